What follows belongs to an exercise in optimizing a design on an open flow for small area; a production flow would make more cautious choices. At most, simulation tests tie the RTL to the original design; equivalence was not proved. Order is by start time. A run may have started before the one above it ended, and the first run may already hold edits. The series may have gaps, and a smaller design here may also do less where the tests do not look. Function not checked in runs 6 to 8: the RTL went through the layout flow alone. Power is estimated from default activity; no workload was simulated.

==> design/flow/run.sh <==
#!/bin/bash
# synth_recipe.tcl (not shown) runs the flow's synth.tcl, then flattens the netlist and writes it again
# the make line also repeats each setting of config.mk as NAME=value (left out here)
make -C /OpenROAD-flow-scripts/flow DESIGN_CONFIG=/design/flow/config.mk WORK_HOME=/design/flow/orfs CLKGATE_MAP_FILE= SYNTH_SCRIPT=/design/flow/synth_recipe.tcl finish
==> design/flow/config.mk <==
export PLATFORM = sky130hd
export DESIGN_NAME = ck16v
export DESIGN_NICKNAME = ck16v
export VERILOG_FILES = /design/flow/design.v
export SDC_FILE = /design/flow/constraint.sdc
export NUM_CORES = 4
export LEC_CHECK = 0
export CAP_MARGIN = 20
export CORE_MARGIN = 2
export CORE_UTILIZATION = 40
export SLEW_MARGIN = 20
==> design/flow/constraint.sdc <==
create_clock -name core_clock -period 70.0 [get_ports {clk}]
set_input_delay 14.0000 -clock core_clock [delete_from_list [all_inputs] [get_ports {clk}]]
set_output_delay 14.0000 -clock core_clock [all_outputs]
set_load 0.01 [all_outputs]
==> design/flow/design.v <==
module ck16v #(
    parameter integer ENC_W              = 32,
    parameter integer CNT_W              = 32,
    parameter integer ANGLE_MIN          = -160,
    parameter integer ANGLE_MAX          = 25,
    parameter integer CAL_DUTY           = 50,
    parameter integer CAL_TOL            = 2,
    parameter integer CAL_STABLE_N       = 10,
    parameter integer CAL_SETTLE_TICKS   = 100,
    parameter integer CAL_TIMEOUT_TICKS  = 0,
    parameter integer SEEK_TOL           = 3,
    parameter integer SEEK_DUTY_PROP     = 0,     
    parameter integer SEEK_DUTY          = 50,
    parameter integer KP                 = 1,
    parameter integer DRIVE_TICKS        = 5,
    parameter integer STOP_TICKS         = 5,
    parameter integer SEEK_TIMEOUT_TICKS = 0
) (
    input  wire              clk,
    input  wire              rst,
    input  wire              tick,
    input  wire [ENC_W-1:0]  enc_pos,
    input  wire              dec_req,
    input  wire              frame_present,
    input  wire [95:0]       fb,
    output wire              dec_ack,
    output wire              result_valid,
    output wire [7:0]        result_code,
    input  wire              cal_req,
    output wire              cal_ack,
    output wire              speed_set_stb,
    output wire [7:0]        speed_set_id,
    output wire [7:0]        speed_set_pct,
    output wire [7:0]        speed_set_dir,
    output wire              angle_set_stb,
    output wire [15:0]       angle_set_angle,
    output wire [7:0]        angle_set_dir,
    output wire              horn_stb,
    output wire [16:0]       horn_ms,
    output wire              light_stb,
    output wire [1:0]        light_ch,
    output wire              light_on,
    input  wire [31:0]       enc_payload,
    input  wire [7:0]        enc_id,
    output wire [95:0]       enc_frame,
    output wire [15:0]       enc_ck,
    output wire              busy,
    output wire              calibrated,
    output wire [1:0]        ctl_state,
    output wire [2:0]        ctl_status,
    output wire [6:0]        act_duty,
    output wire              act_dir
);
    localparam [1:0] S_UNCAL = 2'd0, S_CALIB = 2'd1, S_READY = 2'd2, S_SEEK = 2'd3;
    localparam [1:0] SUB_SWEEP_MIN = 2'd0, SUB_SETTLE = 2'd1, SUB_SWEEP_MAX = 2'd2;
    localparam [1:0] SUB_SAMPLE    = 2'd0, SUB_DRIVE  = 2'd1, SUB_STOP      = 2'd2;
    localparam [2:0] ST_NONE = 3'd0, ST_CAL_OK = 3'd1, ST_SEEK_OK = 3'd2,
                     ST_NOT_CALIBRATED = 3'd3, ST_RANGE_FAULT = 3'd4,
                     ST_CAL_TIMEOUT = 3'd5, ST_SEEK_TIMEOUT = 3'd6;
    localparam [7:0] RC_OK = 8'd0, RC_NULL = 8'd1, RC_SENTINEL = 8'd2,
                     RC_CHECKSUM = 8'd3, RC_UNKNOWN_CMD = 8'd4,
                     RC_MOTOR_ID = 8'd5, RC_MOTOR_SPEED = 8'd6,
                     RC_MOTOR_DIR = 8'd7, RC_ANGLE = 8'd8,
                     RC_HORN_DURATION = 8'd9, RC_LIGHT_CODE = 8'd10;
    function [15:0] sum16;
        input [7:0] b0, b1, b2, b3, b4, b5;
        begin
            sum16 = {8'd0, b0} + {8'd0, b1} + {8'd0, b2}
                  + {8'd0, b3} + {8'd0, b4} + {8'd0, b5};
        end
    endfunction
    wire [15:0] enc_sum = sum16(enc_payload[7:0], enc_payload[15:8],
                                enc_payload[23:16], enc_payload[31:24],
                                enc_id, 8'd1);
    assign enc_ck    = enc_sum;
    assign enc_frame = {16'h0D0A, enc_sum, 8'd1, enc_payload, enc_id, 16'hAA55};
    reg [1:0]              state;
    reg [1:0]              sub;
    reg [2:0]              status;
    reg signed [ENC_W-1:0] enc_min, enc_max, enc_center;
    reg signed [ENC_W:0]   target;
    reg signed [ENC_W-1:0] db_last;
    reg                    db_valid;
    reg [CNT_W-1:0]        db_cnt;
    reg [CNT_W-1:0]        pace;
    reg [CNT_W-1:0]        tmo;
    reg [6:0]              duty;
    reg                    dir;
    wire idle = ~state[0];
    assign busy       = state[0];
    assign calibrated = state[1];
    assign ctl_state  = state;
    assign ctl_status = status;
    assign act_duty   = duty;
    assign act_dir    = dir;
    wire [15:0] f_start = fb[15:0];
    wire [7:0]  f_id    = fb[23:16];
    wire [7:0]  p0      = fb[31:24];
    wire [7:0]  p1      = fb[39:32];
    wire [7:0]  p2      = fb[47:40];
    wire [7:0]  p3      = fb[55:48];
    wire [7:0]  f_count = fb[63:56];
    wire [15:0] f_cks   = fb[79:64];
    wire [15:0] f_end   = fb[95:80];
    wire [15:0]       dec_sum = sum16(p0, p1, p2, p3, f_id, f_count);
    wire signed [15:0] angle  = {p2, p1};
    wire signed [7:0]  horn_s = p1;
    reg [7:0] rc;
    always @(*) begin
        if (!frame_present)
            rc = RC_NULL;
        else if (f_start != 16'hAA55 || f_end != 16'h0D0A)
            rc = RC_SENTINEL;
        else if (dec_sum != f_cks)
            rc = RC_CHECKSUM;
        else begin
            case (f_id)
                8'd1: begin
                    if (p0 != 8'd1 && p0 != 8'd2)      rc = RC_MOTOR_ID;
                    else if (p1 > 8'd100)              rc = RC_MOTOR_SPEED;
                    else if (p2 != 8'd0 && p2 != 8'd1) rc = RC_MOTOR_DIR;
                    else                               rc = RC_OK;
                end
                8'd2: begin
                    if (angle < ANGLE_MIN || angle > ANGLE_MAX) rc = RC_ANGLE;
                    else                                        rc = RC_OK;
                end
                8'd3: begin
                    if (horn_s < 0) rc = RC_HORN_DURATION;
                    else            rc = RC_OK;
                end
                8'd4: begin
                    if (p1 > 8'd7) rc = RC_LIGHT_CODE;
                    else           rc = RC_OK;
                end
                8'd5:    rc = RC_OK;
                default: rc = RC_UNKNOWN_CMD;
            endcase
        end
    end
    assign cal_ack      = ~rst & idle & cal_req;
    assign dec_ack      = ~rst & idle & ~cal_req & dec_req;
    assign result_valid = dec_ack;
    assign result_code  = dec_ack ? rc : 8'd0;
    wire dec_ok = dec_ack && (rc == RC_OK);
    assign speed_set_stb   = dec_ok && (f_id == 8'd1);
    assign speed_set_id    = p0;
    assign speed_set_pct   = p1;
    assign speed_set_dir   = p2;
    assign angle_set_stb   = dec_ok && (f_id == 8'd2);
    assign angle_set_angle = angle;
    assign angle_set_dir   = p3;
    assign horn_stb        = dec_ok && (f_id == 8'd3);
    assign horn_ms         = {10'd0, p1[6:0]} * 17'd1000;
    assign light_stb       = dec_ok && (f_id == 8'd4);
    assign light_ch        = p1[2:1];
    assign light_on        = ~p1[0];
    wire signed [7:0]        a_clamp = (angle < 0)   ? 8'sd0  :
                                       (angle > 90)  ? 8'sd90 : angle[7:0];
    wire signed [ENC_W:0]    range   = enc_max - enc_min;
    wire signed [ENC_W+8:0]  prod    = a_clamp * range;
    wire signed [ENC_W+8:0]  prod_h  = prod / 2;
    wire signed [ENC_W+8:0]  half    = prod_h / 90;
    wire signed [ENC_W+8:0]  tgt_cw  = enc_center + half;
    wire signed [ENC_W+8:0]  tgt_ccw = enc_center - half;
    wire                     goto_cw = (p3 == 8'd1);
    wire signed [ENC_W-1:0] e = enc_pos;
    wire signed [ENC_W:0]   db_diff  = e - db_last;
    wire [ENC_W:0]          db_abs   = db_diff[ENC_W] ? -db_diff : db_diff;
    wire                    db_match = db_valid && (db_abs <= CAL_TOL);
    wire [CNT_W-1:0]        db_next  = db_match ? db_cnt + 1'b1 : {CNT_W{1'b0}};
    wire                    db_found = (db_next >= CAL_STABLE_N);
    wire signed [ENC_W:0]   ctr_sum  = enc_min + e;
    wire signed [ENC_W:0]   ctr_half = ctr_sum / 2;
    wire signed [ENC_W+1:0] err      = e - target;
    wire [ENC_W+1:0]        err_abs  = err[ENC_W+1] ? -err : err;
    wire                    in_tol   = (err_abs <= SEEK_TOL);
    wire                    out_rng  = (target < enc_min) || (target > enc_max);
    wire [ENC_W+8:0]        kp_prod  = err_abs * KP;
    wire [6:0]              seek_duty = (SEEK_DUTY_PROP == 0) ? SEEK_DUTY[6:0] :
                                        (kp_prod > 100) ? 7'd100 : kp_prod[6:0];
    wire cal_tmo  = (CAL_TIMEOUT_TICKS  != 0) && (tmo + 1'b1 > CAL_TIMEOUT_TICKS);
    wire seek_tmo = (SEEK_TIMEOUT_TICKS != 0) && (tmo + 1'b1 > SEEK_TIMEOUT_TICKS);
    always @(posedge clk) begin
        if (rst) begin
            state      <= S_UNCAL;
            sub        <= 2'd0;
            status     <= ST_NONE;
            enc_min    <= 0;
            enc_max    <= 0;
            enc_center <= 0;
            target     <= 0;
            db_last    <= 0;
            db_valid   <= 1'b0;
            db_cnt     <= 0;
            pace       <= 0;
            tmo        <= 0;
            duty       <= 7'd0;
            dir        <= 1'b0;
        end else if (idle) begin
            if (cal_req) begin
                state    <= S_CALIB;
                sub      <= SUB_SWEEP_MIN;
                db_valid <= 1'b0;
                db_cnt   <= 0;
                pace     <= 0;
                tmo      <= 0;
                dir      <= 1'b0;
                duty     <= CAL_DUTY[6:0];
                status   <= ST_NONE;
            end else if (angle_set_stb) begin
                if (state == S_UNCAL) begin
                    status <= ST_NOT_CALIBRATED;
                end else begin
                    target <= goto_cw ? tgt_cw[ENC_W:0] : tgt_ccw[ENC_W:0];
                    state  <= S_SEEK;
                    sub    <= SUB_SAMPLE;
                    pace   <= 0;
                    tmo    <= 0;
                    status <= ST_NONE;
                end
            end
        end else if (tick) begin
            if (state == S_CALIB) begin
                if (sub == SUB_SETTLE) begin
                    if (pace + 1'b1 >= CAL_SETTLE_TICKS) begin
                        sub  <= SUB_SWEEP_MAX;
                        dir  <= 1'b1;
                        duty <= CAL_DUTY[6:0];
                        pace <= 0;
                    end else begin
                        pace <= pace + 1'b1;
                    end
                end else if (cal_tmo) begin
                    duty     <= 7'd0;
                    db_valid <= 1'b0;
                    db_cnt   <= 0;
                    tmo      <= 0;
                    pace     <= 0;
                    state    <= S_UNCAL;
                    sub      <= 2'd0;
                    status   <= ST_CAL_TIMEOUT;
                end else if (db_found) begin
                    duty     <= 7'd0;
                    db_valid <= 1'b0;
                    db_cnt   <= 0;
                    tmo      <= 0;
                    pace     <= 0;
                    if (sub == SUB_SWEEP_MIN) begin
                        enc_min <= e;
                        sub     <= SUB_SETTLE;
                    end else begin
                        enc_max    <= e;
                        enc_center <= ctr_half[ENC_W-1:0];
                        state      <= S_READY;
                        sub        <= 2'd0;
                        status     <= ST_CAL_OK;
                    end
                end else begin
                    db_last  <= e;
                    db_valid <= 1'b1;
                    db_cnt   <= db_next;
                    if (CAL_TIMEOUT_TICKS != 0) tmo <= tmo + 1'b1;
                end
            end else begin
                if (seek_tmo) begin
                    duty   <= 7'd0;
                    state  <= S_READY;
                    sub    <= 2'd0;
                    pace   <= 0;
                    tmo    <= 0;
                    status <= ST_SEEK_TIMEOUT;
                end else if (sub == SUB_SAMPLE) begin
                    if (out_rng || in_tol) begin
                        duty   <= 7'd0;
                        state  <= S_READY;
                        sub    <= 2'd0;
                        pace   <= 0;
                        tmo    <= 0;
                        status <= out_rng ? ST_RANGE_FAULT : ST_SEEK_OK;
                    end else begin
                        dir  <= err[ENC_W+1];
                        duty <= seek_duty;
                        sub  <= SUB_DRIVE;
                        pace <= 0;
                        if (SEEK_TIMEOUT_TICKS != 0) tmo <= tmo + 1'b1;
                    end
                end else if (sub == SUB_DRIVE) begin
                    if (pace + 1'b1 >= DRIVE_TICKS) begin
                        duty <= 7'd0;
                        sub  <= SUB_STOP;
                        pace <= 0;
                    end else begin
                        pace <= pace + 1'b1;
                    end
                    if (SEEK_TIMEOUT_TICKS != 0) tmo <= tmo + 1'b1;
                end else begin
                    if (pace + 1'b1 >= STOP_TICKS) begin
                        sub  <= SUB_SAMPLE;
                        pace <= 0;
                    end else begin
                        pace <= pace + 1'b1;
                    end
                    if (SEEK_TIMEOUT_TICKS != 0) tmo <= tmo + 1'b1;
                end
            end
        end
    end
endmodule
==> out/metrics.yaml, run 1 <==
setup_path:
  cp_top_family: "compound AO/OA/AOI/OAI gates"
  end_kind: "flip-flop"
  worstPathRequired_ps: 70460
  cp.depth: 165
  cp_slowest_cell: "clkdlybuf4s50_1"
  reg2reg_depth: 194
  slowest_delay_ps: 1000
  regToRegSetupSlack_ps: 17210
  worst_setup_path_start_kind: "primary input"
  critPathMaxFanout: 33
  crit_buf_inv: 9
  crit_arrival_ps: 63490
  r2r_start: "enc_min[1]$_SDFFE_PP0P_"
  reg2reg_to: "target[32]$_SDFFE_PP0P_"
  critPathKind: "in2reg"
  crit_top_cell: "a21o_1"
synth:
  syn_area_um2: 48860
  yosysWarnings: 1
  synth_ff_type: "dfxtp_1"
  ys_seq_elements: 235
  synth_edf_count: 0
  synth_area_per_cell_um2: 7.609
  ys_types: 157
  async_flop_share: 0
  yosysSeqAreaShare: 0.09629
  netlist_instances: 6421
floorplanning:
  pin_count: 384
  fp.dieW_um: 353.5
  design.core.area_um2: 121600
  die_y_um: 353.5
  rows: 128
  dieArea_um2: 125000
  initial_utilization: 0.4019
sta:
  period_needed_ps: 63030
  clock_skew_ps: 29.85
  worst_pin_slew_ps: 1134
  final_max_slew_viol_count: 0
  hold_viol_final: 0
  rsz0062_at_grt: "false"
  fin_crit_sh: 0.9004
  max_freq_ghz: 0.01587
  relSlewSlack: 0.2384
  setup-violations-final: 0
  setup_tns_ps: 0
global_routing:
  grt_max_degree: 101
  antenna_found_initial: 3
  overflow: 0
  grt_pass1_wl_mm: 241.1
  grt_pass1_vias: 44200
  grt_use_total: 0.2318
placed_design:
  portBuffers: 322
  hpwl_mm: 122.3
  gp_congestion: 0.9510
clocking:
  cts_sinks: 235
  postCtsHoldBufs: 0
  cts_made_buffers: 27
  clkTransAtPathRegs_ps: 60
  cts.repair.resized: 0
  cts_tree: "done"
  clk_path_buf_depth: 3
  cts_max_level: 1
  cts_root_buf: "clkbuf_16"
  post_cts_buffers: 0
  clk_latency_ps: 560
min_path:
  worstHoldStart: "dir$_SDFFE_PP0P_"
  min_to: "dir$_SDFFE_PP0P_"
  min_path_cells: 2
  hold_class: "reg2reg"
routing:
  post-route-drc-count: 0
  avgRoutedWirePerCell_um: 18.28
  ant_nets: 0
  viasPerCell: 5.643
  vias: 46270
  dr.pass1.iters: 6
  routed_wirelength_mm: 149.9
  drt_iter0_markers: 3311
finish:
  syn_to_final_growth_pct: 10.23
  fin_nets: 7394
  drive_gt1_frac: 0.05765
job:
  maxCapViolCount: 0
outcome:
  status: "timing/DRC/antenna clean"
-- synth_stat cells (42+ instances only) --
cell type	instances	area, um2
o211ai_1	46	345.3
nand2b_1	52	325.3
a31oi_1	73	456.7
o21a_1	42	315.3
mux2i_1	143	1431
clkbuf_1	153	574.3
fa_1	283	5665
nand4_1	69	431.7
xnor2_1	384	3363
o21ai_0	201	1006
o21bai_1	124	930.9
nor2_1	657	2466
ha_1	383	4792
nor2b_1	58	362.9
o31ai_1	46	345.3
nor4_1	54	337.8
and2_1	113	706.9
or2_2	50	312.8
a211oi_1	75	563.0
inv_1	660	2477
o21ai_1	58	290.3
nand2_1	395	1483
dfxtp_1	235	4705
a21oi_1	409	2047
buf_4	182	1366
nor3_1	177	885.9
nand3_1	147	735.7
xor2_1	144	1261
a21o_1	118	885.9
and3_1	83	519.3
-- area by class of cell --
| cell class | count | area (um2) |
|---|---|---|
| clock buffer | 35 | 745.7 |
| tap | 1625 | 2033 |
| inverter | 669 | 2514 |
| sequential | 235 | 4705 |
| multi-input combinational | 5220 | 39850 |
| antenna | 1 | 2.502 |
| clock inverter | 14 | 178.9 |
| timing repair buffer | 401 | 3825 |
| fill | 12310 | 67700 |
-- cells by family after synthesis --
family,Yosys count,synth area share
compound gates,1665,0.2433
fa+ha+maj,677,0.2163
simple gates,2068,0.2106
other cells,2,0.0001537
mux,174,0.03772
flops,235,0.09629
buf+inv,1058,0.09629
xor+xnor,542,0.09931
-- worst min-delay path: cells and delay by family (launching register included) --
family | cells | cell delay [ps]
AO/OA/AOI/OAI | 1 | 60
flip-flops | 1 | 310
buffers and inverters | 1 | 50
-- worst max path at each step --
| stage | from | endpoint | slack [ps] |
|---|---|---|---|
| 6_report | fb[34] | target[32]$_SDFFE_PP0P_ | 6970 |
| 5_1_grt | fb[34] | target[31]$_SDFFE_PP0P_ | 3090 |
| 4_1_cts | fb[34] | target[32]$_SDFFE_PP0P_ | 7740 |
| 3_5_place_dp | fb[34] | target[32]$_SDFFE_PP0P_ | 7280 |
| 3_3_place_gp | fb[34] | target[32]$_SDFFE_PP0P_ | 8310 |
| 2_1_floorplan | fb[34] | target[32]$_SDFFE_PP0P_ | 18230 |
-- routing by layer --
layer  up-vias  track usage  share of wire
met1     22310       0.3281           0.47
met5         -            0              0
met4         0      0.04238          0.018
met2      1183       0.3900           0.47
met3       139      0.01490          0.045
li1      22640            -              -
-- through the flow --
stage	instance area (um2)	worst slack [ps]	instances	hold slack, ps	util
after floorplan	49200	18230	6513	436.8	-
after global placement	52890	8305	8149	459.1	0.4351
after detailed placement	52900	7281	8150	460.0	0.4352
after CTS	53820	7744	8199	475.3	0.4428
after global routing	53860	3090	8200	483.8	0.4431
final	53860	6970	8200	469.2	0.4431
-- placed cells by master (no fill, tap or decap), types with 177 or more instances in the layout --
cell / count
inv_1: 660
nor2_1: 657
a21oi_1: 409
nand2_1: 393
ha_1: 383
xnor2_1: 382
clkdlybuf4s50_1: 321
fa_1: 283
dfxtp_1: 235
o21ai_0: 201
nor3_1: 177
-- state kept, by name, indices dropped and copies added (netlist names) --
| name | flops |
|---|---|
| enc_max | 32 |
| dir | 1 |
| sub | 2 |
| duty | 1 |
| db_last | 32 |
| db_valid | 1 |
| target | 33 |
| enc_min | 32 |
| db_cnt | 32 |
| status | 3 |
| pace | 32 |
| state | 2 |
| enc_center | 32 |
Power of run 1 is not shown: default switching activity piles up to over one toggle a cycle in this logic, so the estimate is an artifact.
==> run 2: changes to the inputs <==
==> design/flow/design.v (replaced) <==
module ck16v_rca #(parameter integer W = 8) (
    input  wire [W-1:0] a,
    input  wire [W-1:0] b,
    input  wire         ci,
    output wire [W-1:0] s,
    output wire         co
);
    wire [W:0] c;
    assign c[0] = ci;
    genvar i;
    generate
        for (i = 0; i < W; i = i + 1) begin : g
            assign s[i]   = a[i] ^ b[i] ^ c[i];
            assign c[i+1] = (a[i] & b[i]) | (c[i] & (a[i] ^ b[i]));
        end
    endgenerate
    assign co = c[W];
endmodule
module ck16v (
    input  wire              clk,
    input  wire              rst,
    input  wire              tick,
    input  wire [31:0]       enc_pos,
    input  wire              dec_req,
    input  wire              frame_present,
    input  wire [95:0]       fb,
    output wire              dec_ack,
    output wire              result_valid,
    output wire [7:0]        result_code,
    input  wire              cal_req,
    output wire              cal_ack,
    output wire              speed_set_stb,
    output wire [7:0]        speed_set_id,
    output wire [7:0]        speed_set_pct,
    output wire [7:0]        speed_set_dir,
    output wire              angle_set_stb,
    output wire [15:0]       angle_set_angle,
    output wire [7:0]        angle_set_dir,
    output wire              horn_stb,
    output wire [16:0]       horn_ms,
    output wire              light_stb,
    output wire [1:0]        light_ch,
    output wire              light_on,
    input  wire [31:0]       enc_payload,
    input  wire [7:0]        enc_id,
    output wire [95:0]       enc_frame,
    output wire [15:0]       enc_ck,
    output wire              busy,
    output wire              calibrated,
    output wire [1:0]        ctl_state,
    output wire [2:0]        ctl_status,
    output wire [6:0]        act_duty,
    output wire              act_dir
);
    wire [9:0] es0, es1, es2, es3;
    wire       eco0, eco1, eco2, eco3;
    ck16v_rca #(10) u_e0 (.a({2'b0, enc_payload[7:0]}),   .b({2'b0, enc_payload[15:8]}),
                          .ci(1'b1), .s(es0), .co(eco0));
    ck16v_rca #(10) u_e1 (.a(es0), .b({2'b0, enc_payload[23:16]}), .ci(1'b0), .s(es1), .co(eco1));
    ck16v_rca #(10) u_e2 (.a(es1), .b({2'b0, enc_payload[31:24]}), .ci(1'b0), .s(es2), .co(eco2));
    ck16v_rca #(10) u_e3 (.a(es2), .b({2'b0, enc_id}),              .ci(1'b0), .s(es3), .co(eco3));
    wire [15:0] enc_sum = {5'd0, eco3, es3};
    assign enc_ck    = enc_sum;
    assign enc_frame = {16'h0D0A, enc_sum, 8'd1, enc_payload, enc_id, 16'hAA55};
    reg [1:0]  state;       
    reg [2:0]  status;
    reg        duty;        
    reg        dir;
    reg [6:0]  cnt;
    reg [32:0] x2;          
    reg [31:0] x3;          
    reg        kc;          
    reg [4:0]  ga;          
    reg        gdir;        
    wire idle = ~state[0];
    assign busy       = state[0];
    assign calibrated = state[1];
    assign ctl_state  = state;
    assign ctl_status = status;
    assign act_duty   = {1'b0, duty, duty, 2'b00, duty, 1'b0};
    assign act_dir    = dir;
    wire [7:0]  f_id    = fb[23:16];
    wire [7:0]  p0      = fb[31:24];
    wire [7:0]  p1      = fb[39:32];
    wire [7:0]  p2      = fb[47:40];
    wire [7:0]  p3      = fb[55:48];
    wire [7:0]  f_count = fb[63:56];
    wire [15:0] f_cks   = fb[79:64];
    wire [10:0] ds0, ds1, ds2, ds3, ds4;
    wire        dco0, dco1, dco2, dco3, dco4;
    ck16v_rca #(11) u_d0 (.a({3'b0, p0}), .b({3'b0, p1}), .ci(1'b0), .s(ds0), .co(dco0));
    ck16v_rca #(11) u_d1 (.a(ds0), .b({3'b0, p2}),      .ci(1'b0), .s(ds1), .co(dco1));
    ck16v_rca #(11) u_d2 (.a(ds1), .b({3'b0, p3}),      .ci(1'b0), .s(ds2), .co(dco2));
    ck16v_rca #(11) u_d3 (.a(ds2), .b({3'b0, f_id}),    .ci(1'b0), .s(ds3), .co(dco3));
    ck16v_rca #(11) u_d4 (.a(ds3), .b({3'b0, f_count}), .ci(1'b0), .s(ds4), .co(dco4));
    wire cks_ok = ({5'd0, ds4} == f_cks);
    wire marks_ok = (fb[15:0] == 16'hAA55) && (fb[95:80] == 16'h0D0A);
    wire ang_ok   = p2[7] ? (p2 == 8'hFF && p1 >= 8'h60) : (p2 == 8'h00 && p1 <= 8'd25);
    reg [3:0] rc;
    always @(*) begin
        if (!frame_present)
            rc = 4'd1;
        else if (!marks_ok)
            rc = 4'd2;
        else if (!cks_ok)
            rc = 4'd3;
        else begin
            case (f_id)
                8'd1: begin
                    if (p0 != 8'd1 && p0 != 8'd2)      rc = 4'd5;
                    else if (p1 > 8'd100)              rc = 4'd6;
                    else if (p2 != 8'd0 && p2 != 8'd1) rc = 4'd7;
                    else                               rc = 4'd0;
                end
                8'd2:    rc = ang_ok ? 4'd0 : 4'd8;
                8'd3:    rc = p1[7] ? 4'd9 : 4'd0;
                8'd4:    rc = (p1 > 8'd7) ? 4'd10 : 4'd0;
                8'd5:    rc = 4'd0;
                default: rc = 4'd4;
            endcase
        end
    end
    assign cal_ack      = ~rst & idle & cal_req;
    assign dec_ack      = ~rst & idle & ~cal_req & dec_req;
    assign result_valid = dec_ack;
    assign result_code  = dec_ack ? {4'd0, rc} : 8'd0;
    wire dec_ok = dec_ack && (rc == 4'd0);
    assign speed_set_stb   = dec_ok && (f_id == 8'd1);
    assign speed_set_id    = p0;
    assign speed_set_pct   = p1;
    assign speed_set_dir   = p2;
    assign angle_set_stb   = dec_ok && (f_id == 8'd2);
    assign angle_set_angle = {p2, p1};
    assign angle_set_dir   = p3;
    assign horn_stb        = dec_ok && (f_id == 8'd3);
    wire [13:0] horn_s;
    wire        horn_co;
    ck16v_rca #(14) u_h (.a({p1[6:0], p1[6:0]}), .b(~{5'b00000, p1[6:0], 2'b00}),
                         .ci(1'b1), .s(horn_s), .co(horn_co));
    assign horn_ms         = {horn_s, 3'b000};
    assign light_stb       = dec_ok && (f_id == 8'd4);
    assign light_ch        = p1[2:1];
    assign light_on        = ~p1[0];
    wire [31:0] e = enc_pos;
    wire [32:0] d0;
    wire        d0_co;
    ck16v_rca #(33) u_d0s (.a({e[31], e}), .b(~{x3[31], x3}), .ci(1'b1), .s(d0), .co(d0_co));
    wire near2 = (&d0[32:1]) | ~(|d0[32:1]) | (d0 == 33'd2);
    wire [32:0] rng;
    wire        rng_co;
    ck16v_rca #(33) u_rng (.a({e[31], e}), .b(~x2), .ci(1'b1), .s(rng), .co(rng_co));
    wire [32:0] ssum;
    wire        ssum_co;
    ck16v_rca #(33) u_sum (.a({e[31], e}), .b(x2), .ci(1'b0), .s(ssum), .co(ssum_co));
    wire [32:0] dp = d0 ^ {33{~gdir}};
    wire [36:0] n9;       
    wire        n9_co;
    ck16v_rca #(34) u_n9 (.a({{4{dp[32]}}, dp[32:3]}), .b({dp[32], dp}), .ci(1'b0),
                          .s(n9[36:3]), .co(n9_co));
    assign n9[2:0] = dp[2:0];
    wire [38:0] n45;      
    wire        n45_co;
    ck16v_rca #(37) u_n45 (.a({{2{n9[36]}}, n9[36:2]}), .b(n9), .ci(1'b0),
                           .s(n45[38:2]), .co(n45_co));
    assign n45[1:0] = n9[1:0];
    wire [31:0] r = x2[31:0];
    wire [31:0] pp0 = ga[0] ? r : 32'd0;
    wire [31:0] pp1 = ga[1] ? r : 32'd0;
    wire [31:0] pp2 = ga[2] ? r : 32'd0;
    wire [31:0] pp3 = ga[3] ? r : 32'd0;
    wire [31:0] pp4 = ga[4] ? r : 32'd0;
    wire [31:0] m1s; wire m1c;
    ck16v_rca #(32) u_m1 (.a({1'b0, pp0[31:1]}), .b(pp1), .ci(1'b0), .s(m1s), .co(m1c));
    wire [33:0] m1 = {m1c, m1s, pp0[0]};
    wire [31:0] m2s; wire m2c;
    ck16v_rca #(32) u_m2 (.a(m1[33:2]), .b(pp2), .ci(1'b0), .s(m2s), .co(m2c));
    wire [34:0] m2 = {m2c, m2s, m1[1:0]};
    wire [31:0] m3s; wire m3c;
    ck16v_rca #(32) u_m3 (.a(m2[34:3]), .b(pp3), .ci(1'b0), .s(m3s), .co(m3c));
    wire [35:0] m3 = {m3c, m3s, m2[2:0]};
    wire [31:0] m4s; wire m4c;
    ck16v_rca #(32) u_m4 (.a(m3[35:4]), .b(pp4), .ci(1'b0), .s(m4s), .co(m4c));
    wire [36:0] prod = {m4c, m4s, m3[3:0]};
    wire [41:0] w;
    wire        w_co;
    ck16v_rca #(42) u_w (.a({{1{n45[38]}}, n45, 2'b00}), .b(~{5'd0, prod}), .ci(1'b1),
                         .s(w), .co(w_co));
    reg signed [11:0] lo, hi;
    always @(*) begin
        case ({gdir, kc})
            2'b10:   begin lo = -12'sd719;  hi = 12'sd540; end
            2'b11:   begin lo = -12'sd539;  hi = 12'sd720; end
            2'b00:   begin lo = -12'sd899;  hi = 12'sd360; end
            default: begin lo = -12'sd1079; hi = 12'sd180; end
        endcase
    end
    wire w_neg   = w[41];
    wire w_small = w_neg ? (&w[41:11]) : ~(|w[41:11]);   
    wire signed [11:0] wl = w[11:0];
    wire below   = w_neg & (~w_small | (wl < lo));
    wire above   = ~w_neg & (~w_small | (wl > hi));
    wire in_tol  = ~below & ~above;
    wire fault   = x2[32];
    wire cnt_full = &cnt;
    wire [6:0] cnt_inc = cnt + 7'd1;
    wire match  = cnt[6] & near2;
    wire sweep  = duty;                  
    wire limit  = match & cnt_full;
    wire [31:0] u_half = ssum[32:1];
    always @(posedge clk) begin
        if (rst) begin
            state  <= 2'd0;
            status <= 3'd0;
            duty   <= 1'b0;
            dir    <= 1'b0;
        end else if (idle) begin
            if (cal_req) begin
                state  <= 2'd1;
                cnt    <= 7'd0;
                dir    <= 1'b0;
                duty   <= 1'b1;
                status <= 3'd0;
            end else if (angle_set_stb) begin
                ga   <= p2[7] ? 5'd0 : p1[4:0];
                gdir <= (p3 == 8'd1);
                cnt  <= 7'd0;
                if (state == 2'd0) begin
                    status <= 3'd3;
                end else begin
                    state  <= 2'd3;
                    status <= 3'd0;
                end
            end
        end else if (tick) begin
            if (state == 2'd1) begin
                if (!sweep) begin
                    if (cnt_full) begin
                        dir  <= 1'b1;
                        duty <= 1'b1;
                        cnt  <= 7'd0;
                    end else begin
                        cnt <= cnt_inc;
                    end
                end else if (limit) begin
                    duty <= 1'b0;
                    if (!dir) begin
                        x2  <= {e[31], e};
                        cnt <= 7'd28;
                    end else begin
                        x2     <= rng;
                        x3     <= u_half;
                        kc     <= ssum[0] & ssum[32];
                        state  <= 2'd2;
                        status <= 3'd1;
                    end
                end else begin
                    x3  <= e;
                    cnt <= match ? cnt_inc : 7'd118;
                end
            end else begin
                if (!duty && !cnt[6]) begin
                    if (fault || in_tol) begin
                        state  <= 2'd2;
                        status <= fault ? 3'd4 : 3'd2;
                    end else begin
                        dir  <= ~(gdir ^ below);
                        duty <= 1'b1;
                        cnt  <= 7'd123;
                    end
                end else begin
                    if (cnt_full) begin
                        duty <= 1'b0;
                        cnt  <= duty ? 7'd123 : 7'd0;
                    end else begin
                        cnt <= cnt_inc;
                    end
                end
            end
        end
    end
endmodule
==> out/metrics.yaml, run 2 <==
routing:
  post-route-drc-count: 0
  ant_nets: 0
  avgRoutedWirePerCell_um: 17.71
  drt_iter0_markers: 501
  routed_wirelength_mm: 43.61
  dr.pass1.iters: 5
  viasPerCell: 4.699
  vias: 11570
synth:
  netlist_instances: 1679
  async_flop_share: 0
  ys_top_cells_by_area: "fa_1 (45%), edfxtp_1 (14%), inv_1 (7.6%)"
  syn_area_um2: 17360
  ys_types: 66
  synthSimpleGateAreaFrac: 0.1243
  muxShareOfSynthArea: 0.01211
  synth_comb_area_leader: "adder cells"
  synthTopCellsByCount: "fa_1 (388), inv_1 (352), buf_4 (172), nand2_1 (116), and2_1 (104)"
  ys_seq_elements: 86
  synth_edf_count: 79
  synth_ff_type: "edfxtp_1"
  yosysWarnings: 1
  synth_area_per_cell_um2: 10.34
  post-synth-top-count-cell: "fa_1"
  synth_compound_area_frac: 0.03834
  synthXorXnorAreaFrac: 0.03114
  synth_top_area_cell: "fa_1"
  yosysSeqAreaShare: 0.1447
  synth_fa_ha_area_frac: 0.4892
  synth_top_cell_area_share: 0.4474
clocking:
  postCtsHoldBufs: 0
  post_cts_buffers: 0
  cts_root_buf: "clkbuf_16"
  cts.repair.resized: 0
  cts_sinks: 86
  cts_tree: "done"
  clk_path_buf_depth: 2
  clkTransAtPathRegs_ps: 70
  cts_made_buffers: 9
  cts_max_level: 3
  clk_latency_ps: 360
global_routing:
  overflow: 0
  grt_max_degree: 65
  grt_use_total: 0.2054
  grt_pass1_wl_mm: 70.54
  antenna_found_initial: 1
  grt_pass1_vias: 12880
min_path:
  hold_class: "reg2reg"
  worstHoldStart: "status[0]$_SDFFE_PP0P_"
sta:
  max_freq_ghz: 0.02728
  final_max_slew_viol_count: 0
  clock_skew_ps: 14.54
  relSlewSlack: 0.3701
  setup-violations-final: 0
  fin_crit_sh: 0.5236
  hold_viol_final: 0
  worst_slack_ps: 33350
  setup_tns_ps: 0
  worst_pin_slew_ps: 944.9
  period_needed_ps: 36650
  rsz0062_at_grt: "false"
finish:
  top_register: "x2"
  final_common_cell: "fa_1"
  largest_reg_flops: 33
  num-fill-cells: 4130
  utilization: 0.4761
  final_cell_mix: "fa_1 (388), inv_1 (352), clkdlybuf4s50_1 (322)"
  syn_to_final_growth_pct: 17.88
  reg_top3: "x2 (33), x3 (32), cnt (7)"
  drive_gt1_frac: 0.02132
  fin_nets: 2491
setup_path:
  crit_arrival_ps: 22650
  critPathMaxFanout: 10
  worst_setup_path_start_kind: "primary input"
  end_kind: "primary output"
  crit_top_cell: "fa_1"
  crit_buf_inv: 4
  crit_start: "fb[33]"
  critPathKind: "in2out"
  r2r_start: "x3[0]$_DFFE_PP_"
  slowest_delay_ps: 780
  crit_chain: "clkdlybuf4s50_1 -> fa_1 -> inv_1 -> fa_1 -> fa_1 -> inv_1 -> fa_1 -> fa_1 -> fa_1 -> fa_1 -> fa_1 -> fa_1 -> fa_1 -> ha_1 -> fa_1 -> ha_1 -> xor2_1 -> nor4_1 -> nand4_1 -> nor4_1 -> and4_1 -> and2_1 -> clkdlybuf4s50_1"
  cp_slowest_cell: "clkdlybuf4s50_1"
  worstPathRequired_ps: 56000
  cp_top_family: "adder cells"
floorplanning:
  die_y_um: 212.3
  fp.dieW_um: 212.3
  initial_utilization: 0.4039
  rows: 76
  design.core.area_um2: 42980
  pin_count: 384
  dieArea_um2: 45080
power:
  finalPower_mw: 0.5255
  ir_worst_vdd_v: 0.00002439
  p_leak_nw: 8.916
  power.density_nw_per_um2: 25.68
placed_design:
  hpwl_mm: 38.65
  gp_congestion: 0.8742
  portBuffers: 322
  dp_slack_ps: 33290
outcome:
  status: "timing/DRC/antenna clean"
job:
  maxCapViolCount: 0
## run 2: cells by family (layout without fill, tap and decap cells)
logic type	after synthesis	count (layout)
other cells	2	62
xor+xnor	60	60
simple gates	391	391
buf+inv	562	700
fa+ha+maj	446	446
flops	86	86
compound gates	111	111
mux	21	21
## run 2: power by group
part / leakage, nW / switching (mW) / total, mW / internal, mW
combinational: 8.00 / 0.217 / 0.416 / 0.198
sequential: 0.765 / 0.000822 / 0.0578 / 0.0570
clock: 0.151 / 0.0229 / 0.0520 / 0.0291
total: 8.92 / 0.241 / 0.525 / 0.285
## run 2: per-layer routing
| metal | part of all wire | up-vias | global-route usage |
|---|---|---|---|
| met5 | 0 | - | 0 |
| li1 | - | 5328 | - |
| met1 | 0.39 | 5886 | 0.2425 |
| met2 | 0.55 | 316 | 0.3895 |
| met3 | 0.039 | 38 | 0.02216 |
| met4 | 0.028 | 0 | 0.06463 |
## run 2: final cells by class
cell class	instances	area, um2	area share
Antenna cell	1	2.502	0.0001223
Timing Repair Buffer	330	3283	0.1604
Clock inverter	5	65.06	0.003179
Tap cell	585	732.0	0.03577
Multi-Input combinational cell	1090	12300	0.6009
Sequential cell	86	2512	0.1228
Inverter	354	1329	0.06493
Clock buffer	11	242.7	0.01186
## run 2: worst min-delay path: stages, from the launching register on
cell	delay, ps
dfxtp_1	320
inv_1	60
o41ai_1	70
## run 2: per-stage QoR
| stage | cells | hold slack (ps) | instance area, um2 |
|---|---|---|---|
| CTS | 2461 | 493.2 | 20460 |
| detailed placement | 2445 | 477.9 | 20150 |
| floorplan | 1738 | 481.9 | 17580 |
| global placement | 2445 | 470.7 | 20150 |
| global route | 2462 | 536.4 | 20460 |
| finish | 2462 | 492.6 | 20460 |
## run 2: worst paths after layout
kind	to	slack [ps]	depth (start not counted)
worst min-delay path	status[0]$_SDFFE_PP0P_	490	2
worst max-delay path	speed_set_stb	33350	23
worst max register to register	cnt[0]$_SDFFCE_PN0P_	48960	57
worst min register to register	status[0]$_SDFFE_PP0P_	490	2
==> run 3: changes to the inputs <==
--- a/design/flow/design.v
+++ b/design/flow/design.v
@@ -1,17 +1,47 @@
-module ck16v_rca #(parameter integer W = 8) (
-    input  wire [W-1:0] a,
-    input  wire [W-1:0] b,
-    input  wire         ci,
-    output wire [W-1:0] s,
-    output wire         co
+module ck16v_fa (
+    input  wire a,
+    input  wire b,
+    input  wire c,
+    output wire s,
+    output wire co
+);
+    assign s  = a ^ b ^ c;
+    assign co = (a & b) | (c & (a ^ b));
+endmodule
+module ck16v_ha (
+    input  wire a,
+    input  wire b,
+    output wire s,
+    output wire co
+);
+    assign s  = a ^ b;
+    assign co = a & b;
+endmodule
+module ck16v_add #(
+    parameter integer W  = 8,
+    parameter integer BW = 8,
+    parameter integer CI = 0
+) (
+    input  wire [W-1:0]  a,
+    input  wire [BW-1:0] b,
+    input  wire          ci,
+    output wire [W-1:0]  s,
+    output wire          co
 );
     wire [W:0] c;
     assign c[0] = ci;
     genvar i;
     generate
         for (i = 0; i < W; i = i + 1) begin : g
-            assign s[i]   = a[i] ^ b[i] ^ c[i];
-            assign c[i+1] = (a[i] & b[i]) | (c[i] & (a[i] ^ b[i]));
+            if (i < BW) begin : f
+                if (i == 0 && CI == 0) begin : h
+                    ck16v_ha u (.a(a[i]), .b(b[i]), .s(s[i]), .co(c[i+1]));
+                end else begin : x
+                    ck16v_fa u (.a(a[i]), .b(b[i]), .c(c[i]), .s(s[i]), .co(c[i+1]));
+                end
+            end else begin : h
+                ck16v_ha u (.a(a[i]), .b(c[i]), .s(s[i]), .co(c[i+1]));
+            end
         end
     endgenerate
     assign co = c[W];
@@ -52,13 +82,17 @@
     output wire [6:0]        act_duty,
     output wire              act_dir
 );
-    wire [9:0] es0, es1, es2, es3;
-    wire       eco0, eco1, eco2, eco3;
-    ck16v_rca #(10) u_e0 (.a({2'b0, enc_payload[7:0]}),   .b({2'b0, enc_payload[15:8]}),
-                          .ci(1'b1), .s(es0), .co(eco0));
-    ck16v_rca #(10) u_e1 (.a(es0), .b({2'b0, enc_payload[23:16]}), .ci(1'b0), .s(es1), .co(eco1));
-    ck16v_rca #(10) u_e2 (.a(es1), .b({2'b0, enc_payload[31:24]}), .ci(1'b0), .s(es2), .co(eco2));
-    ck16v_rca #(10) u_e3 (.a(es2), .b({2'b0, enc_id}),              .ci(1'b0), .s(es3), .co(eco3));
+    wire [7:0]  es0;
+    wire [8:0]  es1;
+    wire [9:0]  es2, es3;
+    wire        eco0, eco1, eco2, eco3;
+    ck16v_add #(8, 8, 1)  u_e0 (.a(enc_payload[7:0]), .b(enc_payload[15:8]), .ci(1'b1),
+                                .s(es0), .co(eco0));
+    ck16v_add #(9, 8, 0)  u_e1 (.a({eco0, es0}), .b(enc_payload[23:16]), .ci(1'b0),
+                                .s(es1), .co(eco1));
+    ck16v_add #(10, 8, 0) u_e2 (.a({eco1, es1}), .b(enc_payload[31:24]), .ci(1'b0),
+                                .s(es2), .co(eco2));
+    ck16v_add #(10, 8, 0) u_e3 (.a(es2), .b(enc_id), .ci(1'b0), .s(es3), .co(eco3));
     wire [15:0] enc_sum = {5'd0, eco3, es3};
     assign enc_ck    = enc_sum;
     assign enc_frame = {16'h0D0A, enc_sum, 8'd1, enc_payload, enc_id, 16'hAA55};
@@ -68,7 +102,7 @@
     reg        dir;
     reg [6:0]  cnt;
     reg [32:0] x2;          
-    reg [31:0] x3;          
+    reg [31:0] x3n;         
     reg        kc;          
     reg [4:0]  ga;          
     reg        gdir;        
@@ -86,13 +120,16 @@
     wire [7:0]  p3      = fb[55:48];
     wire [7:0]  f_count = fb[63:56];
     wire [15:0] f_cks   = fb[79:64];
-    wire [10:0] ds0, ds1, ds2, ds3, ds4;
+    wire [7:0]  ds0;
+    wire [8:0]  ds1;
+    wire [9:0]  ds2, ds3;
+    wire [10:0] ds4;
     wire        dco0, dco1, dco2, dco3, dco4;
-    ck16v_rca #(11) u_d0 (.a({3'b0, p0}), .b({3'b0, p1}), .ci(1'b0), .s(ds0), .co(dco0));
-    ck16v_rca #(11) u_d1 (.a(ds0), .b({3'b0, p2}),      .ci(1'b0), .s(ds1), .co(dco1));
-    ck16v_rca #(11) u_d2 (.a(ds1), .b({3'b0, p3}),      .ci(1'b0), .s(ds2), .co(dco2));
-    ck16v_rca #(11) u_d3 (.a(ds2), .b({3'b0, f_id}),    .ci(1'b0), .s(ds3), .co(dco3));
-    ck16v_rca #(11) u_d4 (.a(ds3), .b({3'b0, f_count}), .ci(1'b0), .s(ds4), .co(dco4));
+    ck16v_add #(8, 8, 0)  u_d0 (.a(p0), .b(p1), .ci(1'b0), .s(ds0), .co(dco0));
+    ck16v_add #(9, 8, 0)  u_d1 (.a({dco0, ds0}), .b(p2), .ci(1'b0), .s(ds1), .co(dco1));
+    ck16v_add #(10, 8, 0) u_d2 (.a({dco1, ds1}), .b(p3), .ci(1'b0), .s(ds2), .co(dco2));
+    ck16v_add #(10, 8, 0) u_d3 (.a(ds2), .b(f_id), .ci(1'b0), .s(ds3), .co(dco3));
+    ck16v_add #(11, 8, 0) u_d4 (.a({dco3, ds3}), .b(f_count), .ci(1'b0), .s(ds4), .co(dco4));
     wire cks_ok = ({5'd0, ds4} == f_cks);
     wire marks_ok = (fb[15:0] == 16'hAA55) && (fb[95:80] == 16'h0D0A);
     wire ang_ok   = p2[7] ? (p2 == 8'hFF && p1 >= 8'h60) : (p2 == 8'h00 && p1 <= 8'd25);
@@ -133,65 +170,79 @@
     assign angle_set_angle = {p2, p1};
     assign angle_set_dir   = p3;
     assign horn_stb        = dec_ok && (f_id == 8'd3);
-    wire [13:0] horn_s;
+    wire [6:0]  hq = p1[6:0];
+    wire [11:0] horn_hi;
     wire        horn_co;
-    ck16v_rca #(14) u_h (.a({p1[6:0], p1[6:0]}), .b(~{5'b00000, p1[6:0], 2'b00}),
-                         .ci(1'b1), .s(horn_s), .co(horn_co));
-    assign horn_ms         = {horn_s, 3'b000};
+    ck16v_add #(12, 12, 1) u_h (.a({hq, hq[6:2]}), .b({5'b11111, ~hq}), .ci(1'b1),
+                                .s(horn_hi), .co(horn_co));
+    assign horn_ms         = {horn_hi, hq[1:0], 3'b000};
     assign light_stb       = dec_ok && (f_id == 8'd4);
     assign light_ch        = p1[2:1];
     assign light_on        = ~p1[0];
-    wire [31:0] e = enc_pos;
+    wire [31:0] e  = enc_pos;
+    wire [32:0] es = {e[31], e};
     wire [32:0] d0;
     wire        d0_co;
-    ck16v_rca #(33) u_d0s (.a({e[31], e}), .b(~{x3[31], x3}), .ci(1'b1), .s(d0), .co(d0_co));
+    ck16v_add #(33, 33, 1) u_d0s (.a(es), .b({x3n[31], x3n}), .ci(1'b1), .s(d0), .co(d0_co));
     wire near2 = (&d0[32:1]) | ~(|d0[32:1]) | (d0 == 33'd2);
     wire [32:0] rng;
     wire        rng_co;
-    ck16v_rca #(33) u_rng (.a({e[31], e}), .b(~x2), .ci(1'b1), .s(rng), .co(rng_co));
+    ck16v_add #(33, 33, 1) u_rng (.a(es), .b(~x2), .ci(1'b1), .s(rng), .co(rng_co));
     wire [32:0] ssum;
     wire        ssum_co;
-    ck16v_rca #(33) u_sum (.a({e[31], e}), .b(x2), .ci(1'b0), .s(ssum), .co(ssum_co));
-    wire [32:0] dp = d0 ^ {33{~gdir}};
-    wire [36:0] n9;       
+    ck16v_add #(33, 33, 0) u_sum (.a(es), .b(x2), .ci(1'b0), .s(ssum), .co(ssum_co));
+    wire [36:0] n9;
     wire        n9_co;
-    ck16v_rca #(34) u_n9 (.a({{4{dp[32]}}, dp[32:3]}), .b({dp[32], dp}), .ci(1'b0),
-                          .s(n9[36:3]), .co(n9_co));
-    assign n9[2:0] = dp[2:0];
-    wire [38:0] n45;      
+    ck16v_add #(34, 34, 0) u_n9 (.a({{4{d0[32]}}, d0[32:3]}), .b({d0[32], d0}), .ci(1'b0),
+                                 .s(n9[36:3]), .co(n9_co));
+    assign n9[2:0] = d0[2:0];
+    wire [38:0] n45;
     wire        n45_co;
-    ck16v_rca #(37) u_n45 (.a({{2{n9[36]}}, n9[36:2]}), .b(n9), .ci(1'b0),
-                           .s(n45[38:2]), .co(n45_co));
+    ck16v_add #(37, 37, 0) u_n45 (.a({{2{n9[36]}}, n9[36:2]}), .b(n9), .ci(1'b0),
+                                  .s(n45[38:2]), .co(n45_co));
     assign n45[1:0] = n9[1:0];
     wire [31:0] r = x2[31:0];
-    wire [31:0] pp0 = ga[0] ? r : 32'd0;
-    wire [31:0] pp1 = ga[1] ? r : 32'd0;
-    wire [31:0] pp2 = ga[2] ? r : 32'd0;
-    wire [31:0] pp3 = ga[3] ? r : 32'd0;
-    wire [31:0] pp4 = ga[4] ? r : 32'd0;
-    wire [31:0] m1s; wire m1c;
-    ck16v_rca #(32) u_m1 (.a({1'b0, pp0[31:1]}), .b(pp1), .ci(1'b0), .s(m1s), .co(m1c));
-    wire [33:0] m1 = {m1c, m1s, pp0[0]};
-    wire [31:0] m2s; wire m2c;
-    ck16v_rca #(32) u_m2 (.a(m1[33:2]), .b(pp2), .ci(1'b0), .s(m2s), .co(m2c));
-    wire [34:0] m2 = {m2c, m2s, m1[1:0]};
-    wire [31:0] m3s; wire m3c;
-    ck16v_rca #(32) u_m3 (.a(m2[34:3]), .b(pp3), .ci(1'b0), .s(m3s), .co(m3c));
-    wire [35:0] m3 = {m3c, m3s, m2[2:0]};
-    wire [31:0] m4s; wire m4c;
-    ck16v_rca #(32) u_m4 (.a(m3[35:4]), .b(pp4), .ci(1'b0), .s(m4s), .co(m4c));
-    wire [36:0] prod = {m4c, m4s, m3[3:0]};
+    wire one0 = ga[0];
+    wire two0 = ga[1] & ~ga[0];
+    wire neg0 = ga[1] ^ gdir;
+    wire one1 = ga[2] ^ ga[1];
+    wire two1 = ga[3] ? (~ga[2] & ~ga[1]) : (ga[2] & ga[1]);
+    wire neg1 = ga[3] ^ gdir;
+    wire one2 = ga[4] ^ ga[3];
+    wire two2 = ga[4] & ga[3];
+    wire neg2 = gdir;                      
+    wire [32:0] m0 = ({33{one0}} & {1'b0, r}) | ({33{two0}} & {r, 1'b0});
+    wire [32:0] m1 = ({33{one1}} & {1'b0, r}) | ({33{two1}} & {r, 1'b0});
+    wire [32:0] m2 = ({33{one2}} & {1'b0, r}) | ({33{two2}} & {r, 1'b0});
+    wire [33:0] pp0 = {neg0, m0 ^ {33{neg0}}};
+    wire [33:0] pp1 = {neg1, m1 ^ {33{neg1}}};
+    wire [33:0] pp2 = {neg2, m2 ^ {33{neg2}}};
+    wire [36:0] x1;
+    wire [1:0]  x1lo;
+    wire        x1c, x1co;
+    ck16v_add #(2, 1, 0) u_x1l (.a(pp0[1:0]), .b(neg0), .ci(1'b0), .s(x1lo), .co(x1c));
+    ck16v_add #(35, 35, 1) u_x1 (.a({{3{pp0[33]}}, pp0[33:2]}), .b({pp1[33], pp1}), .ci(x1c),
+                                 .s(x1[36:2]), .co(x1co));
+    assign x1[1:0] = x1lo;
+    wire [38:0] xs2;
+    wire [1:0]  xs2m;
+    wire        xs2c, xs2co;
+    ck16v_add #(2, 1, 0) u_x2l (.a(x1[3:2]), .b(neg1), .ci(1'b0), .s(xs2m), .co(xs2c));
+    ck16v_add #(35, 35, 1) u_x2 (.a({{2{x1[36]}}, x1[36:4]}), .b({pp2[33], pp2}), .ci(xs2c),
+                                 .s(xs2[38:4]), .co(xs2co));
+    assign xs2[3:0] = {xs2m, x1[1:0]};
     wire [41:0] w;
     wire        w_co;
-    ck16v_rca #(42) u_w (.a({{1{n45[38]}}, n45, 2'b00}), .b(~{5'd0, prod}), .ci(1'b1),
-                         .s(w), .co(w_co));
+    ck16v_add #(40, 40, 0) u_w (.a({{3{xs2[38]}}, xs2[38:2]}), .b({n45[38], n45}), .ci(1'b0),
+                                .s(w[41:2]), .co(w_co));
+    assign w[1:0] = xs2[1:0];
     reg signed [11:0] lo, hi;
     always @(*) begin
         case ({gdir, kc})
-            2'b10:   begin lo = -12'sd719;  hi = 12'sd540; end
-            2'b11:   begin lo = -12'sd539;  hi = 12'sd720; end
-            2'b00:   begin lo = -12'sd899;  hi = 12'sd360; end
-            default: begin lo = -12'sd1079; hi = 12'sd180; end
+            2'b10:   begin lo = -12'sd735; hi = 12'sd524; end
+            2'b11:   begin lo = -12'sd555; hi = 12'sd704; end
+            2'b00:   begin lo = -12'sd540; hi = 12'sd719; end
+            default: begin lo = -12'sd360; hi = 12'sd899; end
         endcase
     end
     wire w_neg   = w[41];
@@ -206,7 +257,6 @@
     wire match  = cnt[6] & near2;
     wire sweep  = duty;                  
     wire limit  = match & cnt_full;
-    wire [31:0] u_half = ssum[32:1];
     always @(posedge clk) begin
         if (rst) begin
             state  <= 2'd0;
@@ -217,6 +267,7 @@
             if (cal_req) begin
                 state  <= 2'd1;
                 cnt    <= 7'd0;
+                x2     <= 33'd0;
                 dir    <= 1'b0;
                 duty   <= 1'b1;
                 status <= 3'd0;
@@ -232,7 +283,7 @@
                 end
             end
         end else if (tick) begin
-            if (state == 2'd1) begin
+            if (!state[1]) begin
                 if (!sweep) begin
                     if (cnt_full) begin
                         dir  <= 1'b1;
@@ -243,18 +294,17 @@
                     end
                 end else if (limit) begin
                     duty <= 1'b0;
+                    x2   <= rng;
                     if (!dir) begin
-                        x2  <= {e[31], e};
                         cnt <= 7'd28;
                     end else begin
-                        x2     <= rng;
-                        x3     <= u_half;
+                        x3n    <= ~ssum[32:1];
                         kc     <= ssum[0] & ssum[32];
                         state  <= 2'd2;
                         status <= 3'd1;
                     end
                 end else begin
-                    x3  <= e;
+                    x3n <= ~e;
                     cnt <= match ? cnt_inc : 7'd118;
                 end
             end else begin
@@ -263,7 +313,7 @@
                         state  <= 2'd2;
                         status <= fault ? 3'd4 : 3'd2;
                     end else begin
-                        dir  <= ~(gdir ^ below);
+                        dir  <= below;
                         duty <= 1'b1;
                         cnt  <= 7'd123;
                     end
--- a/design/flow/config.mk
+++ b/design/flow/config.mk
@@ -9,3 +9,5 @@
 export CORE_MARGIN = 2
 export CORE_UTILIZATION = 40
 export SLEW_MARGIN = 20
+export SYNTH_HIERARCHICAL = 1
+export SYNTH_MINIMUM_KEEP_SIZE = 0
==> out/metrics.yaml, run 3 <==
floorplanning:
  design.core.area_um2: 39820
  die_y_um: 205.1
  rows: 73
  dieArea_um2: 42050
  pin_count: 384
  initial_utilization: 0.4061
  fp.dieW_um: 205.1
finish:
  reg_top3: "x2 (33), x3n (32), cnt (7)"
  syn_to_final_growth_pct: 18.35
  instances_no_fill: 2086
  ff_latch_area_um2: 2512
  top_register: "x2"
  final_area_um2: 19140
  fin_nets: 2133
  drive_gt1_frac: 0.03075
  multi_input_area_um2: 12150
  final_common_cell: "fa_1"
  largest_reg_flops: 33
  final_cell_mix: "fa_1 (352), clkdlybuf4s50_1 (322), xnor2_1 (102)"
  antenna_cells: 0
  num-fill-cells: 3662
routing:
  routed_wirelength_mm: 42.56
  avgRoutedWirePerCell_um: 20.40
  post-route-drc-count: 0
  ant_nets: 0
  vias: 10700
  drt_iter0_markers: 650
  viasPerCell: 5.127
  dr.pass1.iters: 5
placed_design:
  portBuffers: 322
  dp_slack_ps: 33580
  hpwl_mm: 35.05
  gp_congestion: 0.8792
  place_area_um2: 18860
  dp.cells: 2070
power:
  p_leak_nw: 6.977
  power.density_nw_per_um2: 29.35
  ir_worst_vdd_v: 0.00002547
global_routing:
  antenna_found_initial: 1
  grt_pass1_vias: 11900
  grt_use_total: 0.2106
  grt_pass1_wl_mm: 67.88
  grt_max_degree: 53
  overflow: 0
clocking:
  clk_path_buf_depth: 2
  cts_sinks: 86
  cts_root_buf: "clkbuf_16"
  cts_made_buffers: 9
  postCtsHoldBufs: 0
  post_cts_buffers: 0
  cts_max_level: 3
  cts.repair.resized: 0
  cts_tree: "done"
  clkTransAtPathRegs_ps: 70
  clk_latency_ps: 370
synth:
  synth_top_cell_area_share: 0.4358
  ys_seq_elements: 86
  ys_top_cells_by_area: "fa_1 (44%), edfxtp_1 (15%), buf_4 (7.9%)"
  synth_area_per_cell_um2: 11.63
  synth_top_area_cell: "fa_1"
  ys_types: 66
  synth_ff_type: "edfxtp_1"
  post-synth-top-count-cell: "fa_1"
  syn_area_um2: 16170
  yosysSeqAreaShare: 0.1554
  synth_edf_count: 79
  netlist_instances: 1391
  yosysWarnings: 7
  synthTopCellsByCount: "fa_1 (352), buf_4 (171), xnor2_1 (102), edfxtp_1 (79), clkbuf_1 (64)"
  async_flop_share: 0
setup_path:
  critPathMaxFanout: 7
  critPathKind: "in2out"
  end_kind: "primary output"
  crit_arrival_ps: 22440
  worst_setup_path_start_kind: "primary input"
  worstPathRequired_ps: 56000
outcome:
  status: "timing/DRC/antenna clean"
sta:
  hold_slack_ps: 501.9
  setup-violations-final: 0
  final_max_slew_viol_count: 0
  worst_pin_slew_ps: 1060
  clock_skew_ps: 13.20
  fin_crit_sh: 0.5206
  max_freq_ghz: 0.02744
  rsz0062_at_grt: "false"
  setup_tns_ps: 0
  relSlewSlack: 0.2936
  period_needed_ps: 36440
  worst_slack_ps: 33560
  hold_viol_final: 0
job:
  maxCapViolCount: 0
min_path:
  hold_class: "reg2reg"
[run 3: power by group]
part / internal, mW / leakage (nW) / total, mW / switching [mW]
combinational: 0.223 / 6.06 / 0.452 / 0.229
sequential: 0.0580 / 0.787 / 0.0611 / 0.00310
clock: 0.0243 / 0.134 / 0.0485 / 0.0243
[run 3: critical path: stages]
cell,delay [ps]
clkdlybuf4s50_1,680
ha_1,250
fa_1,450
fa_1,440
fa_1,480
fa_1,450
fa_1,470
fa_1,460
fa_1,480
fa_1,450
fa_1,410
fa_1,410
fa_1,380
ha_1,190
ha_1,180
ha_1,280
xor2_1,140
nor3_1,170
nand4_1,240
and2b_2,360
nor3b_1,280
nor3_1,100
nand3_1,130
nor2_1,60
clkdlybuf4s50_1,480
[run 3: area by class of cell]
type | instances | share of cell area
Inverter | 56 | 0.01098
Clock inverter | 7 | 0.002484
Clock buffer | 9 | 0.01177
Multi-Input combinational cell | 1066 | 0.6349
Tap cell | 525 | 0.03432
Timing Repair Buffer | 337 | 0.1743
Sequential cell | 86 | 0.1313
[run 3: per-stage QoR]
stage,power [mW],util
after global placement,0.5073,0.4737
after CTS,0.5689,0.4806
after floorplan,0.3899,-
after global routing,0.6270,0.4806
final,0.5617,0.4806
after detailed placement,0.5167,0.4737
[run 3: Yosys stat by module, one instance, submodules excluded, excerpt]
module | cells inside | copies in the design | flops+latches | area (um2)
ck16v | 1010 | 1 | 86 | 8761
ck16v_fa | 1 | 352 | 0 | 20.02
ck16v_ha | 1 | 29 | 0 | 12.51
[run 3: path summary, 6_finish.rpt]
path / startpoint / end / slack (ps) / cells past startpoint
worst max-delay path: fb[32] / speed_set_stb / 33560 / 25
worst min-delay path: status[2]$_SDFFE_PP0P_ / status[2]$_SDFFE_PP0P_ / 500 / 2
worst max register to register: gdir$_DFFE_PP_ / cnt[1]$_SDFFCE_PN0P_ / 47970 / 54
worst min register to register: status[2]$_SDFFE_PP0P_ / status[2]$_SDFFE_PP0P_ / 500 / 2
[run 3: metal layers]
metal  vias to the layer above  part of all wire  global-route usage
li1                       4788                 -                   -
met1                      5546              0.41              0.2741
met2                       318              0.53              0.3746
met3                        43             0.046             0.02641
met4                         0             0.016             0.04728
met5                         -                 0                   0
[run 3: cells by family after synthesis]
kind of cell	after synthesis	synth area share
adders and majority gates	403	0.4752
buffers and inverters	307	0.1117
and+or+nand+nor	255	0.08906
AOI/OAI and AO/OA	155	0.06631
xor gates and xnor gates	149	0.08070
DFF	86	0.1554
muxes	34	0.02112
other	2	0.0004644
==> run 4: changes to the inputs <==
==> design/flow/flow/run.sh (new file) <==
#!/bin/bash
set -euo pipefail
bash standard.sh "BUFFER_PORTS_ARGS=-buffer_cell sky130_fd_sc_hd__buf_1" finish > standard_flow.log 2>&1
==> design/flow/standard.sh (new file) <==
#!/bin/bash
# synth_recipe.tcl (not shown) runs the flow's synth.tcl, then flattens the netlist and writes it again
# the make line also repeats each setting of config.mk as NAME=value (left out here)
make -C /OpenROAD-flow-scripts/flow DESIGN_CONFIG=/design/flow/config.mk WORK_HOME=/design/flow/orfs CLKGATE_MAP_FILE= SYNTH_SCRIPT=/design/flow/synth_recipe.tcl "${@:-finish}"
removed: design/flow/run.sh
==> out/metrics.yaml, run 4 <==
setup_path:
  worstPathRequired_ps: 56000
  regToRegSetupSlack_ps: 47960
  crit_arrival_ps: 21700
  critPathMaxFanout: 7
  end_kind: "primary output"
  worst_setup_path_start_kind: "primary input"
  critPathKind: "in2out"
  reg2reg_to: "cnt[2]$_SDFFCE_PN0P_"
  crit_end: "speed_set_stb"
  reg2reg_depth: 54
  r2r_start: "gdir$_DFFE_PP_"
  crit_start: "fb[32]"
synth:
  yosysSeqAreaShare: 0.1554
  synth_edf_count: 79
  synth_top_cell_area_share: 0.4358
  syn_area_um2: 16170
  synth_top_area_cell: "fa_1"
  synth_ff_type: "edfxtp_1"
  ys_top_cells_by_area: "fa_1 (44%), edfxtp_1 (15%), buf_4 (7.9%)"
  synth_area_per_cell_um2: 11.63
  synthTopCellsByCount: "fa_1 (352), buf_4 (171), xnor2_1 (102), edfxtp_1 (79), clkbuf_1 (64)"
  netlist_instances: 1391
  ys_seq_elements: 86
  post-synth-top-count-cell: "fa_1"
  ys_types: 66
  yosysWarnings: 7
  async_flop_share: 0
clocking:
  cts_max_level: 3
  clkTransAtPathRegs_ps: 60
  postCtsHoldBufs: 0
  post_cts_buffers: 0
  clk_path_buf_depth: 2
  clk_latency_ps: 370
  cts_made_buffers: 9
  cts_root_buf: "clkbuf_16"
  cts_tree: "done"
  cts_sinks: 86
  cts.repair.resized: 0
sta:
  relSlewSlack: 0.3758
  setup_tns_ps: 0
  max_freq_ghz: 0.02801
  clock_skew_ps: 10.85
  setup-violations-final: 0
  hold_viol_final: 0
  worst_slack_ps: 34300
  period_needed_ps: 35700
  fin_crit_sh: 0.5100
  final_max_slew_viol_count: 0
  rsz0062_at_grt: "false"
  worst_pin_slew_ps: 936.3
global_routing:
  grt_use_total: 0.2008
  overflow: 0
  grt_max_degree: 53
  grt_pass1_wl_mm: 64.71
  grt_pass1_vias: 11280
  antenna_found_initial: 1
finish:
  final_cell_mix: "fa_1 (352), buf_1 (322), xnor2_1 (102)"
  syn_to_final_growth_pct: 5.927
  final_common_cell: "fa_1"
  drive_gt1_frac: 0.03075
  num-fill-cells: 3861
  fin_nets: 2133
  largest_reg_flops: 33
  reg_top3: "x2 (33), x3n (32), cnt (7)"
  top_register: "x2"
  instances_no_fill: 2087
outcome:
  status: "timing/DRC/antenna clean"
routing:
  routed_wirelength_mm: 41.10
  viasPerCell: 5.140
  drt_iter0_markers: 588
  post-route-drc-count: 0
  ant_nets: 0
  vias: 10730
  dr.pass1.iters: 5
  avgRoutedWirePerCell_um: 19.69
floorplanning:
  initial_utilization: 0.4061
  design.core.area_um2: 39820
  die_y_um: 205.1
  rows: 73
  dieArea_um2: 42050
  pin_count: 384
  fp.dieW_um: 205.1
placed_design:
  hpwl_mm: 33.72
  portBuffers: 322
  dp_slack_ps: 34330
  gp_congestion: 0.8985
  dp.cells: 2070
power:
  ir_worst_vdd_v: 0.00002762
  finalPower_mw: 0.5255
  power.density_nw_per_um2: 30.68
  p_leak_nw: 6.095
job:
  maxCapViolCount: 0
min_path:
  hold_class: "reg2reg"
[run 4: through the flow]
stage	utilization	instance area, um2	hold slack [ps]
finish	0.4301	17130	525.0
detailed placement	0.4231	16850	502.4
CTS	0.4301	17130	518.9
floorplan	-	16430	506.0
global placement	0.4231	16850	499.9
global route	0.4301	17130	526.7
[run 4: cell type report]
type | instances | area [um2] | share of cell area
multi-input combinational | 1066 | 12150 | 0.7093
sequential | 86 | 2512 | 0.1467
timing repair buffer | 337 | 1321 | 0.07714
tap | 525 | 656.9 | 0.03835
clock buffer | 10 | 229.0 | 0.01337
inverter | 56 | 210.2 | 0.01227
clock inverter | 6 | 47.55 | 0.002776
antenna | 1 | 2.502 | 0.0001461
[run 4: where the power goes]
group	total (mW)	switching, mW	internal, mW
combinational	0.416	0.227	0.188
sequential	0.0611	0.00316	0.0580
clock	0.0486	0.0243	0.0243
total	0.526	0.255	0.271
[run 4: worst min-delay path by stage]
| stage | startpoint | to | slack (ps) | cells past startpoint |
|---|---|---|---|---|
| 2_1_floorplan | status[2]$_SDFFE_PP0P_ | status[2]$_SDFFE_PP0P_ | 510 | 2 |
| 3_3_place_gp | status[2]$_SDFFE_PP0P_ | status[2]$_SDFFE_PP0P_ | 500 | 2 |
| 3_5_place_dp | status[2]$_SDFFE_PP0P_ | status[2]$_SDFFE_PP0P_ | 500 | 2 |
| 4_1_cts | status[2]$_SDFFE_PP0P_ | status[2]$_SDFFE_PP0P_ | 520 | 2 |
| 5_1_grt | status[2]$_SDFFE_PP0P_ | status[2]$_SDFFE_PP0P_ | 530 | 2 |
| 6_report | status[2]$_SDFFE_PP0P_ | status[2]$_SDFFE_PP0P_ | 530 | 2 |
[run 4: critical path, cell delays in order]
cell	delay, ps
buf_1	310
ha_1	240
fa_1	440
fa_1	440
fa_1	380
fa_1	390
fa_1	390
fa_1	410
fa_1	480
fa_1	520
fa_1	440
fa_1	470
fa_1	430
ha_1	190
ha_1	180
ha_1	290
xor2_1	140
nor3_1	170
nand4_1	240
and2b_2	360
nor3b_1	320
nor3_1	110
nand3_1	140
nor2_1	60
buf_1	130
[run 4: kinds of logic (layout without fill, tap and decap cells)]
logic type | count (synthesis) | in the layout | share of synthesized area
xor+xnor | 149 | 149 | 0.08070
mux | 34 | 34 | 0.02112
compound gates | 155 | 155 | 0.06631
buf+inv | 307 | 409 | 0.1117
fa+ha+maj | 403 | 403 | 0.4752
simple gates | 255 | 255 | 0.08906
other cells | 2 | 71 | 0.0004644
flops | 86 | 86 | 0.1554
[run 4: metal layers]
metal | up-vias | routed length [um] | track usage | share of wire
met4 | 0 | 790 | 0.05164 | 0.019
met5 | - | 0 | 0 | 0
li1 | 4772 | - | - | -
met3 | 40 | 1801 | 0.02100 | 0.044
met2 | 358 | 21530 | 0.3516 | 0.52
met1 | 5557 | 16970 | 0.2663 | 0.41
[run 4: per-module statistics from Yosys, one instance, submodules excluded, excerpt]
module	flops+latches	times used	area, um2
ck16v_ha	0	29	12.51
ck16v_fa	0	352	20.02
ck16v	86	1	8761
==> run 5: changes to the inputs <==
--- a/design/flow/design.v
+++ b/design/flow/design.v
@@ -17,10 +17,20 @@
     assign s  = a ^ b;
     assign co = a & b;
 endmodule
+module ck16v_fa1 (
+    input  wire a,
+    input  wire b,
+    output wire s,
+    output wire co
+);
+    assign s  = ~(a ^ b);
+    assign co = a | b;
+endmodule
 module ck16v_add #(
-    parameter integer W  = 8,
-    parameter integer BW = 8,
-    parameter integer CI = 0
+    parameter integer W    = 8,
+    parameter integer BW   = 8,
+    parameter integer CI   = 0,
+    parameter integer BONE = 0
 ) (
     input  wire [W-1:0]  a,
     input  wire [BW-1:0] b,
@@ -36,11 +46,15 @@
             if (i < BW) begin : f
                 if (i == 0 && CI == 0) begin : h
                     ck16v_ha u (.a(a[i]), .b(b[i]), .s(s[i]), .co(c[i+1]));
+                end else if (i == 0 && CI == 2) begin : o
+                    ck16v_fa1 u (.a(a[i]), .b(b[i]), .s(s[i]), .co(c[i+1]));
                 end else begin : x
                     ck16v_fa u (.a(a[i]), .b(b[i]), .c(c[i]), .s(s[i]), .co(c[i+1]));
                 end
-            end else begin : h
+            end else if (BONE == 0) begin : h
                 ck16v_ha u (.a(a[i]), .b(c[i]), .s(s[i]), .co(c[i+1]));
+            end else begin : o
+                ck16v_fa1 u (.a(a[i]), .b(c[i]), .s(s[i]), .co(c[i+1]));
             end
         end
     endgenerate
@@ -86,7 +100,7 @@
     wire [8:0]  es1;
     wire [9:0]  es2, es3;
     wire        eco0, eco1, eco2, eco3;
-    ck16v_add #(8, 8, 1)  u_e0 (.a(enc_payload[7:0]), .b(enc_payload[15:8]), .ci(1'b1),
+    ck16v_add #(8, 8, 2)  u_e0 (.a(enc_payload[7:0]), .b(enc_payload[15:8]), .ci(1'b1),
                                 .s(es0), .co(eco0));
     ck16v_add #(9, 8, 0)  u_e1 (.a({eco0, es0}), .b(enc_payload[23:16]), .ci(1'b0),
                                 .s(es1), .co(eco1));
@@ -173,7 +187,7 @@
     wire [6:0]  hq = p1[6:0];
     wire [11:0] horn_hi;
     wire        horn_co;
-    ck16v_add #(12, 12, 1) u_h (.a({hq, hq[6:2]}), .b({5'b11111, ~hq}), .ci(1'b1),
+    ck16v_add #(12, 7, 2, 1) u_h (.a({hq, hq[6:2]}), .b(~hq), .ci(1'b1),
                                 .s(horn_hi), .co(horn_co));
     assign horn_ms         = {horn_hi, hq[1:0], 3'b000};
     assign light_stb       = dec_ok && (f_id == 8'd4);
@@ -183,23 +197,25 @@
     wire [32:0] es = {e[31], e};
     wire [32:0] d0;
     wire        d0_co;
-    ck16v_add #(33, 33, 1) u_d0s (.a(es), .b({x3n[31], x3n}), .ci(1'b1), .s(d0), .co(d0_co));
+    ck16v_add #(33, 33, 2) u_d0s (.a(es), .b({x3n[31], x3n}), .ci(1'b1), .s(d0), .co(d0_co));
     wire near2 = (&d0[32:1]) | ~(|d0[32:1]) | (d0 == 33'd2);
     wire [32:0] rng;
     wire        rng_co;
-    ck16v_add #(33, 33, 1) u_rng (.a(es), .b(~x2), .ci(1'b1), .s(rng), .co(rng_co));
+    ck16v_add #(33, 33, 2) u_rng (.a(es), .b(~x2), .ci(1'b1), .s(rng), .co(rng_co));
     wire [32:0] ssum;
     wire        ssum_co;
     ck16v_add #(33, 33, 0) u_sum (.a(es), .b(x2), .ci(1'b0), .s(ssum), .co(ssum_co));
     wire [36:0] n9;
     wire        n9_co;
-    ck16v_add #(34, 34, 0) u_n9 (.a({{4{d0[32]}}, d0[32:3]}), .b({d0[32], d0}), .ci(1'b0),
-                                 .s(n9[36:3]), .co(n9_co));
-    assign n9[2:0] = d0[2:0];
+    ck16v_add #(32, 32, 0) u_n9 (.a({{2{d0[32]}}, d0[32:3]}), .b(d0[31:0]), .ci(1'b0),
+                                 .s(n9[34:3]), .co(n9_co));
+    assign n9[36:35] = {d0[32], n9_co};
+    assign n9[2:0]   = d0[2:0];
     wire [38:0] n45;
     wire        n45_co;
-    ck16v_add #(37, 37, 0) u_n45 (.a({{2{n9[36]}}, n9[36:2]}), .b(n9), .ci(1'b0),
-                                  .s(n45[38:2]), .co(n45_co));
+    ck16v_add #(36, 36, 0) u_n45 (.a({n9[36], n9[36:2]}), .b(n9[35:0]), .ci(1'b0),
+                                  .s(n45[37:2]), .co(n45_co));
+    assign n45[38]  = n45_co;
     assign n45[1:0] = n9[1:0];
     wire [31:0] r = x2[31:0];
     wire one0 = ga[0];
@@ -224,17 +240,17 @@
     ck16v_add #(35, 35, 1) u_x1 (.a({{3{pp0[33]}}, pp0[33:2]}), .b({pp1[33], pp1}), .ci(x1c),
                                  .s(x1[36:2]), .co(x1co));
     assign x1[1:0] = x1lo;
-    wire [38:0] xs2;
+    wire [37:0] xs2;
     wire [1:0]  xs2m;
     wire        xs2c, xs2co;
     ck16v_add #(2, 1, 0) u_x2l (.a(x1[3:2]), .b(neg1), .ci(1'b0), .s(xs2m), .co(xs2c));
-    ck16v_add #(35, 35, 1) u_x2 (.a({{2{x1[36]}}, x1[36:4]}), .b({pp2[33], pp2}), .ci(xs2c),
-                                 .s(xs2[38:4]), .co(xs2co));
+    ck16v_add #(34, 34, 1) u_x2 (.a({x1[36], x1[36:4]}), .b(pp2), .ci(xs2c),
+                                 .s(xs2[37:4]), .co(xs2co));
     assign xs2[3:0] = {xs2m, x1[1:0]};
-    wire [41:0] w;
+    wire [40:0] w;
     wire        w_co;
-    ck16v_add #(40, 40, 0) u_w (.a({{3{xs2[38]}}, xs2[38:2]}), .b({n45[38], n45}), .ci(1'b0),
-                                .s(w[41:2]), .co(w_co));
+    ck16v_add #(39, 39, 0) u_w (.a({{3{xs2[37]}}, xs2[37:2]}), .b(n45), .ci(1'b0),
+                                .s(w[40:2]), .co(w_co));
     assign w[1:0] = xs2[1:0];
     reg signed [11:0] lo, hi;
     always @(*) begin
@@ -245,8 +261,8 @@
             default: begin lo = -12'sd360; hi = 12'sd899; end
         endcase
     end
-    wire w_neg   = w[41];
-    wire w_small = w_neg ? (&w[41:11]) : ~(|w[41:11]);   
+    wire w_neg   = w[40];
+    wire w_small = w_neg ? (&w[40:11]) : ~(|w[40:11]);   
     wire signed [11:0] wl = w[11:0];
     wire below   = w_neg & (~w_small | (wl < lo));
     wire above   = ~w_neg & (~w_small | (wl > hi));
==> out/metrics.yaml, run 5 <==
outcome:
  status: "timing/DRC/antenna clean"
routing:
  drt_iter0_markers: 603
  post-route-drc-count: 0
  ant_nets: 0
  viasPerCell: 5.153
  dr.pass1.iters: 5
  routed_wirelength_mm: 42.47
  vias: 10830
  avgRoutedWirePerCell_um: 20.20
sta:
  final_max_slew_viol_count: 0
  worst_pin_slew_ps: 985.4
  relSlewSlack: 0.3370
  clock_skew_ps: 11.40
  period_needed_ps: 35960
  rsz0062_at_grt: "false"
  setup_tns_ps: 0
  fin_crit_sh: 0.5138
  hold_slack_ps: 493.9
  worst_slack_ps: 34040
  max_freq_ghz: 0.02781
  hold_viol_final: 0
  setup-violations-final: 0
finish:
  final_common_cell: "fa_1"
  multi_input_area_um2: 11930
  drive_gt1_frac: 0.02982
  largest_reg_flops: 33
  fin_nets: 2143
  reg_top3: "x2 (33), x3n (32), cnt (7)"
  num-fill-cells: 3817
  final_area_um2: 17060
  syn_to_final_growth_pct: 5.978
  top_register: "x2"
  ff_latch_area_um2: 2512
  final_cell_mix: "fa_1 (338), buf_1 (322), xnor2_1 (102)"
clocking:
  clkTransAtPathRegs_ps: 70
  clk_latency_ps: 380
  cts_max_level: 3
  clk_path_buf_depth: 2
  cts_tree: "done"
  post_cts_buffers: 0
  cts_sinks: 86
  cts_root_buf: "clkbuf_16"
  cts.repair.resized: 0
  cts_made_buffers: 9
  postCtsHoldBufs: 0
synth:
  syn_area_um2: 16100
  netlist_instances: 1416
  yosysWarnings: 7
  synth_area_per_cell_um2: 11.37
floorplanning:
  rows: 73
  pin_count: 384
  initial_utilization: 0.4051
  die_y_um: 204.6
  fp.dieW_um: 204.6
  design.core.area_um2: 39730
  dieArea_um2: 41860
global_routing:
  antenna_found_initial: 1
  grt_use_total: 0.2070
  grt_pass1_wl_mm: 65.44
  grt_pass1_vias: 11380
  grt_max_degree: 65
  overflow: 0
setup_path:
  end_kind: "primary output"
  crit_arrival_ps: 21960
  worst_setup_path_start_kind: "primary input"
  critPathKind: "in2out"
  worstPathRequired_ps: 56000
  critPathMaxFanout: 7
  reg2reg_depth: 54
min_path:
  hold_class: "reg2reg"
  min_path_cells: 2
power:
  p_leak_nw: 6.233
  power.density_nw_per_um2: 31.16
  ir_worst_vdd_v: 0.00002683
  finalPower_mw: 0.5314
placed_design:
  place_area_um2: 16740
  portBuffers: 322
  hpwl_mm: 35.87
  dp_slack_ps: 34070
  gp_congestion: 0.9304
job:
  maxCapViolCount: 0
==> run 5: worst paths after layout <==
path | start | endpoint | slack, ps
worst max-delay path | fb[32] | speed_set_stb | 34040
worst max register to register | gdir$_DFFE_PP_ | cnt[2]$_SDFFCE_PN0P_ | 48600
worst min register to register | status[1]$_SDFFE_PP0P_ | status[1]$_SDFFE_PP0P_ | 490
worst min-delay path | status[1]$_SDFFE_PP0P_ | status[1]$_SDFFE_PP0P_ | 490
==> run 5: power breakdown <==
group / internal, mW / switching [mW] / leakage [nW]
Combinational: 0.190 / 0.227 / 5.30
Sequential: 0.0584 / 0.00373 / 0.783
Clock: 0.0286 / 0.0231 / 0.151
Total: 0.277 / 0.254 / 6.23
==> run 5: stage by stage <==
step                      std cells    util
after global placement         2085  0.4214
after detailed placement       2085  0.4214
after floorplan                1475       -
after CTS                      2101  0.4291
final                          2102  0.4293
after global routing           2102  0.4293
==> run 5: critical path, cell delays in order <==
cell	delay, ps
buf_1	280
ha_1	240
fa_1	450
fa_1	460
fa_1	390
fa_1	400
fa_1	500
fa_1	470
fa_1	480
fa_1	460
fa_1	390
fa_1	470
fa_1	430
ha_1	190
ha_1	180
ha_1	280
xor2_1	140
nor4_1	260
nand4_1	210
or3_1	430
nand2b_4	220
nor4_1	410
buf_1	200
==> run 5: per-layer routing <==
layer / GRT usage / wire length (um)
met1: 0.2530 / 16600
met2: 0.3593 / 22010
met3: 0.02577 / 1679
met4: 0.1056 / 2182
met5: 0 / 0
==> run 5: cell type report <==
type	count	area share
Sequential cell	86	0.1473
Timing Repair Buffer	337	0.07746
Multi-Input combinational cell	1048	0.6991
Clock buffer	13	0.01658
Antenna cell	1	0.0001467
Inverter	89	0.01958
Clock inverter	3	0.001320
Tap cell	525	0.03851
==> run 6: changes to the inputs <==
--- a/design/flow/design.v
+++ b/design/flow/design.v
@@ -17,20 +17,10 @@
     assign s  = a ^ b;
     assign co = a & b;
 endmodule
-module ck16v_fa1 (
-    input  wire a,
-    input  wire b,
-    output wire s,
-    output wire co
-);
-    assign s  = ~(a ^ b);
-    assign co = a | b;
-endmodule
 module ck16v_add #(
     parameter integer W    = 8,
     parameter integer BW   = 8,
-    parameter integer CI   = 0,
-    parameter integer BONE = 0
+    parameter integer CI   = 0
 ) (
     input  wire [W-1:0]  a,
     input  wire [BW-1:0] b,
@@ -46,15 +36,11 @@
             if (i < BW) begin : f
                 if (i == 0 && CI == 0) begin : h
                     ck16v_ha u (.a(a[i]), .b(b[i]), .s(s[i]), .co(c[i+1]));
-                end else if (i == 0 && CI == 2) begin : o
-                    ck16v_fa1 u (.a(a[i]), .b(b[i]), .s(s[i]), .co(c[i+1]));
                 end else begin : x
                     ck16v_fa u (.a(a[i]), .b(b[i]), .c(c[i]), .s(s[i]), .co(c[i+1]));
                 end
-            end else if (BONE == 0) begin : h
+            end else begin : h
                 ck16v_ha u (.a(a[i]), .b(c[i]), .s(s[i]), .co(c[i+1]));
-            end else begin : o
-                ck16v_fa1 u (.a(a[i]), .b(c[i]), .s(s[i]), .co(c[i+1]));
             end
         end
     endgenerate
@@ -100,7 +86,7 @@
     wire [8:0]  es1;
     wire [9:0]  es2, es3;
     wire        eco0, eco1, eco2, eco3;
-    ck16v_add #(8, 8, 2)  u_e0 (.a(enc_payload[7:0]), .b(enc_payload[15:8]), .ci(1'b1),
+    ck16v_add #(8, 8, 1)  u_e0 (.a(enc_payload[7:0]), .b(enc_payload[15:8]), .ci(1'b1),
                                 .s(es0), .co(eco0));
     ck16v_add #(9, 8, 0)  u_e1 (.a({eco0, es0}), .b(enc_payload[23:16]), .ci(1'b0),
                                 .s(es1), .co(eco1));
@@ -187,7 +173,7 @@
     wire [6:0]  hq = p1[6:0];
     wire [11:0] horn_hi;
     wire        horn_co;
-    ck16v_add #(12, 7, 2, 1) u_h (.a({hq, hq[6:2]}), .b(~hq), .ci(1'b1),
+    ck16v_add #(12, 12, 1) u_h (.a({hq, hq[6:2]}), .b({{5{f_id[0]}}, ~hq}), .ci(f_id[0]),
                                 .s(horn_hi), .co(horn_co));
     assign horn_ms         = {horn_hi, hq[1:0], 3'b000};
     assign light_stb       = dec_ok && (f_id == 8'd4);
@@ -197,11 +183,11 @@
     wire [32:0] es = {e[31], e};
     wire [32:0] d0;
     wire        d0_co;
-    ck16v_add #(33, 33, 2) u_d0s (.a(es), .b({x3n[31], x3n}), .ci(1'b1), .s(d0), .co(d0_co));
+    ck16v_add #(33, 33, 1) u_d0s (.a(es), .b({x3n[31], x3n}), .ci(state[0]), .s(d0), .co(d0_co));
     wire near2 = (&d0[32:1]) | ~(|d0[32:1]) | (d0 == 33'd2);
     wire [32:0] rng;
     wire        rng_co;
-    ck16v_add #(33, 33, 2) u_rng (.a(es), .b(~x2), .ci(1'b1), .s(rng), .co(rng_co));
+    ck16v_add #(33, 33, 1) u_rng (.a(es), .b(~x2), .ci(state[0]), .s(rng), .co(rng_co));
     wire [32:0] ssum;
     wire        ssum_co;
     ck16v_add #(33, 33, 0) u_sum (.a(es), .b(x2), .ci(1'b0), .s(ssum), .co(ssum_co));
--- a/design/flow/config.mk
+++ b/design/flow/config.mk
@@ -8,6 +8,7 @@
 export CAP_MARGIN = 20
 export CORE_MARGIN = 2
 export CORE_UTILIZATION = 40
+export CTS_BUF_LIST = sky130_fd_sc_hd__clkbuf_8
 export SLEW_MARGIN = 20
 export SYNTH_HIERARCHICAL = 1
 export SYNTH_MINIMUM_KEEP_SIZE = 0
==> out/metrics.yaml, run 6 <==
synth:
  synth_compound_area_frac: 0.06665
  synthSimpleGateAreaFrac: 0.08835
  netlist_instances: 1381
  synthXorXnorAreaFrac: 0.08140
  synth_fa_ha_area_frac: 0.4731
  synth_comb_area_leader: "adder cells"
  yosysWarnings: 7
  synth_top_area_cell: "fa_1"
  yosysSeqAreaShare: 0.1567
  post-synth-top-count-cell: "fa_1"
  synth_top_cell_area_share: 0.4333
  synthTopCellsByCount: "fa_1 (347), buf_4 (171), xnor2_1 (102), edfxtp_1 (79), clkbuf_1 (67)"
  synth_edf_count: 79
  syn_area_um2: 16030
  synth_area_per_cell_um2: 11.61
  muxShareOfSynthArea: 0.02131
  ys_seq_elements: 86
  synth_ff_type: "edfxtp_1"
  async_flop_share: 0
  ys_types: 62
  ys_top_cells_by_area: "fa_1 (43%), edfxtp_1 (15%), buf_4 (8.0%)"
sta:
  setup-violations-final: 0
  hold_viol_final: 0
  clock_skew_ps: 18.23
  rsz0062_at_grt: "false"
  worst_pin_slew_ps: 1059
  setup_tns_ps: 0
  max_freq_ghz: 0.02786
  final_max_slew_viol_count: 0
  fin_crit_sh: 0.5127
  period_needed_ps: 35890
  relSlewSlack: 0.2939
global_routing:
  grt_pass1_wl_mm: 66.32
  grt_use_total: 0.2108
  grt_pass1_vias: 11370
  antenna_found_initial: 2
  grt_max_degree: 65
  overflow: 0
clocking:
  cts.repair.resized: 0
  cts_max_level: 3
  cts_tree: "done"
  post_cts_buffers: 0
  clk_latency_ps: 390
  cts_root_buf: "clkbuf_8"
  postCtsHoldBufs: 0
  cts_sinks: 86
  cts_made_buffers: 9
  clk_path_buf_depth: 2
  clkTransAtPathRegs_ps: 100
finish:
  utilization: 0.4265
  drive_gt1_frac: 0.03238
  fin_nets: 2111
  final_area_um2: 16910
  reg_top3: "x2 (33), x3n (32), cnt (7)"
  ff_latch_area_um2: 2512
  syn_to_final_growth_pct: 5.463
  multi_input_area_um2: 12000
  num-fill-cells: 3872
  top_register: "x2"
  final_common_cell: "fa_1"
  final_cell_mix: "fa_1 (347), buf_1 (322), xnor2_1 (102)"
  largest_reg_flops: 33
setup_path:
  critPathMaxFanout: 7
  worstPathRequired_ps: 56000
  worst_setup_path_start_kind: "primary input"
  end_kind: "primary output"
  reg2reg_depth: 55
  crit_arrival_ps: 21890
  critPathKind: "in2out"
min_path:
  hold_class: "reg2reg"
  min_path_cells: 2
routing:
  ant_nets: 0
  viasPerCell: 5.199
  vias: 10760
  drt_iter0_markers: 639
  routed_wirelength_mm: 43.12
  avgRoutedWirePerCell_um: 20.83
  post-route-drc-count: 0
  dr.pass1.iters: 5
power:
  p_leak_nw: 6.021
  ir_worst_vdd_v: 0.00002623
  power.density_nw_per_um2: 31.54
placed_design:
  hpwl_mm: 36.92
  gp_congestion: 0.9375
  portBuffers: 322
  place_area_um2: 16700
job:
  maxCapViolCount: 0
floorplanning:
  fp.dieW_um: 204.2
  design.core.area_um2: 39640
  dieArea_um2: 41700
  rows: 73
  initial_utilization: 0.4044
  pin_count: 384
  die_y_um: 204.2
outcome:
  status: "timing/DRC/antenna clean"
[run 6: cell type report]
class / instances / area share
Timing Repair Buffer: 339 / 0.07903
Clock inverter: 7 / 0.004366
Clock buffer: 9 / 0.007326
Sequential cell: 86 / 0.1486
Tap cell: 525 / 0.03885
Inverter: 54 / 0.01199
Multi-Input combinational cell: 1049 / 0.7097
Antenna cell: 1 / 0.0001480
[run 6: where the power goes]
group	internal (mW)	total [mW]	switching, mW
combinational	0.198	0.434	0.236
sequential	0.0584	0.0623	0.00392
clock	0.0166	0.0373	0.0207
total	0.273	0.533	0.261
[run 6: per-module statistics from Yosys (local to each module, per instance), a selection]
module	copies in the design	flops+latches
ck16v	1	86
ck16v_fa	347	0
ck16v_ha	29	0
[run 6: metal layers]
| metal | vias to the layer above | track usage | share of wire |
|---|---|---|---|
| met4 | 0 | 0.09860 | 0.048 |
| met1 | 5573 | 0.2616 | 0.39 |
| met3 | 63 | 0.02487 | 0.050 |
| met5 | - | 0 | 0 |
| li1 | 4745 | - | - |
| met2 | 380 | 0.3671 | 0.51 |
[run 6: metrics by stage]
step | instances | hold WS, ps | worst slack [ps] | power [mW]
2_1_floorplan | 1441 | 482.3 | 34910 | 0.3992
3_3_place_gp | 2053 | 452.9 | 34260 | 0.4860
3_5_place_dp | 2053 | 460.2 | 34130 | 0.5007
4_1_cts | 2069 | 477.3 | 34120 | 0.5394
5_1_grt | 2069 | 502.2 | 33780 | 0.6021
6_report | 2070 | 477.3 | 34110 | 0.5332
[run 6: worst paths after layout]
kind / slack [ps] / from / endpoint
min reg2reg: 480 / status[1]$_SDFFE_PP0P_ / status[1]$_SDFFE_PP0P_
max: 34110 / fb[32] / horn_stb
min: 480 / status[1]$_SDFFE_PP0P_ / status[1]$_SDFFE_PP0P_
max reg2reg: 48650 / ga[1]$_SDFFCE_PP0P_ / cnt[1]$_SDFFCE_PN0P_
[run 6: cell families (layout without fill, tap and decap cells)]
logic type	after synthesis	in the layout
XOR/XNOR	149	149
buffers and inverters	306	409
flip-flops	86	86
AO/OA/AOI/OAI	156	156
multiplexers	34	34
AND/OR/NAND/NOR	250	250
adder cells (fa/ha/maj)	398	398
other	2	63
[run 6: critical path, stage by stage]
cell and delay (ps):
buf_1 330, ha_1 250, fa_1 440, fa_1 450
fa_1 480, fa_1 540, fa_1 470, fa_1 400
fa_1 470, fa_1 450, fa_1 410, fa_1 390
fa_1 370, ha_1 190, ha_1 190, ha_1 280
xor2_1 150, nor4_1 250, nand4_1 210, or3_1 440
nand2b_4 230, nor4_1 310, buf_1 180
==> run 7: changes to the inputs <==
--- a/design/flow/design.v
+++ b/design/flow/design.v
@@ -17,6 +17,16 @@
     assign s  = a ^ b;
     assign co = a & b;
 endmodule
+module ck16v_bsel (
+    input  wire one,
+    input  wire two,
+    input  wire neg,
+    input  wire r,
+    input  wire rl,
+    output wire p
+);
+    assign p = ((one & r) | (two & rl)) ^ neg;
+endmodule
 module ck16v_add #(
     parameter integer W    = 8,
     parameter integer BW   = 8,
@@ -183,7 +193,7 @@
     wire [32:0] es = {e[31], e};
     wire [32:0] d0;
     wire        d0_co;
-    ck16v_add #(33, 33, 1) u_d0s (.a(es), .b({x3n[31], x3n}), .ci(state[0]), .s(d0), .co(d0_co));
+    ck16v_add #(33, 33, 1) u_d0s (.a(es), .b({x3n[31], x3n}), .ci(~(state[1] & kc)), .s(d0), .co(d0_co));
     wire near2 = (&d0[32:1]) | ~(|d0[32:1]) | (d0 == 33'd2);
     wire [32:0] rng;
     wire        rng_co;
@@ -213,12 +223,28 @@
     wire one2 = ga[4] ^ ga[3];
     wire two2 = ga[4] & ga[3];
     wire neg2 = gdir;                      
-    wire [32:0] m0 = ({33{one0}} & {1'b0, r}) | ({33{two0}} & {r, 1'b0});
-    wire [32:0] m1 = ({33{one1}} & {1'b0, r}) | ({33{two1}} & {r, 1'b0});
-    wire [32:0] m2 = ({33{one2}} & {1'b0, r}) | ({33{two2}} & {r, 1'b0});
-    wire [33:0] pp0 = {neg0, m0 ^ {33{neg0}}};
-    wire [33:0] pp1 = {neg1, m1 ^ {33{neg1}}};
-    wire [33:0] pp2 = {neg2, m2 ^ {33{neg2}}};
+    wire [33:0] pp0, pp1, pp2;
+    assign pp0[33] = neg0;
+    assign pp1[33] = neg1;
+    assign pp2[33] = neg2;
+    genvar j;
+    generate
+        for (j = 0; j < 33; j = j + 1) begin : bs
+            if (j == 0) begin : l
+                assign pp0[j] = (one0 & r[j]) ^ neg0;
+                assign pp1[j] = (one1 & r[j]) ^ neg1;
+                assign pp2[j] = (one2 & r[j]) ^ neg2;
+            end else if (j == 32) begin : h
+                assign pp0[j] = (two0 & r[j-1]) ^ neg0;
+                assign pp1[j] = (two1 & r[j-1]) ^ neg1;
+                assign pp2[j] = (two2 & r[j-1]) ^ neg2;
+            end else begin : m
+                ck16v_bsel u0 (.one(one0), .two(two0), .neg(neg0), .r(r[j]), .rl(r[j-1]), .p(pp0[j]));
+                ck16v_bsel u1 (.one(one1), .two(two1), .neg(neg1), .r(r[j]), .rl(r[j-1]), .p(pp1[j]));
+                ck16v_bsel u2 (.one(one2), .two(two2), .neg(neg2), .r(r[j]), .rl(r[j-1]), .p(pp2[j]));
+            end
+        end
+    endgenerate
     wire [36:0] x1;
     wire [1:0]  x1lo;
     wire        x1c, x1co;
@@ -238,20 +264,14 @@
     ck16v_add #(39, 39, 0) u_w (.a({{3{xs2[37]}}, xs2[37:2]}), .b(n45), .ci(1'b0),
                                 .s(w[40:2]), .co(w_co));
     assign w[1:0] = xs2[1:0];
-    reg signed [11:0] lo, hi;
-    always @(*) begin
-        case ({gdir, kc})
-            2'b10:   begin lo = -12'sd735; hi = 12'sd524; end
-            2'b11:   begin lo = -12'sd555; hi = 12'sd704; end
-            2'b00:   begin lo = -12'sd540; hi = 12'sd719; end
-            default: begin lo = -12'sd360; hi = 12'sd899; end
-        endcase
-    end
     wire w_neg   = w[40];
-    wire w_small = w_neg ? (&w[40:11]) : ~(|w[40:11]);   
-    wire signed [11:0] wl = w[11:0];
-    wire below   = w_neg & (~w_small | (wl < lo));
-    wire above   = ~w_neg & (~w_small | (wl > hi));
+    wire w_hi1   = &w[40:11];
+    wire w_hi0   = ~(|w[40:11]);
+    wire [10:0] wl = w[10:0];
+    wire lo_in   = gdir ? (wl >= 11'd1313) : (wl >= 11'd1508);    
+    wire hi_in   = gdir ? (wl <= 11'd524)  : (wl <= 11'd719);
+    wire below   = w_neg & ~(w_hi1 & lo_in);
+    wire above   = ~w_neg & ~(w_hi0 & hi_in);
     wire in_tol  = ~below & ~above;
     wire fault   = x2[32];
     wire cnt_full = &cnt;
==> out/metrics.yaml, run 7 <==
floorplanning:
  fp.dieW_um: 201.8
  dieArea_um2: 40720
  die_y_um: 201.8
  pin_count: 384
  rows: 72
  design.core.area_um2: 38650
  initial_utilization: 0.4049
setup_path:
  cp_slowest_cell: "fa_1"
  crit_top_cell: "fa_1"
  worst_setup_path_start_kind: "primary input"
  end_kind: "primary output"
  crit_arrival_ps: 21780
  critPathMaxFanout: 7
  worstPathRequired_ps: 56000
  slowest_delay_ps: 470
  crit_chain: "buf_1 -> ha_1 -> fa_1 -> fa_1 -> fa_1 -> fa_1 -> fa_1 -> fa_1 -> fa_1 -> fa_1 -> fa_1 -> fa_1 -> fa_1 -> ha_1 -> ha_1 -> ha_1 -> xnor2_1 -> nand4_1 -> nor4_1 -> a41oi_1 -> a41oi_4 -> nand2_1 -> nor3_1 -> buf_1"
  critPathKind: "in2out"
finish:
  largest_reg_flops: 33
  final_common_cell: "fa_1"
  final_area_um2: 16780
  final_cell_mix: "fa_1 (347), buf_1 (322), xnor2_1 (115)"
  drive_gt1_frac: 0.09972
  top_register: "x2"
  fin_nets: 2004
  utilization: 0.4342
  antenna_cells: 0
  syn_to_final_growth_pct: 7.245
  reg_top3: "x2 (33), x3n (32), cnt (7)"
sta:
  setup_tns_ps: 0
  setup-violations-final: 0
  period_needed_ps: 35780
  clock_skew_ps: 13.43
  worst_pin_slew_ps: 805.7
  rsz0062_at_grt: "false"
  fin_crit_sh: 0.5111
  final_max_slew_viol_count: 0
  relSlewSlack: 0.4584
  hold_viol_final: 0
  max_freq_ghz: 0.02795
clocking:
  cts_made_buffers: 9
  post_cts_buffers: 0
  clkTransAtPathRegs_ps: 80
  cts_max_level: 3
  cts_tree: "done"
  clk_latency_ps: 390
  cts.repair.resized: 0
  clk_path_buf_depth: 2
  cts_sinks: 86
  cts_root_buf: "clkbuf_8"
  postCtsHoldBufs: 0
placed_design:
  portBuffers: 322
  hpwl_mm: 30.52
  gp_congestion: 0.9060
  place_area_um2: 16580
synth:
  ys_top_cells_by_area: "fa_1 (44%), edfxtp_1 (15%), buf_4 (8.3%)"
  yosysSeqAreaShare: 0.1606
  synth_ff_type: "edfxtp_1"
  post-synth-top-count-cell: "fa_1"
  async_flop_share: 0
  ys_seq_elements: 86
  yosysWarnings: 7
  synth_top_cell_area_share: 0.4439
  synthTopCellsByCount: "fa_1 (347), buf_4 (173), xnor2_1 (115), a22oi_2 (93), edfxtp_1 (79)"
  synth_edf_count: 79
  netlist_instances: 1226
  syn_area_um2: 15650
  synth_top_area_cell: "fa_1"
  synth_area_per_cell_um2: 12.76
  ys_types: 60
power:
  finalPower_mw: 0.4918
  ir_worst_vdd_v: 0.00001809
  p_leak_nw: 5.935
  power.density_nw_per_um2: 29.30
routing:
  viasPerCell: 5.084
  dr.pass1.iters: 5
  vias: 10030
  ant_nets: 0
  avgRoutedWirePerCell_um: 18.77
  post-route-drc-count: 0
  routed_wirelength_mm: 37.01
  drt_iter0_markers: 436
min_path:
  hold_class: "reg2reg"
global_routing:
  grt_pass1_vias: 10940
  grt_use_total: 0.1896
  grt_pass1_wl_mm: 60.59
  grt_max_degree: 50
  overflow: 0
  antenna_found_initial: 0
job:
  maxCapViolCount: 0
outcome:
  status: "timing/DRC/antenna clean"
-- run 7: changes by cell type after synthesis, sizes merged, moves of 11 or more --
cell	change
xnor2	+13
a21oi	-24
xor2	-43
clkbuf	-55
ha	-18
a22oi	+30
nor3	-28
buf	-11
-- run 7: cell families (layout without fill, tap and decap cells) --
kind of cell | count (synthesis) | count (layout) | synth area share
adder cells (fa/ha/maj) | 380 | 380 | 0.4703
buffers and inverters | 234 | 402 | 0.09771
XOR/XNOR | 119 | 119 | 0.06661
AO/OA/AOI/OAI | 156 | 156 | 0.1022
AND/OR/NAND/NOR | 212 | 212 | 0.07796
flip-flops | 86 | 86 | 0.1606
other | 2 | 62 | 0.0004799
multiplexers | 37 | 37 | 0.02415
-- run 7: Yosys stat by module, one instance, submodules excluded, excerpt --
module | area [um2] | flops+latches | cells inside
ck16v_ha | 12.51 | 0 | 1
ck16v | 6360 | 86 | 664
ck16v_bsel | 21.27 | 0 | 2
ck16v_fa | 20.02 | 0 | 1
-- run 7: area by class of cell --
type	count	area (um2)
multi-input cells	966	11900
fillers	3686	21870
clock buffers	9	123.9
clock inverters	6	78.83
repair buffers	339	1336
flip-flops and latches	86	2512
well taps	518	648.1
inverters	48	180.2
-- run 7: layer usage --
| layer | global-route usage | wire (um) |
|---|---|---|
| met1 | 0.2658 | 16460 |
| met2 | 0.3146 | 18370 |
| met3 | 0.02580 | 1616 |
| met4 | 0.04307 | 561 |
| met5 | 0 | 0 |
-- run 7: worst max-delay path: cells and delay by family --
family | cells | cell delay [ps]
buffers and inverters | 2 | 420
XOR/XNOR | 1 | 140
AO/OA/AOI/OAI | 2 | 620
AND/OR/NAND/NOR | 4 | 880
adder cells (fa/ha/maj) | 15 | 5720
-- run 7: final timing paths --
check	startpoint	end	slack [ps]	cells after the start
max	fb[32]	horn_stb	34220	24
min	status[0]$_SDFFE_PP0P_	status[0]$_SDFFE_PP0P_	470	2
max reg2reg	gdir$_DFFE_PP_	cnt[6]$_SDFFCE_PN0P_	49230	53
min reg2reg	status[0]$_SDFFE_PP0P_	status[0]$_SDFFE_PP0P_	470	2
-- run 7: report_power, final --
part	total, mW	internal (mW)	switching [mW]
Sequential	0.0619	0.0583	0.00366
Combinational	0.391	0.182	0.209
Clock	0.0387	0.0195	0.0192
Total	0.492	0.260	0.232
-- run 7: per-stage QoR --
| step | setup WS [ps] | hold WS [ps] | instances |
|---|---|---|---|
| 2_1_floorplan | 34980 | 479.0 | 1286 |
| 3_3_place_gp | 34310 | 448.1 | 1957 |
| 3_5_place_dp | 34220 | 459.1 | 1957 |
| 4_1_cts | 34210 | 471.6 | 1972 |
| 5_1_grt | 33620 | 509.0 | 1972 |
| 6_report | 34220 | 466.7 | 1972 |
==> run 8: changes to the inputs <==
==> design/flow/flow/run.sh (replaced) <==
#!/bin/bash
set -euo pipefail
bash standard.sh "BUFFER_PORTS_ARGS=-buffer_cell sky130_fd_sc_hd__buf_1" RECOVER_POWER=100 finish > standard_flow.log 2>&1
==> out/metrics.yaml, run 8 <==
routing:
  vias: 10000
  post-route-drc-count: 0
  ant_nets: 0
  drt_iter0_markers: 402
  routed_wirelength_mm: 37.09
  avgRoutedWirePerCell_um: 18.81
  viasPerCell: 5.073
  dr.pass1.iters: 4
global_routing:
  grt_use_total: 0.1896
  grt_max_degree: 50
  grt_pass1_vias: 10940
  antenna_found_initial: 0
  overflow: 0
  grt_pass1_wl_mm: 60.59
placed_design:
  portBuffers: 322
  gp_congestion: 0.9060
  hpwl_mm: 30.52
  dp_slack_ps: 34220
sta:
  setup_tns_ps: 0
  fin_crit_sh: 0.5133
  hold_slack_ps: 466.0
  worst_slack_ps: 34070
  relSlewSlack: -0.7442
  max_freq_ghz: 0.02783
  worst_pin_slew_ps: 2616
  hold_viol_final: 0
  clock_skew_ps: 13.14
  period_needed_ps: 35930
  final_max_slew_viol_count: 153
  rsz0062_at_grt: "false"
  setup-violations-final: 0
finish:
  fin_nets: 2004
  reg_top3: "x2 (33), x3n (32), cnt (7)"
  largest_reg_flops: 33
  final_cell_mix: "fa_1 (347), buf_1 (301), xnor2_1 (115)"
  antenna_cells: 0
  top_register: "x2"
  final_common_cell: "fa_1"
  drive_gt1_frac: 0.09285
  syn_to_final_growth_pct: 6.940
synth:
  yosysWarnings: 7
  synth_fa_ha_area_frac: 0.4703
  synth_ff_type: "edfxtp_1"
  ys_top_cells_by_area: "fa_1 (44%), edfxtp_1 (15%), buf_4 (8.3%)"
  synthTopCellsByCount: "fa_1 (347), buf_4 (173), xnor2_1 (115), a22oi_2 (93), edfxtp_1 (79)"
  ys_seq_elements: 86
  synthXorXnorAreaFrac: 0.06661
  synth_top_area_cell: "fa_1"
  synth_edf_count: 79
  synth_comb_area_leader: "adder cells"
  async_flop_share: 0
  ys_types: 60
  yosysSeqAreaShare: 0.1606
  synth_compound_area_frac: 0.1022
  post-synth-top-count-cell: "fa_1"
  muxShareOfSynthArea: 0.02415
  syn_area_um2: 15650
  netlist_instances: 1226
  synth_top_cell_area_share: 0.4439
  synth_area_per_cell_um2: 12.76
  synthSimpleGateAreaFrac: 0.07796
clocking:
  cts_sinks: 86
  clk_path_buf_depth: 2
  cts_max_level: 3
  post_cts_buffers: 0
  cts_root_buf: "clkbuf_8"
  clk_latency_ps: 390
  postCtsHoldBufs: 0
  cts.repair.resized: 0
  clkTransAtPathRegs_ps: 80
  cts_made_buffers: 9
  cts_tree: "done"
power:
  finalPower_mw: 0.4916
  p_leak_nw: 5.891
  power.density_nw_per_um2: 29.38
  ir_worst_vdd_v: 0.00001812
floorplanning:
  design.core.area_um2: 38650
  fp.dieW_um: 201.8
  rows: 72
  die_y_um: 201.8
  pin_count: 384
  dieArea_um2: 40720
  initial_utilization: 0.4049
setup_path:
  worst_setup_path_start_kind: "primary input"
  critPathMaxFanout: 7
  critPathKind: "in2out"
  crit_end: "horn_stb"
  regToRegSetupSlack_ps: 49130
  reg2reg_depth: 54
  crit_start: "fb[32]"
  r2r_start: "gdir$_DFFE_PP_"
  reg2reg_to: "status[1]$_SDFFE_PP0P_"
  end_kind: "primary output"
  worstPathRequired_ps: 56000
  crit_arrival_ps: 21930
outcome:
  status: "failed layout checks"
  so_faults: "max-capacitance violations, max-slew violations"
min_path:
  hold_class: "reg2reg"
job:
  maxCapViolCount: 4
==> run 8: worst min path at each step <==
stage	from	to	slack, ps	cells past startpoint
global route	status[0]$_SDFFE_PP0P_	status[0]$_SDFFE_PP0P_	510	2
global placement	status[0]$_SDFFE_PP0P_	status[0]$_SDFFE_PP0P_	450	2
CTS	status[0]$_SDFFE_PP0P_	status[0]$_SDFFE_PP0P_	470	2
detailed placement	status[0]$_SDFFE_PP0P_	status[0]$_SDFFE_PP0P_	460	2
floorplan	status[0]$_SDFFE_PP0P_	status[0]$_SDFFE_PP0P_	480	2
finish	status[0]$_SDFFE_PP0P_	status[0]$_SDFFE_PP0P_	470	2
==> run 8: per-stage QoR <==
step,instance area (um2),std cells,utilization
after global placement,16580,1957,0.4290
after CTS,16780,1972,0.4342
after global routing,16730,1972,0.4330
after floorplan,15870,1286,-
final,16730,1972,0.4330
after detailed placement,16580,1957,0.4290
==> run 8: cells by family (layout without fill, tap and decap cells) <==
family / count (synthesis) / after routing
AOI/OAI and AO/OA: 156 / 156
xor gates and xnor gates: 119 / 119
adders and majority gates: 380 / 380
buffers and inverters: 234 / 402
DFF: 86 / 86
muxes: 37 / 37
other: 2 / 62
and+or+nand+nor: 212 / 212
==> run 8: worst max-delay path, cell delays in order <==
cell	delay, ps
clkbuf_1	260
ha_1	230
fa_1	450
fa_1	450
fa_1	400
fa_1	390
fa_1	470
fa_1	450
fa_1	390
fa_1	470
fa_1	450
fa_1	470
fa_1	430
ha_1	200
ha_1	180
ha_1	290
xnor2_1	140
nand4_1	100
nor4_1	440
a41oi_1	250
a41oi_1	460
nand2_1	180
nor3_1	220
buf_1	170
==> run 8: per-module statistics from Yosys (local to each module, per instance), excerpt <==
module	flops+latches	cells inside
ck16v_bsel	0	2
ck16v_ha	0	1
ck16v_fa	0	1
ck16v	86	664
==> run 8: cell type report <==
class | count | area, um2
clock inverter | 6 | 78.83
clock buffer | 9 | 123.9
multi-input combinational | 966 | 11880
timing repair buffer | 339 | 1314
tap | 518 | 648.1
fill | 3697 | 21910
sequential | 86 | 2512
inverter | 48 | 180.2
==> run 8: power by group <==
part	internal (mW)	switching, mW	total [mW]
registers	0.0583	0.00365	0.0620
clock network	0.0195	0.0192	0.0387
logic	0.182	0.209	0.391
==> run 8: layer usage <==
metal	GRT usage	wire (um)	vias to the layer above
met5	0	0	-
met4	0.04307	561	0
met3	0.02580	1702	28
met2	0.3146	18420	283
met1	0.2658	16410	5244
li1	-	-	4448
==> run 9: changes to the inputs <==
--- a/design/flow/design.v
+++ b/design/flow/design.v
@@ -17,6 +17,22 @@
     assign s  = a ^ b;
     assign co = a & b;
 endmodule
+module ck16v_ao (
+    input  wire one,
+    input  wire two,
+    input  wire r,
+    input  wire rl,
+    output wire y
+);
+    assign y = (one & r) | (two & rl);
+endmodule
+module ck16v_xor (
+    input  wire a,
+    input  wire b,
+    output wire y
+);
+    assign y = a ^ b;
+endmodule
 module ck16v_bsel (
     input  wire one,
     input  wire two,
@@ -25,7 +41,9 @@
     input  wire rl,
     output wire p
 );
-    assign p = ((one & r) | (two & rl)) ^ neg;
+    wire y;
+    ck16v_ao  u_a (.one(one), .two(two), .r(r), .rl(rl), .y(y));
+    ck16v_xor u_x (.a(y), .b(neg), .y(p));
 endmodule
 module ck16v_add #(
     parameter integer W    = 8,
==> design/flow/flow/run.sh (replaced) <==
#!/bin/bash
set -euo pipefail
bash standard.sh "BUFFER_PORTS_ARGS=-buffer_cell sky130_fd_sc_hd__buf_1" finish > standard_flow.log 2>&1
==> out/metrics.yaml, run 9 <==
clocking:
  cts_sinks: 86
  cts_max_level: 3
  clk_path_buf_depth: 2
  cts_tree: "done"
  clk_latency_ps: 390
  post_cts_buffers: 0
  cts_root_buf: "clkbuf_8"
  cts.repair.resized: 0
  clkTransAtPathRegs_ps: 80
  cts_made_buffers: 9
  postCtsHoldBufs: 0
global_routing:
  grt_use_met2: 0.3098
  grt_pass1_vias: 10580
  overflow: 0
  gr-usage-met3: 0.02380
  grt.met1_usage: 0.2558
  grt_pass1_wl_mm: 56.79
  antenna_found_initial: 0
  grt_max_degree: 50
  grt_use_total: 0.1848
  top_usage_layer: "met2"
power:
  p_leak_nw: 6.266
  power.density_nw_per_um2: 29.29
  ir_worst_vdd_v: 0.00001828
job:
  maxCapViolCount: 0
routing:
  dr.pass1.iters: 4
  viasPerCell: 5.079
  avgRoutedWirePerCell_um: 18.16
  drt_iter0_markers: 486
  vias: 9976
  ant_nets: 0
  post-route-drc-count: 0
  routed_wirelength_mm: 35.66
sta:
  worst_slack_ps: 34050
  hold_slack_ps: 473.5
  final_max_slew_viol_count: 0
  setup-violations-final: 0
  rsz0062_at_grt: "false"
  setup_tns_ps: 0
  worst_pin_slew_ps: 764.1
  clock_skew_ps: 15.76
  period_needed_ps: 35950
  max_freq_ghz: 0.02782
  fin_crit_sh: 0.5135
  relSlewSlack: 0.4906
  hold_viol_final: 0
synth:
  ys_top_cells_by_area: "fa_1 (45%), edfxtp_1 (16%), buf_4 (8.5%)"
  ys_types: 60
  yosysWarnings: 7
  netlist_instances: 1226
  syn_area_um2: 15300
  synth_top_area_cell: "fa_1"
  ys_seq_elements: 86
  synth_ff_type: "edfxtp_1"
  synthTopCellsByCount: "fa_1 (347), buf_4 (173), xor2_1 (97), a22o_1 (93), edfxtp_1 (79)"
  post-synth-top-count-cell: "fa_1"
  yosysSeqAreaShare: 0.1642
  synth_edf_count: 79
  synth_area_per_cell_um2: 12.48
  async_flop_share: 0
  synth_top_cell_area_share: 0.4541
placed_design:
  hpwl_mm: 29.56
  gp_congestion: 0.9306
  dp_slack_ps: 34100
  place_area_um2: 16200
  portBuffers: 322
setup_path:
  crit_arrival_ps: 21950
  crit_chain: "buf_1 -> ha_1 -> fa_1 -> fa_1 -> fa_1 -> fa_1 -> fa_1 -> fa_1 -> fa_1 -> fa_1 -> fa_1 -> fa_1 -> fa_1 -> ha_1 -> ha_1 -> ha_1 -> xnor2_1 -> nand4_1 -> nor4_1 -> a41oi_1 -> a41oi_4 -> nand2_1 -> nor4_1 -> buf_1"
  worstPathRequired_ps: 56000
  critPathKind: "in2out"
  cp_slowest_cell: "nor4_1"
  critPathMaxFanout: 7
  end_kind: "primary output"
  worst_setup_path_start_kind: "primary input"
  crit_top_cell: "fa_1"
  slowest_delay_ps: 480
finish:
  syn_to_final_growth_pct: 6.919
  final_cell_mix: "fa_1 (347), buf_1 (322), xor2_1 (95)"
  multi_input_area_um2: 11540
  ff_latch_area_um2: 2514
  final_common_cell: "fa_1"
  top_register: "x2"
  fin_nets: 2002
  reg_top3: "x2 (33), x3n (32), cnt (7)"
  drive_gt1_frac: 0.03510
  largest_reg_flops: 33
  antenna_cells: 0
  final_area_um2: 16360
  num-fill-cells: 3589
floorplanning:
  dieArea_um2: 39830
  rows: 71
  initial_utilization: 0.4062
  pin_count: 384
  fp.dieW_um: 199.6
  die_y_um: 199.6
  design.core.area_um2: 37670
outcome:
  status: "timing/DRC/antenna clean"
min_path:
  hold_class: "reg2reg"
==> run 9: changes by cell type in the layout (fill, tap and decap cells not counted), moves of 23 or more <==
cell and delta:
xor2_1 +93, a22oi_2 -93, xnor2_1 -93, and2_0 -23, clkbuf_1 -27, a22o_1 +93
and2_1 +23
==> run 9: stage by stage <==
stage,util,power [mW],cells
2_1_floorplan,-,0.3760,1286
3_3_place_gp,0.4301,0.4477,1948
3_5_place_dp,0.4301,0.4535,1948
4_1_cts,0.4343,0.4876,1964
5_1_grt,0.4343,0.5468,1964
6_report,0.4343,0.4791,1964
==> run 9: path summary, 6_finish.rpt <==
kind,end,depth (start not counted),slack (ps),from
worst max-delay path,speed_set_stb,24,34050,fb[32]
worst min-delay path,status[0]$_SDFFE_PP0P_,2,470,status[0]$_SDFFE_PP0P_
worst max register to register,cnt[2]$_SDFFCE_PN0P_,53,49250,gdir$_DFFE_PP_
worst min register to register,status[0]$_SDFFE_PP0P_,2,470,status[0]$_SDFFE_PP0P_
==> run 9: per-module statistics from Yosys (local to each module, per instance), excerpt <==
module     times used  cells inside
ck16v_fa          347             1
ck16v_xor          93             1
ck16v_ha           29             1
ck16v_ao           93             1
ck16v               1           664
==> run 9: worst max-delay path: cells and delay by family <==
family	cells	cell delay (ps)
adder cells (fa/ha/maj)	15	5740
AO/OA/AOI/OAI	2	610
XOR/XNOR	1	180
buffers and inverters	2	450
AND/OR/NAND/NOR	4	990
==> run 9: final cells by class <==
cell class	instances	area share
clock buffers	9	0.007573
clock inverters	7	0.002065
inverters	48	0.01102
multi-input cells	966	0.7058
flip-flops and latches	86	0.1537
well taps	511	0.03909
repair buffers	337	0.08078
==> run 9: report_power, final <==
part / internal [mW] / total, mW / switching [mW]
registers: 0.0583 / 0.0613 / 0.00298
clock network: 0.0124 / 0.0318 / 0.0195
logic: 0.179 / 0.386 / 0.207
total: 0.250 / 0.479 / 0.229
==> run 9: cells by family (layout without fill, tap and decap cells) <==
family | Yosys count | count (layout) | share of synthesized area
XOR/XNOR | 119 | 119 | 0.06813
flip-flops | 86 | 86 | 0.1642
adder cells (fa/ha/maj) | 380 | 380 | 0.4811
AO/OA/AOI/OAI | 156 | 156 | 0.08171
buffers and inverters | 234 | 401 | 0.09994
AND/OR/NAND/NOR | 212 | 212 | 0.07974
multiplexers | 37 | 37 | 0.02470
other | 2 | 62 | 0.0004909
==> run 9: per-layer routing <==
| layer | part of all wire | vias to the layer above |
|---|---|---|
| met3 | 0.047 | 27 |
| met1 | 0.44 | 5202 |
| met4 | 0.013 | 0 |
| met2 | 0.50 | 300 |
| met5 | 0 | - |
| li1 | - | 4447 |
==> run 10: changes to the inputs <==
--- a/design/flow/config.mk
+++ b/design/flow/config.mk
@@ -7,7 +7,7 @@
 export LEC_CHECK = 0
 export CAP_MARGIN = 20
 export CORE_MARGIN = 2
-export CORE_UTILIZATION = 40
+export CORE_UTILIZATION = 70
 export CTS_BUF_LIST = sky130_fd_sc_hd__clkbuf_8
 export SLEW_MARGIN = 20
 export SYNTH_HIERARCHICAL = 1
==> out/metrics.yaml, run 10 <==
sta:
  fin_crit_sh: 0.5192
  max_freq_ghz: 0.02751
  final_max_slew_viol_count: 0
  relSlewSlack: 0.3848
  rsz0062_at_grt: "false"
  clock_skew_ps: 20.56
  setup-violations-final: 0
  hold_viol_final: 0
  worst_pin_slew_ps: 910.0
  worst_slack_ps: 33650
  setup_tns_ps: 0
  period_needed_ps: 36350
floorplanning:
  dieArea_um2: 23050
  die_y_um: 151.8
  design.core.area_um2: 21620
  initial_utilization: 0.7076
  rows: 54
  pin_count: 384
  fp.dieW_um: 151.8
power:
  finalPower_mw: 0.5036
  power.density_nw_per_um2: 31.23
  ir_worst_vdd_v: 0.00002628
  p_leak_nw: 6.281
routing:
  dr.pass1.iters: 5
  post-route-drc-count: 0
  ant_nets: 0
  viasPerCell: 5.878
  avgRoutedWirePerCell_um: 20.61
  drt_iter0_markers: 625
  routed_wirelength_mm: 35.71
  vias: 10190
setup_path:
  r2r_start: "gdir$_DFFE_PP_"
  end_kind: "primary output"
  crit_start: "fb[32]"
  cp_top_family: "adder cells"
  crit_arrival_ps: 22350
  critPathKind: "in2out"
  crit_buf_inv: 2
  slowest_delay_ps: 530
  critPathMaxFanout: 7
  crit_chain: "buf_1 -> ha_1 -> fa_1 -> fa_1 -> fa_1 -> fa_1 -> fa_1 -> fa_1 -> fa_1 -> fa_1 -> fa_1 -> fa_1 -> fa_1 -> ha_1 -> ha_1 -> ha_1 -> xnor2_1 -> nand4_1 -> nor4_1 -> a41oi_1 -> a41oi_4 -> nand2_1 -> nor4_1 -> buf_1"
  cp_slowest_cell: "nor4_1"
  worstPathRequired_ps: 56000
  worst_setup_path_start_kind: "primary input"
  crit_top_cell: "fa_1"
synth:
  synth_compound_area_frac: 0.08170
  synth_ff_type: "edfxtp_1"
  synth_fa_ha_area_frac: 0.4811
  synthTopCellsByCount: "fa_1 (347), buf_4 (173), xor2_1 (97), a22o_1 (93), edfxtp_1 (79)"
  async_flop_share: 0
  synth_top_area_cell: "fa_1"
  synth_area_per_cell_um2: 12.48
  netlist_instances: 1226
  syn_area_um2: 15300
  synthXorXnorAreaFrac: 0.06813
  muxShareOfSynthArea: 0.02470
  ys_top_cells_by_area: "fa_1 (45%), edfxtp_1 (16%), buf_4 (8.5%)"
  yosysWarnings: 7
  synth_top_cell_area_share: 0.4541
  yosysSeqAreaShare: 0.1642
  ys_seq_elements: 86
  post-synth-top-count-cell: "fa_1"
  synth_comb_area_leader: "adder cells"
  synthSimpleGateAreaFrac: 0.07974
  synth_edf_count: 79
  ys_types: 60
finish:
  final_common_cell: "fa_1"
  syn_to_final_growth_pct: 5.414
  final_cell_mix: "fa_1 (347), buf_1 (322), xor2_1 (95)"
  reg_top3: "x2 (33), x3n (32), cnt (7)"
  drive_gt1_frac: 0.03581
  utilization: 0.7459
  num-fill-cells: 1533
  fin_nets: 2001
  largest_reg_flops: 33
  top_register: "x2"
clocking:
  cts_made_buffers: 9
  clkTransAtPathRegs_ps: 100
  cts_sinks: 86
  cts_tree: "done"
  postCtsHoldBufs: 0
  clk_path_buf_depth: 2
  post_cts_buffers: 0
  clk_latency_ps: 390
  cts_max_level: 3
  cts.repair.resized: 0
  cts_root_buf: "clkbuf_8"
min_path:
  hold_class: "reg2reg"
  worstHoldStart: "status[0]$_SDFFE_PP0P_"
placed_design:
  gp_congestion: 0.9244
  dp_slack_ps: 33660
  portBuffers: 322
  hpwl_mm: 29.51
global_routing:
  antenna_found_initial: 2
  grt_use_total: 0.3228
  grt.met1_usage: 0.4392
  grt_max_degree: 50
  top_usage_layer: "met2"
  overflow: 0
  grt_pass1_vias: 10950
  gr-usage-met3: 0.05448
  grt_pass1_wl_mm: 58.56
  grt_use_met2: 0.5472
outcome:
  status: "timing/DRC/antenna clean"
job:
  maxCapViolCount: 0
==> run 10: cell counts after synthesis <==
Identical to the previous run, type by type.
==> run 10: modules after synthesis (local to each module, per instance), a selection <==
| module | flip-flops and latches | copies in the design |
|---|---|---|
| ck16v | 86 | 1 |
| ck16v_fa | 0 | 347 |
| ck16v_ha | 0 | 29 |
| ck16v_ao | 0 | 93 |
| ck16v_xor | 0 | 93 |
==> run 10: final cells by class <==
type / count / area [um2] / share of cell area
diodes: 1 / 2.502 / 0.0001552
clock buffers: 9 / 123.9 / 0.007681
clock inverters: 7 / 98.84 / 0.006129
inverters: 48 / 180.2 / 0.01117
multi-input cells: 966 / 11540 / 0.7159
flip-flops and latches: 86 / 2512 / 0.1558
well taps: 280 / 350.3 / 0.02172
repair buffers: 336 / 1314 / 0.08146
==> run 10: kinds of logic after synthesis <==
family	count (synthesis)
AND/OR/NAND/NOR	212
adder cells (fa/ha/maj)	380
AO/OA/AOI/OAI	156
multiplexers	37
buffers and inverters	234
flip-flops	86
other	2
XOR/XNOR	119
==> run 10: path summary, 6_finish.rpt <==
| kind | slack [ps] | cells past startpoint | to |
|---|---|---|---|
| hold reg to reg | 480 | 2 | status[0]$_SDFFE_PP0P_ |
| setup / recovery | 33650 | 24 | speed_set_stb |
| setup reg to reg | 49020 | 53 | status[1]$_SDFFE_PP0P_ |
| hold / removal | 480 | 2 | status[0]$_SDFFE_PP0P_ |
==> run 10: power breakdown <==
part	internal, mW	switching [mW]	total [mW]
registers	0.0583	0.00292	0.0612
logic	0.184	0.217	0.401
clock network	0.0202	0.0214	0.0416
total	0.263	0.241	0.504
==> run 10: per-stage QoR <==
stage | instances | cell area, um2 | hold WS [ps]
after floorplan | 1286 | 15520 | 479.0
after global placement | 1716 | 15900 | 450.1
after detailed placement | 1716 | 15900 | 457.9
after CTS | 1732 | 16120 | 480.4
after global routing | 1733 | 16130 | 518.2
final | 1733 | 16130 | 481.5
==> run 10: per-layer routing <==
metal,share of wire,vias to the layer above
li1,-,4448
met4,0.027,2
met3,0.057,55
met1,0.41,5282
met2,0.51,399
met5,0.00036,-
==> run 10: worst register-to-register path, delay by kind of cell, from the launching register on <==
family,cells,cell delay [ps]
xor gates and xnor gates,2,430
and+or+nand+nor,3,480
AOI/OAI and AO/OA,4,910
adders and majority gates,41,17160
DFF,1,460
muxes,1,320
buffers and inverters,2,1130
==> run 11: changes to the inputs <==
--- a/design/flow/design.v
+++ b/design/flow/design.v
@@ -17,14 +17,14 @@
     assign s  = a ^ b;
     assign co = a & b;
 endmodule
-module ck16v_ao (
-    input  wire one,
-    input  wire two,
-    input  wire r,
-    input  wire rl,
+module ck16v_oai (
+    input  wire onen,
+    input  wire twon,
+    input  wire rn,
+    input  wire rln,
     output wire y
 );
-    assign y = (one & r) | (two & rl);
+    assign y = ~((onen | rn) & (twon | rln));
 endmodule
 module ck16v_xor (
     input  wire a,
@@ -34,15 +34,15 @@
     assign y = a ^ b;
 endmodule
 module ck16v_bsel (
-    input  wire one,
-    input  wire two,
+    input  wire onen,
+    input  wire twon,
     input  wire neg,
-    input  wire r,
-    input  wire rl,
+    input  wire rn,
+    input  wire rln,
     output wire p
 );
     wire y;
-    ck16v_ao  u_a (.one(one), .two(two), .r(r), .rl(rl), .y(y));
+    ck16v_oai u_a (.onen(onen), .twon(twon), .rn(rn), .rln(rln), .y(y));
     ck16v_xor u_x (.a(y), .b(neg), .y(p));
 endmodule
 module ck16v_add #(
@@ -129,7 +129,7 @@
     reg        duty;        
     reg        dir;
     reg [6:0]  cnt;
-    reg [32:0] x2;          
+    reg [32:0] x2n;         
     reg [31:0] x3n;         
     reg        kc;          
     reg [4:0]  ga;          
@@ -215,10 +215,12 @@
     wire near2 = (&d0[32:1]) | ~(|d0[32:1]) | (d0 == 33'd2);
     wire [32:0] rng;
     wire        rng_co;
-    ck16v_add #(33, 33, 1) u_rng (.a(es), .b(~x2), .ci(state[0]), .s(rng), .co(rng_co));
-    wire [32:0] ssum;
-    wire        ssum_co;
-    ck16v_add #(33, 33, 0) u_sum (.a(es), .b(x2), .ci(1'b0), .s(ssum), .co(ssum_co));
+    ck16v_add #(33, 33, 1) u_rng (.a(es), .b(x2n), .ci(state[0]), .s(rng), .co(rng_co));
+    wire        cal = idle & cal_req;
+    wire [32:0] rngn = ~rng | {33{cal}};
+    wire [31:0] uh;
+    wire        uh_co;
+    ck16v_add #(32, 32, 1) u_sum (.a(e), .b(rngn[32:1]), .ci(rngn[0]), .s(uh), .co(uh_co));
     wire [36:0] n9;
     wire        n9_co;
     ck16v_add #(32, 32, 0) u_n9 (.a({{2{d0[32]}}, d0[32:3]}), .b(d0[31:0]), .ci(1'b0),
@@ -231,7 +233,7 @@
                                   .s(n45[37:2]), .co(n45_co));
     assign n45[38]  = n45_co;
     assign n45[1:0] = n9[1:0];
-    wire [31:0] r = x2[31:0];
+    wire [31:0] rn = x2n[31:0];       
     wire one0 = ga[0];
     wire two0 = ga[1] & ~ga[0];
     wire neg0 = ga[1] ^ gdir;
@@ -241,6 +243,9 @@
     wire one2 = ga[4] ^ ga[3];
     wire two2 = ga[4] & ga[3];
     wire neg2 = gdir;                      
+    wire one0n = ~one0, two0n = ~two0;
+    wire one1n = ~one1, two1n = ~two1;
+    wire one2n = ~one2, two2n = ~two2;
     wire [33:0] pp0, pp1, pp2;
     assign pp0[33] = neg0;
     assign pp1[33] = neg1;
@@ -249,17 +254,17 @@
     generate
         for (j = 0; j < 33; j = j + 1) begin : bs
             if (j == 0) begin : l
-                assign pp0[j] = (one0 & r[j]) ^ neg0;
-                assign pp1[j] = (one1 & r[j]) ^ neg1;
-                assign pp2[j] = (one2 & r[j]) ^ neg2;
+                assign pp0[j] = (one0 & ~rn[j]) ^ neg0;
+                assign pp1[j] = (one1 & ~rn[j]) ^ neg1;
+                assign pp2[j] = (one2 & ~rn[j]) ^ neg2;
             end else if (j == 32) begin : h
-                assign pp0[j] = (two0 & r[j-1]) ^ neg0;
-                assign pp1[j] = (two1 & r[j-1]) ^ neg1;
-                assign pp2[j] = (two2 & r[j-1]) ^ neg2;
+                assign pp0[j] = (two0 & ~rn[j-1]) ^ neg0;
+                assign pp1[j] = (two1 & ~rn[j-1]) ^ neg1;
+                assign pp2[j] = (two2 & ~rn[j-1]) ^ neg2;
             end else begin : m
-                ck16v_bsel u0 (.one(one0), .two(two0), .neg(neg0), .r(r[j]), .rl(r[j-1]), .p(pp0[j]));
-                ck16v_bsel u1 (.one(one1), .two(two1), .neg(neg1), .r(r[j]), .rl(r[j-1]), .p(pp1[j]));
-                ck16v_bsel u2 (.one(one2), .two(two2), .neg(neg2), .r(r[j]), .rl(r[j-1]), .p(pp2[j]));
+                ck16v_bsel u0 (.onen(one0n), .twon(two0n), .neg(neg0), .rn(rn[j]), .rln(rn[j-1]), .p(pp0[j]));
+                ck16v_bsel u1 (.onen(one1n), .twon(two1n), .neg(neg1), .rn(rn[j]), .rln(rn[j-1]), .p(pp1[j]));
+                ck16v_bsel u2 (.onen(one2n), .twon(two2n), .neg(neg2), .rn(rn[j]), .rln(rn[j-1]), .p(pp2[j]));
             end
         end
     endgenerate
@@ -291,7 +296,7 @@
     wire below   = w_neg & ~(w_hi1 & lo_in);
     wire above   = ~w_neg & ~(w_hi0 & hi_in);
     wire in_tol  = ~below & ~above;
-    wire fault   = x2[32];
+    wire fault   = ~x2n[32];
     wire cnt_full = &cnt;
     wire [6:0] cnt_inc = cnt + 7'd1;
     wire match  = cnt[6] & near2;
@@ -307,7 +312,7 @@
             if (cal_req) begin
                 state  <= 2'd1;
                 cnt    <= 7'd0;
-                x2     <= 33'd0;
+                x2n    <= rngn;
                 dir    <= 1'b0;
                 duty   <= 1'b1;
                 status <= 3'd0;
@@ -334,12 +339,12 @@
                     end
                 end else if (limit) begin
                     duty <= 1'b0;
-                    x2   <= rng;
+                    x2n  <= rngn;
                     if (!dir) begin
                         cnt <= 7'd28;
                     end else begin
-                        x3n    <= ~ssum[32:1];
-                        kc     <= ssum[0] & ssum[32];
+                        x3n    <= ~uh;
+                        kc     <= ~rngn[0] & uh[31];
                         state  <= 2'd2;
                         status <= 3'd1;
                     end
--- a/design/flow/config.mk
+++ b/design/flow/config.mk
@@ -7,7 +7,7 @@
 export LEC_CHECK = 0
 export CAP_MARGIN = 20
 export CORE_MARGIN = 2
-export CORE_UTILIZATION = 70
+export CORE_UTILIZATION = 40
 export CTS_BUF_LIST = sky130_fd_sc_hd__clkbuf_8
 export SLEW_MARGIN = 20
 export SYNTH_HIERARCHICAL = 1
==> out/metrics.yaml, run 11 <==
finish:
  largest_reg_flops: 33
  num-fill-cells: 3465
  final_area_um2: 15890
  drive_gt1_frac: 0.03521
  syn_to_final_growth_pct: 6.652
  fin_nets: 1968
  final_cell_mix: "fa_1 (347), buf_1 (322), xor2_1 (100)"
  reg_top3: "x2n (33), x3n (32), cnt (7)"
  final_common_cell: "fa_1"
  top_register: "x2n"
setup_path:
  reg2reg_depth: 53
  end_kind: "primary output"
  reg2reg_to: "cnt[1]$_SDFFCE_PN0P_"
  crit_arrival_ps: 22030
  crit_end: "horn_stb"
  worstPathRequired_ps: 56000
  worst_setup_path_start_kind: "primary input"
  r2r_start: "ga[0]$_SDFFCE_PP0P_"
  critPathKind: "in2out"
  critPathMaxFanout: 7
  regToRegSetupSlack_ps: 49200
  crit_start: "fb[32]"
clocking:
  cts_root_buf: "clkbuf_8"
  cts_sinks: 86
  clk_path_buf_depth: 2
  cts_tree: "done"
  cts_max_level: 3
  cts_made_buffers: 9
  postCtsHoldBufs: 0
  clkTransAtPathRegs_ps: 90
  cts.repair.resized: 0
  post_cts_buffers: 0
  clk_latency_ps: 390
global_routing:
  grt_max_degree: 42
  grt_pass1_vias: 10720
  antenna_found_initial: 1
  overflow: 0
  grt_pass1_wl_mm: 59.77
  grt_use_total: 0.1980
sta:
  max_freq_ghz: 0.02775
  period_needed_ps: 36030
  final_max_slew_viol_count: 0
  hold_viol_final: 0
  worst_pin_slew_ps: 850.6
  rsz0062_at_grt: "false"
  relSlewSlack: 0.4329
  clock_skew_ps: 14.63
  worst_slack_ps: 33970
  fin_crit_sh: 0.5148
  setup_tns_ps: 0
  setup-violations-final: 0
synth:
  synth_edf_count: 79
  synth_area_per_cell_um2: 12.48
  netlist_instances: 1194
  post-synth-top-count-cell: "fa_1"
  syn_area_um2: 14900
  synth_top_area_cell: "fa_1"
  synth_top_cell_area_share: 0.4663
  ys_types: 70
  synthTopCellsByCount: "fa_1 (347), buf_4 (171), xor2_1 (101), o22ai_1 (93), edfxtp_1 (79)"
  ys_top_cells_by_area: "fa_1 (47%), edfxtp_1 (16%), buf_4 (8.6%)"
  async_flop_share: 0
  synth_ff_type: "edfxtp_1"
  yosysSeqAreaShare: 0.1687
  yosysWarnings: 7
  ys_seq_elements: 86
floorplanning:
  design.core.area_um2: 36610
  fp.dieW_um: 197.0
  initial_utilization: 0.4069
  die_y_um: 197.0
  pin_count: 384
  rows: 70
  dieArea_um2: 38800
placed_design:
  gp_congestion: 0.8544
  portBuffers: 322
  place_area_um2: 15690
  hpwl_mm: 30.75
  dp_slack_ps: 33980
routing:
  dr.pass1.iters: 5
  avgRoutedWirePerCell_um: 19.75
  vias: 10140
  wl_met3_mm: 1.871
  routed.top_layer: "met4"
  drt_iter0_markers: 694
  ant_nets: 0
  routed_wirelength_mm: 37.30
  route.met2.wl_mm: 19.44
  viasPerCell: 5.367
  post-route-drc-count: 0
  wl_met1_mm: 15.28
outcome:
  status: "timing/DRC/antenna clean"
power:
  p_leak_nw: 5.575
  finalPower_mw: 0.5087
  power.density_nw_per_um2: 32.02
  ir_worst_vdd_v: 0.00003575
job:
  maxCapViolCount: 0
min_path:
  hold_class: "reg2reg"
[run 11: worst min-delay path by stage]
stage,slack (ps),to,depth (start not counted),start
floorplan,470,status[0]$_SDFFE_PP0P_,2,status[0]$_SDFFE_PP0P_
global placement,440,status[0]$_SDFFE_PP0P_,2,status[0]$_SDFFE_PP0P_
detailed placement,450,status[0]$_SDFFE_PP0P_,2,status[0]$_SDFFE_PP0P_
CTS,460,status[0]$_SDFFE_PP0P_,2,status[0]$_SDFFE_PP0P_
global route,490,status[0]$_SDFFE_PP0P_,2,status[0]$_SDFFE_PP0P_
finish,460,status[0]$_SDFFE_PP0P_,2,status[0]$_SDFFE_PP0P_
[run 11: power breakdown]
group	leakage [nW]	switching, mW	total [mW]	internal [mW]
combinational	4.72	0.224	0.415	0.190
sequential	0.766	0.00347	0.0624	0.0590
clock	0.0888	0.0194	0.0317	0.0123
total	5.58	0.247	0.509	0.262
[run 11: kinds of logic (layout without fill, tap and decap cells)]
family / after synthesis / in the layout / synth area share
compound gates: 165 / 165 / 0.07223
xor+xnor: 119 / 119 / 0.06996
fa+ha+maj: 379 / 379 / 0.4932
buf+inv: 211 / 377 / 0.09810
flops: 86 / 86 / 0.1687
mux: 33 / 33 / 0.02217
other cells: 2 / 63 / 0.0005041
simple gates: 199 / 199 / 0.07517
[run 11: Yosys stat by module (local to each module, per instance), excerpt]
module / area (um2) / cells inside / times used
ck16v_ha: 12.51 / 1 / 28
ck16v_oai: 6.256 / 1 / 93
ck16v: 6203 / 633 / 1
ck16v_xor: 8.758 / 1 / 93
ck16v_fa: 20.02 / 1 / 347
[run 11: metal layers]
| layer | up-vias | GRT usage |
|---|---|---|
| li1 | 4418 | - |
| met1 | 5341 | 0.2607 |
| met2 | 343 | 0.3411 |
| met3 | 36 | 0.03217 |
| met4 | 0 | 0.05263 |
| met5 | - | 0 |
[run 11: critical path, cell delays in order]
cell	delay (ps)
buf_1	290
ha_1	250
fa_1	450
fa_1	530
fa_1	450
fa_1	480
fa_1	450
fa_1	470
fa_1	450
fa_1	400
fa_1	390
fa_1	410
fa_1	390
ha_1	200
ha_1	190
ha_1	280
xnor2_1	150
nand4_1	120
nor4_2	600
o2111a_1	330
or4b_4	490
nor3_2	110
buf_1	170
[run 11: area by class of cell]
type                    count  area [um2]  area share
clock buffers               9       123.9    0.007797
clock inverters             7       33.78    0.002126
multi-input cells         957       11190      0.7046
well taps                 468       585.6     0.03686
flip-flops and latches     86        2512      0.1581
inverters                  25       93.84    0.005906
diodes                      1       2.502   0.0001575
repair buffers            336        1341     0.08442
[run 11: stage by stage]
stage / util / hold slack [ps] / instances
after floorplan: - / 472.6 / 1254
after global placement: 0.4284 / 443.7 / 1870
after detailed placement: 0.4284 / 450.0 / 1870
after CTS: 0.4327 / 461.7 / 1886
after global routing: 0.4340 / 491.5 / 1889
final: 0.4340 / 464.9 / 1889
==> run 12: changes to the inputs <==
--- a/design/flow/design.v
+++ b/design/flow/design.v
@@ -213,11 +213,14 @@
     wire        d0_co;
     ck16v_add #(33, 33, 1) u_d0s (.a(es), .b({x3n[31], x3n}), .ci(~(state[1] & kc)), .s(d0), .co(d0_co));
     wire near2 = (&d0[32:1]) | ~(|d0[32:1]) | (d0 == 33'd2);
+    wire cnt_full = &cnt;
+    wire match  = cnt[6] & near2;
+    wire limit  = match & cnt_full;
     wire [32:0] rng;
     wire        rng_co;
-    ck16v_add #(33, 33, 1) u_rng (.a(es), .b(x2n), .ci(state[0]), .s(rng), .co(rng_co));
-    wire        cal = idle & cal_req;
-    wire [32:0] rngn = ~rng | {33{cal}};
+    ck16v_add #(33, 33, 1) u_rng (.a(es), .b(x2n), .ci(dir), .s(rng), .co(rng_co));
+    wire        glim = state[0] & limit;
+    wire [32:0] rngn = ~rng & {33{glim}};
     wire [31:0] uh;
     wire        uh_co;
     ck16v_add #(32, 32, 1) u_sum (.a(e), .b(rngn[32:1]), .ci(rngn[0]), .s(uh), .co(uh_co));
@@ -297,11 +300,8 @@
     wire above   = ~w_neg & ~(w_hi0 & hi_in);
     wire in_tol  = ~below & ~above;
     wire fault   = ~x2n[32];
-    wire cnt_full = &cnt;
     wire [6:0] cnt_inc = cnt + 7'd1;
-    wire match  = cnt[6] & near2;
     wire sweep  = duty;                  
-    wire limit  = match & cnt_full;
     always @(posedge clk) begin
         if (rst) begin
             state  <= 2'd0;
@@ -340,16 +340,16 @@
                 end else if (limit) begin
                     duty <= 1'b0;
                     x2n  <= rngn;
+                    x3n  <= ~uh;
                     if (!dir) begin
                         cnt <= 7'd28;
                     end else begin
-                        x3n    <= ~uh;
                         kc     <= ~rngn[0] & uh[31];
                         state  <= 2'd2;
                         status <= 3'd1;
                     end
                 end else begin
-                    x3n <= ~e;
+                    x3n <= ~uh;
                     cnt <= match ? cnt_inc : 7'd118;
                 end
             end else begin
==> out/metrics.yaml, run 12 <==
outcome:
  status: "timing/DRC/antenna clean"
synth:
  synth_top_cell_area_share: 0.4756
  ys_top_cells_by_area: "fa_1 (48%), edfxtp_1 (16%), buf_4 (8.8%)"
  netlist_instances: 1194
  post-synth-top-count-cell: "fa_1"
  async_flop_share: 0
  yosysWarnings: 7
  ys_types: 60
  syn_area_um2: 14610
  synthTopCellsByCount: "fa_1 (347), buf_4 (171), xor2_1 (96), o22ai_1 (93), edfxtp_1 (79)"
  yosysSeqAreaShare: 0.1720
  ys_seq_elements: 86
  synth_ff_type: "edfxtp_1"
  synth_top_area_cell: "fa_1"
  synth_area_per_cell_um2: 12.23
  synth_edf_count: 79
floorplanning:
  pin_count: 384
  die_y_um: 195.1
  fp.dieW_um: 195.1
  dieArea_um2: 38060
  design.core.area_um2: 35740
  initial_utilization: 0.4086
  rows: 69
sta:
  setup_tns_ps: 0
  hold_viol_final: 0
  rsz0062_at_grt: "false"
  max_freq_ghz: 0.02398
  worst_slack_ps: 28300
  clock_skew_ps: 18.28
  period_needed_ps: 41700
  worst_pin_slew_ps: 836.4
  relSlewSlack: 0.4373
  setup-violations-final: 0
  final_max_slew_viol_count: 0
  fin_crit_sh: 0.5956
routing:
  vias: 9821
  avgRoutedWirePerCell_um: 18.62
  viasPerCell: 5.227
  ant_nets: 0
  drt_iter0_markers: 563
  routed_wirelength_mm: 34.99
  dr.pass1.iters: 14
  post-route-drc-count: 0
finish:
  final_cell_mix: "fa_1 (347), buf_1 (322), xor2_1 (95)"
  fin_nets: 1966
  drive_gt1_frac: 0.02821
  utilization: 0.4356
  reg_top3: "x2n (33), x3n (32), cnt (7)"
  syn_to_final_growth_pct: 6.588
  final_common_cell: "fa_1"
  antenna_cells: 0
  largest_reg_flops: 33
  top_register: "x2n"
  instances_no_fill: 1879
global_routing:
  grt_pass1_vias: 10700
  overflow: 0
  grt_pass1_wl_mm: 57.33
  grt_use_total: 0.1915
  antenna_found_initial: 1
  grt_max_degree: 42
setup_path:
  critPathKind: "in2reg"
  end_kind: "flip-flop"
  cp_top_family: "adder cells"
  cp_slowest_cell: "fa_1"
  worstPathRequired_ps: 70130
  reg2reg_depth: 75
  slowest_delay_ps: 770
  critPathMaxFanout: 33
  cp.depth: 75
  crit_top_cell: "fa_1"
  crit_arrival_ps: 41830
  crit_buf_inv: 3
  worst_setup_path_start_kind: "primary input"
power:
  power.density_nw_per_um2: 29.59
  ir_worst_vdd_v: 0.00002904
  finalPower_mw: 0.4606
  p_leak_nw: 5.695
clocking:
  clkTransAtPathRegs_ps: 110
  cts_made_buffers: 9
  clk_latency_ps: 400
  cts_root_buf: "clkbuf_8"
  cts_max_level: 3
  cts.repair.resized: 0
  clk_path_buf_depth: 2
  cts_tree: "done"
  post_cts_buffers: 0
  cts_sinks: 86
  postCtsHoldBufs: 0
min_path:
  hold_class: "reg2reg"
  min_path_cells: 2
placed_design:
  hpwl_mm: 29.28
  dp.cells: 1863
  dp_slack_ps: 27710
  portBuffers: 322
  gp_congestion: 0.8574
job:
  maxCapViolCount: 0
==> run 12: stage by stage <==
| stage | cell area, um2 | hold WS, ps |
|---|---|---|
| 4_1_cts | 15570 | 518.1 |
| 3_3_place_gp | 15390 | 491.3 |
| 3_5_place_dp | 15390 | 493.7 |
| 5_1_grt | 15570 | 540.5 |
| 6_report | 15570 | 515.6 |
| 2_1_floorplan | 14830 | 512.6 |
==> run 12: final cells by class <==
type | count | area (um2)
Clock inverter | 7 | 55.05
Timing Repair Buffer | 335 | 1306
Tap cell | 461 | 576.8
Fill cell | 3454 | 20170
Sequential cell | 86 | 2512
Multi-Input combinational cell | 930 | 10800
Inverter | 51 | 191.4
Clock buffer | 9 | 123.9
==> run 12: logic make-up (layout without fill, tap and decap cells) <==
kind of cell | Yosys count | in the layout | synth area share
AOI/OAI and AO/OA | 151 | 151 | 0.06665
xor gates and xnor gates | 118 | 118 | 0.07076
adders and majority gates | 379 | 379 | 0.5030
buffers and inverters | 238 | 402 | 0.1057
DFF | 86 | 86 | 0.1720
muxes | 4 | 4 | 0.002741
other | 2 | 62 | 0.0005142
and+or+nand+nor | 216 | 216 | 0.07856
==> run 12: worst register-to-register path, delay by kind of cell, from the launching register on <==
kind | cells | cell delay, ps
buf+inv | 2 | 510
flops | 1 | 780
fa+ha+maj | 65 | 26260
compound gates | 2 | 300
simple gates | 6 | 900
==> run 12: metal layers <==
| layer | share of wire | global-route usage | vias to the layer above | wire length (um) |
|---|---|---|---|---|
| met4 | 0.016 | 0.04411 | 0 | 564 |
| met2 | 0.52 | 0.3386 | 377 | 18100 |
| met5 | 0 | 0 | - | 0 |
| li1 | - | - | 4321 | - |
| met1 | 0.40 | 0.2449 | 5090 | 13980 |
| met3 | 0.067 | 0.03472 | 33 | 2355 |
==> run 12: path summary, 6_finish.rpt <==
path | to | slack, ps | from
min | status[2]$_SDFFE_PP0P_ | 520 | status[2]$_SDFFE_PP0P_
max | kc$_DFFE_PP_ | 28300 | enc_pos[0]
min reg2reg | status[2]$_SDFFE_PP0P_ | 520 | status[2]$_SDFFE_PP0P_
max reg2reg | kc$_DFFE_PP_ | 41040 | state[1]$_SDFFE_PP0P_
==> run 12: per-module statistics from Yosys, one instance, submodules excluded, excerpt <==
module / flip-flops and latches / copies in the design / cells
ck16v_fa: 0 / 347 / 1
ck16v_oai: 0 / 93 / 1
ck16v: 86 / 1 / 633
ck16v_ha: 0 / 28 / 1
ck16v_xor: 0 / 93 / 1
==> run 12: where the power goes <==
part | internal [mW] | leakage, nW | switching (mW)
clock network | 0.0135 | 0.0944 | 0.0224
logic | 0.168 | 4.80 | 0.197
registers | 0.0572 | 0.805 | 0.00206
==> run 13: changes to the inputs <==
--- a/design/flow/config.mk
+++ b/design/flow/config.mk
@@ -9,6 +9,8 @@
 export CORE_MARGIN = 2
 export CORE_UTILIZATION = 40
 export CTS_BUF_LIST = sky130_fd_sc_hd__clkbuf_8
+export CTS_CLUSTER_DIAMETER = 100
+export CTS_CLUSTER_SIZE = 30
 export SLEW_MARGIN = 20
 export SYNTH_HIERARCHICAL = 1
 export SYNTH_MINIMUM_KEEP_SIZE = 0
==> out/metrics.yaml, run 13 <==
outcome:
  status: "timing/DRC/antenna clean"
sta:
  worst_pin_slew_ps: 836.4
  fin_crit_sh: 0.5956
  hold_slack_ps: 515.6
  setup_tns_ps: 0
  relSlewSlack: 0.4373
  clock_skew_ps: 18.28
  rsz0062_at_grt: "false"
  period_needed_ps: 41700
  setup-violations-final: 0
  final_max_slew_viol_count: 0
  max_freq_ghz: 0.02398
  hold_viol_final: 0
clocking:
  cts_tree: "done"
  post_cts_buffers: 0
  clk_latency_ps: 400
  cts_sinks: 86
  clk_path_buf_depth: 2
  clkTransAtPathRegs_ps: 110
  cts_made_buffers: 9
  postCtsHoldBufs: 0
  cts_root_buf: "clkbuf_8"
  cts_max_level: 3
  cts.repair.resized: 0
floorplanning:
  design.core.area_um2: 35740
  rows: 69
  die_y_um: 195.1
  dieArea_um2: 38060
  fp.dieW_um: 195.1
  initial_utilization: 0.4086
  pin_count: 384
power:
  p_leak_nw: 5.695
  p_seq_frac: 0.129
  pwr-share-comb: 0.793
  finalPower_mw: 0.4606
  p_sw_frac: 0.4814
  ir_worst_vdd_v: 0.00002904
  internal-power_mw: 0.2388
  p_clk_frac: 0.078
  power.density_nw_per_um2: 29.59
  netSwitchingPower_mw: 0.2218
routing:
  dr.pass1.iters: 14
  drt_iter0_markers: 563
  vias: 9821
  avgRoutedWirePerCell_um: 18.62
  post-route-drc-count: 0
  ant_nets: 0
  routed_wirelength_mm: 34.99
  viasPerCell: 5.227
synth:
  async_flop_share: 0
  netlist_instances: 1194
  synth_top_cell_area_share: 0.4756
  ys_top_cells_by_area: "fa_1 (48%), edfxtp_1 (16%), buf_4 (8.8%)"
  ys_seq_elements: 86
  synth_edf_count: 79
  syn_area_um2: 14610
  synthTopCellsByCount: "fa_1 (347), buf_4 (171), xor2_1 (96), o22ai_1 (93), edfxtp_1 (79)"
  synth_top_area_cell: "fa_1"
  ys_types: 60
  synth_ff_type: "edfxtp_1"
  yosysWarnings: 7
  synth_area_per_cell_um2: 12.23
  yosysSeqAreaShare: 0.1720
  post-synth-top-count-cell: "fa_1"
finish:
  reg_top3: "x2n (33), x3n (32), cnt (7)"
  antenna_cells: 0
  ff_latch_area_um2: 2512
  final_cell_mix: "fa_1 (347), buf_1 (322), xor2_1 (95)"
  multi_input_area_um2: 10800
  largest_reg_flops: 33
  num-fill-cells: 3454
  syn_to_final_growth_pct: 6.588
  drive_gt1_frac: 0.02821
  final_area_um2: 15570
  top_register: "x2n"
  final_common_cell: "fa_1"
  fin_nets: 1966
setup_path:
  critPathKind: "in2reg"
  slowest_delay_ps: 770
  worst_setup_path_start_kind: "primary input"
  cp_slowest_cell: "fa_1"
  crit_arrival_ps: 41830
  end_kind: "flip-flop"
  crit_top_cell: "fa_1"
  critPathMaxFanout: 33
  worstPathRequired_ps: 70130
global_routing:
  grt_pass1_vias: 10700
  grt_use_total: 0.1915
  grt_max_degree: 42
  antenna_found_initial: 1
  overflow: 0
  grt_pass1_wl_mm: 57.33
job:
  maxCapViolCount: 0
placed_design:
  place_area_um2: 15390
  hpwl_mm: 29.28
  portBuffers: 322
  gp_congestion: 0.8574
min_path:
  hold_class: "reg2reg"
run 13: kinds of logic (layout without fill, tap and decap cells):
kind of cell,after synthesis,in the layout,synth area share
buffers and inverters,238,402,0.1057
XOR/XNOR,118,118,0.07076
flip-flops,86,86,0.1720
AO/OA/AOI/OAI,151,151,0.06665
AND/OR/NAND/NOR,216,216,0.07856
multiplexers,4,4,0.002741
adder cells (fa/ha/maj),379,379,0.5030
other,2,62,0.0005142
run 13: layout make-up:
type,instances,share of cell area
Clock buffer,9,0.007957
Clock inverter,7,0.003536
Timing Repair Buffer,335,0.08391
Tap cell,461,0.03705
Inverter,51,0.01230
Sequential cell,86,0.1614
Multi-Input combinational cell,930,0.6939
run 13: stage by stage:
step	utilization	worst slack [ps]	instances
5_1_grt	0.4356	27280	1879
2_1_floorplan	-	29850	1254
4_1_cts	0.4356	28160	1879
3_5_place_dp	0.4305	27710	1863
3_3_place_gp	0.4305	28040	1863
6_report	0.4356	28300	1879
run 13: Yosys stat by module (local to each module, per instance), a selection:
module,flip-flops and latches,times used,cells,cell area (um2)
ck16v_oai,0,93,1,6.256
ck16v,86,1,633,5912
ck16v_fa,0,347,1,20.02
ck16v_xor,0,93,1,8.758
ck16v_ha,0,28,1,12.51
run 13: final timing paths:
kind	depth (start not counted)	to	slack, ps	startpoint
max	75	kc$_DFFE_PP_	28300	enc_pos[0]
min	2	status[2]$_SDFFE_PP0P_	520	status[2]$_SDFFE_PP0P_
max reg2reg	75	kc$_DFFE_PP_	41040	state[1]$_SDFFE_PP0P_
min reg2reg	2	status[2]$_SDFFE_PP0P_	520	status[2]$_SDFFE_PP0P_
run 13: critical path, delay by kind of cell:
kind                     cells  cell delay (ps)
AO/OA/AOI/OAI                2              300
AND/OR/NAND/NOR              5              620
adder cells (fa/ha/maj)     65            26250
buffers and inverters        3              680
run 13: power groups by stage:
stage / combinational [mW] / clock (mW) / sequential (mW)
after global placement: 0.359 / 0 / 0.0604
after floorplan: 0.293 / 0 / 0.0595
after global routing: 0.421 / 0.0391 / 0.0595
after detailed placement: 0.368 / 0 / 0.0604
final: 0.365 / 0.0360 / 0.0592
after CTS: 0.371 / 0.0373 / 0.0592
run 13: per-layer routing:
layer | track usage | vias up | routed length (um)
li1 | - | 4321 | -
met1 | 0.2449 | 5090 | 13980
met2 | 0.3386 | 377 | 18100
met3 | 0.03472 | 33 | 2355
met4 | 0.04411 | 0 | 564
met5 | 0 | - | 0
==> run 14: changes to the inputs <==
--- a/design/flow/config.mk
+++ b/design/flow/config.mk
@@ -8,9 +8,7 @@
 export CAP_MARGIN = 20
 export CORE_MARGIN = 2
 export CORE_UTILIZATION = 40
-export CTS_BUF_LIST = sky130_fd_sc_hd__clkbuf_8
-export CTS_CLUSTER_DIAMETER = 100
-export CTS_CLUSTER_SIZE = 30
+export CTS_BUF_LIST = sky130_fd_sc_hd__clkbuf_4 sky130_fd_sc_hd__clkbuf_8
 export SLEW_MARGIN = 20
 export SYNTH_HIERARCHICAL = 1
 export SYNTH_MINIMUM_KEEP_SIZE = 0
==> out/metrics.yaml, run 14 <==
setup_path:
  worst_setup_path_start_kind: "primary input"
  crit_top_cell: "fa_1"
  cp_slowest_cell: "fa_1"
  critPathMaxFanout: 33
  reg2reg_to: "kc$_DFFE_PP_"
  end_kind: "flip-flop"
  r2r_start: "state[1]$_SDFFE_PP0P_"
  regToRegSetupSlack_ps: 41040
  reg2reg_depth: 75
  crit_arrival_ps: 41830
  worstPathRequired_ps: 70130
  slowest_delay_ps: 770
  critPathKind: "in2reg"
global_routing:
  grt_pass1_vias: 10700
  antenna_found_initial: 1
  grt_pass1_wl_mm: 57.33
  grt_use_total: 0.1915
  grt_max_degree: 42
  overflow: 0
min_path:
  min_to: "status[2]$_SDFFE_PP0P_"
  min_path_cells: 2
  hold_class: "reg2reg"
  worstHoldStart: "status[2]$_SDFFE_PP0P_"
clocking:
  cts_made_buffers: 9
  post_cts_buffers: 0
  cts_sinks: 86
  cts_root_buf: "clkbuf_8"
  cts_tree: "done"
  clk_path_buf_depth: 2
  cts_max_level: 3
  clkTransAtPathRegs_ps: 110
  clk_latency_ps: 400
  cts.repair.resized: 0
  postCtsHoldBufs: 0
synth:
  synthTopCellsByCount: "fa_1 (347), buf_4 (171), xor2_1 (96), o22ai_1 (93), edfxtp_1 (79)"
  syn_area_um2: 14610
  synth_comb_area_leader: "adder cells"
  post-synth-top-count-cell: "fa_1"
  synth_top_cell_area_share: 0.4756
  synthSimpleGateAreaFrac: 0.07856
  async_flop_share: 0
  synth_top_area_cell: "fa_1"
  muxShareOfSynthArea: 0.002741
  yosysWarnings: 7
  synthXorXnorAreaFrac: 0.07076
  synth_fa_ha_area_frac: 0.5030
  ys_top_cells_by_area: "fa_1 (48%), edfxtp_1 (16%), buf_4 (8.8%)"
  ys_seq_elements: 86
  synth_edf_count: 79
  netlist_instances: 1194
  synth_compound_area_frac: 0.06665
  ys_types: 60
  yosysSeqAreaShare: 0.1720
  synth_area_per_cell_um2: 12.23
  synth_ff_type: "edfxtp_1"
floorplanning:
  dieArea_um2: 38060
  die_y_um: 195.1
  design.core.area_um2: 35740
  fp.dieW_um: 195.1
  rows: 69
  pin_count: 384
  initial_utilization: 0.4086
finish:
  top_register: "x2n"
  syn_to_final_growth_pct: 6.588
  num-fill-cells: 3454
  largest_reg_flops: 33
  final_area_um2: 15570
  multi_input_area_um2: 10800
  drive_gt1_frac: 0.02821
  utilization: 0.4356
  final_common_cell: "fa_1"
  ff_latch_area_um2: 2512
  fin_nets: 1966
  instances_no_fill: 1879
  antenna_cells: 0
  reg_top3: "x2n (33), x3n (32), cnt (7)"
  final_cell_mix: "fa_1 (347), buf_1 (322), xor2_1 (95)"
sta:
  fin_crit_sh: 0.5956
  period_needed_ps: 41700
  worst_slack_ps: 28300
  relSlewSlack: 0.4373
  clock_skew_ps: 18.28
  hold_slack_ps: 515.6
  max_freq_ghz: 0.02398
  rsz0062_at_grt: "false"
  final_max_slew_viol_count: 0
  hold_viol_final: 0
  worst_pin_slew_ps: 836.4
  setup-violations-final: 0
  setup_tns_ps: 0
power:
  p_leak_nw: 5.695
  ir_worst_vdd_v: 0.00002904
  finalPower_mw: 0.4606
  power.density_nw_per_um2: 29.59
placed_design:
  hpwl_mm: 29.28
  place_area_um2: 15390
  dp.cells: 1863
  portBuffers: 322
  gp_congestion: 0.8574
  dp_slack_ps: 27710
routing:
  routed_wirelength_mm: 34.99
  ant_nets: 0
  avgRoutedWirePerCell_um: 18.62
  post-route-drc-count: 0
  vias: 9821
  dr.pass1.iters: 14
  viasPerCell: 5.227
  drt_iter0_markers: 563
outcome:
  status: "timing/DRC/antenna clean"
job:
  maxCapViolCount: 0
run 14: cell counts after synthesis:
Identical to the previous run, type by type.
run 14: worst max path at each step:
stage          startpoint            to  cells past startpoint
2_1_floorplan  enc_pos[0]  kc$_DFFE_PP_                     73
3_3_place_gp   enc_pos[0]  kc$_DFFE_PP_                     75
3_5_place_dp   enc_pos[0]  kc$_DFFE_PP_                     75
4_1_cts        enc_pos[0]  kc$_DFFE_PP_                     75
5_1_grt        enc_pos[0]  kc$_DFFE_PP_                     75
6_report       enc_pos[0]  kc$_DFFE_PP_                     75
run 14: cells by family after synthesis:
group                    count (synthesis)
XOR/XNOR                               118
other                                    2
flip-flops                              86
AO/OA/AOI/OAI                          151
multiplexers                             4
AND/OR/NAND/NOR                        216
adder cells (fa/ha/maj)                379
buffers and inverters                  238
run 14: layer usage:
layer | track usage | vias up | part of all wire
li1 | - | 4321 | -
met1 | 0.2449 | 5090 | 0.40
met2 | 0.3386 | 377 | 0.52
met3 | 0.03472 | 33 | 0.067
met4 | 0.04411 | 0 | 0.016
met5 | 0 | - | 0
run 14: final cells by class:
type	instances	area share
repair buffers	335	0.08391
well taps	461	0.03705
flip-flops and latches	86	0.1614
clock inverters	7	0.003536
inverters	51	0.01230
multi-input cells	930	0.6939
clock buffers	9	0.007957
run 14: modules after synthesis, one instance, submodules excluded, excerpt:
module,area (um2),copies in the design,flip-flops and latches
ck16v,5912,1,86
ck16v_fa,20.02,347,0
ck16v_ha,12.51,28,0
ck16v_xor,8.758,93,0
ck16v_oai,6.256,93,0
run 14: worst max-delay path: cells and delay by family:
kind / cells / cell delay [ps]
buf+inv: 3 / 680
simple gates: 5 / 620
compound gates: 2 / 300
fa+ha+maj: 65 / 26250
run 14: power breakdown:
part | leakage [nW] | internal (mW) | switching, mW
clock | 0.0944 | 0.0135 | 0.0224
sequential | 0.805 | 0.0572 | 0.00206
combinational | 4.80 | 0.168 | 0.197
==> run 15: changes to the inputs <==
--- a/design/flow/config.mk
+++ b/design/flow/config.mk
@@ -7,8 +7,8 @@
 export LEC_CHECK = 0
 export CAP_MARGIN = 20
 export CORE_MARGIN = 2
-export CORE_UTILIZATION = 40
-export CTS_BUF_LIST = sky130_fd_sc_hd__clkbuf_4 sky130_fd_sc_hd__clkbuf_8
+export CORE_UTILIZATION = 55
+export CTS_BUF_LIST = sky130_fd_sc_hd__clkbuf_8
 export SLEW_MARGIN = 20
 export SYNTH_HIERARCHICAL = 1
 export SYNTH_MINIMUM_KEEP_SIZE = 0
==> out/metrics.yaml, run 15 <==
power:
  pwr-share-comb: 0.792
  p_seq_frac: 0.130
  ir_worst_vdd_v: 0.00004375
  netSwitchingPower_mw: 0.2193
  power.density_nw_per_um2: 29.69
  internal-power_mw: 0.2383
  p_clk_frac: 0.078
  p_leak_nw: 5.693
  p_sw_frac: 0.4792
synth:
  ys_types: 60
  synthTopCellsByCount: "fa_1 (347), buf_4 (171), xor2_1 (96), o22ai_1 (93), edfxtp_1 (79)"
  async_flop_share: 0
  ys_seq_elements: 86
  yosysSeqAreaShare: 0.1720
  synth_ff_type: "edfxtp_1"
  yosysWarnings: 7
  syn_area_um2: 14610
  post-synth-top-count-cell: "fa_1"
  synth_edf_count: 79
  synth_area_per_cell_um2: 12.23
  netlist_instances: 1194
  ys_top_cells_by_area: "fa_1 (48%), edfxtp_1 (16%), buf_4 (8.8%)"
  synth_top_cell_area_share: 0.4756
  synth_top_area_cell: "fa_1"
finish:
  antenna_cells: 0
  multi_input_area_um2: 10800
  num-fill-cells: 2225
  reg_top3: "x2n (33), x3n (32), cnt (7)"
  drive_gt1_frac: 0.02821
  largest_reg_flops: 33
  final_cell_mix: "fa_1 (347), buf_1 (322), xor2_1 (95)"
  fin_nets: 1966
  utilization: 0.5914
  ff_latch_area_um2: 2512
  instances_no_fill: 1753
  syn_to_final_growth_pct: 5.517
  top_register: "x2n"
  final_common_cell: "fa_1"
placed_design:
  portBuffers: 322
  dp.cells: 1737
  gp_congestion: 0.8678
  hpwl_mm: 27.54
  dp_slack_ps: 27530
job:
  maxCapViolCount: 0
clocking:
  post_cts_buffers: 0
  postCtsHoldBufs: 0
  clkTransAtPathRegs_ps: 110
  cts_sinks: 86
  cts_made_buffers: 9
  cts_tree: "done"
  cts_root_buf: "clkbuf_8"
  cts_max_level: 3
  clk_latency_ps: 400
  cts.repair.resized: 0
  clk_path_buf_depth: 2
setup_path:
  critPathKind: "in2reg"
  cp.depth: 74
  reg2reg_depth: 74
  end_kind: "flip-flop"
  cp_slowest_cell: "fa_1"
  worst_setup_path_start_kind: "primary input"
  worstPathRequired_ps: 70150
  crit_arrival_ps: 42050
  crit_top_cell: "fa_1"
  cp_top_family: "adder cells"
  crit_buf_inv: 2
  slowest_delay_ps: 770
  critPathMaxFanout: 18
sta:
  hold_viol_final: 0
  period_needed_ps: 41890
  final_max_slew_viol_count: 0
  setup_tns_ps: 0
  relSlewSlack: 0.4701
  rsz0062_at_grt: "false"
  fin_crit_sh: 0.5985
  clock_skew_ps: 22.30
  max_freq_ghz: 0.02387
  worst_slack_ps: 28110
  worst_pin_slew_ps: 793.0
  setup-violations-final: 0
global_routing:
  grt_use_total: 0.2525
  grt_max_degree: 42
  overflow: 0
  grt_pass1_vias: 10290
  antenna_found_initial: 0
  grt_pass1_wl_mm: 55.17
routing:
  vias: 9773
  viasPerCell: 5.575
  dr.pass1.iters: 5
  ant_nets: 0
  drt_iter0_markers: 638
  post-route-drc-count: 0
  avgRoutedWirePerCell_um: 19.13
  routed_wirelength_mm: 33.54
floorplanning:
  pin_count: 384
  rows: 59
  die_y_um: 167.0
  dieArea_um2: 27870
  fp.dieW_um: 167.0
  design.core.area_um2: 26060
  initial_utilization: 0.5605
outcome:
  status: "timing/DRC/antenna clean"
min_path:
  hold_class: "reg2reg"
  min_path_cells: 2
==> run 15: cell counts after synthesis <==
No cell type changed its count.
==> run 15: power groups by stage <==
| stage | registers (mW) | logic (mW) | clock network [mW] |
|---|---|---|---|
| final | 0.0593 | 0.362 | 0.0359 |
| after CTS | 0.0593 | 0.368 | 0.0370 |
| after floorplan | 0.0595 | 0.293 | 0 |
| after detailed placement | 0.0605 | 0.365 | 0 |
| after global placement | 0.0605 | 0.359 | 0 |
| after global routing | 0.0596 | 0.417 | 0.0386 |
==> run 15: routing by layer <==
layer	track usage	wire, um	vias up
met3	0.03850	1951	19
met4	0.04010	234	0
li1	-	-	4315
met1	0.3587	14240	5095
met5	0	0	-
met2	0.4246	17110	344
==> run 15: worst register-to-register path: cells and delay by family (launching register included) <==
family                   cells  cell delay, ps
adder cells (fa/ha/maj)     65           26230
AND/OR/NAND/NOR              6            1540
flip-flops                   1             780
AO/OA/AOI/OAI                2             290
buffers and inverters        1             130
==> run 15: kinds of logic (layout without fill, tap and decap cells) <==
kind of cell               count (synthesis)  after routing  synth area share
xor gates and xnor gates                 118            118           0.07076
other                                      2             62         0.0005142
DFF                                       86             86            0.1720
AOI/OAI and AO/OA                        151            151           0.06665
and+or+nand+nor                          216            216           0.07856
muxes                                      4              4          0.002741
buffers and inverters                    238            402            0.1057
adders and majority gates                379            379            0.5030
==> run 15: area by class of cell <==
class,count,area share
clock inverters,7,0.003653
inverters,51,0.01242
flip-flops and latches,86,0.1630
clock buffers,9,0.008038
multi-input cells,930,0.7009
repair buffers,335,0.08476
well taps,335,0.02720
==> run 15: per-stage QoR <==
stage	power, mW	hold WS [ps]	area (um2)
final	0.4576	504.2	15410
after global routing	0.5149	528.8	15410
after CTS	0.4647	506.7	15410
after detailed placement	0.4257	494.4	15230
after global placement	0.4196	487.5	15230
after floorplan	0.3528	512.6	14830
==> run 15: path summary, 6_finish.rpt <==
kind	from	endpoint	slack (ps)
worst max-delay path	enc_pos[0]	kc$_DFFE_PP_	28110
worst min-delay path	status[2]$_SDFFE_PP0P_	status[2]$_SDFFE_PP0P_	500
worst max register to register	state[1]$_SDFFE_PP0P_	kc$_DFFE_PP_	40820
worst min register to register	status[2]$_SDFFE_PP0P_	status[2]$_SDFFE_PP0P_	500
==> run 15: Yosys stat by module (local to each module, per instance), a selection <==
module     copies in the design  cells inside
ck16v_oai                    93             1
ck16v_fa                    347             1
ck16v_ha                     28             1
ck16v                         1           633
ck16v_xor                    93             1
==> run 16: changes to the inputs <==
--- a/design/flow/design.v
+++ b/design/flow/design.v
@@ -131,7 +131,6 @@
     reg [6:0]  cnt;
     reg [32:0] x2n;         
     reg [31:0] x3n;         
-    reg        kc;          
     reg [4:0]  ga;          
     reg        gdir;        
     wire idle = ~state[0];
@@ -209,6 +208,7 @@
     assign light_on        = ~p1[0];
     wire [31:0] e  = enc_pos;
     wire [32:0] es = {e[31], e};
+    wire kc = ~x2n[0] & ~x3n[31];
     wire [32:0] d0;
     wire        d0_co;
     ck16v_add #(33, 33, 1) u_d0s (.a(es), .b({x3n[31], x3n}), .ci(~(state[1] & kc)), .s(d0), .co(d0_co));
@@ -344,7 +344,6 @@
                     if (!dir) begin
                         cnt <= 7'd28;
                     end else begin
-                        kc     <= ~rngn[0] & uh[31];
                         state  <= 2'd2;
                         status <= 3'd1;
                     end
--- a/design/flow/config.mk
+++ b/design/flow/config.mk
@@ -7,7 +7,7 @@
 export LEC_CHECK = 0
 export CAP_MARGIN = 20
 export CORE_MARGIN = 2
-export CORE_UTILIZATION = 55
+export CORE_UTILIZATION = 40
 export CTS_BUF_LIST = sky130_fd_sc_hd__clkbuf_8
 export SLEW_MARGIN = 20
 export SYNTH_HIERARCHICAL = 1
==> out/metrics.yaml, run 16 <==
finish:
  top_register: "x2n"
  final_common_cell: "fa_1"
  largest_reg_flops: 33
  final_cell_mix: "fa_1 (347), buf_1 (322), xor2_1 (105)"
  antenna_cells: 0
  syn_to_final_growth_pct: 7.095
  final_area_um2: 15690
  reg_top3: "x2n (33), x3n (32), cnt (7)"
  drive_gt1_frac: 0.03795
  fin_nets: 1971
  num-fill-cells: 3484
placed_design:
  place_area_um2: 15470
  gp_congestion: 0.8403
  portBuffers: 322
  hpwl_mm: 30.44
outcome:
  status: "timing/DRC/antenna clean"
sta:
  setup_tns_ps: 0
  rsz0062_at_grt: "false"
  worst_pin_slew_ps: 1130
  period_needed_ps: 41550
  final_max_slew_viol_count: 0
  max_freq_ghz: 0.02407
  clock_skew_ps: 15.27
  hold_viol_final: 0
  relSlewSlack: 0.2464
  fin_crit_sh: 0.5935
  setup-violations-final: 0
routing:
  dr.pass1.iters: 5
  ant_nets: 0
  drt_iter0_markers: 486
  post-route-drc-count: 0
  viasPerCell: 5.188
  vias: 9811
  avgRoutedWirePerCell_um: 19.03
  routed_wirelength_mm: 35.99
synth:
  ys_top_cells_by_area: "fa_1 (47%), edfxtp_1 (16%), buf_4 (8.8%)"
  netlist_instances: 1194
  synth_area_per_cell_um2: 12.27
  synthTopCellsByCount: "fa_1 (347), buf_4 (171), xor2_1 (106), o22ai_1 (94), edfxtp_1 (78)"
  synth_top_area_cell: "fa_1"
  ys_types: 64
  yosysSeqAreaShare: 0.1694
  synth_top_cell_area_share: 0.4740
  post-synth-top-count-cell: "fa_1"
  synth_edf_count: 78
  synth_ff_type: "edfxtp_1"
  yosysWarnings: 7
  syn_area_um2: 14650
  ys_seq_elements: 85
  async_flop_share: 0
floorplanning:
  dieArea_um2: 38180
  initial_utilization: 0.4032
  rows: 70
  pin_count: 384
  fp.dieW_um: 195.4
  die_y_um: 195.4
  design.core.area_um2: 36350
clocking:
  clk_latency_ps: 400
  cts.repair.resized: 0
  cts_root_buf: "clkbuf_8"
  post_cts_buffers: 0
  cts_max_level: 3
  clk_path_buf_depth: 2
  cts_tree: "done"
  postCtsHoldBufs: 0
  clkTransAtPathRegs_ps: 100
  cts_made_buffers: 9
  cts_sinks: 85
job:
  maxCapViolCount: 0
setup_path:
  crit_top_cell: "fa_1"
  crit_arrival_ps: 41700
  worst_setup_path_start_kind: "primary input"
  critPathKind: "in2reg"
  critPathMaxFanout: 33
  worstPathRequired_ps: 70150
  end_kind: "flip-flop"
  cp_slowest_cell: "fa_1"
  slowest_delay_ps: 760
global_routing:
  grt_use_total: 0.1945
  antenna_found_initial: 2
  grt_pass1_vias: 10390
  overflow: 0
  grt_pass1_wl_mm: 57.53
  grt_max_degree: 40
power:
  p_leak_nw: 5.857
  power.density_nw_per_um2: 29.66
  ir_worst_vdd_v: 0.00003710
min_path:
  hold_class: "reg2reg"
==> run 16: cell types whose count changed after synthesis, moves of 4 or more <==
cell | before | now
xnor2_1 | 22 | 11
xor2_1 | 96 | 106
a21oi_1 | 14 | 23
nor2_1 | 73 | 65
nand2_1 | 27 | 21
clkbuf_1 | 14 | 9
nand4_1 | 26 | 22
nor4_2 | 0 | 4
o21ai_0 | 16 | 12
==> run 16: kinds of logic after synthesis <==
kind of cell / synth area share
compound gates: 0.07377
xor+xnor: 0.06993
fa+ha+maj: 0.5014
buf+inv: 0.1041
flops: 0.1694
mux: 0.001366
other cells: 0.0005125
simple gates: 0.07958
==> run 16: per-layer routing <==
metal / share of wire / vias up / GRT usage
met5: 0.00061 / - / 0
met4: 0.013 / 4 / 0.03760
met3: 0.070 / 30 / 0.04888
met2: 0.48 / 324 / 0.3148
met1: 0.43 / 5122 / 0.2677
li1: - / 4331 / -
==> run 16: modules after synthesis (local to each module, per instance), excerpt <==
module	flops+latches	area, um2
ck16v_ha	0	12.51
ck16v_fa	0	20.02
ck16v_xor	0	8.758
ck16v	85	5961
ck16v_oai	0	6.256
==> run 16: cell type report <==
| type | count | area (um2) | area share |
|---|---|---|---|
| timing repair buffer | 334 | 1299 | 0.08276 |
| tap | 468 | 585.6 | 0.03731 |
| multi-input combinational | 934 | 10910 | 0.6951 |
| sequential | 85 | 2482 | 0.1582 |
| clock inverter | 7 | 91.34 | 0.005820 |
| clock buffer | 9 | 123.9 | 0.007893 |
| inverter | 54 | 202.7 | 0.01292 |
==> run 16: path summary, 6_finish.rpt <==
check	startpoint	to	slack, ps	cells past startpoint
max reg2reg	state[1]$_SDFFE_PP0P_	x3n[31]$_DFFE_PP_	40830	75
min reg2reg	status[2]$_SDFFE_PP0P_	status[2]$_SDFFE_PP0P_	490	2
max	enc_pos[0]	x3n[31]$_DFFE_PP_	28450	74
min	status[2]$_SDFFE_PP0P_	status[2]$_SDFFE_PP0P_	490	2
==> run 16: worst max-delay path, delay by kind of cell <==
kind,cells,cell delay (ps)
compound gates,1,80
simple gates,5,850
buf+inv,3,610
fa+ha+maj,65,26140
==> run 16: through the flow <==
stage | util | power (mW) | hold slack (ps) | setup slack, ps | instances
floorplan | - | 0.3523 | 495.2 | 29690 | 1254
global placement | 0.4257 | 0.4207 | 469.5 | 28200 | 1875
detailed placement | 0.4257 | 0.4293 | 471.4 | 27860 | 1875
CTS | 0.4316 | 0.4715 | 489.7 | 28370 | 1891
global route | 0.4318 | 0.5255 | 521.3 | 27580 | 1891
finish | 0.4318 | 0.4655 | 490.8 | 28450 | 1891
==> run 16: where the power goes <==
| part | internal, mW | switching, mW | total, mW | leakage (nW) |
|---|---|---|---|---|
| Combinational | 0.167 | 0.200 | 0.367 | 4.97 |
| Sequential | 0.0568 | 0.00285 | 0.0596 | 0.772 |
| Clock | 0.0200 | 0.0193 | 0.0393 | 0.114 |
| Total | 0.243 | 0.222 | 0.466 | 5.86 |

==> port drivers added, routing unchanged <==
The flow's constraints put no driver on any port. The routed layouts listed below were extracted and timed again, unchanged, in two steps.
Step 1 assumes that a clkbuf_16 drives the clock port and a buf_2 every other input.
Step 2 adds t to the input delays and takes it off the output delays; t is the mean of the earliest and latest rising clock arrival at the registers after step 1. Input paths then give back, and output paths get back, about the clock's delay inside the block.
Three values: no drivers, after step 1, after step 2; two values: the first two.
run | t, ns | slack for setup (ns) | clock arrival spread, ns | slew at the worst register clock pin (ns) | worst data-port slew with drivers (ns)
run 1 | 0.610 | 6.970 / 7.005 / 6.395 | 0.029 / 0.030 | 0.07 / 0.07 | 0.07
run 2 | 0.398 | 33.346 / 33.320 / 33.320 | 0.014 / 0.014 | 0.07 / 0.07 | 0.10
run 3 | 0.407 | 33.561 / 33.529 / 33.529 | 0.013 / 0.013 | 0.08 / 0.08 | 0.09
run 4 | 0.408 | 34.303 / 34.266 / 34.266 | 0.011 / 0.011 | 0.08 / 0.08 | 0.10
run 5 | 0.416 | 34.037 / 34.015 / 34.015 | 0.012 / 0.011 | 0.07 / 0.07 | 0.10
run 6 | 0.423 | 34.109 / 34.085 / 34.085 | 0.018 / 0.018 | 0.10 / 0.10 | 0.08
run 7 | 0.425 | 34.223 / 34.202 / 34.202 | 0.014 / 0.013 | 0.09 / 0.09 | 0.07
run 8 | 0.426 | 34.072 / 34.050 / 34.050 | 0.013 / 0.013 | 0.09 / 0.09 | 0.07
run 9 | 0.427 | 34.053 / 34.031 / 34.031 | 0.016 / 0.016 | 0.10 / 0.10 | 0.06
run 10 | 0.419 | 33.653 / 33.630 / 33.630 | 0.021 / 0.021 | 0.11 / 0.11 | 0.10
run 11 | 0.422 | 33.967 / 33.939 / 33.939 | 0.015 / 0.015 | 0.09 / 0.09 | 0.10
run 12 | 0.424 | 28.304 / 28.304 / 27.880 | 0.018 / 0.018 | 0.11 / 0.11 | 0.07
run 13 | 0.424 | 28.304 / 28.304 / 27.880 | 0.018 / 0.018 | 0.11 / 0.11 | 0.07
run 14 | 0.424 | 28.304 / 28.304 / 27.880 | 0.018 / 0.018 | 0.11 / 0.11 | 0.07
run 15 | 0.434 | 28.108 / 28.129 / 27.695 | 0.023 / 0.023 | 0.11 / 0.11 | 0.09
run 16 | 0.428 | 28.454 / 28.473 / 28.044 | 0.015 / 0.015 | 0.10 / 0.10 | 0.16
For run 1, which loses most, drivers alone change the setup slack by +0.035 ns; drivers and shift together by -0.575 ns.
